From an optimization exercise on the open Yosys and OpenROAD flow, aimed at small area, a short achievable clock period and few clock cycles per item; shortcuts taken in it are not production practice.
Where RTL was checked, it was by simulation tests only, not by an equivalence proof against the original.
The runs stand in the order in which they began. Some may have run side by side, so a run need not build on the results above it, and the first need not be the original design.
Not every run is shown, and edits may drop behaviour that the tests do not exercise.
The RTL of runs 2 and 6 was laid out without a check of its function.

## flow/run.sh

```bash
#!/bin/bash
# synth_recipe.tcl (not shown) runs the flow's synth.tcl, then flattens the netlist and writes it again
# the make line also repeats each setting of config.mk as NAME=value (left out here)
make -C /OpenROAD-flow-scripts/flow DESIGN_CONFIG=/design/flow/config.mk WORK_HOME=/design/flow/orfs CLKGATE_MAP_FILE= SYNTH_SCRIPT=/design/flow/synth_recipe.tcl finish
```

## flow/config.mk

```make
export PLATFORM = sky130hd
export DESIGN_NAME = mr_tester
export DESIGN_NICKNAME = mr_tester
export VERILOG_FILES = /design/flow/design.v
export SDC_FILE = /design/flow/constraint.sdc
export NUM_CORES = 4
export LEC_CHECK = 0
export CAP_MARGIN = 20
export CORE_MARGIN = 2
export CORE_UTILIZATION = 40
export SLEW_MARGIN = 20
```

## flow/constraint.sdc

```tcl
create_clock -name core_clock -period 10.0 [get_ports {clk}]
set_input_delay 2.0000 -clock core_clock [delete_from_list [all_inputs] [get_ports {clk}]]
set_output_delay 2.0000 -clock core_clock [all_outputs]
set_load 0.01 [all_outputs]
```

## flow/design.v

```verilog
module mont_mul (
    input  wire        clk,
    input  wire        rst,
    input  wire        start,
    input  wire [63:0] a,
    input  wire [63:0] b,
    input  wire [63:0] n,
    output reg         done,
    output reg  [63:0] res
);
    reg [63:0] a_q;
    reg [63:0] b_q;
    reg [64:0] s_q;       
    reg [5:0]  cnt;
    reg        run;
    reg        fin;
    wire [65:0] s1 = {1'b0, s_q} + (a_q[0] ? {2'b00, b_q} : 66'd0);
    wire [65:0] s2 = s1 + (s1[0] ? {2'b00, n} : 66'd0);
    wire [65:0] s_sub = {1'b0, s_q} - {2'b00, n};
    always @(posedge clk) begin
        if (rst) begin
            run  <= 1'b0;
            fin  <= 1'b0;
            done <= 1'b0;
            cnt  <= 6'd0;
        end else begin
            done <= 1'b0;
            if (start) begin
                a_q <= a;
                b_q <= b;
                s_q <= 65'd0;
                cnt <= 6'd0;
                run <= 1'b1;
                fin <= 1'b0;
            end else if (run) begin
                s_q <= s2[65:1];
                a_q <= a_q >> 1;
                cnt <= cnt + 6'd1;
                if (cnt == 6'd63) begin
                    run <= 1'b0;
                    fin <= 1'b1;
                end
            end else if (fin) begin
                fin  <= 1'b0;
                done <= 1'b1;
                res  <= s_sub[65] ? s_q[63:0] : s_sub[63:0];
            end
        end
    end
endmodule
module mr_tester (
    input  wire        clk,
    input  wire        rst,
    input  wire        start,
    input  wire [63:0] n_in,
    output wire        ready,
    output reg         done,
    output reg         prime,
    output reg         bad,
    output reg  [63:0] pw
);
    localparam S_IDLE   = 4'd0;
    localparam S_CHECK  = 4'd1;
    localparam S_CTX    = 4'd2;
    localparam S_LINIT  = 4'd3;
    localparam S_LOOP   = 4'd4;
    localparam S_SQ     = 4'd5;
    localparam S_MUL    = 4'd6;
    localparam S_FROM   = 4'd7;
    localparam S_FROMW  = 4'd8;
    localparam S_TEST   = 4'd9;
    localparam S_SQ2    = 4'd10;
    reg [3:0]  state;
    reg [63:0] n;
    reg [63:0] x;         
    reg [63:0] r;         
    reg [63:0] rn;        
    reg [63:0] d;         
    reg [6:0]  k;         
    reg [6:0]  j;         
    reg [6:0]  cnt;
    reg [63:0] base;      
    reg [63:0] t;         
    reg [63:0] e;         
    reg         mm_start;
    reg  [63:0] mm_a;
    reg  [63:0] mm_b;
    wire        mm_done;
    wire [63:0] mm_res;
    mont_mul u_mm (
        .clk   (clk),
        .rst   (rst),
        .start (mm_start),
        .a     (mm_a),
        .b     (mm_b),
        .n     (n),
        .done  (mm_done),
        .res   (mm_res)
    );
    wire [64:0] x2     = {x, 1'b0};
    wire [64:0] x2_sub = x2 - {1'b0, n};
    wire [63:0] x_dbl  = x2_sub[64] ? x2[63:0] : x2_sub[63:0];
    assign ready = (state == S_IDLE);
    always @(posedge clk) begin
        if (rst) begin
            state    <= S_IDLE;
            done     <= 1'b0;
            prime    <= 1'b0;
            bad      <= 1'b0;
            pw       <= 64'd0;
            mm_start <= 1'b0;
        end else begin
            done     <= 1'b0;
            mm_start <= 1'b0;
            case (state)
            S_IDLE: begin
                if (start) begin
                    n     <= n_in;
                    state <= S_CHECK;
                end
            end
            S_CHECK: begin
                if (!n[0] || n < 64'd3) begin
                    done  <= 1'b1;
                    bad   <= 1'b1;
                    prime <= 1'b0;
                    pw    <= 64'd0;
                    state <= S_IDLE;
                end else begin
                    x     <= 64'd1;
                    cnt   <= 7'd0;
                    d     <= n >> 1;
                    k     <= 7'd1;
                    state <= S_CTX;
                end
            end
            S_CTX: begin
                x   <= x_dbl;
                cnt <= cnt + 7'd1;
                if (!d[0]) begin
                    d <= d >> 1;
                    k <= k + 7'd1;
                end
                if (cnt == 7'd63)
                    r <= x_dbl;
                if (cnt == 7'd64) begin
                    base  <= x_dbl;
                    rn    <= n - r;
                    state <= S_LINIT;
                end
            end
            S_LINIT: begin
                t     <= d[0] ? base : r;
                e     <= d >> 1;
                state <= S_LOOP;
            end
            S_LOOP: begin
                if (e == 64'd0) begin
                    state <= S_FROM;
                end else begin
                    mm_start <= 1'b1;
                    mm_a     <= base;
                    mm_b     <= base;
                    state    <= S_SQ;
                end
            end
            S_SQ: begin
                if (mm_done) begin
                    base <= mm_res;
                    if (e[0]) begin
                        mm_start <= 1'b1;
                        mm_a     <= t;
                        mm_b     <= mm_res;
                        state    <= S_MUL;
                    end else begin
                        e     <= e >> 1;
                        state <= S_LOOP;
                    end
                end
            end
            S_MUL: begin
                if (mm_done) begin
                    t     <= mm_res;
                    e     <= e >> 1;
                    state <= S_LOOP;
                end
            end
            S_FROM: begin
                mm_start <= 1'b1;
                mm_a     <= t;
                mm_b     <= 64'd1;
                state    <= S_FROMW;
            end
            S_FROMW: begin
                if (mm_done) begin
                    pw    <= mm_res;
                    state <= S_TEST;
                end
            end
            S_TEST: begin
                if (t == r || t == rn) begin
                    done  <= 1'b1;
                    bad   <= 1'b0;
                    prime <= 1'b1;
                    state <= S_IDLE;
                end else if (k == 7'd1) begin
                    done  <= 1'b1;
                    bad   <= 1'b0;
                    prime <= 1'b0;
                    state <= S_IDLE;
                end else begin
                    j        <= k - 7'd1;
                    mm_start <= 1'b1;
                    mm_a     <= t;
                    mm_b     <= t;
                    state    <= S_SQ2;
                end
            end
            S_SQ2: begin
                if (mm_done) begin
                    t <= mm_res;
                    if (mm_res == rn) begin
                        done  <= 1'b1;
                        bad   <= 1'b0;
                        prime <= 1'b1;
                        state <= S_IDLE;
                    end else if (j == 7'd1) begin
                        done  <= 1'b1;
                        bad   <= 1'b0;
                        prime <= 1'b0;
                        state <= S_IDLE;
                    end else begin
                        j        <= j - 7'd1;
                        mm_start <= 1'b1;
                        mm_a     <= mm_res;
                        mm_b     <= mm_res;
                    end
                end
            end
            default: state <= S_IDLE;
            endcase
        end
    end
endmodule
```

==> results of run 1 <==
-- registers in the layout (all words and copies together), names as in the netlist, 4 cells and up --
| name | count |
|---|---|
| k | 7 |
| t | 64 |
| r | 64 |
| j | 7 |
| mm_b | 64 |
| e | 63 |
| u_mm.b_q | 64 |
| d | 63 |
| u_mm.a_q | 64 |
| base | 64 |
| mm_a | 64 |
| n | 64 |
| u_mm.res | 64 |
| state | 4 |
| u_mm.s_q | 65 |
| u_mm.cnt | 6 |
| cnt | 7 |
| rn | 64 |
| x | 64 |
| pw | 64 |
-- routing by layer --
layer | track usage | vias to the layer above | wire length [µm]
li1 | - | 22000 | -
met4 | 0.171 | 12 | 16100
met2 | 0.462 | 1987 | 105000
met3 | 0.0699 | 483 | 19100
met5 | 0 | - | 79
met1 | 0.360 | 23400 | 91100
-- cell type report --
type	count	area (µm²)
flip-flops and latches	997	29100
inverters	272	1020
diodes	7	17.5
repair buffers	191	1780
multi-input cells	4360	30000
well taps	2030	2540
clock buffers	143	3110
fillers	14500	83200
clock inverters	78	912
-- path summary, 6_finish.rpt --
path                          from                          to  cells after the start
min reg2reg     mm_b[49]$_DFFE_PP_      u_mm.b_q[49]$_DFFE_PP_                      0
max reg2reg  u_mm.a_q[0]$_DFFE_PP_  u_mm.s_q[63]$_SDFFCE_PP0P_                     24
min             mm_b[49]$_DFFE_PP_      u_mm.b_q[49]$_DFFE_PP_                      0
max          u_mm.a_q[0]$_DFFE_PP_  u_mm.s_q[63]$_SDFFCE_PP0P_                     24
-- placed cells by master, fill, tap and decap left out, types with 16 or more instances in the layout --
master	n
clkbuf_16	118
o21bai_1	57
clkinv_2	16
nand3b_1	67
a221o_1	130
a211oi_1	32
a22o_1	61
o21ai_1	22
o21ai_0	254
buf_4	56
mux2_2	79
xnor2_1	362
nor2b_1	39
o211ai_1	27
clkdlybuf4s50_1	133
ha_1	324
a31oi_1	42
edfxtp_1	916
xor2_1	141
clkbuf_1	19
nand2b_1	42
nor2_1	498
and2_1	216
nand4_1	122
and3_1	38
nand2_1	352
nor3_1	51
mux2i_1	134
a21oi_1	577
a21o_1	174
dfxtp_1	80
clkinv_1	18
inv_1	270
nor4_1	52
o21a_1	54
nand3_1	137
o31ai_1	21
-- logic make-up (layout without fill, tap and decap cells) --
group,count (synthesis),after routing,share of synthesized area
AO/OA/AOI/OAI,1607,1607,0.172
XOR/XNOR,506,506,0.0727
adder cells (fa/ha/maj),330,330,0.0683
buffers and inverters,557,684,0.0349
flip-flops,997,997,0.477
multiplexers,216,216,0.0371
other,1,8,0.0000614
AND/OR/NAND/NOR,1700,1700,0.138
-- metrics by stage --
step | setup WS (ns) | instances
after floorplan | 0.808 | 5914
after global placement | 3.18 | 7849
after detailed placement | 3.03 | 7849
after CTS | 2.99 | 8070
after global routing | 2.36 | 8071
final | 2.73 | 8078
==> run summary, run 1 <==
- Post-place instance area: 64400 µm²
- Clock buffer count from CTS: approximately 120
- CTS sink cnt: between 900 and 1k
- Die Footprint: around 160000 µm²
- Gr usage total: 0.291
- Gr ovfl total: 0
- CP Launch Type: flop
- Final hold vios: 0
- Starting density of the core: 0.402
- HPWL after detailed placement: about 180 mm
- Top-count cell post-synth: edfxtp_1
- Clk Latency, worst-skew pair: roughly 0.79 ns
- Post_cts resized: 0
- EDFF count, synth: roughly 920
- FF-to-FF setup slack: approximately 2.7 ns
- Design area: 68500 µm²
- Cts hold-fix bufs: 0
- Final critical-path share of the clock period: 0.727
- Max-slew violation count: 0
- Fmax: 138 MHz
- CTS clk-pin slew, worst paths: about 0.060 ns
- Die H: between 300 and 400 µm
- Post-synthesis sequential area ratio: 0.477
- Core area: between 150000 and 200000 µm²
- Async set-reset flop share out of synthesis: 0
- Maximum clock path buffer count: 3
- Vias: about 48k
- Largest delay contributor family on the critical path: compound AO/OA/AOI/OAI gates
- Count of cell types in the netlist: 91
- DRC violations left: 0
- DR pass1 iterations: 6
- Setup Viol. Count Final: 0
- Vias in the first global route: around 46k
- Post-synth top area cell: edfxtp_1
- Number of I/O port buffers: 134
- Yosys reg bits: 997
- Root buf cell: clkbuf_16
- Syn_area_per_cell: approximately 10 µm²
- RePlAce Congestion: approximately 1.0
- Setup CP Type: flop to flop
- H-tree Lvls: 3
- First-pass GRT wire length: approximately 330 mm
- Top_reg_cell synth: edfxtp_1
- Largest net degree at the start of global routing: 97
- Mapped Nets: about 6.3k
- RSZ-0062 raised after global routing: false
- WL per Instance: approximately 29 µm
- Worst hold margin: 0.413 ns
- Final worst path period need: between 7 and 8 ns
- Area Growth Syn to Fin: 12.2%
- Mapped Area: just over 60000 µm²
- Final core occ: 0.452
- Area contributors post-synth: edfxtp_1 45%, ha_1 6.7%, xnor2_1 5.2%, a21oi_1 4.7%, nor2_1 3.1%
- Setup Buffers After CTS: 0
- Worst-margin pin slew: roughly 1.4 ns
- Row cnt: about 140
- Synth top area share: 0.451
- Total negative setup slack: 0 ns
- Share of cells above drive strength 1: 0.0664
- Initial antenna violation count: 13
- Max transition margin: 0.0920
- Iter 0 DRT Violations: roughly 5.4k
- Detail Route Antenna Nets: 0
- WL final: 232 mm
- Crit path max fanout: 17
- Worst min-delay path class: flop to flop
- CP peak stage delay: around 0.67 ns
- Final Skew: ~0.046 ns
- CTS tree: done
- Critical path endpoint category: flop
- Status: timing/DRC/antenna clean
- Yosys warnings: 2
- CP max-delay cell: a21oi_1
- CP required: between 10 and 15 ns
- Max Cap Violations: 0
- Post-synth top cells: 916 x edfxtp_1, 577 x a21oi_1, 502 x nor2_1
- Width of the chip: between 300 and 400 µm
- Crit path buffers/inverters: 0
- Cells after Synth: 5914
- Via density: ~5.9
- CP arrival: slightly below 8 ns
- Cell Chain, Critical Path: and2_1 > ha_1 > a211oi_1 > o21ai_0 > a21oi_1 > nor3b_1 > o21ai_0 > nand2b_1 > a21oi_1 > o21ai_0 > a221oi_1 > xnor2_1 > ha_1 > and2_1 > nand3_1 > or4_1 > a21oi_1 > o21bai_1 > nand3_2 > a31oi_2 > o31ai_4 > a31oi_1 > nor3_1 > nor3_1
- IO Pins: roughly 140
- Nets@finish: 6336
Testbench counts, summed over its fixed seeds: cycles 955,933, tests 192.
Power of run 1 is not shown: the default activity estimate is doubtful for this run.
==> run 2, diff against run 1 <==
==> flow/design.v (replaced) <==
module mont_mul (
    input  wire [65:0] s,
    input  wire [65:0] c,
    input  wire        cy,
    input  wire [64:0] b,
    input  wire [63:0] n,
    input  wire [2:0]  d,
    input  wire [2:0]  np,      
    output wire [65:0] so,
    output wire [65:0] co,
    output wire        cyo
);
    wire [2:0] u = s[2:0] + c[2:0] + {2'd0, cy} + (b[2:0] & {3{d[0]}}) + ({b[1:0], 1'd0} & {3{d[1]}}) + ({b[0:0], 2'd0} & {3{d[2]}});
    wire [5:0] qq = u * np;
    wire [2:0] q = qq[2:0];
    wire [68:0] r_s = {3'd0, s};
    wire [68:0] r_c = {3'd0, c};
    wire [68:0] r_p0 = ({4'd0, b} & {69{d[0]}}) << 0;
    wire [68:0] r_p1 = ({4'd0, b} & {69{d[1]}}) << 1 | {68'd0, cy};
    wire [68:0] r_p2 = ({4'd0, b} & {69{d[2]}}) << 2;
    wire [68:0] r_q0 = ({5'd0, n} & {69{q[0]}}) << 0;
    wire [68:0] r_q1 = ({5'd0, n} & {69{q[1]}}) << 1;
    wire [68:0] r_q2 = ({5'd0, n} & {69{q[2]}}) << 2;
    wire [68:0] t_s0 = r_s ^ r_c ^ r_p0;
    wire [68:0] t_c0 = ((r_s & r_c) | (r_s & r_p0) | (r_c & r_p0)) << 1;
    wire [68:0] t_s1 = r_p1 ^ r_p2 ^ t_s0;
    wire [68:0] t_c1 = ((r_p1 & r_p2) | (r_p1 & t_s0) | (r_p2 & t_s0)) << 1;
    wire [68:0] t_s2 = t_c0 ^ r_q0 ^ r_q1;
    wire [68:0] t_c2 = ((t_c0 & r_q0) | (t_c0 & r_q1) | (r_q0 & r_q1)) << 1;
    wire [68:0] t_s3 = r_q2 ^ t_s1 ^ t_c1;
    wire [68:0] t_c3 = ((r_q2 & t_s1) | (r_q2 & t_c1) | (t_s1 & t_c1)) << 1;
    wire [68:0] t_s4 = t_s2 ^ t_c2 ^ t_s3;
    wire [68:0] t_c4 = ((t_s2 & t_c2) | (t_s2 & t_s3) | (t_c2 & t_s3)) << 1;
    wire [68:0] t_s5 = t_c3 ^ t_s4 ^ t_c4;
    wire [68:0] t_c5 = ((t_c3 & t_s4) | (t_c3 & t_c4) | (t_s4 & t_c4)) << 1;
    assign so  = t_s5[68:3];
    assign co  = t_c5[68:3];
    assign cyo = |t_s5[2:0] | |t_c5[2:0];
endmodule
module mr_tester (
    input  wire        clk,
    input  wire        rst,
    input  wire        start,
    input  wire [63:0] n_in,
    output reg         ready,
    output reg         done,
    output reg         prime,
    output reg         bad,
    output reg  [63:0] pw
);
    localparam W = 3;
    localparam S_IDLE = 3'd0;
    localparam S_CHK  = 3'd1;
    localparam S_ABS  = 3'd2;
    localparam S_DBL  = 3'd3;
    localparam S_RUN  = 3'd4;
    localparam S_FIN  = 3'd5;
    localparam OP_LAD = 2'd0;    
    localparam OP_CV0 = 2'd1;    
    localparam OP_SQ2 = 2'd2;    
    localparam OP_CV2 = 2'd3;    
    reg [2:0]   state;
    reg [1:0]   op;
    reg         dm;          
    reg [63:0]  n;
    reg [64:0]  a;           
    reg [64:0]  b;           
    reg [65:0]  s;
    reg [65:0]  c;
    reg         cy;
    reg [W-1:0] dg;          
    reg         dmode;       
    reg [W-1:0] np;          
    reg [5:0]   it;          
    reg [5:0]   len;         
    reg [5:0]   idx;         
    reg [6:0]   rem;         
    reg [5:0]   kk;          
    reg [5:0]   j2;          
    reg [6:0]   v;           
    reg [6:0]   dleft;       
    reg [2:0]   jcnt;        
    reg [6:0] blen;          
    reg [5:0] kz;            
    integer i;
    always @* begin
        blen = 7'd0;
        for (i = 0; i < 64; i = i + 1)
            if (n[i]) blen = i + 1;
        kz = 6'd0;
        for (i = 63; i >= 1; i = i - 1)
            if (n[i]) kz = i;
    end
    wire [63:0] mask;        
    assign mask[63] = n[63];
    genvar g;
    generate
        for (g = 0; g < 63; g = g + 1) begin : g_mask
            assign mask[g] = mask[g+1] | n[g];
        end
    endgenerate
    wire [63:0] r0 = (~n & mask) | 64'd1;                  
    wire [6:0]  lsteps = (blen + 7'd3 + W - 1) / W;
    wire [6:0]  dl0 = W * lsteps - blen;
    wire [2:0]  jmax = (blen >= 7'd40) ? 3'd5 : 3'd4;
    wire [W-1:0] inv1 = n[W-1:0];
    wire [W-1:0] inv2 = inv1 * (2 - n[W-1:0] * inv1);
    wire [W-1:0] npc = 0 - inv2;
    wire nbit = n[idx];
    wire [65:0] cx = s | ({b, 1'b0} & {66{dm}});
    wire [65:0] cyy = c | ({2'b11, ~n} & {66{dm}});
    wire [65:0] cpa = cx + cyy + {65'd0, cy | dm};
    wire        neg = cpa[65];
    wire [64:0] dres = neg ? {b[63:0], 1'b0} : cpa[64:0];   
    wire eq1 = (cpa[63:0] == 64'd1);
    wire eqm = (cpa[63:1] == n[63:1]) & ~cpa[0];            
    wire [65:0] so, co;
    wire        cyo;
    mont_mul u_mm (
        .s(s), .c(c), .cy(cy), .b(b), .n(n), .d(dg), .np(np),
        .so(so), .co(co), .cyo(cyo)
    );
    always @(posedge clk) begin
        if (rst) begin
            state <= S_IDLE;
            ready <= 1'b1;
            done  <= 1'b0;
            dm    <= 1'b0;
        end else begin
            done <= 1'b0;
            case (state)
            S_IDLE: begin
                n <= n_in;
                if (start) begin
                    state <= S_CHK;
                    ready <= 1'b0;
                end
            end
            S_CHK: begin
                if (!n[0] || n[63:1] == 63'd0) begin
                    done  <= 1'b1;
                    bad   <= 1'b1;
                    prime <= 1'b0;
                    pw    <= 64'd0;
                    ready <= 1'b1;
                    state <= S_IDLE;
                end else begin
                    b     <= {1'b0, r0};
                    s     <= 66'd0;
                    c     <= 66'd0;
                    cy    <= 1'b0;
                    len   <= lsteps[5:0];
                    dleft <= dl0;
                    idx   <= blen[5:0] - 6'd1;
                    rem   <= blen - {1'b0, kz};
                    kk    <= kz;
                    jcnt  <= jmax;
                    v     <= 7'd0;
                    np    <= npc;
                    dm    <= 1'b1;
                    state <= S_ABS;
                end
            end
            S_ABS: begin
                if (dleft != 7'd0)
                    b <= dres;
                if (jcnt != 3'd0 && rem != 7'd0) begin
                    v     <= {v[5:0], nbit};
                    idx   <= idx - 6'd1;
                    rem   <= rem - 7'd1;
                    jcnt  <= jcnt - 3'd1;
                    dleft <= dleft - {6'd0, dleft != 7'd0};
                end else begin
                    dleft <= dleft - {6'd0, dleft != 7'd0} + v;
                    state <= S_DBL;
                end
            end
            S_DBL: begin
                if (dleft != 7'd0) begin
                    b     <= dres;
                    dleft <= dleft - 7'd1;
                end else begin
                    dm    <= 1'b0;
                    it    <= len - 6'd1;
                    state <= S_RUN;
                    if (rem == 7'd0) begin
                        op    <= OP_CV0;
                        a     <= 65'd0;
                        dg    <= 1;
                        dmode <= 1'b0;
                    end else begin
                        op    <= OP_LAD;
                        a     <= b;
                        dg    <= nbit ? {b[W-2:0], 1'b0} : b[W-1:0];
                        dmode <= nbit;
                        idx   <= idx - 6'd1;
                        rem   <= rem - 7'd1;
                    end
                end
            end
            S_RUN: begin
                s  <= so;
                c  <= co;
                cy <= cyo;
                a  <= a >> W;
                dg <= dmode ? a[2*W-2:W-1] : a[2*W-1:W];
                it <= it - 6'd1;
                if (it == 6'd0)
                    state <= S_FIN;
            end
            S_FIN: begin
                s     <= 66'd0;
                c     <= 66'd0;
                cy    <= 1'b0;
                it    <= len - 6'd1;
                state <= S_RUN;
                case (op)
                OP_LAD: begin
                    b <= cpa[64:0];
                    if (rem == 7'd0) begin
                        op    <= OP_CV0;
                        a     <= 65'd0;
                        dg    <= 1;
                        dmode <= 1'b0;
                    end else begin
                        a     <= cpa[64:0];
                        dg    <= nbit ? {cpa[W-2:0], 1'b0} : cpa[W-1:0];
                        dmode <= nbit;
                        idx   <= idx - 6'd1;
                        rem   <= rem - 7'd1;
                    end
                end
                OP_CV0: begin
                    pw <= cpa[63:0];
                    if (eq1 || eqm || kk == 6'd1) begin
                        done  <= 1'b1;
                        bad   <= 1'b0;
                        prime <= eq1 | eqm;
                        ready <= 1'b1;
                        state <= S_IDLE;
                    end
                    op    <= OP_SQ2;
                    a     <= b;
                    dg    <= b[W-1:0];
                    dmode <= 1'b0;
                    j2    <= kk - 6'd2;
                end
                OP_SQ2: begin
                    b     <= cpa[64:0];
                    op    <= OP_CV2;
                    a     <= 65'd0;
                    dg    <= 1;
                    dmode <= 1'b0;
                end
                OP_CV2: begin
                    if (eq1 || eqm || j2 == 6'd0) begin
                        done  <= 1'b1;
                        bad   <= 1'b0;
                        prime <= eqm;
                        ready <= 1'b1;
                        state <= S_IDLE;
                    end
                    op    <= OP_SQ2;
                    a     <= b;
                    dg    <= b[W-1:0];
                    dmode <= 1'b0;
                    j2    <= j2 - 6'd1;
                end
                endcase
            end
            default: begin
                state <= S_IDLE;
                ready <= 1'b1;
            end
            endcase
        end
    end
endmodule
==> run 2 against run 1 <==
  * Critical path depth increased by 7
  * Flip-flop and latch count down 539
  * Die area fell by 32%
  * Cell count fell by 30%
  * Synthesized area fell by 32%
==> run summary, run 2 <==
- Status: timing/DRC/antenna clean
- Iter 0 DRT Violations: 4057 (-24%)
- Detail Route Antenna Nets: 0 (unchanged)
- Cell mode on critical path: ha_1
- Width of the chip: 325 µm (-18%)
- Gr usage total: 0.293 (+0.00212)
- Cells after Synth: 4263 (-28%)
- Multiplexer area fraction after synthesis: 0.0193 (-0.0178)
- Final hold vios: 0 (unchanged)
- Yosys reg bits: 458 (-54%)
- Max-slew violation count: 0 (unchanged)
- Post-place instance area: 43900 µm² (-32%)
- HPWL after detailed placement: 119 mm (-33%)
- Initial antenna violation count: 5 (-8)
- Count of cell types in the netlist: 98 (+7.7%)
- Design area: 45800 µm² (-33%)
- CP arrival: 9.15 ns (+1.41 ns)
- Starting density of the core: 0.405 (+0.00251)
- Largest family of logic cells by synthesized area: adder cells
- Mapped Nets: 4837 (-23%)
- Clock buffer count from CTS: 58 (-50%)
- Slack of the critical path: 1.22 ns (-1.51 ns)
- Via density: 6.02 (+1.5%)
- Row cnt: 117 (-18%)
- Die Footprint: 106000 µm² (-32%)
- Post-synth top cells: 485 x nand2_1, 460 x inv_1, 452 x edfxtp_1
- CTS sink cnt: 458 (-54%)
- Max transition margin: 0.227 (+0.135)
- Area Growth Syn to Fin: 10.9%
- Commonest non-fill, non-tap cell in the layout: nand2_1
- DRC violations left: 0 (unchanged)
- Critical path endpoint category: flop
- Top-count cell post-synth: nand2_1
- IO Pins: 135 (unchanged)
- Yosys warnings: 1 (-1)
- Setup CP Type: flop to flop
- Final worst path period need: 8.78 ns (+1.51 ns)
- Clk Latency, worst-skew pair: 0.68 ns (-0.11 ns)
- Die H: 325 µm (-18%)
- WL per Instance: 27.5 µm (-4.2%)
- Vias: 34.1k (-29%)
- Largest net degree at the start of global routing: 76 (-22%)
- Syn_area_per_cell: 9.69 µm² (-6.1%)
- Setup Viol. Count Final: 0 (unchanged)
- CTS clk-pin slew, worst paths: 0.07 ns (about the same)
- Setup Buffers After CTS: 0 (unchanged)
- CP required: 10.37 ns (-0.10 ns)
- Post_cts resized: 0 (unchanged)
- Most frequent cells in the layout: 483 x nand2_1, 460 x inv_1, 452 x edfxtp_1
- Async set-reset flop share out of synthesis: 0 (unchanged)
- EDFF count, synth: 452 (-51%)
- Final critical-path share of the clock period: 0.878 (+0.151)
- Crit path max fanout: 17 (unchanged)
- Post-synthesis sequential area ratio: 0.332 (-0.146)
- Max Cap Violations: 0 (unchanged)
- Number of I/O port buffers: 134 (unchanged)
- Top_reg_cell synth: edfxtp_1
- WL final: 156 mm (-33%)
- Maximum clock path buffer count: 3 (unchanged)
- Area contributors post-synth: edfxtp_1 33%, fa_1 19%, nand2_1 4.4%, inv_1 4.2%, ha_1 3.3%
- Root buf cell: clkbuf_16
- Top Registers: b (65), c (65), s (65)
- First-pass GRT wire length: 232 mm (-29%)
- Total negative setup slack: 0 ns (unchanged)
- Fmax: 114 MHz (-17%)
- Nets@finish: 4823 (-24%)
- Complex-gate fraction of the synthesized area: 0.160 (-0.0124)
- Largest delay contributor family on the critical path: compound AO/OA/AOI/OAI gates
- Final Skew: 0.0358 ns (-0.00973 ns)
- Worst-margin pin slew: 1.15 ns (-0.198 ns)
- Crit path buffers/inverters: 2 (+2)
- CTS tree: done
- Cts hold-fix bufs: 0 (unchanged)
- CP Launch Type: flop
- Synth top area share: 0.329 (-0.122)
- Mapped Area: 41300 µm² (-32%)
- Adder-cell share of the synthesized area: 0.226 (+0.158)
- Worst min-delay path class: flop to flop
- RSZ-0062 raised after global routing: false
- RePlAce Congestion: 1.03 (-1.7%)
- Post-synth top area cell: edfxtp_1
- DR pass1 iterations: 6 (unchanged)
- H-tree Lvls: 2 (-1)
- CP peak stage delay: 0.64 ns (-0.03 ns)
- Vias in the first global route: 33.6k (-27%)
- Pre-CTS setup slack: 1.49 ns (-1.54 ns)
- XOR/XNOR Fraction of Synth Area: 0.0347 (-0.0381)
- Simple-gate share of the synthesized area: 0.161 (+0.0229)
- Share of cells above drive strength 1: 0.0585 (-0.00791)
- Gr ovfl total: 0 (unchanged)
- Core area: 102000 µm² (-33%)
- CP max-delay cell: edfxtp_1
-- run 2: cell count changes after synthesis, sizes merged, moves of 120 or more --
cell / before / now
a21oi: 577 / 201
nand2: 353 / 485
edfxtp: 916 / 452
xnor2: 364 / 109
and3: 40 / 160
ha: 325 / 110
fa: 5 / 397
nor2: 503 / 267
inv: 271 / 464
-- run 2: path summary, 6_finish.rpt --
kind / startpoint / to / slack (ns) / cells after the start
setup / recovery: n[21]$_DFFE_PP_ / dleft[6]$_DFFE_PP_ / 1.22 / 31
hold / removal: a[36]$_DFFE_PP_ / a[33]$_DFFE_PP_ / 0.54 / 2
setup reg to reg: n[21]$_DFFE_PP_ / dleft[6]$_DFFE_PP_ / 1.22 / 31
hold reg to reg: a[36]$_DFFE_PP_ / a[33]$_DFFE_PP_ / 0.54 / 2
-- run 2: tightest hold or removal path, cell delays in order (launching register included) --
cell and delay (ns):
edfxtp_1 0.32, a22oi_1 0.06, o21ai_0 0.06
-- run 2: area by class of cell --
class | instances | area (µm²)
Fill cell | 9816 | 56200
Sequential cell | 458 | 13700
Timing Repair Buffer | 203 | 1880
Antenna cell | 3 | 7.51
Clock inverter | 28 | 246
Clock buffer | 76 | 1580
Multi-Input combinational cell | 3063 | 24900
Tap cell | 1368 | 1710
Inverter | 465 | 1750
-- run 2: cells by family after synthesis --
| group | count (synthesis) |
|---|---|
| AND/OR/NAND/NOR | 1373 |
| buffers and inverters | 742 |
| adder cells (fa/ha/maj) | 508 |
| AO/OA/AOI/OAI | 976 |
| flip-flops | 458 |
| multiplexers | 53 |
| XOR/XNOR | 153 |
-- run 2: per-layer routing --
metal	share of wire	GRT usage
met1	0.42	0.412
met2	0.44	0.446
met3	0.093	0.0611
met4	0.041	0.105
met5	0.000071	0
-- run 2: per-stage QoR --
step / cells / hold WS [ns] / util
after floorplan: 4263 / 0.424 / -
after global placement: 5555 / 0.528 / 0.431
after detailed placement: 5555 / 0.532 / 0.431
after CTS: 5659 / 0.541 / 0.448
after global routing: 5661 / 0.575 / 0.449
final: 5664 / 0.544 / 0.449
Power of run 2 is not shown: the default activity estimate is doubtful for this run.
==> run 3, diff against run 2 <==
--- a/flow/design.v
+++ b/flow/design.v
@@ -4,38 +4,44 @@
     input  wire        cy,
     input  wire [64:0] b,
     input  wire [63:0] n,
-    input  wire [2:0]  d,
-    input  wire [2:0]  np,      
+    input  wire [3:0]  d,
+    input  wire [3:0]  np,      
     output wire [65:0] so,
     output wire [65:0] co,
     output wire        cyo
 );
-    wire [2:0] u = s[2:0] + c[2:0] + {2'd0, cy} + (b[2:0] & {3{d[0]}}) + ({b[1:0], 1'd0} & {3{d[1]}}) + ({b[0:0], 2'd0} & {3{d[2]}});
-    wire [5:0] qq = u * np;
-    wire [2:0] q = qq[2:0];
-    wire [68:0] r_s = {3'd0, s};
-    wire [68:0] r_c = {3'd0, c};
-    wire [68:0] r_p0 = ({4'd0, b} & {69{d[0]}}) << 0;
-    wire [68:0] r_p1 = ({4'd0, b} & {69{d[1]}}) << 1 | {68'd0, cy};
-    wire [68:0] r_p2 = ({4'd0, b} & {69{d[2]}}) << 2;
-    wire [68:0] r_q0 = ({5'd0, n} & {69{q[0]}}) << 0;
-    wire [68:0] r_q1 = ({5'd0, n} & {69{q[1]}}) << 1;
-    wire [68:0] r_q2 = ({5'd0, n} & {69{q[2]}}) << 2;
-    wire [68:0] t_s0 = r_s ^ r_c ^ r_p0;
-    wire [68:0] t_c0 = ((r_s & r_c) | (r_s & r_p0) | (r_c & r_p0)) << 1;
-    wire [68:0] t_s1 = r_p1 ^ r_p2 ^ t_s0;
-    wire [68:0] t_c1 = ((r_p1 & r_p2) | (r_p1 & t_s0) | (r_p2 & t_s0)) << 1;
-    wire [68:0] t_s2 = t_c0 ^ r_q0 ^ r_q1;
-    wire [68:0] t_c2 = ((t_c0 & r_q0) | (t_c0 & r_q1) | (r_q0 & r_q1)) << 1;
-    wire [68:0] t_s3 = r_q2 ^ t_s1 ^ t_c1;
-    wire [68:0] t_c3 = ((r_q2 & t_s1) | (r_q2 & t_c1) | (t_s1 & t_c1)) << 1;
-    wire [68:0] t_s4 = t_s2 ^ t_c2 ^ t_s3;
-    wire [68:0] t_c4 = ((t_s2 & t_c2) | (t_s2 & t_s3) | (t_c2 & t_s3)) << 1;
-    wire [68:0] t_s5 = t_c3 ^ t_s4 ^ t_c4;
-    wire [68:0] t_c5 = ((t_c3 & t_s4) | (t_c3 & t_c4) | (t_s4 & t_c4)) << 1;
-    assign so  = t_s5[68:3];
-    assign co  = t_c5[68:3];
-    assign cyo = |t_s5[2:0] | |t_c5[2:0];
+    wire [3:0] u = s[3:0] + c[3:0] + {3'd0, cy} + (b[3:0] & {4{d[0]}}) + ({b[2:0], 1'd0} & {4{d[1]}}) + ({b[1:0], 2'd0} & {4{d[2]}}) + ({b[0:0], 3'd0} & {4{d[3]}});
+    wire [7:0] qq = u * np;
+    wire [3:0] q = qq[3:0];
+    wire [69:0] r_s = {4'd0, s};
+    wire [69:0] r_c = {4'd0, c};
+    wire [69:0] r_p0 = ({5'd0, b} & {70{d[0]}}) << 0;
+    wire [69:0] r_p1 = ({5'd0, b} & {70{d[1]}}) << 1 | {{69'd0, cy}};
+    wire [69:0] r_p2 = ({5'd0, b} & {70{d[2]}}) << 2;
+    wire [69:0] r_p3 = ({5'd0, b} & {70{d[3]}}) << 3;
+    wire [69:0] r_q0 = ({6'd0, n} & {70{q[0]}}) << 0;
+    wire [69:0] r_q1 = ({6'd0, n} & {70{q[1]}}) << 1;
+    wire [69:0] r_q2 = ({6'd0, n} & {70{q[2]}}) << 2;
+    wire [69:0] r_q3 = ({6'd0, n} & {70{q[3]}}) << 3;
+    wire [69:0] t_s0 = r_s ^ r_c ^ r_p0;
+    wire [69:0] t_c0 = ((r_s & r_c) | (r_s & r_p0) | (r_c & r_p0)) << 1;
+    wire [69:0] t_s1 = r_p1 ^ r_p2 ^ r_p3;
+    wire [69:0] t_c1 = ((r_p1 & r_p2) | (r_p1 & r_p3) | (r_p2 & r_p3)) << 1;
+    wire [69:0] t_s2 = t_s0 ^ t_c0 ^ t_s1;
+    wire [69:0] t_c2 = ((t_s0 & t_c0) | (t_s0 & t_s1) | (t_c0 & t_s1)) << 1;
+    wire [69:0] t_s3 = t_c1 ^ r_q0 ^ r_q1;
+    wire [69:0] t_c3 = ((t_c1 & r_q0) | (t_c1 & r_q1) | (r_q0 & r_q1)) << 1;
+    wire [69:0] t_s4 = r_q2 ^ r_q3 ^ t_s2;
+    wire [69:0] t_c4 = ((r_q2 & r_q3) | (r_q2 & t_s2) | (r_q3 & t_s2)) << 1;
+    wire [69:0] t_s5 = t_c2 ^ t_s3 ^ t_c3;
+    wire [69:0] t_c5 = ((t_c2 & t_s3) | (t_c2 & t_c3) | (t_s3 & t_c3)) << 1;
+    wire [69:0] t_s6 = t_s4 ^ t_c4 ^ t_s5;
+    wire [69:0] t_c6 = ((t_s4 & t_c4) | (t_s4 & t_s5) | (t_c4 & t_s5)) << 1;
+    wire [69:0] t_s7 = t_c5 ^ t_s6 ^ t_c6;
+    wire [69:0] t_c7 = ((t_c5 & t_s6) | (t_c5 & t_c6) | (t_s6 & t_c6)) << 1;
+    assign so  = t_s7[69:4];
+    assign co  = t_c7[69:4];
+    assign cyo = |t_s7[3:0] | |t_c7[3:0];
 endmodule
 module mr_tester (
     input  wire        clk,
@@ -48,7 +54,7 @@
     output reg         bad,
     output reg  [63:0] pw
 );
-    localparam W = 3;
+    localparam W = 4;
     localparam S_IDLE = 3'd0;
     localparam S_CHK  = 3'd1;
     localparam S_ABS  = 3'd2;
--- a/flow/config.mk
+++ b/flow/config.mk
@@ -5,7 +5,9 @@
 export SDC_FILE = /design/flow/constraint.sdc
 export NUM_CORES = 4
 export LEC_CHECK = 0
+export ABC_CLOCK_PERIOD_IN_PS = 3000
 export CAP_MARGIN = 20
 export CORE_MARGIN = 2
-export CORE_UTILIZATION = 40
+export CORE_UTILIZATION = 50
+export SETUP_SLACK_MARGIN = 5
 export SLEW_MARGIN = 20
==> run 3 against run 2 <==
  * Die area is 8.3% lower
  * Critical path depth is 6 lower
  * Highest routed layer unchanged
  * Cell count is 14% higher
==> run summary, run 3 <==
- CTS sink cnt: 459 (+0.22%)
- CP arrival: 6.78 ns (-2.37 ns)
- RSZ-0062 raised after global routing: true
- Max Cap Violations: 0 (unchanged)
- Area contributors post-synth: edfxtp_1 29%, fa_1 22%, inv_1 4.8%, and2_1 3.8%, nand2_1 3.6%
- First-pass GRT wire length: 283 mm (+22%)
- RePlAce Congestion: 1.03 (-0.29%)
- Maximum clock path buffer count: 3 (unchanged)
- Detail Route Antenna Nets: 0 (unchanged)
- Critical path endpoint category: flop
- Most frequent cells in the layout: 567 x inv_1, 454 x fa_1, 453 x edfxtp_1
- Commonest non-fill, non-tap cell in the layout: inv_1
- Final Non-Filler Cells: 6455 (+14%)
- CP Launch Type: flop
- Max transition margin: 0.211 (-0.0166)
- Met3 routed WL: 21.1 mm (+45%)
- WL per Instance: 30.1 µm (+9.6%)
- Mapped Area: 47300 µm² (+15%)
- WL final: 195 mm (+25%)
- Largest net degree at the start of global routing: 74 (-2.6%)
- Area Growth Syn to Fin: 19.4%
- Iter 0 DRT Violations: 5638 (+39%)
- Starting density of the core: 0.505 (+0.101)
- Synth top area share: 0.288 (-0.0411)
- Final Skew: 0.0355 ns (-0.000284 ns)
- Placed Instances: 6167 (+11%)
- Width of the chip: 312 µm (-4.2%)
- Max-slew violation count: 0 (unchanged)
- Final core occ: 0.604 (+0.155)
- Number of I/O port buffers: 134 (unchanged)
- Fmax: 157 MHz (+38%)
- Yosys reg bits: 459 (+0.22%)
- CTS clk-pin slew, worst paths: 0.06 ns (about the same)
- HPWL after detailed placement: 140 mm (+17%)
- Top-count cell post-synth: inv_1
- Setup CP Type: flop to flop
- Vias: 41.5k (+22%)
- Syn_area_per_cell: 9.51 µm² (-1.9%)
- Cts hold-fix bufs: 0 (unchanged)
- Post-synthesis sequential area ratio: 0.290 (-0.0415)
- Clock buffer count from CTS: 55 (-5.2%)
- Top_reg_cell synth: edfxtp_1
- M1 wire length: 78.2 mm (+19%)
- Worst-margin pin slew: 1.18 ns (+0.0291 ns)
- DRC violations left: 0 (unchanged)
- EDFF count, synth: 453 (+0.22%)
- H-tree Lvls: 2 (unchanged)
- Initial antenna violation count: 12 (+7)
- Async set-reset flop share out of synthesis: 0 (unchanged)
- Highest metal used: met5
- Worst min-delay path class: flop to flop
- DR pass1 iterations: 7 (+1)
- Post-synth top cells: 604 x inv_1, 520 x fa_1, 453 x edfxtp_1, 453 x nand2_1, 340 x nor2_1
- Final critical-path share of the clock period: 0.636 (-0.241)
- Clk Latency, worst-skew pair: 0.70 ns (+0.02 ns)
- Post-synth top area cell: edfxtp_1
- Die Footprint: 97100 µm² (-8.3%)
- Status: timing/DRC/antenna clean
- Final hold vios: 0 (unchanged)
- CTS tree: done
- Top Registers: b (65), c (65), s (65)
- Cells on Worst Hold Path: 2 (unchanged)
- Final worst path period need: 6.36 ns (-2.41 ns)
- Nets@finish: 5851 (+21%)
- R2r worst-path depth: 25 (-19%)
- Gr usage total: 0.398 (+0.105)
- Mapped Nets: 5680 (+17%)
- IO Pins: 135 (unchanged)
- Count of cell types in the netlist: 115 (+17%)
- Die H: 312 µm (-4.2%)
- Total negative setup slack: 0 ns (unchanged)
- Row cnt: 112 (-4.3%)
- Core area: 93600 µm² (-8.3%)
- Vias in the first global route: 40.9k (+22%)
- Yosys warnings: 1 (unchanged)
- Gr ovfl total: 0 (unchanged)
- DR WL met2: 84.2 mm (+22%)
- Cells after Synth: 4977 (+17%)
- Via density: 6.43 (+6.8%)
- Share of cells above drive strength 1: 0.173 (+0.114)
- CP required: 10.42 ns (+0.05 ns)
- Crit path max fanout: 4 (-13)
- Setup Viol. Count Final: 0 (unchanged)
- Root buf cell: clkbuf_16
==> run 3: cell count changes after synthesis, moves of 14 or more <==
cell / change
a21oi_1: +18
a22oi_1: -17
and2_1: +182
clkbuf_1: +14
fa_1: +123
inv_1: +144
mux2i_1: +23
nand2_1: -32
nand4_1: +28
nor2_1: +73
o21ai_0: +16
==> run 3: cells by family after synthesis <==
group,synth area share
buf+inv,0.0748
fa+ha+maj,0.251
xor+xnor,0.0304
flops,0.290
mux,0.0224
compound gates,0.151
simple gates,0.180
other cells,0.0000793
==> run 3: area by class of cell <==
| type | count | area [µm²] |
|---|---|---|
| timing repair buffer | 426 | 4150 |
| tap | 1254 | 1570 |
| clock inverter | 36 | 449 |
| antenna | 7 | 17.5 |
| inverter | 604 | 2280 |
| sequential | 459 | 13700 |
| fill | 8138 | 37100 |
| multi-input combinational | 3602 | 32900 |
| clock buffer | 67 | 1440 |
==> run 3: worst paths after layout <==
check	slack, ns	endpoint	from
worst min register to register	0.56	a[4]$_DFFE_PP_	a[8]$_DFFE_PP_
worst max register to register	3.64	s[19]$_SDFFCE_PN0P_	b[0]$_DFFE_PP_
worst max-delay path	3.64	s[19]$_SDFFCE_PN0P_	b[0]$_DFFE_PP_
worst min-delay path	0.56	a[4]$_DFFE_PP_	a[8]$_DFFE_PP_
==> run 3: worst max-delay path: stages (launching register included) <==
cell,delay [ns]
edfxtp_1,0.52
and2_4,0.21
fa_1,0.49
inv_1,0.05
fa_1,0.50
inv_2,0.05
ha_4,0.27
ha_4,0.20
and2_4,0.16
ha_4,0.21
ha_4,0.15
xor2_1,0.14
xnor2_1,0.23
xnor2_2,0.15
xnor2_4,0.27
xnor2_4,0.16
buf_12,0.14
buf_12,0.14
buf_12,0.16
buf_16,0.20
nand2_4,0.06
fa_2,0.53
fa_1,0.41
inv_1,0.09
fa_2,0.43
and3_1,0.16
==> run 3: routing by layer <==
layer | up-vias | global-route usage
met1 | 20900 | 0.547
met4 | 6 | 0.191
met5 | - | 0
li1 | 17500 | -
met2 | 2550 | 0.597
met3 | 519 | 0.0906
==> run 3: through the flow <==
step                hold slack (ns)  area, µm²  setup slack (ns)
finish                        0.565      56500              3.64
global route                  0.591      56500              3.50
CTS                           0.568      55600              3.61
detailed placement            0.551      50100              2.78
global placement              0.542      50100              2.31
floorplan                     0.513      47500              3.88
==> run 3: timing repair <==
action	CTS	global route
hold endpoints to repair	0	0
pin swaps	212	86
setup buffers	145	21
gates cloned	10	2
setup endpoints to repair	306	239
gates resized for setup	475	142
Testbench counts for the RTL of run 3, summed over its fixed seeds: cycles 146,916, tests 192.
Power of run 3 is not shown: the default activity estimate is doubtful for this run.
==> run 4, diff against run 3 <==
==> flow/config.mk (replaced) <==
export PLATFORM = sky130hd
export DESIGN_NAME = mr_tester
export DESIGN_NICKNAME = mr_tester
export VERILOG_FILES = /design/flow/design.v
export SDC_FILE = /design/flow/constraint.sdc
export NUM_CORES = 4
export LEC_CHECK = 0
export CAP_MARGIN = 20
export CORE_MARGIN = 2
export CORE_UTILIZATION = 40
export SLEW_MARGIN = 20
==> run 4 against run 3 <==
  * Still clean on timing, DRC and antenna
  * Via count down 4.1%
  * Maximum frequency down 9.1%
  * Cell count up 1.5%
  * Largest cell class unchanged
==> run summary, run 4 <==
- Die H: 348 µm (+12%)
- WL final: 181 mm (-6.9%)
- Clk Latency, worst-skew pair: 0.71 ns (about the same)
- Worst-margin pin slew: 1.27 ns (+0.0911 ns)
- Initial antenna violation count: 8 (-4)
- DR pass1 iterations: 6 (-1)
- Fmax: 143 MHz (-9.1%)
- Crit. Startpoint: dm$_SDFFE_PP0P_
- Final critical-path share of the clock period: 0.700 (+0.0639)
- Final Skew: 0.0543 ns (+0.0188 ns)
- Cells after Synth: 4977 (unchanged)
- Max-slew violation count: 0 (unchanged)
- Detail Route Antenna Nets: 0 (unchanged)
- Syn_area_per_cell: 9.51 µm² (unchanged)
- Die Footprint: 121000 µm² (+25%)
- First-pass GRT wire length: 269 mm (-5.0%)
- Setup Viol. Count Final: 0 (unchanged)
- Cts hold-fix bufs: 0 (unchanged)
- Share of cells above drive strength 1: 0.0640 (-0.109)
- Total negative setup slack: 0 ns (unchanged)
- Reg2Reg Capture Point: prime$_SDFFCE_PN0P_
- Root buf cell: clkbuf_16
- RePlAce Congestion: 1.08 (+5.2%)
- HPWL after detailed placement: 139 mm (-0.88%)
- Design area: 52400 µm² (-7.3%)
- Iter 0 DRT Violations: 4547 (-19%)
- Final Non-Filler Cells: 6552 (+1.5%)
- Synth top area share: 0.288 (unchanged)
- End of the critical path: prime$_SDFFCE_PN0P_
- CTS sink cnt: 459 (unchanged)
- Vias: 39.9k (-4.1%)
- Setup CP Type: flop to flop
- Commonest non-fill, non-tap cell in the layout: inv_1
- Worst min-delay path class: flop to flop
- Top-count cell post-synth: inv_1
- Yosys warnings: 1 (unchanged)
- H-tree Lvls: 2 (unchanged)
- Width of the chip: 348 µm (+12%)
- Maximum clock path buffer count: 3 (unchanged)
- Critical path endpoint category: flop
- Crit path max fanout: 54 (+50)
- CP required: 10.34 ns (-0.08 ns)
- Mapped Area: 47300 µm² (unchanged)
- Count of cell types in the netlist: 115 (unchanged)
- Starting density of the core: 0.402 (-0.104)
- Post-synthesis sequential area ratio: 0.290 (unchanged)
- Status: timing/DRC/antenna clean
- Final hold vios: 0 (unchanged)
- EDFF count, synth: 453 (unchanged)
- Area contributors post-synth: edfxtp_1 29%, fa_1 22%, inv_1 4.8%, and2_1 3.8%, nand2_1 3.6%
- Gr ovfl total: 0 (unchanged)
- Top_reg_cell synth: edfxtp_1
- Area Growth Syn to Fin: 10.7%
- Async set-reset flop share out of synthesis: 0 (unchanged)
- Reg2reg start: dm$_SDFFE_PP0P_
- Gr usage total: 0.299 (-0.0994)
- FF-to-FF setup slack: 3.00 ns (-0.64 ns)
- CP arrival: 7.34 ns (+0.56 ns)
- Post_cts resized: 0 (-100%)
- Mapped Nets: 5680 (unchanged)
- WL per Instance: 27.6 µm (-8.3%)
- Max Cap Violations: 0 (unchanged)
- Max transition margin: 0.149 (-0.0616)
- Nets@finish: 5669 (-3.1%)
- Setup Buffers After CTS: 0 (-100%)
- CP max-delay cell: o311ai_1
- IO Pins: 135 (unchanged)
- Number of I/O port buffers: 134 (unchanged)
- Largest delay contributor family on the critical path: compound AO/OA/AOI/OAI gates
- RSZ-0062 raised after global routing: false
- Vias in the first global route: 39.4k (-3.6%)
- Post-synth top area cell: edfxtp_1
- Crit path buffers/inverters: 1 (-6)
- Post-synth top cells: 604 x inv_1, 520 x fa_1, 453 x edfxtp_1, 453 x nand2_1, 340 x nor2_1
- Row cnt: 126 (+13%)
- CTS tree: done
- CTS clk-pin slew, worst paths: 0.06 ns (about the same)
- Clock buffer count from CTS: 58 (+5.5%)
- Core area: 118000 µm² (+26%)
- Via density: 6.08 (-5.5%)
- Yosys reg bits: 459 (unchanged)
- Post-place instance area: 50300 µm² (+0.42%)
- R2r worst-path depth: 15 (-40%)
- Cell Chain, Critical Path: buf_4 > a21o_1 > ha_1 > o211ai_1 > a21o_1 > o211ai_1 > a22oi_2 > nand2_1 > o311ai_1 > o2111ai_1 > nor4b_1 > nand4_1 > o21ai_0 > nor2_1 > o41ai_1
- Most frequent cells in the layout: 602 x inv_1, 520 x fa_1, 453 x edfxtp_1
- CP peak stage delay: 0.98 ns (+0.45 ns)
- Final worst path period need: 7.00 ns (+0.639 ns)
- Critical path depth: 15 (-40%)
- DRC violations left: 0 (unchanged)
- Placed Instances: 6441 (+4.4%)
- Top Registers: b (65), c (65), s (65)
- CP Launch Type: flop
- Largest net degree at the start of global routing: 75 (+1.4%)
==> run 4: final cells by class <==
type	count	area, µm²
tap	1536	1920
fill	11300	65400
antenna	2	5.00
multi-input combinational	3601	30200
timing repair buffer	242	2160
clock buffer	65	1500
sequential	459	13700
clock inverter	43	534
inverter	604	2270
==> run 4: cells by family (layout without fill, tap and decap cells) <==
family / Yosys count / in the layout / share of synthesized area
simple gates: 1685 / 1685 / 0.180
compound gates: 1044 / 1044 / 0.151
buf+inv: 917 / 954 / 0.0748
fa+ha+maj: 636 / 636 / 0.251
flops: 459 / 459 / 0.290
xor+xnor: 156 / 156 / 0.0304
mux: 79 / 79 / 0.0224
other cells: 1 / 3 / 0.0000793
==> run 4: per-layer routing <==
| layer | global-route usage | wire (µm) | vias up | part of all wire |
|---|---|---|---|---|
| li1 | - | - | 17100 | - |
| met1 | 0.412 | 74400 | 20200 | 0.41 |
| met2 | 0.468 | 81600 | 2110 | 0.45 |
| met3 | 0.0475 | 16000 | 422 | 0.088 |
| met4 | 0.123 | 8930 | 8 | 0.049 |
| met5 | 0 | 54 | - | 0.00030 |
==> run 4: worst min-delay path, cell delays in order (launching register included) <==
cell and delay, ns:
edfxtp_1 0.32, a22oi_1 0.08, o21ai_0 0.08
==> run 4: stage by stage <==
stage | utilization | hold WS (ns) | setup WS, ns
5_1_grt | 0.445 | 0.588 | 2.77
4_1_cts | 0.444 | 0.553 | 2.70
6_report | 0.445 | 0.553 | 3.00
3_5_place_dp | 0.427 | 0.543 | 2.70
3_3_place_gp | 0.427 | 0.541 | 2.77
2_1_floorplan | - | 0.513 | 0.796
==> run 4: worst min-delay path by stage <==
stage | cells past startpoint | to | slack, ns | start
after global routing | 2 | j2[0]$_DFFE_PP_ | 0.59 | kk[0]$_DFFE_PP_
after floorplan | 2 | j2[0]$_DFFE_PP_ | 0.51 | kk[0]$_DFFE_PP_
after CTS | 2 | a[30]$_DFFE_PP_ | 0.55 | a[34]$_DFFE_PP_
final | 2 | a[30]$_DFFE_PP_ | 0.55 | a[34]$_DFFE_PP_
after global placement | 2 | a[20]$_DFFE_PP_ | 0.54 | a[24]$_DFFE_PP_
after detailed placement | 2 | j2[0]$_DFFE_PP_ | 0.54 | kk[0]$_DFFE_PP_
Power of run 4 is not shown: the default activity estimate is doubtful for this run.
==> run 5, diff against run 4 <==
==> flow/design.v (replaced) <==
module mont_mul (
    input  wire [65:0]   s,
    input  wire [65:0]   c,
    input  wire [3:0]    xl,      
    input  wire [3:1]    yl,      
    input  wire [64:0]   b,
    input  wire [63:0]   n,
    input  wire [3:0]    d,       
    input  wire [3:0]    db,      
    input  wire [3:0]    np,      
    output wire [65:0]   so,
    output wire [65:0]   co,
    output wire [3:0]    xlo,
    output wire [3:1]    ylo
);
    wire cy = |xl | |yl;
    wire [3:0] ux = s[3:0] ^ c[3:0] ^ db;
    wire [3:0] uy = {(s[2:0] & c[2:0]) | (s[2:0] & db[2:0]) | (c[2:0] & db[2:0]), 1'b0};
    wire [3:0] ug = ux & uy;
    wire [3:0] up = ux ^ uy;
    wire uc0 = (cy);
    wire uc1 = (ug[0]) | (cy & up[0]);
    wire uc2 = (ug[0] & up[1]) | (ug[1]) | (cy & up[0] & up[1]);
    wire uc3 = (ug[0] & up[1] & up[2]) | (ug[1] & up[2]) | (ug[2]) | (cy & up[0] & up[1] & up[2]);
    wire [3:0] u = up ^ {uc3, uc2, uc1, uc0};
    reg [3:0] q;
    always @* begin
        case ({np[3:1], u})
        7'd0: q = 4'd0;
        7'd1: q = 4'd1;
        7'd2: q = 4'd2;
        7'd3: q = 4'd3;
        7'd4: q = 4'd4;
        7'd5: q = 4'd5;
        7'd6: q = 4'd6;
        7'd7: q = 4'd7;
        7'd8: q = 4'd8;
        7'd9: q = 4'd9;
        7'd10: q = 4'd10;
        7'd11: q = 4'd11;
        7'd12: q = 4'd12;
        7'd13: q = 4'd13;
        7'd14: q = 4'd14;
        7'd15: q = 4'd15;
        7'd16: q = 4'd0;
        7'd17: q = 4'd3;
        7'd18: q = 4'd6;
        7'd19: q = 4'd9;
        7'd20: q = 4'd12;
        7'd21: q = 4'd15;
        7'd22: q = 4'd2;
        7'd23: q = 4'd5;
        7'd24: q = 4'd8;
        7'd25: q = 4'd11;
        7'd26: q = 4'd14;
        7'd27: q = 4'd1;
        7'd28: q = 4'd4;
        7'd29: q = 4'd7;
        7'd30: q = 4'd10;
        7'd31: q = 4'd13;
        7'd32: q = 4'd0;
        7'd33: q = 4'd5;
        7'd34: q = 4'd10;
        7'd35: q = 4'd15;
        7'd36: q = 4'd4;
        7'd37: q = 4'd9;
        7'd38: q = 4'd14;
        7'd39: q = 4'd3;
        7'd40: q = 4'd8;
        7'd41: q = 4'd13;
        7'd42: q = 4'd2;
        7'd43: q = 4'd7;
        7'd44: q = 4'd12;
        7'd45: q = 4'd1;
        7'd46: q = 4'd6;
        7'd47: q = 4'd11;
        7'd48: q = 4'd0;
        7'd49: q = 4'd7;
        7'd50: q = 4'd14;
        7'd51: q = 4'd5;
        7'd52: q = 4'd12;
        7'd53: q = 4'd3;
        7'd54: q = 4'd10;
        7'd55: q = 4'd1;
        7'd56: q = 4'd8;
        7'd57: q = 4'd15;
        7'd58: q = 4'd6;
        7'd59: q = 4'd13;
        7'd60: q = 4'd4;
        7'd61: q = 4'd11;
        7'd62: q = 4'd2;
        7'd63: q = 4'd9;
        7'd64: q = 4'd0;
        7'd65: q = 4'd9;
        7'd66: q = 4'd2;
        7'd67: q = 4'd11;
        7'd68: q = 4'd4;
        7'd69: q = 4'd13;
        7'd70: q = 4'd6;
        7'd71: q = 4'd15;
        7'd72: q = 4'd8;
        7'd73: q = 4'd1;
        7'd74: q = 4'd10;
        7'd75: q = 4'd3;
        7'd76: q = 4'd12;
        7'd77: q = 4'd5;
        7'd78: q = 4'd14;
        7'd79: q = 4'd7;
        7'd80: q = 4'd0;
        7'd81: q = 4'd11;
        7'd82: q = 4'd6;
        7'd83: q = 4'd1;
        7'd84: q = 4'd12;
        7'd85: q = 4'd7;
        7'd86: q = 4'd2;
        7'd87: q = 4'd13;
        7'd88: q = 4'd8;
        7'd89: q = 4'd3;
        7'd90: q = 4'd14;
        7'd91: q = 4'd9;
        7'd92: q = 4'd4;
        7'd93: q = 4'd15;
        7'd94: q = 4'd10;
        7'd95: q = 4'd5;
        7'd96: q = 4'd0;
        7'd97: q = 4'd13;
        7'd98: q = 4'd10;
        7'd99: q = 4'd7;
        7'd100: q = 4'd4;
        7'd101: q = 4'd1;
        7'd102: q = 4'd14;
        7'd103: q = 4'd11;
        7'd104: q = 4'd8;
        7'd105: q = 4'd5;
        7'd106: q = 4'd2;
        7'd107: q = 4'd15;
        7'd108: q = 4'd12;
        7'd109: q = 4'd9;
        7'd110: q = 4'd6;
        7'd111: q = 4'd3;
        7'd112: q = 4'd0;
        7'd113: q = 4'd15;
        7'd114: q = 4'd14;
        7'd115: q = 4'd13;
        7'd116: q = 4'd12;
        7'd117: q = 4'd11;
        7'd118: q = 4'd10;
        7'd119: q = 4'd9;
        7'd120: q = 4'd8;
        7'd121: q = 4'd7;
        7'd122: q = 4'd6;
        7'd123: q = 4'd5;
        7'd124: q = 4'd4;
        7'd125: q = 4'd3;
        7'd126: q = 4'd2;
        7'd127: q = 4'd1;
        default: q = 4'd0;
        endcase
    end
    wire [69:0] r_s = {4'd0, s};
    wire [69:0] r_c = {4'd0, c};
    wire [69:0] r_p0 = ({5'd0, b} & {70{d[0]}}) << 0;
    wire [69:0] r_p1 = ({5'd0, b} & {70{d[1]}}) << 1 | {69'd0, cy};
    wire [69:0] r_p2 = ({5'd0, b} & {70{d[2]}}) << 2;
    wire [69:0] r_p3 = ({5'd0, b} & {70{d[3]}}) << 3;
    wire [69:0] r_q0 = ({6'd0, n} & {70{q[0]}}) << 0;
    wire [69:0] r_q1 = ({6'd0, n} & {70{q[1]}}) << 1;
    wire [69:0] r_q2 = ({6'd0, n} & {70{q[2]}}) << 2;
    wire [69:0] r_q3 = ({6'd0, n} & {70{q[3]}}) << 3;
    wire [69:0] t_s0 = r_p0 ^ r_p1 ^ r_p2;
    wire [69:0] t_c0 = ((r_p0 & r_p1) | (r_p0 & r_p2) | (r_p1 & r_p2)) << 1;
    wire [69:0] t_s1 = r_p3 ^ r_s ^ r_c;
    wire [69:0] t_c1 = ((r_p3 & r_s) | (r_p3 & r_c) | (r_s & r_c)) << 1;
    wire [69:0] t_s2 = t_s0 ^ t_c0 ^ t_s1;
    wire [69:0] t_c2 = ((t_s0 & t_c0) | (t_s0 & t_s1) | (t_c0 & t_s1)) << 1;
    wire [69:0] t_s3 = t_c1 ^ t_s2 ^ t_c2;
    wire [69:0] t_c3 = ((t_c1 & t_s2) | (t_c1 & t_c2) | (t_s2 & t_c2)) << 1;
    wire [69:0] t_s4 = r_q0 ^ r_q1 ^ r_q2;
    wire [69:0] t_c4 = ((r_q0 & r_q1) | (r_q0 & r_q2) | (r_q1 & r_q2)) << 1;
    wire [69:0] t_s5 = r_q3 ^ t_s3 ^ t_c3;
    wire [69:0] t_c5 = ((r_q3 & t_s3) | (r_q3 & t_c3) | (t_s3 & t_c3)) << 1;
    wire [69:0] t_s6 = t_s4 ^ t_c4 ^ t_s5;
    wire [69:0] t_c6 = ((t_s4 & t_c4) | (t_s4 & t_s5) | (t_c4 & t_s5)) << 1;
    wire [69:0] t_s7 = t_c5 ^ t_s6 ^ t_c6;
    wire [69:0] t_c7 = ((t_c5 & t_s6) | (t_c5 & t_c6) | (t_s6 & t_c6)) << 1;
    assign so  = t_s7[69:4];
    assign co  = t_c7[69:4];
    assign xlo = t_s7[3:0];
    assign ylo = t_c7[3:1];
endmodule
module mr_tester (
    input  wire        clk,
    input  wire        rst,
    input  wire        start,
    input  wire [63:0] n_in,
    output reg         ready,
    output reg         done,
    output reg         prime,
    output reg         bad,
    output reg  [63:0] pw
);
    localparam W  = 4;
    localparam W2 = 2 * W;
    localparam BX = W * 33 + 1;             
    localparam S_IDLE = 3'd0;
    localparam S_CHK  = 3'd1;
    localparam S_CHK2 = 3'd2;
    localparam S_ABS  = 3'd3;
    localparam S_DBL  = 3'd4;
    localparam S_RUN  = 3'd5;
    localparam S_FIN  = 3'd6;
    localparam OP_LAD = 2'd0;    
    localparam OP_CV0 = 2'd1;    
    localparam OP_SQ2 = 2'd2;    
    localparam OP_CV2 = 2'd3;    
    reg [2:0]   state;
    reg [1:0]   op;
    reg         dm;          
    reg         dmode;       
    reg         conv;        
    reg [5:0]   it;          
    reg [5:0]   len;         
    reg [4:0]   dix;         
    reg [5:0]   idx;         
    reg [6:0]   rem;         
    reg [5:0]   kk;          
    reg [5:0]   j2;          
    reg [6:0]   v;           
    reg [6:0]   dleft;       
    reg [2:0]   jcnt;        
    reg [6:0]   blen;        
    reg [5:0]   kz;          
    reg [63:0]   n;
    reg [64:0]   b;          
    reg [65:0]   s;
    reg [65:0]   c;
    reg [W-1:0]  xl;
    reg [W-1:1]  yl;
    reg [W-1:0]  dg;         
    reg [W-1:0]  dn;         
    reg [W-1:0]  db;         
    reg [W-1:0]  np;         
    wire st_idle = (state == S_IDLE);
    wire st_chk  = (state == S_CHK);
    wire st_chk2 = (state == S_CHK2);
    wire st_abs  = (state == S_ABS);
    wire st_dbl  = (state == S_DBL);
    wire st_run  = (state == S_RUN);
    wire st_fin  = (state == S_FIN);
    reg [6:0] blen_c;
    reg [5:0] kz_c;
    integer i;
    always @* begin
        blen_c = 7'd0;
        for (i = 0; i < 64; i = i + 1)
            if (n[i]) blen_c = i + 1;
        kz_c = 6'd0;
        for (i = 63; i >= 1; i = i - 1)
            if (n[i]) kz_c = i;
    end
    wire [63:0] mask;        
    assign mask[63] = n[63];
    genvar g;
    generate
        for (g = 0; g < 63; g = g + 1) begin : g_mask
            assign mask[g] = mask[g+1] | n[g];
        end
    endgenerate
    wire [63:0] r0 = (~n & mask) | 64'd1;                  
    wire        badn = !n[0] || (n[63:1] == 63'd0);
    wire [6:0]  lsteps = (blen + 7'd3 + W - 1) / W;
    wire [6:0]  dl0 = W * lsteps - blen;
    wire [2:0]  jmax = (blen >= 7'd40) ? 3'd5 : 3'd4;
    wire [W-1:0] inv1 = n[W-1:0];
    wire [W-1:0] inv2 = inv1 * (2 - n[W-1:0] * inv1);
    wire [W-1:0] inv3 = inv2 * (2 - n[W-1:0] * inv2);
    wire [W-1:0] npc = 0 - inv3;
    wire nbit = n[idx];
    wire        cy = |xl | |yl;
    wire [65:0] cx = s | ({b, 1'b0} & {66{dm}});
    wire [65:0] cyy = c | ({2'b11, ~n} & {66{dm}});
    wire [66:0] cpaw = {cx, 1'b1} + {cyy, cy | dm};         
    wire [65:0] cpa = cpaw[66:1];
    wire        neg = cpa[65];
    wire [64:0] dres = neg ? {b[63:0], 1'b0} : cpa[64:0];   
    wire eq1 = (cpa[63:0] == 64'd1);
    wire eqm = (cpa[63:1] == n[63:1]) & ~cpa[0];            
    wire dbl_end = st_dbl && (dleft == 7'd0);
    wire go      = dbl_end || st_fin;
    wire ld_cpa  = st_fin && (op == OP_LAD || op == OP_SQ2);
    wire go_conv = (dbl_end && rem == 7'd0) ||
                   (st_fin && op == OP_LAD && rem == 7'd0) ||
                   (st_fin && op == OP_SQ2);
    wire go_dbl  = !go_conv && nbit && (dbl_end || (st_fin && op == OP_LAD));
    wire [W2-1:0] bn = ld_cpa ? cpa[W2-1:0] : b[W2-1:0];    
    wire [W-1:0]  d0 = go_conv ? {{(W-1){1'b0}}, 1'b1} :
                       go_dbl  ? {bn[W-2:0], 1'b0} : bn[W-1:0];
    wire [W-1:0]  d1 = go_conv ? {W{1'b0}} :
                       go_dbl  ? bn[W2-2:W-1] : bn[W2-1:W];
    wire [W-1:0]  db0 = d0 * bn[W-1:0];
    wire [BX-1:0] bx = {{(BX-66){1'b0}}, b, 1'b0};
    wire [W:0]    win = bx[dix * W +: W + 1];
    wire [W-1:0]  dfetch = conv ? {W{1'b0}} : (dmode ? win[W-1:0] : win[W:1]);
    wire [W-1:0]  dbnext = dn * b[W-1:0];
    wire [65:0]  so, co;
    wire [W-1:0] xlo;
    wire [W-1:1] ylo;
    mont_mul u_mm (
        .s(s), .c(c), .xl(xl), .yl(yl), .b(b), .n(n),
        .d(dg), .db(db), .np(np),
        .so(so), .co(co), .xlo(xlo), .ylo(ylo)
    );
    always @(posedge clk) begin
        if (st_idle)
            n <= n_in;
        if (st_chk) begin
            b    <= {1'b0, r0};
            np   <= npc;
            blen <= blen_c;
            kz   <= kz_c;
        end else if ((st_abs || st_dbl) && dleft != 7'd0)
            b <= dres;
        else if (ld_cpa)
            b <= cpa[64:0];
        if (st_chk || (st_fin && op == OP_CV0))
            pw <= st_chk ? 64'd0 : cpa[63:0];
        if (st_run) begin
            s  <= so;
            c  <= co;
            xl <= xlo;
            yl <= ylo;
        end else begin
            s  <= 66'd0;
            c  <= 66'd0;
            xl <= {W{1'b0}};
            yl <= {(W-1){1'b0}};
        end
        if (go) begin
            dg <= d0;
            dn <= d1;
            db <= db0;
        end else begin
            dg <= dn;
            dn <= dfetch;
            db <= dbnext;
        end
    end
    always @(posedge clk) begin
        if (rst) begin
            state <= S_IDLE;
            ready <= 1'b1;
            done  <= 1'b0;
            dm    <= 1'b0;
        end else begin
            done <= 1'b0;
            if (go) begin
                it    <= len - 6'd1;
                dix   <= 5'd2;
                conv  <= go_conv;
                dmode <= go_dbl;
            end else begin
                it  <= it - 6'd1;
                dix <= dix + 5'd1;
            end
            case (state)
            S_IDLE: begin
                if (start) begin
                    state <= S_CHK;
                    ready <= 1'b0;
                end
            end
            S_CHK: begin
                if (badn) begin
                    done  <= 1'b1;
                    bad   <= 1'b1;
                    prime <= 1'b0;
                    ready <= 1'b1;
                    state <= S_IDLE;
                end else begin
                    state <= S_CHK2;
                end
            end
            S_CHK2: begin
                len   <= lsteps[5:0];
                dleft <= dl0;
                idx   <= blen[5:0] - 6'd1;
                rem   <= blen - {1'b0, kz};
                kk    <= kz;
                jcnt  <= jmax;
                v     <= 7'd0;
                dm    <= 1'b1;
                state <= S_ABS;
            end
            S_ABS: begin
                if (jcnt != 3'd0 && rem != 7'd0) begin
                    v     <= {v[5:0], nbit};
                    idx   <= idx - 6'd1;
                    rem   <= rem - 7'd1;
                    jcnt  <= jcnt - 3'd1;
                    dleft <= dleft - {6'd0, dleft != 7'd0};
                end else begin
                    dleft <= dleft - {6'd0, dleft != 7'd0} + v;
                    state <= S_DBL;
                end
            end
            S_DBL: begin
                if (dleft != 7'd0) begin
                    dleft <= dleft - 7'd1;
                end else begin
                    dm    <= 1'b0;
                    state <= S_RUN;
                    op    <= (rem == 7'd0) ? OP_CV0 : OP_LAD;
                    if (rem != 7'd0) begin
                        idx <= idx - 6'd1;
                        rem <= rem - 7'd1;
                    end
                end
            end
            S_RUN: begin
                if (it == 6'd0)
                    state <= S_FIN;
            end
            S_FIN: begin
                state <= S_RUN;
                case (op)
                OP_LAD: begin
                    if (rem == 7'd0) begin
                        op <= OP_CV0;
                    end else begin
                        idx <= idx - 6'd1;
                        rem <= rem - 7'd1;
                    end
                end
                OP_CV0: begin
                    if (eq1 || eqm || kk == 6'd1) begin
                        done  <= 1'b1;
                        bad   <= 1'b0;
                        prime <= eq1 | eqm;
                        ready <= 1'b1;
                        state <= S_IDLE;
                    end
                    op <= OP_SQ2;
                    j2 <= kk - 6'd2;
                end
                OP_SQ2: begin
                    op <= OP_CV2;
                end
                OP_CV2: begin
                    if (eq1 || eqm || j2 == 6'd0) begin
                        done  <= 1'b1;
                        bad   <= 1'b0;
                        prime <= eqm;
                        ready <= 1'b1;
                        state <= S_IDLE;
                    end
                    op <= OP_SQ2;
                    j2 <= j2 - 6'd1;
                end
                endcase
            end
            default: begin
                state <= S_IDLE;
                ready <= 1'b1;
            end
            endcase
        end
    end
endmodule
==> flow/flow/run.sh (new file) <==
#!/bin/bash
# The standard ORFS layout (standard.sh) with three knobs changed:
#  - synthesis runs Yosys's synth without its internal "abc -fast" (SYNTH_ARGS=-noabc);
#    the final ABC mapping still runs. This keeps the carry-save adder tree as
#    full-adder cells without an inverter between each pair of them. The
#    registers, their names and their cells are those of the standard synthesis.
set -euo pipefail
bash standard.sh SYNTH_ARGS=-noabc SETUP_SLACK_MARGIN=6.5 TNS_END_PERCENT=5 finish > make_finish.log 2>&1
==> flow/standard.sh (new file) <==
#!/bin/bash
# synth_recipe.tcl (not shown) runs the flow's synth.tcl, then flattens the netlist and writes it again
# the make line also repeats each setting of config.mk as NAME=value (left out here)
make -C /OpenROAD-flow-scripts/flow DESIGN_CONFIG=/design/flow/config.mk WORK_HOME=/design/flow/orfs CLKGATE_MAP_FILE= SYNTH_SCRIPT=/design/flow/synth_recipe.tcl "${@:-finish}"
--- a/flow/config.mk
+++ b/flow/config.mk
@@ -7,5 +7,5 @@
 export LEC_CHECK = 0
 export CAP_MARGIN = 20
 export CORE_MARGIN = 2
-export CORE_UTILIZATION = 40
+export CORE_UTILIZATION = 50
 export SLEW_MARGIN = 20
removed: flow/run.sh
==> run 5 against run 4 <==
  * Flip-flop and latch count down 30
  * Count of clock-buffer cells in the layout increased by 3
  * Cell area decreased by 5.6%
  * Largest cell class unchanged
  * Routed wire length shrank 9.5%
  * Utilization up 15 points
  * Clock skew rose by 0.0067 ns
  * Setup slack improved by 1.6 ns
  * Via count down 13%
  * Critical path depth rose by 4
==> run summary, run 5 <==
- Status: timing/DRC/antenna clean
- Width of the chip: 293 µm (-16%)
- Core area: 83200 µm² (-29%)
- CP required: 10.34 ns (about the same)
- CTS tree: done
- Final worst path period need: 5.42 ns (-1.58 ns)
- Largest net degree at the start of global routing: 82 (+9.3%)
- CP arrival: 5.77 ns (-1.57 ns)
- Vias: 34.8k (-13%)
- First-pass GRT wire length: 237 mm (-12%)
- Fill count: 7180 (-37%)
- Clk Latency, worst-skew pair: 0.68 ns (-0.03 ns)
- Share of cells above drive strength 1: 0.149 (+0.0850)
- Final critical-path share of the clock period: 0.542 (-0.158)
- Commonest non-fill, non-tap cell in the layout: and2_1
- Worst-margin pin slew: 1.14 ns (-0.140 ns)
- Mapped Area: 41800 µm² (-12%)
- Post-place instance area: 44000 µm² (-13%)
- Design area: 49400 µm² (-5.6%)
- Synth top area share: 0.249 (-0.0380)
- Post-synth top cells: 631 x and2_1, 521 x fa_1, 344 x nor2_1
- Mapped Nets: 4889 (-14%)
- FF-to-FF setup slack: 4.58 ns (+1.58 ns)
- Max Cap Violations: 0 (unchanged)
- Reg with most FFs: c
- DR pass1 iterations: 6 (unchanged)
- Cells after Synth: 4149 (-17%)
- Setup Viol. Count Final: 0 (unchanged)
- IO Pins: 135 (unchanged)
- Nets@finish: 5043 (-11%)
- Top Registers: c (66), b (65), s (65)
- Final hold vios: 0 (unchanged)
- Detail Route Antenna Nets: 0 (unchanged)
- Pre-CTS setup slack: 2.84 ns (+0.140 ns)
- Yosys warnings: 2 (+1)
- Die H: 293 µm (-16%)
- Die Footprint: 85900 µm² (-29%)
- WL per Instance: 30.1 µm (+9.1%)
- DRC violations left: 0 (unchanged)
- Final Skew: 0.0610 ns (+0.00673 ns)
- Gr usage total: 0.375 (+0.0764)
- Max-slew violation count: 0 (unchanged)
- Post-synth top area cell: fa_1
- Root buf cell: clkbuf_16
- Maximum clock path buffer count: 3 (unchanged)
- EDFF count, synth: 272 (-40%)
- Via density: 6.41 (+5.5%)
- Top-count cell post-synth: and2_1
- CTS clk-pin slew, worst paths: 0.06 ns (about the same)
- Clock buffer count from CTS: 54 (-6.9%)
- Async set-reset flop share out of synthesis: 0 (unchanged)
- Number of I/O port buffers: 134 (unchanged)
- Worst min-delay path class: flop to flop
- Count of cell types in the netlist: 89 (-23%)
- Slack of the critical path: 4.58 ns (+1.58 ns)
- Post-synthesis sequential area ratio: 0.271 (-0.0195)
- Fmax: 184 MHz (+29%)
- Syn_area_per_cell: 10.1 µm² (+6.0%)
- Max FFs per register: between 60 and 70
- Cts hold-fix bufs: 0 (unchanged)
- CP Launch Type: flop
- FF/Latch Area: 11300 µm² (-17%)
- Area Growth Syn to Fin: 18.2%
- Top_reg_cell synth: edfxtp_1
- Setup CP Type: flop to flop
- Gr ovfl total: 0 (unchanged)
- Row cnt: 106 (-16%)
- H-tree Lvls: 2 (unchanged)
- Multi-input gate area: 30600 µm² (+1.3%)
- CTS sink cnt: 429 (-6.5%)
- WL final: 164 mm (-9.5%)
- Area contributors post-synth: fa_1 25%, edfxtp_1 20%, and2_1 9.4%, dfxtp_1 7.5%, ha_1 4.5%
- Initial antenna violation count: 12 (+4)
- Iter 0 DRT Violations: 3975 (-13%)
- Vias in the first global route: 34.5k (-12%)
- Starting density of the core: 0.503 (+0.101)
- Yosys reg bits: 429 (-6.5%)
- HPWL after detailed placement: 117 mm (-16%)
- Max transition margin: 0.243 (+0.0940)
- RePlAce Congestion: 1.06 (-1.9%)
- Critical path endpoint category: flop
- Crit path max fanout: 11 (-80%)
- Most frequent cells in the layout: 612 x and2_1, 509 x fa_1, 331 x nor2_1
- RSZ-0062 raised after global routing: true
- Total negative setup slack: 0 ns (unchanged)
## run 5: cell count changes in the layout (fill, tap and decap cells not counted), sizes merged, moves of 21 or more
cell    previous run  this run
ha               116       152
nand2            454       216
inv              604       131
o21ai            246       172
and2             290       632
buf              108       219
edfxtp           453       272
dfxtp              6       157
nor4              50        29
xnor2            104       125
and3             159        18
nor3             108        76
a22oi             46         8
## run 5: cell families after synthesis
group                    after synthesis  share of synthesized area
AND/OR/NAND/NOR                     1533                      0.194
flip-flops                           429                      0.271
adder cells (fa/ha/maj)              673                      0.295
buffers and inverters                399                     0.0366
AO/OA/AOI/OAI                        844                      0.132
XOR/XNOR                             182                     0.0385
multiplexers                          89                     0.0336
## run 5: final timing paths
kind	depth (start not counted)	startpoint	endpoint
min reg2reg	0	kz[3]$_SDFFCE_PP0N_	kk[3]$_DFFE_PP_
min	0	kz[3]$_SDFFCE_PP0N_	kk[3]$_DFFE_PP_
max	19	dm$_SDFFE_PP0P_	bad$_DFFE_PP_
max reg2reg	19	dm$_SDFFE_PP0P_	bad$_DFFE_PP_
## run 5: area by class of cell
| class | count | share of cell area |
|---|---|---|
| clock buffers | 68 | 0.0296 |
| well taps | 1080 | 0.0273 |
| clock inverters | 34 | 0.0107 |
| inverters | 134 | 0.0106 |
| repair buffers | 362 | 0.0730 |
| multi-input cells | 3322 | 0.619 |
| flip-flops and latches | 429 | 0.229 |
| diodes | 2 | 0.000101 |
## run 5: through the flow
step,util,hold slack (ns),instances
5_1_grt,0.594,0.484,5429
6_report,0.594,0.461,5431
3_3_place_gp,0.529,0.457,5150
4_1_cts,0.582,0.464,5388
2_1_floorplan,-,0.424,4149
3_5_place_dp,0.529,0.450,5151
## run 5: metal layers
layer  vias up  global-route usage  part of all wire
met2      2084               0.566              0.44
met3       470              0.0832              0.11
li1      14700                   -                 -
met4         8               0.161             0.056
met5         -                   0           0.00028
met1     17600               0.521              0.40
## run 5: repair_timing
item,CTS,global route
pin swaps,45,90
cloned,10,5
resized for setup,230,148
setup buffers,125,34
endpoints found under the setup margin,376,425
## run 5: worst max-delay path, stage by stage, from the launching register on
cell,delay (ns)
dfxtp_4,0.37
buf_12,0.15
buf_2,0.16
buf_4,0.15
a21o_1,0.18
ha_4,0.30
a21o_1,0.20
a211o_1,0.33
o22ai_4,0.21
nor2_4,0.09
buf_4,0.15
xnor2_1,0.64
nand4_1,0.35
nor4bb_2,0.42
nand4_1,0.22
or4_4,0.49
nor4_4,0.17
buf_6,0.18
nor4_4,0.06
o31ai_2,0.26
Testbench counts for the RTL of run 5, summed over its fixed seeds: cycles 147,108, tests 192.
Power of run 5 is not shown: the default activity estimate is doubtful for this run.
==> run 6, diff against run 5 <==
--- a/flow/design.v
+++ b/flow/design.v
@@ -1,192 +1,89 @@
 module mont_mul (
     input  wire [65:0]   s,
     input  wire [65:0]   c,
-    input  wire [3:0]    xl,      
-    input  wire [3:1]    yl,      
+    input  wire [2:0]    xl,      
+    input  wire [2:1]    yl,      
     input  wire [64:0]   b,
     input  wire [63:0]   n,
-    input  wire [3:0]    d,       
-    input  wire [3:0]    db,      
-    input  wire [3:0]    np,      
+    input  wire [2:0]    d,       
+    input  wire [2:0]    db,      
+    input  wire [2:0]    np,      
     output wire [65:0]   so,
     output wire [65:0]   co,
-    output wire [3:0]    xlo,
-    output wire [3:1]    ylo
+    output wire [2:0]    xlo,
+    output wire [2:1]    ylo
 );
     wire cy = |xl | |yl;
-    wire [3:0] ux = s[3:0] ^ c[3:0] ^ db;
-    wire [3:0] uy = {(s[2:0] & c[2:0]) | (s[2:0] & db[2:0]) | (c[2:0] & db[2:0]), 1'b0};
-    wire [3:0] ug = ux & uy;
-    wire [3:0] up = ux ^ uy;
+    wire [2:0] ux = s[2:0] ^ c[2:0] ^ db;
+    wire [2:0] uy = {(s[1:0] & c[1:0]) | (s[1:0] & db[1:0]) | (c[1:0] & db[1:0]), 1'b0};
+    wire [2:0] ug = ux & uy;
+    wire [2:0] up = ux ^ uy;
     wire uc0 = (cy);
     wire uc1 = (ug[0]) | (cy & up[0]);
     wire uc2 = (ug[0] & up[1]) | (ug[1]) | (cy & up[0] & up[1]);
-    wire uc3 = (ug[0] & up[1] & up[2]) | (ug[1] & up[2]) | (ug[2]) | (cy & up[0] & up[1] & up[2]);
-    wire [3:0] u = up ^ {uc3, uc2, uc1, uc0};
-    reg [3:0] q;
+    wire [2:0] u = up ^ {uc2, uc1, uc0};
+    reg [2:0] q;
     always @* begin
-        case ({np[3:1], u})
-        7'd0: q = 4'd0;
-        7'd1: q = 4'd1;
-        7'd2: q = 4'd2;
-        7'd3: q = 4'd3;
-        7'd4: q = 4'd4;
-        7'd5: q = 4'd5;
-        7'd6: q = 4'd6;
-        7'd7: q = 4'd7;
-        7'd8: q = 4'd8;
-        7'd9: q = 4'd9;
-        7'd10: q = 4'd10;
-        7'd11: q = 4'd11;
-        7'd12: q = 4'd12;
-        7'd13: q = 4'd13;
-        7'd14: q = 4'd14;
-        7'd15: q = 4'd15;
-        7'd16: q = 4'd0;
-        7'd17: q = 4'd3;
-        7'd18: q = 4'd6;
-        7'd19: q = 4'd9;
-        7'd20: q = 4'd12;
-        7'd21: q = 4'd15;
-        7'd22: q = 4'd2;
-        7'd23: q = 4'd5;
-        7'd24: q = 4'd8;
-        7'd25: q = 4'd11;
-        7'd26: q = 4'd14;
-        7'd27: q = 4'd1;
-        7'd28: q = 4'd4;
-        7'd29: q = 4'd7;
-        7'd30: q = 4'd10;
-        7'd31: q = 4'd13;
-        7'd32: q = 4'd0;
-        7'd33: q = 4'd5;
-        7'd34: q = 4'd10;
-        7'd35: q = 4'd15;
-        7'd36: q = 4'd4;
-        7'd37: q = 4'd9;
-        7'd38: q = 4'd14;
-        7'd39: q = 4'd3;
-        7'd40: q = 4'd8;
-        7'd41: q = 4'd13;
-        7'd42: q = 4'd2;
-        7'd43: q = 4'd7;
-        7'd44: q = 4'd12;
-        7'd45: q = 4'd1;
-        7'd46: q = 4'd6;
-        7'd47: q = 4'd11;
-        7'd48: q = 4'd0;
-        7'd49: q = 4'd7;
-        7'd50: q = 4'd14;
-        7'd51: q = 4'd5;
-        7'd52: q = 4'd12;
-        7'd53: q = 4'd3;
-        7'd54: q = 4'd10;
-        7'd55: q = 4'd1;
-        7'd56: q = 4'd8;
-        7'd57: q = 4'd15;
-        7'd58: q = 4'd6;
-        7'd59: q = 4'd13;
-        7'd60: q = 4'd4;
-        7'd61: q = 4'd11;
-        7'd62: q = 4'd2;
-        7'd63: q = 4'd9;
-        7'd64: q = 4'd0;
-        7'd65: q = 4'd9;
-        7'd66: q = 4'd2;
-        7'd67: q = 4'd11;
-        7'd68: q = 4'd4;
-        7'd69: q = 4'd13;
-        7'd70: q = 4'd6;
-        7'd71: q = 4'd15;
-        7'd72: q = 4'd8;
-        7'd73: q = 4'd1;
-        7'd74: q = 4'd10;
-        7'd75: q = 4'd3;
-        7'd76: q = 4'd12;
-        7'd77: q = 4'd5;
-        7'd78: q = 4'd14;
-        7'd79: q = 4'd7;
-        7'd80: q = 4'd0;
-        7'd81: q = 4'd11;
-        7'd82: q = 4'd6;
-        7'd83: q = 4'd1;
-        7'd84: q = 4'd12;
-        7'd85: q = 4'd7;
-        7'd86: q = 4'd2;
-        7'd87: q = 4'd13;
-        7'd88: q = 4'd8;
-        7'd89: q = 4'd3;
-        7'd90: q = 4'd14;
-        7'd91: q = 4'd9;
-        7'd92: q = 4'd4;
-        7'd93: q = 4'd15;
-        7'd94: q = 4'd10;
-        7'd95: q = 4'd5;
-        7'd96: q = 4'd0;
-        7'd97: q = 4'd13;
-        7'd98: q = 4'd10;
-        7'd99: q = 4'd7;
-        7'd100: q = 4'd4;
-        7'd101: q = 4'd1;
-        7'd102: q = 4'd14;
-        7'd103: q = 4'd11;
-        7'd104: q = 4'd8;
-        7'd105: q = 4'd5;
-        7'd106: q = 4'd2;
-        7'd107: q = 4'd15;
-        7'd108: q = 4'd12;
-        7'd109: q = 4'd9;
-        7'd110: q = 4'd6;
-        7'd111: q = 4'd3;
-        7'd112: q = 4'd0;
-        7'd113: q = 4'd15;
-        7'd114: q = 4'd14;
-        7'd115: q = 4'd13;
-        7'd116: q = 4'd12;
-        7'd117: q = 4'd11;
-        7'd118: q = 4'd10;
-        7'd119: q = 4'd9;
-        7'd120: q = 4'd8;
-        7'd121: q = 4'd7;
-        7'd122: q = 4'd6;
-        7'd123: q = 4'd5;
-        7'd124: q = 4'd4;
-        7'd125: q = 4'd3;
-        7'd126: q = 4'd2;
-        7'd127: q = 4'd1;
-        default: q = 4'd0;
+        case ({np[2:1], u})
+        5'd0: q = 3'd0;
+        5'd1: q = 3'd1;
+        5'd2: q = 3'd2;
+        5'd3: q = 3'd3;
+        5'd4: q = 3'd4;
+        5'd5: q = 3'd5;
+        5'd6: q = 3'd6;
+        5'd7: q = 3'd7;
+        5'd8: q = 3'd0;
+        5'd9: q = 3'd3;
+        5'd10: q = 3'd6;
+        5'd11: q = 3'd1;
+        5'd12: q = 3'd4;
+        5'd13: q = 3'd7;
+        5'd14: q = 3'd2;
+        5'd15: q = 3'd5;
+        5'd16: q = 3'd0;
+        5'd17: q = 3'd5;
+        5'd18: q = 3'd2;
+        5'd19: q = 3'd7;
+        5'd20: q = 3'd4;
+        5'd21: q = 3'd1;
+        5'd22: q = 3'd6;
+        5'd23: q = 3'd3;
+        5'd24: q = 3'd0;
+        5'd25: q = 3'd7;
+        5'd26: q = 3'd6;
+        5'd27: q = 3'd5;
+        5'd28: q = 3'd4;
+        5'd29: q = 3'd3;
+        5'd30: q = 3'd2;
+        5'd31: q = 3'd1;
+        default: q = 3'd0;
         endcase
     end
-    wire [69:0] r_s = {4'd0, s};
-    wire [69:0] r_c = {4'd0, c};
-    wire [69:0] r_p0 = ({5'd0, b} & {70{d[0]}}) << 0;
-    wire [69:0] r_p1 = ({5'd0, b} & {70{d[1]}}) << 1 | {69'd0, cy};
-    wire [69:0] r_p2 = ({5'd0, b} & {70{d[2]}}) << 2;
-    wire [69:0] r_p3 = ({5'd0, b} & {70{d[3]}}) << 3;
-    wire [69:0] r_q0 = ({6'd0, n} & {70{q[0]}}) << 0;
-    wire [69:0] r_q1 = ({6'd0, n} & {70{q[1]}}) << 1;
-    wire [69:0] r_q2 = ({6'd0, n} & {70{q[2]}}) << 2;
-    wire [69:0] r_q3 = ({6'd0, n} & {70{q[3]}}) << 3;
-    wire [69:0] t_s0 = r_p0 ^ r_p1 ^ r_p2;
-    wire [69:0] t_c0 = ((r_p0 & r_p1) | (r_p0 & r_p2) | (r_p1 & r_p2)) << 1;
-    wire [69:0] t_s1 = r_p3 ^ r_s ^ r_c;
-    wire [69:0] t_c1 = ((r_p3 & r_s) | (r_p3 & r_c) | (r_s & r_c)) << 1;
-    wire [69:0] t_s2 = t_s0 ^ t_c0 ^ t_s1;
-    wire [69:0] t_c2 = ((t_s0 & t_c0) | (t_s0 & t_s1) | (t_c0 & t_s1)) << 1;
-    wire [69:0] t_s3 = t_c1 ^ t_s2 ^ t_c2;
-    wire [69:0] t_c3 = ((t_c1 & t_s2) | (t_c1 & t_c2) | (t_s2 & t_c2)) << 1;
-    wire [69:0] t_s4 = r_q0 ^ r_q1 ^ r_q2;
-    wire [69:0] t_c4 = ((r_q0 & r_q1) | (r_q0 & r_q2) | (r_q1 & r_q2)) << 1;
-    wire [69:0] t_s5 = r_q3 ^ t_s3 ^ t_c3;
-    wire [69:0] t_c5 = ((r_q3 & t_s3) | (r_q3 & t_c3) | (t_s3 & t_c3)) << 1;
-    wire [69:0] t_s6 = t_s4 ^ t_c4 ^ t_s5;
-    wire [69:0] t_c6 = ((t_s4 & t_c4) | (t_s4 & t_s5) | (t_c4 & t_s5)) << 1;
-    wire [69:0] t_s7 = t_c5 ^ t_s6 ^ t_c6;
-    wire [69:0] t_c7 = ((t_c5 & t_s6) | (t_c5 & t_c6) | (t_s6 & t_c6)) << 1;
-    assign so  = t_s7[69:4];
-    assign co  = t_c7[69:4];
-    assign xlo = t_s7[3:0];
-    assign ylo = t_c7[3:1];
+    wire [68:0] r_s = {3'd0, s};
+    wire [68:0] r_c = {3'd0, c};
+    wire [68:0] r_p0 = ({4'd0, b} & {69{d[0]}}) << 0;
+    wire [68:0] r_p1 = ({4'd0, b} & {69{d[1]}}) << 1 | {68'd0, cy};
+    wire [68:0] r_p2 = ({4'd0, b} & {69{d[2]}}) << 2;
+    wire [68:0] r_q0 = ({5'd0, n} & {69{q[0]}}) << 0;
+    wire [68:0] r_q1 = ({5'd0, n} & {69{q[1]}}) << 1;
+    wire [68:0] r_q2 = ({5'd0, n} & {69{q[2]}}) << 2;
+    wire [68:0] t_s0 = r_p0 ^ r_p1 ^ r_p2;
+    wire [68:0] t_c0 = ((r_p0 & r_p1) | (r_p0 & r_p2) | (r_p1 & r_p2)) << 1;
+    wire [68:0] t_s1 = r_s ^ r_c ^ t_s0;
+    wire [68:0] t_c1 = ((r_s & r_c) | (r_s & t_s0) | (r_c & t_s0)) << 1;
+    wire [68:0] t_s2 = t_c0 ^ t_s1 ^ t_c1;
+    wire [68:0] t_c2 = ((t_c0 & t_s1) | (t_c0 & t_c1) | (t_s1 & t_c1)) << 1;
+    wire [68:0] t_s3 = r_q0 ^ r_q1 ^ r_q2;
+    wire [68:0] t_c3 = ((r_q0 & r_q1) | (r_q0 & r_q2) | (r_q1 & r_q2)) << 1;
+    wire [68:0] t_s4 = t_s2 ^ t_c2 ^ t_s3;
+    wire [68:0] t_c4 = ((t_s2 & t_c2) | (t_s2 & t_s3) | (t_c2 & t_s3)) << 1;
+    wire [68:0] t_s5 = t_c3 ^ t_s4 ^ t_c4;
+    wire [68:0] t_c5 = ((t_c3 & t_s4) | (t_c3 & t_c4) | (t_s4 & t_c4)) << 1;
+    assign so  = t_s5[68:3];
+    assign co  = t_c5[68:3];
+    assign xlo = t_s5[2:0];
+    assign ylo = t_c5[2:1];
 endmodule
 module mr_tester (
     input  wire        clk,
@@ -199,7 +96,7 @@
     output reg         bad,
     output reg  [63:0] pw
 );
-    localparam W  = 4;
+    localparam W  = 3;
     localparam W2 = 2 * W;
     localparam BX = W * 33 + 1;             
     localparam S_IDLE = 3'd0;
==> run 6 against run 5 <==
  * Hold slack better by 0.031 ns
  * Routed wire length is 4.3% lower
  * Still clean on timing, DRC and antenna
  * First-iteration DRC count is 5.1% lower
  * Highest routed layer unchanged
==> run summary, run 6 <==
- Status: timing/DRC/antenna clean
- Most frequent cells in the layout: 388 x fa_1, 365 x and2_1, 319 x nor2_1
- Clk Latency, worst-skew pair: 0.64 ns (-0.04 ns)
- Placed Instances: 4866 (-5.5%)
- Via density: 6.51 (+1.5%)
- Fmax: 176 MHz (-4.5%)
- Core area: 77600 µm² (-6.7%)
- Number of I/O port buffers: 134 (unchanged)
- CP Launch Type: flop
- WL per Instance: 30.5 µm (+1.0%)
- RePlAce Congestion: 1.05 (-1.1%)
- Vias in the first global route: 33.1k (-4.1%)
- Final Non-Filler Cells: 5147 (-5.2%)
- Pre-CTS setup slack: 3.11 ns (+0.275 ns)
- Crit path max fanout: 15 (+4)
- Post-synth top area cell: edfxtp_1
- Die Footprint: 80800 µm² (-6.0%)
- Multi-input gate area: 28100 µm² (-8.1%)
- Mapped Nets: 4497 (-8.0%)
- Commonest non-fill, non-tap cell in the layout: fa_1
- Worst-margin pin slew: 1.15 ns (+0.0135 ns)
- Width of the chip: 284 µm (-3.0%)
- CTS tree: done
- CP arrival: 5.97 ns (+0.20 ns)
- Largest delay contributor family on the critical path: compound AO/OA/AOI/OAI gates
- DR pass1 iterations: 7 (+1)
- Critical path endpoint category: flop
- Synth top area share: 0.207 (-0.0423)
- Area contributors post-synth: edfxtp_1 21%, fa_1 20%, dfxtp_1 7.7%, and2_1 5.9%, mux4_2 4.8%
- Max FFs per register: 66 (unchanged)
- First-pass GRT wire length: 227 mm (-4.1%)
- Maximum clock path buffer count: 3 (unchanged)
- Count of cell types in the netlist: 87 (-2.2%)
- Yosys warnings: 2 (unchanged)
- Iter 0 DRT Violations: 3774 (-5.1%)
- CTS sink cnt: 423 (-1.4%)
- Top-count cell post-synth: fa_1
- Fill count: 6700 (-6.7%)
- Worst min-delay path class: flop to flop
- Post-synth top cells: 397 x fa_1, 369 x and2_1, 329 x nor2_1
- Total negative setup slack: 0 ns (unchanged)
- Final hold vios: 0 (unchanged)
- FF/Latch Area: 11200 µm² (-1.1%)
- Initial antenna violation count: 11 (-1)
- Max transition margin: 0.234 (-0.00966)
- Clock buffer count from CTS: 52 (-3.7%)
- Largest net degree at the start of global routing: 93 (+13%)
- Detail Route Antenna Nets: 0 (unchanged)
- Setup Viol. Count Final: 0 (unchanged)
- IO Pins: 135 (unchanged)
- Cell Chain, Critical Path: inv_1 > a41oi_1 > a21oi_1 > o311ai_0 > a31oi_1 > o311ai_0 > a31oi_1 > o311ai_0 > a21oi_1 > nor4_1
- Top Registers: c (66), b (65), s (65)
- Async set-reset flop share out of synthesis: 0 (unchanged)
- Slack of the critical path: 4.32 ns (-0.253 ns)
- Yosys reg bits: 423 (-1.4%)
- Vias: 33.5k (-3.8%)
- Row cnt: 102 (-3.8%)
- Area Growth Syn to Fin: 18.5%
- CP max-delay cell: o311ai_0
- Cell mode on critical path: o311ai_0
- Mapped Area: 39300 µm² (-6.0%)
- EDFF count, synth: 271 (-0.37%)
- Final Skew: 0.0303 ns (-0.0307 ns)
- Top_reg_cell synth: edfxtp_1
- Gr usage total: 0.379 (+0.00386)
- Crit path buffers/inverters: 1 (-4)
- Die H: 284 µm (-3.0%)
- Starting density of the core: 0.506 (+0.00350)
- RSZ-0062 raised after global routing: true
- Gr ovfl total: 0 (unchanged)
- Worst hold margin: 0.492 ns (+0.0308 ns)
- CTS clk-pin slew, worst paths: 0.06 ns (about the same)
- Max Cap Violations: 0 (unchanged)
- WL final: 157 mm (-4.3%)
- Cells after Synth: 3906 (-5.9%)
- Root buf cell: clkbuf_16
- Nets@finish: 4647 (-7.9%)
- DRC violations left: 0 (unchanged)
- Final critical-path share of the clock period: 0.568 (+0.0253)
- CP peak stage delay: 0.94 ns (+0.30 ns)
- Final worst path period need: 5.68 ns (+0.253 ns)
- Max-slew violation count: 0 (unchanged)
- H-tree Lvls: 2 (unchanged)
- Post-synthesis sequential area ratio: 0.285 (+0.0141)
- Syn_area_per_cell: 10.1 µm² (-0.19%)
- Reg with most FFs: c
- Setup CP Type: flop to flop
- HPWL after detailed placement: 110 mm (-6.2%)
- CP required: 10.29 ns (-0.05 ns)
- Share of cells above drive strength 1: 0.159 (+0.0100)
## run 6: cell types whose count changed in the layout (fill, tap and decap cells not counted), moves of 13 or more
cell	previous run	this run
and2_1	612	365
and3_1	15	146
fa_1	509	388
mux4_2	40	84
a21oi_1	209	184
ha_2	29	13
o22ai_1	9	25
and2_4	19	4
a211oi_1	20	33
mux2i_1	44	57
nand2_1	210	223
o21ai_0	141	128
## run 6: path summary, 6_finish.rpt
check                  start                  end  slack [ns]  cells past startpoint
max          n[63]$_DFFE_PN_  kz[2]$_SDFFCE_PP0N_        4.32                     10
min            dn[2]$_DFF_P_        dg[2]$_DFF_P_        0.49                      2
max reg2reg  n[63]$_DFFE_PN_  kz[2]$_SDFFCE_PP0N_        4.32                     10
min reg2reg    dn[2]$_DFF_P_        dg[2]$_DFF_P_        0.49                      2
## run 6: cell type report
type | instances | share of cell area
diodes | 7 | 0.000376
clock buffers | 63 | 0.0299
clock inverters | 35 | 0.0107
inverters | 138 | 0.0112
multi-input cells | 3083 | 0.604
flip-flops and latches | 423 | 0.240
well taps | 1040 | 0.0279
repair buffers | 358 | 0.0752
## run 6: stage by stage
stage,utilization,cell area (µm²)
final,0.600,46600
after CTS,0.594,46100
after global placement,0.534,41500
after detailed placement,0.535,41500
after global routing,0.600,46600
after floorplan,-,39400
## run 6: repair_timing
action                     4_1_cts  5_1_grt
hold buffers                     0        0
setup buffers                  142       18
setup endpoints to repair      383      432
gates resized for setup        252       64
pin swaps                       80       38
gates cloned                     9        6
## run 6: worst register-to-register path: stages (launching register included)
cell,delay [ns]
edfxtp_1,0.73
inv_1,0.34
a41oi_1,0.39
a21oi_1,0.22
o311ai_0,0.59
a31oi_1,0.33
o311ai_0,0.62
a31oi_1,0.32
o311ai_0,0.94
a21oi_1,0.16
nor4_1,0.73
## run 6: routing by layer
| metal | GRT usage | vias up | part of all wire |
|---|---|---|---|
| li1 | - | 14200 | - |
| met4 | 0.174 | 12 | 0.058 |
| met3 | 0.103 | 450 | 0.12 |
| met5 | 0 | - | 0.00052 |
| met1 | 0.522 | 16800 | 0.40 |
| met2 | 0.557 | 2043 | 0.43 |
## run 6: cell families after synthesis
family | share of synthesized area
AOI/OAI and AO/OA | 0.142
xor gates and xnor gates | 0.0455
adders and majority gates | 0.243
DFF | 0.285
and+or+nand+nor | 0.182
other | 0.0000955
muxes | 0.0647
buffers and inverters | 0.0388
Power of run 6 is not shown: the default activity estimate is doubtful for this run.
==> run 7, diff against run 6 <==
==> flow/design.v: back to that of run 5 <==
==> flow/flow/run.sh (replaced) <==
#!/bin/bash
set -euo pipefail
bash standard.sh SETUP_SLACK_MARGIN=6.5 TNS_END_PERCENT=5 finish > make_finish.log 2>&1
==> run 7 against run 6 <==
  * Largest cell class unchanged
  * Synthesized cell count increased by 19%
  * Register-to-register slack got worse by 0.096 ns
  * Non-clock buffer count decreased by 73
  * Clock skew increased by 0.0051 ns
  * Cell area increased by 7.2%
  * Setup slack got worse by 0.096 ns
  * Highest routed layer unchanged
  * Flip-flop and latch count increased by 6
==> run summary, run 7 <==
- Count of cell types in the netlist: 107 (+23%)
- Via density: 6.12 (-6.1%)
- Vias in the first global route: 36.1k (+9.1%)
- Fmax: 173 MHz (-1.7%)
- Max-slew violation count: 0 (unchanged)
- Detail Route Antenna Nets: 0 (unchanged)
- Row cnt: 108 (+5.9%)
- Mapped Nets: 5385 (+20%)
- Number of I/O port buffers: 134 (unchanged)
- Gr ovfl total: 0 (unchanged)
- Vias: 36.3k (+8.2%)
- Most frequent cells in the layout: 654 x inv_1, 517 x fa_1, 431 x and2_1
- Maximum clock path buffer count: 3 (unchanged)
- Width of the chip: 300 µm (+5.6%)
- Yosys reg bits: 429 (+1.4%)
- HPWL after detailed placement: 117 mm (+6.8%)
- Cts hold-fix bufs: 0 (unchanged)
- CP Launch Type: flop
- Post-synth top cells: 663 x inv_1, 519 x fa_1, 432 x and2_1
- Total negative setup slack: 0 ns (unchanged)
- RSZ-0062 raised after global routing: true
- CTS sink cnt: 429 (+1.4%)
- Nets@finish: 5450 (+17%)
- Critical path endpoint category: flop
- Post-place instance area: 46300 µm² (+12%)
- Syn_area_per_cell: 9.42 µm² (-6.4%)
- Mapped Area: 43900 µm² (+12%)
- Post-synthesis sequential area ratio: 0.258 (-0.0268)
- Share of cells above drive strength 1: 0.0935 (-0.0655)
- Final critical-path share of the clock period: 0.577 (+0.00956)
- WL per Instance: 27.2 µm (-11%)
- Commonest non-fill, non-tap cell in the layout: inv_1
- H-tree Lvls: 2 (unchanged)
- Async set-reset flop share out of synthesis: 0 (unchanged)
- Top_reg_cell synth: edfxtp_1
- Max transition margin: 0.260 (+0.0267)
- Max Cap Violations: 0 (unchanged)
- Worst-margin pin slew: 1.11 ns (-0.0392 ns)
- Top-count cell post-synth: inv_1
- Setup Viol. Count Final: 0 (unchanged)
- EDFF count, synth: 272 (+0.37%)
- Final hold vios: 0 (unchanged)
- Worst min-delay path class: flop to flop
- DR pass1 iterations: 6 (-1)
- Top Registers: c (66), b (65), s (65)
- Die H: 300 µm (+5.6%)
- Status: timing/DRC/antenna clean
- Final worst path period need: 5.77 ns (+0.0956 ns)
- First-pass GRT wire length: 239 mm (+5.5%)
- Core area: 86900 µm² (+12%)
- IO Pins: 135 (unchanged)
- Area Growth Syn to Fin: 13.8%
- Crit path max fanout: 4 (-11)
- Synth top area share: 0.237 (+0.0297)
- CP required: 10.36 ns (+0.07 ns)
- Iter 0 DRT Violations: 3641 (-3.5%)
- FF-to-FF setup slack: 4.23 ns (-0.10 ns)
- CTS clk-pin slew, worst paths: 0.07 ns (about the same)
- DRC violations left: 0 (unchanged)
- Post-synth top area cell: fa_1
- Reg with most FFs: c
- RePlAce Congestion: 1.00 (-4.6%)
- Setup CP Type: flop to flop
- Cells after Synth: 4659 (+19%)
- Clk Latency, worst-skew pair: 0.67 ns (+0.03 ns)
- Root buf cell: clkbuf_16
- Gr usage total: 0.357 (-0.0219)
- Clock buffer count from CTS: 54 (+3.8%)
- Initial antenna violation count: 12 (+1)
- Final Skew: 0.0354 ns (+0.00508 ns)
- Largest net degree at the start of global routing: 80 (-14%)
- Worst hold margin: 0.468 ns (-0.0240 ns)
- Starting density of the core: 0.505 (-0.00143)
- WL final: 161 mm (+2.7%)
- Die Footprint: 90100 µm² (+11%)
- Yosys warnings: 2 (unchanged)
- Area contributors post-synth: fa_1 24%, edfxtp_1 19%, dfxtp_1 7.2%, and2_1 6.2%, inv_1 5.7%
- Design area: 49900 µm² (+7.2%)
- CP arrival: 6.13 ns (+0.16 ns)
- CTS tree: done
- Max FFs per register: 66 (unchanged)
[run 7: routing by layer]
metal | share of wire | track usage | vias to the layer above
li1 | - | - | 15700
met3 | 0.10 | 0.0787 | 413
met2 | 0.44 | 0.544 | 1885
met1 | 0.42 | 0.500 | 18300
met4 | 0.046 | 0.133 | 16
met5 | 0.00089 | 0 | -
[run 7: area by class of cell]
cell class / count / area (µm²)
flip-flops and latches: 429 / 11300
repair buffers: 285 / 2920
multi-input cells: 3289 / 29700
inverters: 665 / 2500
clock inverters: 37 / 531
well taps: 1155 / 1450
diodes: 4 / 10.0
fillers: 7777 / 37000
clock buffers: 65 / 1470
[run 7: through the flow]
step | util | setup WS [ns] | std cells
after floorplan | - | 4.67 | 4659
after global placement | 0.533 | 3.21 | 5751
after detailed placement | 0.533 | 3.05 | 5752
after CTS | 0.569 | 4.24 | 5902
after global routing | 0.574 | 4.11 | 5926
final | 0.575 | 4.23 | 5929
[run 7: repair_timing]
action / in CTS / in global routing
setup endpoints to repair: 411 / 509
pin swaps: 32 / 68
cloned: 10 / 4
setup buffers: 38 / 19
resized for setup: 95 / 60
[run 7: worst max-delay path, stage by stage, from the launching register on]
cell and delay [ns]:
dfxtp_1 0.30, or4_4 0.54, or3_4 0.37, buf_6 0.13, or2_4 0.22, fa_2 0.43
a211oi_4 0.30, o211ai_1 0.21, nand4b_1 0.21, buf_12 0.15, buf_4 0.11, a211oi_2 0.11
o31ai_2 0.38, xor2_2 0.36, nor4b_1 0.29, nand4_1 0.13, or4_4 0.56, nor4_4 0.13
buf_4 0.20, o311ai_4 0.12, a21oi_2 0.19
[run 7: cell families after synthesis]
kind of cell,after synthesis,share of synthesized area
muxes,83,0.0323
DFF,429,0.258
and+or+nand+nor,1513,0.181
buffers and inverters,943,0.0818
adders and majority gates,659,0.277
AOI/OAI and AO/OA,849,0.131
xor gates and xnor gates,183,0.0389
[run 7: worst paths after layout]
kind,end,start,cells after the start
max,prime$_SDFFCE_PN0P_,xl[3]$_SDFF_PN0_,20
min,kk[4]$_DFFE_PP_,kz[4]$_SDFFCE_PP0P_,0
max reg2reg,prime$_SDFFCE_PN0P_,xl[3]$_SDFF_PN0_,20
min reg2reg,kk[4]$_DFFE_PP_,kz[4]$_SDFFCE_PP0P_,0
Testbench counts for the RTL of run 7, summed over its fixed seeds: cycles 147,108, tests 192.
Power of run 7 is not shown: the default activity estimate is doubtful for this run.
==> run 8, diff against run 7 <==
==> flow/run.sh (new file) <==
#!/bin/bash
# synth_recipe.tcl (not shown) runs the flow's synth.tcl, then flattens the netlist and writes it again
# the make line also repeats each setting of config.mk as NAME=value (left out here)
make -C /OpenROAD-flow-scripts/flow DESIGN_CONFIG=/design/flow/config.mk WORK_HOME=/design/flow/orfs CLKGATE_MAP_FILE= SYNTH_SCRIPT=/design/flow/synth_recipe.tcl finish
--- a/flow/config.mk
+++ b/flow/config.mk
@@ -8,4 +8,6 @@
 export CAP_MARGIN = 20
 export CORE_MARGIN = 2
 export CORE_UTILIZATION = 50
+export SETUP_SLACK_MARGIN = 5
 export SLEW_MARGIN = 20
+export TNS_END_PERCENT = 5
removed: flow/flow/run.sh
removed: flow/standard.sh
==> run 8 against run 7 <==
  * Cell count fell by 0.56%
  * Via count fell by 0.49%
  * Register-to-register slack barely moved
  * Critical path depth did not move
  * Clock skew rose by 0.030 ns
  * Setup slack got worse by 0.0028 ns
  * Highest routed layer unchanged
  * Critical endpoint is now s[55]$_SDFF_PN0_
  * Still clean on timing, DRC and antenna
  * Die area did not move
==> run summary, run 8 <==
- Status: timing/DRC/antenna clean
- WL final: 156 mm (-3.3%)
- Total negative setup slack: 0 ns (unchanged)
- RSZ-0062 raised after global routing: true
- Post-synthesis sequential area ratio: 0.258 (unchanged)
- Die Footprint: 90100 µm² (unchanged)
- XOR/XNOR Fraction of Synth Area: 0.0388 (unchanged)
- Clock buffer count from CTS: 55 (+1.9%)
- CP max-delay cell: fa_2
- Final critical-path share of the clock period: 0.578 (about the same)
- Complex-gate fraction of the synthesized area: 0.131 (unchanged)
- Detail Route Antenna Nets: 0 (unchanged)
- IO Pins: 135 (unchanged)
- Yosys warnings: 2 (unchanged)
- DRC violations left: 0 (unchanged)
- Final Skew: 0.0659 ns (+0.0305 ns)
- Root buf cell: clkbuf_16
- Synth top area share: 0.237 (unchanged)
- Largest family of logic cells by synthesized area: adder cells
- Top_reg_cell synth: edfxtp_1
- Async set-reset flop share out of synthesis: 0 (unchanged)
- HPWL after detailed placement: 116 mm (-1.1%)
- Starting density of the core: 0.505 (unchanged)
- Share of cells above drive strength 1: 0.0817 (-0.0118)
- H-tree Lvls: 2 (unchanged)
- Row cnt: 108 (unchanged)
- Top-count cell post-synth: inv_1
- Vias: 36.1k (-0.49%)
- Placed Instances: 5749 (-0.052%)
- RePlAce Congestion: 1.04 (+3.4%)
- First-pass GRT wire length: 236 mm (-1.6%)
- Syn_area_per_cell: 9.42 µm² (unchanged)
- Commonest non-fill, non-tap cell in the layout: inv_1
- Setup CP Type: flop to flop
- Clk Latency, worst-skew pair: 0.67 ns (about the same)
- Area Growth Syn to Fin: 11.8%
- Gr ovfl total: 0 (unchanged)
- Final Non-Filler Cells: 5896 (-0.56%)
- Setup Viol. Count Final: 0 (unchanged)
- CP Launch Type: flop
- R2r worst-path depth: 20 (unchanged)
- WL per Instance: 26.4 µm (-2.8%)
- Final worst path period need: 5.78 ns (+0.00277 ns)
- Fmax: 173 MHz (about the same)
- Count of cell types in the netlist: 107 (unchanged)
- CP arrival: 6.34 ns (+0.21 ns)
- Cells after Synth: 4659 (unchanged)
- Yosys reg bits: 429 (unchanged)
- Max-slew violation count: 0 (unchanged)
- FF-to-FF setup slack: 4.22 ns (about the same)
- Number of I/O port buffers: 134 (unchanged)
- Width of the chip: 300 µm (unchanged)
- Nets@finish: 5419 (-0.57%)
- CP peak stage delay: 0.73 ns (+0.17 ns)
- Maximum clock path buffer count: 3 (unchanged)
- Top Registers: c (66), b (65), s (65)
- Worst-margin pin slew: 1.21 ns (+0.102 ns)
- Simple-gate share of the synthesized area: 0.181 (unchanged)
- Post-synth top area cell: fa_1
- Worst min-delay path class: flop to flop
- Via density: 6.12 (about the same)
- Mapped Area: 43900 µm² (unchanged)
- Critical path endpoint category: flop
- CTS clk-pin slew, worst paths: 0.06 ns (about the same)
- Final core occ: 0.564 (-0.0102)
- Cell mode on critical path: fa_1
- Post-synth top cells: 663 x inv_1, 519 x fa_1, 432 x and2_1
- Largest net degree at the start of global routing: 81 (+1.3%)
- Initial antenna violation count: 11 (-1)
- Most frequent cells in the layout: 657 x inv_1, 517 x fa_1, 431 x and2_1
- Gr usage total: 0.349 (-0.00747)
- Post-place instance area: 46300 µm² (-0.16%)
- CTS sink cnt: 429 (unchanged)
- Cell Chain, Critical Path: or4_4 > or3_4 > ha_4 > fa_2 > ha_4 > mux4_2 > nand2_2 > o21ai_1 > a21oi_1 > nor2_1 > a21oi_4 > buf_12 > buf_12 > buf_16 > nand2_1 > fa_1 > fa_1 > inv_1 > fa_1 > and3_1
- Mapped Nets: 5385 (unchanged)
- Max transition margin: 0.187 (-0.0737)
- CP required: 10.57 ns (+0.21 ns)
- Final hold vios: 0 (unchanged)
- Area contributors post-synth: fa_1 24%, edfxtp_1 19%, dfxtp_1 7.2%, and2_1 6.2%, inv_1 5.7%
- Iter 0 DRT Violations: 3849 (+5.7%)
- Crit path max fanout: 8 (+4)
- Cells on Worst Hold Path: 2 (+2)
- DR pass1 iterations: 6 (unchanged)
- Reg with most FFs: c
- Max FFs per register: 66 (unchanged)
- Adder-cell share of the synthesized area: 0.277 (unchanged)
- Design area: 49000 µm² (-1.8%)
- Max Cap Violations: 0 (unchanged)
- Die H: 300 µm (unchanged)
- Multiplexer area fraction after synthesis: 0.0323 (unchanged)
- Core area: 86900 µm² (unchanged)
- EDFF count, synth: 272 (unchanged)
- Vias in the first global route: 36.3k (+0.68%)
- CTS tree: done
run 8: final timing paths:
kind                    startpoint          endpoint
hold reg to reg      dn[3]$_DFF_P_     dg[3]$_DFF_P_
setup / recovery  xl[2]$_SDFF_PN0_  s[55]$_SDFF_PN0_
setup reg to reg  xl[2]$_SDFF_PN0_  s[55]$_SDFF_PN0_
hold / removal       dn[3]$_DFF_P_     dg[3]$_DFF_P_
run 8: per-layer routing:
layer  GRT usage  part of all wire  vias up
met4       0.134             0.044        8
li1            -                 -    15600
met2       0.539              0.45     1902
met1       0.490              0.41    18200
met3      0.0664             0.096      364
met5           0           0.00030        -
run 8: metrics by stage:
stage / worst slack, ns / hold slack, ns
floorplan: 4.30 / 0.424
global placement: 3.42 / 0.438
detailed placement: 3.43 / 0.456
CTS: 4.26 / 0.473
global route: 4.06 / 0.494
finish: 4.22 / 0.477
run 8: final cells by class:
cell class | instances | area, µm²
sequential | 429 | 11300
multi-input combinational | 3287 | 29500
timing repair buffer | 255 | 2470
clock inverter | 27 | 292
clock buffer | 76 | 1520
tap | 1155 | 1450
antenna | 2 | 5.00
inverter | 665 | 2500
fill | 7860 | 37900
run 8: repair_timing:
action | in CTS | in global routing
setup buffers | 34 | 2
gates resized for setup | 82 | 18
cloned | 5 | 1
hold buffers | 0 | 0
pin swaps | 30 | 25
setup endpoints to repair | 211 | 204
run 8: logic make-up after synthesis:
| kind of cell | after synthesis |
|---|---|
| flip-flops | 429 |
| AO/OA/AOI/OAI | 849 |
| buffers and inverters | 943 |
| multiplexers | 83 |
| AND/OR/NAND/NOR | 1513 |
| XOR/XNOR | 183 |
| adder cells (fa/ha/maj) | 659 |
run 8: worst max-delay path: cells and delay by family, from the launching register on:
family	cells	cell delay [ns]
multiplexers	1	0.45
AO/OA/AOI/OAI	3	0.35
adder cells (fa/ha/maj)	6	2.68
flip-flops	1	0.30
AND/OR/NAND/NOR	6	1.31
buffers and inverters	4	0.55
Power of run 8 is not shown: the default activity estimate is doubtful for this run.
==> run 9, diff against run 8 <==
==> flow/design.v (replaced) <==
module mont_mul (
    input  wire [65:0]   s,
    input  wire [65:0]   c,
    input  wire [3:0]    xl,      
    input  wire [3:1]    yl,      
    input  wire [64:0]   b,
    input  wire [63:0]   n,
    input  wire [3:0]    d,       
    input  wire [3:0]    q,       
    input  wire [7:0]    db,      
    input  wire [3:0]    dbn,     
    input  wire [3:0]    np,      
    output wire [65:0]   so,
    output wire [65:0]   co,
    output wire [3:0]    xlo,
    output wire [3:1]    ylo,
    output wire [3:0]    qn       
);
    wire cy = |xl | |yl;
    wire [7:0] l_s = s[7:0];
    wire [7:0] l_c = c[7:0];
    wire [7:0] l_db = db;
    wire [7:0] l_dbn = {dbn, 4'd0};
    wire [7:0] l_q0 = ((n[7:0] & {8{q[0]}}) << 0);
    wire [7:0] l_q1 = ((n[7:0] & {8{q[1]}}) << 1) | {7'd0, cy};
    wire [7:0] l_q2 = ((n[7:0] & {8{q[2]}}) << 2);
    wire [7:0] l_q3 = ((n[7:0] & {8{q[3]}}) << 3);
    wire [7:0] l_s0 = l_s ^ l_c ^ l_db;
    wire [7:0] l_c0 = ((l_s & l_c) | (l_s & l_db) | (l_c & l_db)) << 1;
    wire [7:0] l_s1 = l_q0 ^ l_q1 ^ l_q2;
    wire [7:0] l_c1 = ((l_q0 & l_q1) | (l_q0 & l_q2) | (l_q1 & l_q2)) << 1;
    wire [7:0] l_s2 = l_dbn ^ l_s0 ^ l_c0;
    wire [7:0] l_c2 = ((l_dbn & l_s0) | (l_dbn & l_c0) | (l_s0 & l_c0)) << 1;
    wire [7:0] l_s3 = l_q3 ^ l_s1 ^ l_c1;
    wire [7:0] l_c3 = ((l_q3 & l_s1) | (l_q3 & l_c1) | (l_s1 & l_c1)) << 1;
    wire [7:0] l_s4 = l_s3 ^ l_c3 ^ l_s2;
    wire [7:0] l_c4 = ((l_s3 & l_c3) | (l_s3 & l_s2) | (l_c3 & l_s2)) << 1;
    wire [7:0] l_s5 = l_c2 ^ l_s4 ^ l_c4;
    wire [7:0] l_c5 = ((l_c2 & l_s4) | (l_c2 & l_c4) | (l_s4 & l_c4)) << 1;
    wire lcy = |l_s5[3:0] | |l_c5[3:1];
    wire [3:0] ux = l_s5[7:4];
    wire [3:0] uy = l_c5[7:4];
    wire [3:0] ug = ux & uy;
    wire [3:0] up = ux ^ uy;
    wire uc0 = (lcy);
    wire uc1 = (ug[0]) | (lcy & up[0]);
    wire uc2 = (ug[0] & up[1]) | (ug[1]) | (lcy & up[0] & up[1]);
    wire uc3 = (ug[0] & up[1] & up[2]) | (ug[1] & up[2]) | (ug[2]) | (lcy & up[0] & up[1] & up[2]);
    wire [3:0] u = up ^ {uc3, uc2, uc1, uc0};
    reg [3:0] qt;
    always @* begin
        case ({np[3:1], u})
        7'd0: qt = 4'd0;
        7'd1: qt = 4'd1;
        7'd2: qt = 4'd2;
        7'd3: qt = 4'd3;
        7'd4: qt = 4'd4;
        7'd5: qt = 4'd5;
        7'd6: qt = 4'd6;
        7'd7: qt = 4'd7;
        7'd8: qt = 4'd8;
        7'd9: qt = 4'd9;
        7'd10: qt = 4'd10;
        7'd11: qt = 4'd11;
        7'd12: qt = 4'd12;
        7'd13: qt = 4'd13;
        7'd14: qt = 4'd14;
        7'd15: qt = 4'd15;
        7'd16: qt = 4'd0;
        7'd17: qt = 4'd3;
        7'd18: qt = 4'd6;
        7'd19: qt = 4'd9;
        7'd20: qt = 4'd12;
        7'd21: qt = 4'd15;
        7'd22: qt = 4'd2;
        7'd23: qt = 4'd5;
        7'd24: qt = 4'd8;
        7'd25: qt = 4'd11;
        7'd26: qt = 4'd14;
        7'd27: qt = 4'd1;
        7'd28: qt = 4'd4;
        7'd29: qt = 4'd7;
        7'd30: qt = 4'd10;
        7'd31: qt = 4'd13;
        7'd32: qt = 4'd0;
        7'd33: qt = 4'd5;
        7'd34: qt = 4'd10;
        7'd35: qt = 4'd15;
        7'd36: qt = 4'd4;
        7'd37: qt = 4'd9;
        7'd38: qt = 4'd14;
        7'd39: qt = 4'd3;
        7'd40: qt = 4'd8;
        7'd41: qt = 4'd13;
        7'd42: qt = 4'd2;
        7'd43: qt = 4'd7;
        7'd44: qt = 4'd12;
        7'd45: qt = 4'd1;
        7'd46: qt = 4'd6;
        7'd47: qt = 4'd11;
        7'd48: qt = 4'd0;
        7'd49: qt = 4'd7;
        7'd50: qt = 4'd14;
        7'd51: qt = 4'd5;
        7'd52: qt = 4'd12;
        7'd53: qt = 4'd3;
        7'd54: qt = 4'd10;
        7'd55: qt = 4'd1;
        7'd56: qt = 4'd8;
        7'd57: qt = 4'd15;
        7'd58: qt = 4'd6;
        7'd59: qt = 4'd13;
        7'd60: qt = 4'd4;
        7'd61: qt = 4'd11;
        7'd62: qt = 4'd2;
        7'd63: qt = 4'd9;
        7'd64: qt = 4'd0;
        7'd65: qt = 4'd9;
        7'd66: qt = 4'd2;
        7'd67: qt = 4'd11;
        7'd68: qt = 4'd4;
        7'd69: qt = 4'd13;
        7'd70: qt = 4'd6;
        7'd71: qt = 4'd15;
        7'd72: qt = 4'd8;
        7'd73: qt = 4'd1;
        7'd74: qt = 4'd10;
        7'd75: qt = 4'd3;
        7'd76: qt = 4'd12;
        7'd77: qt = 4'd5;
        7'd78: qt = 4'd14;
        7'd79: qt = 4'd7;
        7'd80: qt = 4'd0;
        7'd81: qt = 4'd11;
        7'd82: qt = 4'd6;
        7'd83: qt = 4'd1;
        7'd84: qt = 4'd12;
        7'd85: qt = 4'd7;
        7'd86: qt = 4'd2;
        7'd87: qt = 4'd13;
        7'd88: qt = 4'd8;
        7'd89: qt = 4'd3;
        7'd90: qt = 4'd14;
        7'd91: qt = 4'd9;
        7'd92: qt = 4'd4;
        7'd93: qt = 4'd15;
        7'd94: qt = 4'd10;
        7'd95: qt = 4'd5;
        7'd96: qt = 4'd0;
        7'd97: qt = 4'd13;
        7'd98: qt = 4'd10;
        7'd99: qt = 4'd7;
        7'd100: qt = 4'd4;
        7'd101: qt = 4'd1;
        7'd102: qt = 4'd14;
        7'd103: qt = 4'd11;
        7'd104: qt = 4'd8;
        7'd105: qt = 4'd5;
        7'd106: qt = 4'd2;
        7'd107: qt = 4'd15;
        7'd108: qt = 4'd12;
        7'd109: qt = 4'd9;
        7'd110: qt = 4'd6;
        7'd111: qt = 4'd3;
        7'd112: qt = 4'd0;
        7'd113: qt = 4'd15;
        7'd114: qt = 4'd14;
        7'd115: qt = 4'd13;
        7'd116: qt = 4'd12;
        7'd117: qt = 4'd11;
        7'd118: qt = 4'd10;
        7'd119: qt = 4'd9;
        7'd120: qt = 4'd8;
        7'd121: qt = 4'd7;
        7'd122: qt = 4'd6;
        7'd123: qt = 4'd5;
        7'd124: qt = 4'd4;
        7'd125: qt = 4'd3;
        7'd126: qt = 4'd2;
        7'd127: qt = 4'd1;
        default: qt = 4'd0;
        endcase
    end
    assign qn = qt;
    wire [69:0] r_s = {4'd0, s};
    wire [69:0] r_c = {4'd0, c};
    wire [69:0] r_p0 = ({5'd0, b} & {70{d[0]}}) << 0;
    wire [69:0] r_p1 = ({5'd0, b} & {70{d[1]}}) << 1 | {69'd0, cy};
    wire [69:0] r_p2 = ({5'd0, b} & {70{d[2]}}) << 2;
    wire [69:0] r_p3 = ({5'd0, b} & {70{d[3]}}) << 3;
    wire [69:0] r_q0 = ({6'd0, n} & {70{q[0]}}) << 0;
    wire [69:0] r_q1 = ({6'd0, n} & {70{q[1]}}) << 1;
    wire [69:0] r_q2 = ({6'd0, n} & {70{q[2]}}) << 2;
    wire [69:0] r_q3 = ({6'd0, n} & {70{q[3]}}) << 3;
    wire [69:0] t_s0 = r_p0 ^ r_p1 ^ r_p2;
    wire [69:0] t_c0 = ((r_p0 & r_p1) | (r_p0 & r_p2) | (r_p1 & r_p2)) << 1;
    wire [69:0] t_s1 = r_p3 ^ r_q0 ^ r_q1;
    wire [69:0] t_c1 = ((r_p3 & r_q0) | (r_p3 & r_q1) | (r_q0 & r_q1)) << 1;
    wire [69:0] t_s2 = r_q2 ^ r_q3 ^ r_s;
    wire [69:0] t_c2 = ((r_q2 & r_q3) | (r_q2 & r_s) | (r_q3 & r_s)) << 1;
    wire [69:0] t_s3 = r_c ^ t_s0 ^ t_c0;
    wire [69:0] t_c3 = ((r_c & t_s0) | (r_c & t_c0) | (t_s0 & t_c0)) << 1;
    wire [69:0] t_s4 = t_s1 ^ t_c1 ^ t_s2;
    wire [69:0] t_c4 = ((t_s1 & t_c1) | (t_s1 & t_s2) | (t_c1 & t_s2)) << 1;
    wire [69:0] t_s5 = t_c2 ^ t_s3 ^ t_c3;
    wire [69:0] t_c5 = ((t_c2 & t_s3) | (t_c2 & t_c3) | (t_s3 & t_c3)) << 1;
    wire [69:0] t_s6 = t_s4 ^ t_c4 ^ t_s5;
    wire [69:0] t_c6 = ((t_s4 & t_c4) | (t_s4 & t_s5) | (t_c4 & t_s5)) << 1;
    wire [69:0] t_s7 = t_c5 ^ t_s6 ^ t_c6;
    wire [69:0] t_c7 = ((t_c5 & t_s6) | (t_c5 & t_c6) | (t_s6 & t_c6)) << 1;
    assign so  = t_s7[69:4];
    assign co  = t_c7[69:4];
    assign xlo = t_s7[3:0];
    assign ylo = t_c7[3:1];
endmodule
module mont_start (
    input  wire [7:0] bn,
    input  wire       conv,
    input  wire       dbl,
    input  wire [3:0] np,
    output wire [3:0] d0,
    output wire [3:0] d1,
    output reg  [7:0] db0,
    output reg  [3:0] dbn0,
    output reg  [3:0] q0
);
    assign d0 = conv ? 4'd1 : dbl ? {bn[2:0], 1'b0} : bn[3:0];
    assign d1 = conv ? 4'd0 : dbl ? bn[6:3] : bn[7:4];
    always @* db0 = d0 * bn;
    always @* dbn0 = d1 * bn[3:0];
    always @* begin
        case ({conv, dbl, np[3:1], bn[3:0]})
        9'd0: q0 = 4'd0;
        9'd1: q0 = 4'd1;
        9'd2: q0 = 4'd4;
        9'd3: q0 = 4'd9;
        9'd4: q0 = 4'd0;
        9'd5: q0 = 4'd9;
        9'd6: q0 = 4'd4;
        9'd7: q0 = 4'd1;
        9'd8: q0 = 4'd0;
        9'd9: q0 = 4'd1;
        9'd10: q0 = 4'd4;
        9'd11: q0 = 4'd9;
        9'd12: q0 = 4'd0;
        9'd13: q0 = 4'd9;
        9'd14: q0 = 4'd4;
        9'd15: q0 = 4'd1;
        9'd16: q0 = 4'd0;
        9'd17: q0 = 4'd3;
        9'd18: q0 = 4'd12;
        9'd19: q0 = 4'd11;
        9'd20: q0 = 4'd0;
        9'd21: q0 = 4'd11;
        9'd22: q0 = 4'd12;
        9'd23: q0 = 4'd3;
        9'd24: q0 = 4'd0;
        9'd25: q0 = 4'd3;
        9'd26: q0 = 4'd12;
        9'd27: q0 = 4'd11;
        9'd28: q0 = 4'd0;
        9'd29: q0 = 4'd11;
        9'd30: q0 = 4'd12;
        9'd31: q0 = 4'd3;
        9'd32: q0 = 4'd0;
        9'd33: q0 = 4'd5;
        9'd34: q0 = 4'd4;
        9'd35: q0 = 4'd13;
        9'd36: q0 = 4'd0;
        9'd37: q0 = 4'd13;
        9'd38: q0 = 4'd4;
        9'd39: q0 = 4'd5;
        9'd40: q0 = 4'd0;
        9'd41: q0 = 4'd5;
        9'd42: q0 = 4'd4;
        9'd43: q0 = 4'd13;
        9'd44: q0 = 4'd0;
        9'd45: q0 = 4'd13;
        9'd46: q0 = 4'd4;
        9'd47: q0 = 4'd5;
        9'd48: q0 = 4'd0;
        9'd49: q0 = 4'd7;
        9'd50: q0 = 4'd12;
        9'd51: q0 = 4'd15;
        9'd52: q0 = 4'd0;
        9'd53: q0 = 4'd15;
        9'd54: q0 = 4'd12;
        9'd55: q0 = 4'd7;
        9'd56: q0 = 4'd0;
        9'd57: q0 = 4'd7;
        9'd58: q0 = 4'd12;
        9'd59: q0 = 4'd15;
        9'd60: q0 = 4'd0;
        9'd61: q0 = 4'd15;
        9'd62: q0 = 4'd12;
        9'd63: q0 = 4'd7;
        9'd64: q0 = 4'd0;
        9'd65: q0 = 4'd9;
        9'd66: q0 = 4'd4;
        9'd67: q0 = 4'd1;
        9'd68: q0 = 4'd0;
        9'd69: q0 = 4'd1;
        9'd70: q0 = 4'd4;
        9'd71: q0 = 4'd9;
        9'd72: q0 = 4'd0;
        9'd73: q0 = 4'd9;
        9'd74: q0 = 4'd4;
        9'd75: q0 = 4'd1;
        9'd76: q0 = 4'd0;
        9'd77: q0 = 4'd1;
        9'd78: q0 = 4'd4;
        9'd79: q0 = 4'd9;
        9'd80: q0 = 4'd0;
        9'd81: q0 = 4'd11;
        9'd82: q0 = 4'd12;
        9'd83: q0 = 4'd3;
        9'd84: q0 = 4'd0;
        9'd85: q0 = 4'd3;
        9'd86: q0 = 4'd12;
        9'd87: q0 = 4'd11;
        9'd88: q0 = 4'd0;
        9'd89: q0 = 4'd11;
        9'd90: q0 = 4'd12;
        9'd91: q0 = 4'd3;
        9'd92: q0 = 4'd0;
        9'd93: q0 = 4'd3;
        9'd94: q0 = 4'd12;
        9'd95: q0 = 4'd11;
        9'd96: q0 = 4'd0;
        9'd97: q0 = 4'd13;
        9'd98: q0 = 4'd4;
        9'd99: q0 = 4'd5;
        9'd100: q0 = 4'd0;
        9'd101: q0 = 4'd5;
        9'd102: q0 = 4'd4;
        9'd103: q0 = 4'd13;
        9'd104: q0 = 4'd0;
        9'd105: q0 = 4'd13;
        9'd106: q0 = 4'd4;
        9'd107: q0 = 4'd5;
        9'd108: q0 = 4'd0;
        9'd109: q0 = 4'd5;
        9'd110: q0 = 4'd4;
        9'd111: q0 = 4'd13;
        9'd112: q0 = 4'd0;
        9'd113: q0 = 4'd15;
        9'd114: q0 = 4'd12;
        9'd115: q0 = 4'd7;
        9'd116: q0 = 4'd0;
        9'd117: q0 = 4'd7;
        9'd118: q0 = 4'd12;
        9'd119: q0 = 4'd15;
        9'd120: q0 = 4'd0;
        9'd121: q0 = 4'd15;
        9'd122: q0 = 4'd12;
        9'd123: q0 = 4'd7;
        9'd124: q0 = 4'd0;
        9'd125: q0 = 4'd7;
        9'd126: q0 = 4'd12;
        9'd127: q0 = 4'd15;
        9'd128: q0 = 4'd0;
        9'd129: q0 = 4'd2;
        9'd130: q0 = 4'd8;
        9'd131: q0 = 4'd2;
        9'd132: q0 = 4'd0;
        9'd133: q0 = 4'd2;
        9'd134: q0 = 4'd8;
        9'd135: q0 = 4'd2;
        9'd136: q0 = 4'd0;
        9'd137: q0 = 4'd2;
        9'd138: q0 = 4'd8;
        9'd139: q0 = 4'd2;
        9'd140: q0 = 4'd0;
        9'd141: q0 = 4'd2;
        9'd142: q0 = 4'd8;
        9'd143: q0 = 4'd2;
        9'd144: q0 = 4'd0;
        9'd145: q0 = 4'd6;
        9'd146: q0 = 4'd8;
        9'd147: q0 = 4'd6;
        9'd148: q0 = 4'd0;
        9'd149: q0 = 4'd6;
        9'd150: q0 = 4'd8;
        9'd151: q0 = 4'd6;
        9'd152: q0 = 4'd0;
        9'd153: q0 = 4'd6;
        9'd154: q0 = 4'd8;
        9'd155: q0 = 4'd6;
        9'd156: q0 = 4'd0;
        9'd157: q0 = 4'd6;
        9'd158: q0 = 4'd8;
        9'd159: q0 = 4'd6;
        9'd160: q0 = 4'd0;
        9'd161: q0 = 4'd10;
        9'd162: q0 = 4'd8;
        9'd163: q0 = 4'd10;
        9'd164: q0 = 4'd0;
        9'd165: q0 = 4'd10;
        9'd166: q0 = 4'd8;
        9'd167: q0 = 4'd10;
        9'd168: q0 = 4'd0;
        9'd169: q0 = 4'd10;
        9'd170: q0 = 4'd8;
        9'd171: q0 = 4'd10;
        9'd172: q0 = 4'd0;
        9'd173: q0 = 4'd10;
        9'd174: q0 = 4'd8;
        9'd175: q0 = 4'd10;
        9'd176: q0 = 4'd0;
        9'd177: q0 = 4'd14;
        9'd178: q0 = 4'd8;
        9'd179: q0 = 4'd14;
        9'd180: q0 = 4'd0;
        9'd181: q0 = 4'd14;
        9'd182: q0 = 4'd8;
        9'd183: q0 = 4'd14;
        9'd184: q0 = 4'd0;
        9'd185: q0 = 4'd14;
        9'd186: q0 = 4'd8;
        9'd187: q0 = 4'd14;
        9'd188: q0 = 4'd0;
        9'd189: q0 = 4'd14;
        9'd190: q0 = 4'd8;
        9'd191: q0 = 4'd14;
        9'd192: q0 = 4'd0;
        9'd193: q0 = 4'd2;
        9'd194: q0 = 4'd8;
        9'd195: q0 = 4'd2;
        9'd196: q0 = 4'd0;
        9'd197: q0 = 4'd2;
        9'd198: q0 = 4'd8;
        9'd199: q0 = 4'd2;
        9'd200: q0 = 4'd0;
        9'd201: q0 = 4'd2;
        9'd202: q0 = 4'd8;
        9'd203: q0 = 4'd2;
        9'd204: q0 = 4'd0;
        9'd205: q0 = 4'd2;
        9'd206: q0 = 4'd8;
        9'd207: q0 = 4'd2;
        9'd208: q0 = 4'd0;
        9'd209: q0 = 4'd6;
        9'd210: q0 = 4'd8;
        9'd211: q0 = 4'd6;
        9'd212: q0 = 4'd0;
        9'd213: q0 = 4'd6;
        9'd214: q0 = 4'd8;
        9'd215: q0 = 4'd6;
        9'd216: q0 = 4'd0;
        9'd217: q0 = 4'd6;
        9'd218: q0 = 4'd8;
        9'd219: q0 = 4'd6;
        9'd220: q0 = 4'd0;
        9'd221: q0 = 4'd6;
        9'd222: q0 = 4'd8;
        9'd223: q0 = 4'd6;
        9'd224: q0 = 4'd0;
        9'd225: q0 = 4'd10;
        9'd226: q0 = 4'd8;
        9'd227: q0 = 4'd10;
        9'd228: q0 = 4'd0;
        9'd229: q0 = 4'd10;
        9'd230: q0 = 4'd8;
        9'd231: q0 = 4'd10;
        9'd232: q0 = 4'd0;
        9'd233: q0 = 4'd10;
        9'd234: q0 = 4'd8;
        9'd235: q0 = 4'd10;
        9'd236: q0 = 4'd0;
        9'd237: q0 = 4'd10;
        9'd238: q0 = 4'd8;
        9'd239: q0 = 4'd10;
        9'd240: q0 = 4'd0;
        9'd241: q0 = 4'd14;
        9'd242: q0 = 4'd8;
        9'd243: q0 = 4'd14;
        9'd244: q0 = 4'd0;
        9'd245: q0 = 4'd14;
        9'd246: q0 = 4'd8;
        9'd247: q0 = 4'd14;
        9'd248: q0 = 4'd0;
        9'd249: q0 = 4'd14;
        9'd250: q0 = 4'd8;
        9'd251: q0 = 4'd14;
        9'd252: q0 = 4'd0;
        9'd253: q0 = 4'd14;
        9'd254: q0 = 4'd8;
        9'd255: q0 = 4'd14;
        9'd256: q0 = 4'd0;
        9'd257: q0 = 4'd1;
        9'd258: q0 = 4'd2;
        9'd259: q0 = 4'd3;
        9'd260: q0 = 4'd4;
        9'd261: q0 = 4'd5;
        9'd262: q0 = 4'd6;
        9'd263: q0 = 4'd7;
        9'd264: q0 = 4'd8;
        9'd265: q0 = 4'd9;
        9'd266: q0 = 4'd10;
        9'd267: q0 = 4'd11;
        9'd268: q0 = 4'd12;
        9'd269: q0 = 4'd13;
        9'd270: q0 = 4'd14;
        9'd271: q0 = 4'd15;
        9'd272: q0 = 4'd0;
        9'd273: q0 = 4'd3;
        9'd274: q0 = 4'd6;
        9'd275: q0 = 4'd9;
        9'd276: q0 = 4'd12;
        9'd277: q0 = 4'd15;
        9'd278: q0 = 4'd2;
        9'd279: q0 = 4'd5;
        9'd280: q0 = 4'd8;
        9'd281: q0 = 4'd11;
        9'd282: q0 = 4'd14;
        9'd283: q0 = 4'd1;
        9'd284: q0 = 4'd4;
        9'd285: q0 = 4'd7;
        9'd286: q0 = 4'd10;
        9'd287: q0 = 4'd13;
        9'd288: q0 = 4'd0;
        9'd289: q0 = 4'd5;
        9'd290: q0 = 4'd10;
        9'd291: q0 = 4'd15;
        9'd292: q0 = 4'd4;
        9'd293: q0 = 4'd9;
        9'd294: q0 = 4'd14;
        9'd295: q0 = 4'd3;
        9'd296: q0 = 4'd8;
        9'd297: q0 = 4'd13;
        9'd298: q0 = 4'd2;
        9'd299: q0 = 4'd7;
        9'd300: q0 = 4'd12;
        9'd301: q0 = 4'd1;
        9'd302: q0 = 4'd6;
        9'd303: q0 = 4'd11;
        9'd304: q0 = 4'd0;
        9'd305: q0 = 4'd7;
        9'd306: q0 = 4'd14;
        9'd307: q0 = 4'd5;
        9'd308: q0 = 4'd12;
        9'd309: q0 = 4'd3;
        9'd310: q0 = 4'd10;
        9'd311: q0 = 4'd1;
        9'd312: q0 = 4'd8;
        9'd313: q0 = 4'd15;
        9'd314: q0 = 4'd6;
        9'd315: q0 = 4'd13;
        9'd316: q0 = 4'd4;
        9'd317: q0 = 4'd11;
        9'd318: q0 = 4'd2;
        9'd319: q0 = 4'd9;
        9'd320: q0 = 4'd0;
        9'd321: q0 = 4'd9;
        9'd322: q0 = 4'd2;
        9'd323: q0 = 4'd11;
        9'd324: q0 = 4'd4;
        9'd325: q0 = 4'd13;
        9'd326: q0 = 4'd6;
        9'd327: q0 = 4'd15;
        9'd328: q0 = 4'd8;
        9'd329: q0 = 4'd1;
        9'd330: q0 = 4'd10;
        9'd331: q0 = 4'd3;
        9'd332: q0 = 4'd12;
        9'd333: q0 = 4'd5;
        9'd334: q0 = 4'd14;
        9'd335: q0 = 4'd7;
        9'd336: q0 = 4'd0;
        9'd337: q0 = 4'd11;
        9'd338: q0 = 4'd6;
        9'd339: q0 = 4'd1;
        9'd340: q0 = 4'd12;
        9'd341: q0 = 4'd7;
        9'd342: q0 = 4'd2;
        9'd343: q0 = 4'd13;
        9'd344: q0 = 4'd8;
        9'd345: q0 = 4'd3;
        9'd346: q0 = 4'd14;
        9'd347: q0 = 4'd9;
        9'd348: q0 = 4'd4;
        9'd349: q0 = 4'd15;
        9'd350: q0 = 4'd10;
        9'd351: q0 = 4'd5;
        9'd352: q0 = 4'd0;
        9'd353: q0 = 4'd13;
        9'd354: q0 = 4'd10;
        9'd355: q0 = 4'd7;
        9'd356: q0 = 4'd4;
        9'd357: q0 = 4'd1;
        9'd358: q0 = 4'd14;
        9'd359: q0 = 4'd11;
        9'd360: q0 = 4'd8;
        9'd361: q0 = 4'd5;
        9'd362: q0 = 4'd2;
        9'd363: q0 = 4'd15;
        9'd364: q0 = 4'd12;
        9'd365: q0 = 4'd9;
        9'd366: q0 = 4'd6;
        9'd367: q0 = 4'd3;
        9'd368: q0 = 4'd0;
        9'd369: q0 = 4'd15;
        9'd370: q0 = 4'd14;
        9'd371: q0 = 4'd13;
        9'd372: q0 = 4'd12;
        9'd373: q0 = 4'd11;
        9'd374: q0 = 4'd10;
        9'd375: q0 = 4'd9;
        9'd376: q0 = 4'd8;
        9'd377: q0 = 4'd7;
        9'd378: q0 = 4'd6;
        9'd379: q0 = 4'd5;
        9'd380: q0 = 4'd4;
        9'd381: q0 = 4'd3;
        9'd382: q0 = 4'd2;
        9'd383: q0 = 4'd1;
        9'd384: q0 = 4'd0;
        9'd385: q0 = 4'd1;
        9'd386: q0 = 4'd2;
        9'd387: q0 = 4'd3;
        9'd388: q0 = 4'd4;
        9'd389: q0 = 4'd5;
        9'd390: q0 = 4'd6;
        9'd391: q0 = 4'd7;
        9'd392: q0 = 4'd8;
        9'd393: q0 = 4'd9;
        9'd394: q0 = 4'd10;
        9'd395: q0 = 4'd11;
        9'd396: q0 = 4'd12;
        9'd397: q0 = 4'd13;
        9'd398: q0 = 4'd14;
        9'd399: q0 = 4'd15;
        9'd400: q0 = 4'd0;
        9'd401: q0 = 4'd3;
        9'd402: q0 = 4'd6;
        9'd403: q0 = 4'd9;
        9'd404: q0 = 4'd12;
        9'd405: q0 = 4'd15;
        9'd406: q0 = 4'd2;
        9'd407: q0 = 4'd5;
        9'd408: q0 = 4'd8;
        9'd409: q0 = 4'd11;
        9'd410: q0 = 4'd14;
        9'd411: q0 = 4'd1;
        9'd412: q0 = 4'd4;
        9'd413: q0 = 4'd7;
        9'd414: q0 = 4'd10;
        9'd415: q0 = 4'd13;
        9'd416: q0 = 4'd0;
        9'd417: q0 = 4'd5;
        9'd418: q0 = 4'd10;
        9'd419: q0 = 4'd15;
        9'd420: q0 = 4'd4;
        9'd421: q0 = 4'd9;
        9'd422: q0 = 4'd14;
        9'd423: q0 = 4'd3;
        9'd424: q0 = 4'd8;
        9'd425: q0 = 4'd13;
        9'd426: q0 = 4'd2;
        9'd427: q0 = 4'd7;
        9'd428: q0 = 4'd12;
        9'd429: q0 = 4'd1;
        9'd430: q0 = 4'd6;
        9'd431: q0 = 4'd11;
        9'd432: q0 = 4'd0;
        9'd433: q0 = 4'd7;
        9'd434: q0 = 4'd14;
        9'd435: q0 = 4'd5;
        9'd436: q0 = 4'd12;
        9'd437: q0 = 4'd3;
        9'd438: q0 = 4'd10;
        9'd439: q0 = 4'd1;
        9'd440: q0 = 4'd8;
        9'd441: q0 = 4'd15;
        9'd442: q0 = 4'd6;
        9'd443: q0 = 4'd13;
        9'd444: q0 = 4'd4;
        9'd445: q0 = 4'd11;
        9'd446: q0 = 4'd2;
        9'd447: q0 = 4'd9;
        9'd448: q0 = 4'd0;
        9'd449: q0 = 4'd9;
        9'd450: q0 = 4'd2;
        9'd451: q0 = 4'd11;
        9'd452: q0 = 4'd4;
        9'd453: q0 = 4'd13;
        9'd454: q0 = 4'd6;
        9'd455: q0 = 4'd15;
        9'd456: q0 = 4'd8;
        9'd457: q0 = 4'd1;
        9'd458: q0 = 4'd10;
        9'd459: q0 = 4'd3;
        9'd460: q0 = 4'd12;
        9'd461: q0 = 4'd5;
        9'd462: q0 = 4'd14;
        9'd463: q0 = 4'd7;
        9'd464: q0 = 4'd0;
        9'd465: q0 = 4'd11;
        9'd466: q0 = 4'd6;
        9'd467: q0 = 4'd1;
        9'd468: q0 = 4'd12;
        9'd469: q0 = 4'd7;
        9'd470: q0 = 4'd2;
        9'd471: q0 = 4'd13;
        9'd472: q0 = 4'd8;
        9'd473: q0 = 4'd3;
        9'd474: q0 = 4'd14;
        9'd475: q0 = 4'd9;
        9'd476: q0 = 4'd4;
        9'd477: q0 = 4'd15;
        9'd478: q0 = 4'd10;
        9'd479: q0 = 4'd5;
        9'd480: q0 = 4'd0;
        9'd481: q0 = 4'd13;
        9'd482: q0 = 4'd10;
        9'd483: q0 = 4'd7;
        9'd484: q0 = 4'd4;
        9'd485: q0 = 4'd1;
        9'd486: q0 = 4'd14;
        9'd487: q0 = 4'd11;
        9'd488: q0 = 4'd8;
        9'd489: q0 = 4'd5;
        9'd490: q0 = 4'd2;
        9'd491: q0 = 4'd15;
        9'd492: q0 = 4'd12;
        9'd493: q0 = 4'd9;
        9'd494: q0 = 4'd6;
        9'd495: q0 = 4'd3;
        9'd496: q0 = 4'd0;
        9'd497: q0 = 4'd15;
        9'd498: q0 = 4'd14;
        9'd499: q0 = 4'd13;
        9'd500: q0 = 4'd12;
        9'd501: q0 = 4'd11;
        9'd502: q0 = 4'd10;
        9'd503: q0 = 4'd9;
        9'd504: q0 = 4'd8;
        9'd505: q0 = 4'd7;
        9'd506: q0 = 4'd6;
        9'd507: q0 = 4'd5;
        9'd508: q0 = 4'd4;
        9'd509: q0 = 4'd3;
        9'd510: q0 = 4'd2;
        9'd511: q0 = 4'd1;
        default: q0 = 4'd0;
        endcase
    end
endmodule
module mr_tester (
    input  wire        clk,
    input  wire        rst,
    input  wire        start,
    input  wire [63:0] n_in,
    output reg         ready,
    output reg         done,
    output reg         prime,
    output reg         bad,
    output reg  [63:0] pw
);
    localparam W  = 4;
    localparam W2 = 2 * W;
    localparam BX = W * 33 + 1;             
    localparam S_IDLE = 3'd0;
    localparam S_CHK  = 3'd1;
    localparam S_CHK2 = 3'd2;
    localparam S_ABS  = 3'd3;
    localparam S_DBL  = 3'd4;
    localparam S_RUN  = 3'd5;
    localparam S_FIN  = 3'd6;
    localparam OP_LAD = 2'd0;    
    localparam OP_CV0 = 2'd1;    
    localparam OP_SQ2 = 2'd2;    
    localparam OP_CV2 = 2'd3;    
    reg [2:0]   state;
    reg [1:0]   op;
    reg         dm;          
    reg         dmode;       
    reg         conv;        
    reg [5:0]   it;          
    reg [5:0]   len;         
    reg [4:0]   dix;         
    reg [5:0]   idx;         
    reg [6:0]   rem;         
    reg [5:0]   kk;          
    reg [5:0]   j2;          
    reg [6:0]   v;           
    reg [6:0]   dleft;       
    reg [2:0]   jcnt;        
    reg [6:0]   blen;        
    reg [5:0]   kz;          
    reg         chk;         
    reg         first;       
    reg         lastcv;      
    reg [63:0]   n;
    reg [64:0]   b;          
    reg [65:0]   s;
    reg [65:0]   c;
    reg [W-1:0]  xl;
    reg [W-1:1]  yl;
    reg [W-1:0]  dg;         
    reg [W-1:0]  dn;         
    reg [W-1:0]  qg;         
    reg [W2-1:0] db;         
    reg [W-1:0]  dbn;        
    reg [W-1:0]  np;         
    reg [7:0]    e1r;        
    reg [7:0]    emr;        
    wire st_idle = (state == S_IDLE);
    wire st_chk  = (state == S_CHK);
    wire st_chk2 = (state == S_CHK2);
    wire st_abs  = (state == S_ABS);
    wire st_dbl  = (state == S_DBL);
    wire st_run  = (state == S_RUN);
    wire st_fin  = (state == S_FIN);
    reg [6:0] blen_c;
    reg [5:0] kz_c;
    integer i;
    always @* begin
        blen_c = 7'd0;
        for (i = 0; i < 64; i = i + 1)
            if (n[i]) blen_c = i + 1;
        kz_c = 6'd0;
        for (i = 63; i >= 1; i = i - 1)
            if (n[i]) kz_c = i;
    end
    wire [63:0] mask;        
    assign mask[63] = n[63];
    genvar g;
    generate
        for (g = 0; g < 63; g = g + 1) begin : g_mask
            assign mask[g] = mask[g+1] | n[g];
        end
    endgenerate
    wire [63:0] r0 = (~n & mask) | 64'd1;                  
    wire        badn = !n[0] || (n[63:1] == 63'd0);
    wire [6:0]  lsteps = (blen + 7'd3 + W - 1) / W;
    wire [6:0]  dl0 = W * lsteps - blen;
    wire [2:0]  jmax = (blen >= 7'd40) ? 3'd5 : 3'd4;
    wire [W-1:0] inv1 = n[W-1:0];
    wire [W-1:0] inv2 = inv1 * (2 - n[W-1:0] * inv1);
    wire [W-1:0] inv3 = inv2 * (2 - n[W-1:0] * inv2);
    wire [W-1:0] npc = 0 - inv3;
    wire nbit = n[idx];
    reg  nb;                 
    wire        cy = |xl | |yl;
    wire [66:0] cpaw = {s, 1'b1} + {c, cy | dm};             
    wire [65:0] cpa = cpaw[66:1];
    wire        neg = cpa[65];
    wire [64:0] dres = neg ? s[64:0] : cpa[64:0];           
    wire        dbl_now = (st_abs || st_dbl) && (dleft != 7'd0);
    wire [63:0] nm1 = {n[63:1], 1'b0};
    wire [7:0]  e1c, emc;
    generate
        for (g = 0; g < 8; g = g + 1) begin : g_eq
            assign e1c[g] = (cpa[8*g+7:8*g] == ((g == 0) ? 8'd1 : 8'd0));
            assign emc[g] = (cpa[8*g+7:8*g] == nm1[8*g+7:8*g]);
        end
    endgenerate
    wire dbl_end = st_dbl && (dleft == 7'd0);
    wire go      = dbl_end || st_fin;
    wire ld_cpa  = st_fin && (op == OP_LAD || op == OP_SQ2);
    wire go_conv = (dbl_end && rem == 7'd0) ||
                   (st_fin && op == OP_LAD && rem == 7'd0) ||
                   (st_fin && op == OP_SQ2);
    wire go_dbl  = !go_conv && nb && (dbl_end || (st_fin && op == OP_LAD));
    wire [W2-1:0] lo = s[W2-1:0] + c[W2-1:0] + {{(W2-1){1'b0}}, cy};
    wire [W2-1:0] bn = ld_cpa ? lo : b[W2-1:0];
    wire [W-1:0]  d0, d1, dbn0, q0;
    wire [W2-1:0] db0;
    mont_start u_ms (
        .bn(bn), .conv(go_conv), .dbl(go_dbl), .np(np),
        .d0(d0), .d1(d1), .db0(db0), .dbn0(dbn0), .q0(q0)
    );
    wire [BX-1:0] bx = {{(BX-66){1'b0}}, b, 1'b0};
    wire [W:0]    win = bx[dix * W +: W + 1];
    wire [W-1:0]  dfetch = conv ? {W{1'b0}} : (dmode ? win[W-1:0] : win[W:1]);
    wire [W2-1:0] dbnext = dn * b[W2-1:0];
    wire [W-1:0]  dbnn = dfetch * b[W-1:0];
    wire [65:0]  so, co;
    wire [W-1:0] xlo, qn;
    wire [W-1:1] ylo;
    mont_mul u_mm (
        .s(s), .c(c), .xl(xl), .yl(yl), .b(b), .n(n),
        .d(dg), .q(qg), .db(db), .dbn(dbn), .np(np),
        .so(so), .co(co), .xlo(xlo), .ylo(ylo), .qn(qn)
    );
    always @(posedge clk) begin
        if (st_idle)
            n <= n_in;
        if (st_chk) begin
            b    <= {1'b0, r0};
            np   <= npc;
            blen <= blen_c;
            kz   <= kz_c;
        end else if (dbl_now)
            b <= dres;
        else if (ld_cpa)
            b <= cpa[64:0];
        if (st_chk || (st_fin && op == OP_CV0))
            pw <= st_chk ? 64'd0 : cpa[63:0];
        if (st_run) begin
            s  <= so;
            c  <= co;
            xl <= xlo;
            yl <= ylo;
        end else begin
            xl <= {W{1'b0}};
            yl <= {(W-1){1'b0}};
            if (st_chk) begin
                s <= {1'b0, r0, 1'b0};
                c <= {2'b11, ~n};
            end else if (dbl_now) begin
                s <= {dres, 1'b0};
            end else if (!((st_chk2 || st_abs || st_dbl) && !go)) begin
                s <= 66'd0;
                c <= 66'd0;
            end
        end
        e1r <= e1c;
        nb  <= nbit;
        emr <= emc;
        if (go) begin
            dg <= d0;
            dn <= d1;
            db  <= db0;
            dbn <= dbn0;
            qg  <= q0;
        end else begin
            dg <= dn;
            dn <= dfetch;
            db  <= dbnext;
            dbn <= dbnn;
            qg  <= qn;
        end
    end
    always @(posedge clk) begin
        if (rst) begin
            state <= S_IDLE;
            ready <= 1'b1;
            done  <= 1'b0;
            dm    <= 1'b0;
            chk   <= 1'b0;
        end else begin
            done <= 1'b0;
            if (go) begin
                it    <= len - 6'd1;
                dix   <= 5'd2;
                conv  <= go_conv;
                dmode <= go_dbl;
            end else begin
                it  <= it - 6'd1;
                dix <= dix + 5'd1;
            end
            case (state)
            S_IDLE: begin
                if (start) begin
                    state <= S_CHK;
                    ready <= 1'b0;
                end
            end
            S_CHK: begin
                if (badn) begin
                    done  <= 1'b1;
                    bad   <= 1'b1;
                    prime <= 1'b0;
                    ready <= 1'b1;
                    state <= S_IDLE;
                end else begin
                    state <= S_CHK2;
                end
            end
            S_CHK2: begin
                len   <= lsteps[5:0];
                dleft <= dl0;
                idx   <= blen[5:0] - 6'd1;
                rem   <= blen - {1'b0, kz};
                kk    <= kz;
                jcnt  <= jmax;
                v     <= 7'd0;
                dm    <= 1'b1;
                state <= S_ABS;
            end
            S_ABS: begin
                if (jcnt != 3'd0 && rem != 7'd0) begin
                    v     <= {v[5:0], nbit};
                    idx   <= idx - 6'd1;
                    rem   <= rem - 7'd1;
                    jcnt  <= jcnt - 3'd1;
                    dleft <= dleft - {6'd0, dleft != 7'd0};
                end else begin
                    dleft <= dleft - {6'd0, dleft != 7'd0} + v;
                    state <= S_DBL;
                end
            end
            S_DBL: begin
                if (dleft != 7'd0) begin
                    dleft <= dleft - 7'd1;
                end else begin
                    dm    <= 1'b0;
                    state <= S_RUN;
                    op    <= (rem == 7'd0) ? OP_CV0 : OP_LAD;
                    if (rem != 7'd0) begin
                        idx <= idx - 6'd1;
                        rem <= rem - 7'd1;
                    end
                end
            end
            S_RUN: begin
                chk <= 1'b0;
                if (it == 6'd0)
                    state <= S_FIN;
                if (chk) begin
                    if ((&emr) || (first && (&e1r)) || (&e1r) || lastcv) begin
                        done  <= 1'b1;
                        bad   <= 1'b0;
                        prime <= (&emr) || (first && (&e1r));
                        ready <= 1'b1;
                        state <= S_IDLE;
                    end
                end
            end
            S_FIN: begin
                state <= S_RUN;
                case (op)
                OP_LAD: begin
                    if (rem == 7'd0) begin
                        op <= OP_CV0;
                    end else begin
                        idx <= idx - 6'd1;
                        rem <= rem - 7'd1;
                    end
                end
                OP_CV0: begin
                    chk    <= 1'b1;
                    first  <= 1'b1;
                    lastcv <= (kk == 6'd1);
                    op     <= OP_SQ2;
                    j2     <= kk - 6'd2;
                end
                OP_SQ2: begin
                    op <= OP_CV2;
                end
                OP_CV2: begin
                    chk    <= 1'b1;
                    first  <= 1'b0;
                    lastcv <= (j2 == 6'd0);
                    op     <= OP_SQ2;
                    j2     <= j2 - 6'd1;
                end
                endcase
            end
            default: begin
                state <= S_IDLE;
                ready <= 1'b1;
            end
            endcase
        end
    end
endmodule
==> flow/flow/run.sh (new file) <==
#!/bin/bash
set -euo pipefail
bash standard.sh SETUP_SLACK_MARGIN=6.5 TNS_END_PERCENT=5 finish > make_finish.log 2>&1
==> flow/standard.sh (new file) <==
#!/bin/bash
# synth_recipe.tcl (not shown) runs the flow's synth.tcl, then flattens the netlist and writes it again
# the make line also repeats each setting of config.mk as NAME=value (left out here)
make -C /OpenROAD-flow-scripts/flow DESIGN_CONFIG=/design/flow/config.mk WORK_HOME=/design/flow/orfs CLKGATE_MAP_FILE= SYNTH_SCRIPT=/design/flow/synth_recipe.tcl "${@:-finish}"
--- a/flow/config.mk
+++ b/flow/config.mk
@@ -8,6 +8,4 @@
 export CAP_MARGIN = 20
 export CORE_MARGIN = 2
 export CORE_UTILIZATION = 50
-export SETUP_SLACK_MARGIN = 5
 export SLEW_MARGIN = 20
-export TNS_END_PERCENT = 5
removed: flow/run.sh
==> run 9 against run 8 <==
  * Count of clock-buffer cells in the layout fell by 6
  * Clock skew fell by 0.027 ns
  * Synthesized area rose by 7.8%
  * Flip-flop and latch count rose by 33
  * First-iteration DRC count rose by 29%
  * Utilization rose by 3.6 points
  * Critical path depth rose by 1
==> run summary, run 9 <==
- CP peak stage delay: 0.53 ns (-0.20 ns)
- RePlAce Congestion: 0.959 (-7.4%)
- H-tree Lvls: 2 (unchanged)
- Synth top area share: 0.258 (+0.0210)
- CP max-delay cell: edfxtp_1
- DR pass1 iterations: 9 (+3)
- First-pass GRT wire length: 261 mm (+11%)
- Final hold vios: 0 (unchanged)
- Hold endpoint: kk[3]$_DFFE_PP_
- Highest metal used: met5
- Cell Chain, Critical Path: and2_4 > fa_1 > fa_1 > fa_1 > inv_2 > fa_1 > nand4b_1 > or3_4 > ha_4 > o21a_4 > nor2_4 > xor2_4 > buf_12 > nor2_4 > a21oi_2 > nor2_1 > a21o_1 > mux4_2 > mux2i_1 > nand2_1 > o31ai_2
- Top-count cell post-synth: inv_1
- WL per Instance: 27.6 µm (+4.7%)
- Yosys warnings: 3 (+1)
- Area Growth Syn to Fin: 18.7%
- Yosys reg bits: 462 (+7.7%)
- Nets@finish: 5945 (+9.7%)
- Starting density of the core: 0.506 (+0.000904)
- Cell mode on critical path: fa_1
- CTS clk-pin slew, worst paths: 0.06 ns (about the same)
- Top_reg_cell synth: edfxtp_1
- Row cnt: 112 (+3.7%)
- Top Registers: c (66), s (66), b (65)
- EDFF count, synth: 406 (+49%)
- Fill count: 8036 (+2.2%)
- Gr usage total: 0.365 (+0.0154)
- DR WL met2: 81.1 mm (+17%)
- Mapped Area: 47300 µm² (+7.8%)
- Max Cap Violations: 0 (unchanged)
- M1 wire length: 64.9 mm (+0.63%)
- Total negative setup slack: 0 ns (unchanged)
- Detail Route Antenna Nets: 0 (unchanged)
- Worst-margin pin slew: 1.05 ns (-0.162 ns)
- Setup Viol. Count Final: 0 (unchanged)
- Worst hold margin: 0.483 ns (+0.00622 ns)
- Final worst path period need: 5.42 ns (-0.352 ns)
- Most frequent cells in the layout: 722 x inv_1, 557 x fa_1, 448 x and2_1
- CTS sink cnt: 462 (+7.7%)
- Critical path endpoint category: flop
- Via density: 6.14 (+0.38%)
- Iter 0 DRT Violations: 4947 (+29%)
- Largest net degree at the start of global routing: 132 (+63%)
- Reg2reg start: n[2]$_DFFE_PN_
- RSZ-0062 raised after global routing: true
- Async set-reset flop share out of synthesis: 0 (unchanged)
- HPWL after detailed placement: 113 mm (-2.5%)
- R2r worst-path depth: 21 (+5.0%)
- Commonest non-fill, non-tap cell in the layout: inv_1
- Reg2Reg Capture Point: qg[3]$_DFF_P_
- Root buf cell: clkbuf_16
- IO Pins: 135 (unchanged)
- Share of cells above drive strength 1: 0.139 (+0.0572)
- Setup CP Type: flop to flop
- CTS tree: done
- CP required: 10.58 ns (about the same)
- Crit path max fanout: 6 (-2)
- Core area: 93500 µm² (+7.6%)
- Post-synth top cells: 731 x inv_1, 566 x fa_1, 457 x and2_1
- Cells on Worst Hold Path: 0 (-2)
- Vias: 39.7k (+9.9%)
- FF-to-FF setup slack: 4.58 ns (+0.35 ns)
- Final Skew: 0.0384 ns (-0.0274 ns)
- CP Launch Type: flop
- Initial antenna violation count: 22 (+11)
- WL final: 178 mm (+15%)
- Final critical-path share of the clock period: 0.542 (-0.0352)
- Hold Startpoint: kz[3]$_SDFFCE_PP0P_
- Maximum clock path buffer count: 3 (unchanged)
- Max transition margin: 0.298 (+0.111)
- Count of cell types in the netlist: 94 (-12%)
- Clock buffer count from CTS: 59 (+7.3%)
- Worst min-delay path class: flop to flop
- Gr ovfl total: 0 (unchanged)
- Max-slew violation count: 0 (unchanged)
- Clk Latency, worst-skew pair: 0.71 ns (+0.04 ns)
- CP arrival: 6.00 ns (-0.34 ns)
- Cells after Synth: 4905 (+5.3%)
- Vias in the first global route: 39.5k (+8.8%)
- Number of I/O port buffers: 134 (unchanged)
- DRC violations left: 0 (unchanged)
- Met3 routed WL: 21.5 mm (+43%)
- Die H: 311 µm (+3.8%)
- Area contributors post-synth: edfxtp_1 26%, fa_1 24%, and2_1 6.0%, inv_1 5.8%, ha_1 4.5%
- Post-place instance area: 49800 µm² (+7.6%)
- Syn_area_per_cell: 9.64 µm² (+2.4%)
- Mapped Nets: 5708 (+6.0%)
- Die Footprint: 97000 µm² (+7.7%)
- Fmax: 184 MHz (+6.5%)
- Post-synth top area cell: edfxtp_1
- Post-synthesis sequential area ratio: 0.282 (+0.0238)
- Design area: 56100 µm² (+14%)
- Status: timing/DRC/antenna clean
- Final core occ: 0.600 (+0.0361)
- Width of the chip: 311 µm (+3.8%)
-- run 9: cell types whose count changed after synthesis, sizes merged, moves of 30 or more --
| cell | change |
|---|---|
| ha | +30 |
| nand3 | +34 |
| nand2 | +120 |
| dfxtp | -101 |
| a31oi | +78 |
| inv | +71 |
| a21o | -96 |
| a21oi | -33 |
| and3 | -132 |
| edfxtp | +134 |
| fa | +47 |
-- run 9: per-stage QoR --
stage / std cells / setup slack [ns]
4_1_cts: 6323 / 4.71
3_5_place_dp: 6077 / 3.48
6_report: 6458 / 4.58
2_1_floorplan: 4905 / 4.85
5_1_grt: 6445 / 4.41
3_3_place_gp: 6077 / 3.55
-- run 9: repair_timing --
item | in CTS | in global routing
cloned | 11 | 3
endpoints found under the hold margin | 0 | 0
hold buffers | 0 | 0
setup buffers | 125 | 118
pin swaps | 103 | 105
endpoints found under the setup margin | 471 | 429
gates resized for setup | 145 | 193
-- run 9: how the worst max path moves through the flow --
stage	from	endpoint	depth (start not counted)
after global routing	n[2]$_DFFE_PN_	qg[3]$_DFF_P_	21
after floorplan	n[1]$_DFFE_PN_	qg[3]$_DFF_P_	23
final	n[2]$_DFFE_PN_	qg[3]$_DFF_P_	21
after detailed placement	qg[2]$_DFF_P_	qg[3]$_DFF_P_	21
after CTS	n[2]$_DFFE_PN_	qg[3]$_DFF_P_	20
after global placement	qg[2]$_DFF_P_	qg[3]$_DFF_P_	21
-- run 9: layout make-up --
| class | count | area [µm²] | share of cell area |
|---|---|---|---|
| antenna | 13 | 32.5 | 0.000580 |
| clock buffer | 70 | 1550 | 0.0276 |
| clock inverter | 40 | 479 | 0.00854 |
| inverter | 735 | 2780 | 0.0495 |
| multi-input combinational | 3438 | 31700 | 0.566 |
| sequential | 462 | 13400 | 0.238 |
| tap | 1254 | 1570 | 0.0280 |
| timing repair buffer | 446 | 4630 | 0.0825 |
-- run 9: kinds of logic after synthesis --
family	share of synthesized area
buf+inv	0.0804
xor+xnor	0.0438
mux	0.0318
fa+ha+maj	0.285
simple gates	0.166
compound gates	0.112
flops	0.282
-- run 9: worst max-delay path, delay by kind of cell (launching register included) --
family                     cells  cell delay, ns
AOI/OAI and AO/OA              4            0.62
xor gates and xnor gates       1            0.23
adders and majority gates      5            2.13
buffers and inverters          2            0.18
DFF                            1            0.53
muxes                          2            0.61
and+or+nand+nor                7            1.01
-- run 9: metal layers --
metal / up-vias / track usage
met1: 19800 / 0.469
met3: 624 / 0.0867
met5: - / 0
met4: 8 / 0.182
li1: 16800 / -
met2: 2490 / 0.578
Testbench counts for the RTL of run 9, summed over its fixed seeds: cycles 147,300, tests 192.
Power of run 9 is left out: the tool's default activity adds up to more than one toggle a clock period on the data nets, which glitch-free logic cannot reach.
==> run 10, diff against run 9 <==
==> flow/run.sh (new file) <==
#!/bin/bash
# synth_recipe.tcl (not shown) runs the flow's synth.tcl, then flattens the netlist and writes it again
# the make line also repeats each setting of config.mk as NAME=value (left out here)
make -C /OpenROAD-flow-scripts/flow DESIGN_CONFIG=/design/flow/config.mk WORK_HOME=/design/flow/orfs CLKGATE_MAP_FILE= SYNTH_SCRIPT=/design/flow/synth_recipe.tcl finish
--- a/flow/config.mk
+++ b/flow/config.mk
@@ -7,5 +7,7 @@
 export LEC_CHECK = 0
 export CAP_MARGIN = 20
 export CORE_MARGIN = 2
-export CORE_UTILIZATION = 50
+export CORE_UTILIZATION = 60
+export SETUP_SLACK_MARGIN = 5
 export SLEW_MARGIN = 20
+export TNS_END_PERCENT = 5
removed: flow/flow/run.sh
removed: flow/standard.sh
==> run 10 against run 9 <==
  * Still clean
  * Maximum frequency up 0.54%
  * Critical path depth down 11
  * Sequential share of layout area up 1.7 points
  * Routed wire length down 5.8%
  * Largest cell class unchanged
==> run summary, run 10 <==
- Post-synth top cells: 731 x inv_1, 566 x fa_1, 457 x and2_1
- Crit path max fanout: 15 (+9)
- Max transition margin: 0.224 (-0.0739)
- EDFF count, synth: 406 (unchanged)
- Cts hold-fix bufs: 0 (unchanged)
- Vias: 38.7k (-2.5%)
- Via density: 6.42 (+4.5%)
- Met1 track demand over resource: 0.573 (+0.104)
- Setup Viol. Count Final: 0 (unchanged)
- Root buf cell: clkbuf_16
- Critical path endpoint category: flop
- CTS sink cnt: 462 (unchanged)
- Final Skew: 0.0316 ns (-0.00680 ns)
- Max Cap Violations: 0 (unchanged)
- Die H: 285 µm (-8.6%)
- HPWL after detailed placement: 115 mm (+1.6%)
- Starting density of the core: 0.608 (+0.102)
- FF-to-FF setup slack: 4.61 ns (+0.03 ns)
- Iter 0 DRT Violations: 5078 (+2.6%)
- Mapped Nets: 5708 (unchanged)
- Top Usage Layer GRT: met2
- Mapped Area: 47300 µm² (unchanged)
- Cells after Synth: 4905 (unchanged)
- DR pass1 iterations: 6 (-3)
- Post-synthesis sequential area ratio: 0.282 (unchanged)
- Final worst path period need: 5.39 ns (-0.0292 ns)
- Number of I/O port buffers: 134 (unchanged)
- Setup CP Type: flop to flop
- Detail Route Antenna Nets: 0 (unchanged)
- Largest net degree at the start of global routing: 69 (-48%)
- RSZ-0062 raised after global routing: true
- RePlAce Congestion: 0.998 (+4.1%)
- IO Pins: 135 (unchanged)
- Status: timing/DRC/antenna clean
- Yosys reg bits: 462 (unchanged)
- Commonest non-fill, non-tap cell in the layout: inv_1
- Clock buffer count from CTS: 57 (-3.4%)
- Gr ovfl total: 0 (unchanged)
- Final hold vios: 0 (unchanged)
- Gr usage total: 0.421 (+0.0565)
- WL per Instance: 27.9 µm (+0.93%)
- Top Registers: c (66), s (66), b (65)
- Share of cells above drive strength 1: 0.0734 (-0.0655)
- Top_reg_cell synth: edfxtp_1
- Total negative setup slack: 0 ns (unchanged)
- Initial antenna violation count: 8 (-64%)
- Count of cell types in the netlist: 94 (unchanged)
- Fmax: 185 MHz (+0.54%)
- Most frequent cells in the layout: 727 x inv_1, 563 x fa_1, 452 x and2_1
- Maximum clock path buffer count: 3 (unchanged)
- First-pass GRT wire length: 253 mm (-3.3%)
- CP arrival: 5.77 ns (-0.23 ns)
- Vias in the first global route: 39.2k (-0.78%)
- Worst hold margin: 0.516 ns (+0.0326 ns)
- Clk Latency, worst-skew pair: 0.67 ns (-0.04 ns)
- DRC violations left: 0 (unchanged)
- Post-synth top area cell: edfxtp_1
- Worst min-delay path class: flop to flop
- CTS tree: done
- Async set-reset flop share out of synthesis: 0 (unchanged)
- Row cnt: 102 (-8.9%)
- Fill count: 6314 (-21%)
- Nets@finish: 5741 (-3.4%)
- Final critical-path share of the clock period: 0.539 (-0.00292)
- Area Growth Syn to Fin: 10.8%
- Syn_area_per_cell: 9.64 µm² (unchanged)
- Grt met3 use: 0.104 (+0.0173)
- Max-slew violation count: 0 (unchanged)
- CTS clk-pin slew, worst paths: 0.06 ns (about the same)
- CP Launch Type: flop
- Area contributors post-synth: edfxtp_1 26%, fa_1 24%, and2_1 6.0%, inv_1 5.8%, ha_1 4.5%
- Yosys warnings: 3 (unchanged)
- CP required: 10.38 ns (-0.20 ns)
- Width of the chip: 285 µm (-8.6%)
- Routing usage on met2: 0.630 (+0.0517)
- H-tree Lvls: 2 (unchanged)
- Worst-margin pin slew: 1.16 ns (+0.107 ns)
- Synth top area share: 0.258 (unchanged)
- Top-count cell post-synth: inv_1
- Core area: 77700 µm² (-17%)
- Die Footprint: 81000 µm² (-16%)
- WL final: 168 mm (-5.8%)
[run 10: cell counts after synthesis]
Identical to the previous run, type by type.
[run 10: what timing repair did]
action | in CTS | in global routing
pin swaps | 19 | 9
setup endpoints to repair | 121 | 34
gates cloned | 2 | 0
resized for setup | 65 | 7
setup buffers | 50 | 5
[run 10: logic make-up (layout without fill, tap and decap cells)]
logic type               count (synthesis)  after routing  share of synthesized area
XOR/XNOR                               229            229                     0.0438
flip-flops                             462            462                      0.282
buffers and inverters                 1008           1088                     0.0804
other                                    0              4                          0
AND/OR/NAND/NOR                       1565           1565                      0.166
adder cells (fa/ha/maj)                736            736                      0.285
AO/OA/AOI/OAI                          816            816                      0.112
multiplexers                            89             89                     0.0318
[run 10: area by class of cell]
| cell class | count | area (µm²) | area share |
|---|---|---|---|
| clock inverters | 39 | 467 | 0.00891 |
| repair buffers | 247 | 2380 | 0.0455 |
| multi-input cells | 3435 | 30500 | 0.583 |
| diodes | 4 | 10.0 | 0.000191 |
| flip-flops and latches | 462 | 13300 | 0.255 |
| inverters | 735 | 2770 | 0.0530 |
| clock buffers | 67 | 1550 | 0.0295 |
| well taps | 1040 | 1300 | 0.0249 |
[run 10: final timing paths]
path                        start              end  depth (start not counted)
setup / recovery  n[58]$_DFFE_PN_  s[15]$_DFFE_PP_                         10
hold / removal      dn[3]$_DFF_P_    dg[3]$_DFF_P_                          2
setup reg to reg  n[58]$_DFFE_PN_  s[15]$_DFFE_PP_                         10
hold reg to reg     dn[3]$_DFF_P_    dg[3]$_DFF_P_                          2
[run 10: worst max-delay path, stage by stage, from the launching register on]
cell	delay, ns
edfxtp_1	0.72
or3_1	0.63
nor3_2	0.60
nand3_1	0.49
nor3_1	0.42
nand2b_1	0.42
nor3_1	0.90
and2_1	0.43
nand2_1	0.13
o211ai_1	0.23
a31oi_1	0.13
[run 10: layer usage]
metal  part of all wire  wire, µm  vias to the layer above
met3               0.13     21700                      561
met1               0.38     63200                    19000
met5            0.00038        64                        -
met2               0.43     73100                     2738
met4              0.060     10100                        8
li1                   -         -                    16300
[run 10: stage by stage]
stage               cells  cell area (µm²)   util  setup slack (ns)
floorplan            4905            47300      -              3.84
global route         6025            52300  0.673              4.48
global placement     5861            49400  0.636              3.46
CTS                  6019            52200  0.672              4.74
finish               6029            52400  0.674              4.61
detailed placement   5861            49400  0.636              3.26
Power of run 10 is left out for the same reason.
==> run 11, diff against run 10 <==
--- a/flow/design.v
+++ b/flow/design.v
@@ -906,12 +906,13 @@
         end else begin
             xl <= {W{1'b0}};
             yl <= {(W-1){1'b0}};
-            if (st_chk) begin
-                s <= {1'b0, r0, 1'b0};
-                c <= {2'b11, ~n};
-            end else if (dbl_now) begin
+            if (dbl_now) begin
                 s <= {dres, 1'b0};
-            end else if (!((st_chk2 || st_abs || st_dbl) && !go)) begin
+                c <= {2'b11, ~n};
+            end else if ((st_chk2 || st_abs || st_dbl) && !go) begin
+                s <= {b, 1'b0};
+                c <= {2'b11, ~n};
+            end else begin
                 s <= 66'd0;
                 c <= 66'd0;
             end
==> run 11 against run 10 <==
  * Still clean
  * Utilization is 0.13 points lower
  * Global-route usage fell by 2.5 points
  * Clock skew shrank 0.0097 ns
  * Register-to-register slack worse by 0.03 ns
  * Synthesized area shrank 2.6%
  * Synthesized cell count is 0.29% lower
  * Cell count down 0.32%
  * Non-clock buffer count shrank 16
  * Maximum frequency fell by 0.64%
  * Cell area down 2.5%
  * Largest cell class unchanged
==> run summary, run 11 <==
- Total negative setup slack: 0 ns (unchanged)
- Cts hold-fix bufs: 0 (unchanged)
- Width of the chip: 281 µm (-1.3%)
- Simple-gate share of the synthesized area: 0.169 (+0.00279)
- Crit path max fanout: 4 (-11)
- Gr ovfl total: 0 (unchanged)
- Reg2reg start: yl[3]$_SDFF_PN0_
- Starting density of the core: 0.606 (-0.00173)
- Synth top area share: 0.246 (-0.0119)
- Final critical-path share of the clock period: 0.543 (+0.00350)
- Top Registers: c (66), s (66), b (65)
- Worst-margin pin slew: 1.12 ns (-0.0350 ns)
- R2r worst-path depth: 26 (+16)
- Number of I/O port buffers: 134 (unchanged)
- CP Launch Type: flop
- Largest net degree at the start of global routing: 136 (+97%)
- Share of cells above drive strength 1: 0.0701 (-0.00336)
- Iter 0 DRT Violations: 3996 (-21%)
- Hold Startpoint: chk$_SDFFE_PP0P_
- Initial antenna violation count: 9 (+1)
- Mapped Area: 46100 µm² (-2.6%)
- Post-synthesis sequential area ratio: 0.260 (-0.0213)
- H-tree Lvls: 2 (unchanged)
- Yosys warnings: 3 (unchanged)
- Gr usage total: 0.396 (-0.0251)
- Final Non-Filler Cells: 6010 (-0.32%)
- CP arrival: 5.94 ns (+0.17 ns)
- Core area: 75900 µm² (-2.3%)
- Die Footprint: 79000 µm² (-2.5%)
- Multiplexer area fraction after synthesis: 0.0375 (+0.00570)
- Max-slew violation count: 0 (unchanged)
- Row cnt: 101 (-0.98%)
- Status: timing/DRC/antenna clean
- Most frequent cells in the layout: 722 x inv_1, 563 x fa_1, 466 x and2_1
- Cells after Synth: 4891 (-0.29%)
- CTS clk-pin slew, worst paths: 0.06 ns (about the same)
- Setup CP Type: flop to flop
- DR pass1 iterations: 6 (unchanged)
- Cells on Worst Hold Path: 2 (unchanged)
- CTS sink cnt: 462 (unchanged)
- Top-count cell post-synth: inv_1
- Yosys reg bits: 462 (unchanged)
- Critical path endpoint category: flop
- CTS tree: done
- Clk Latency, worst-skew pair: 0.64 ns (-0.03 ns)
- Clock buffer count from CTS: 57 (unchanged)
- Post-synth top cells: 726 x inv_1, 566 x fa_1, 467 x and2_1
- Vias in the first global route: 37.3k (-4.8%)
- XOR/XNOR Fraction of Synth Area: 0.0444 (+0.000633)
- Root buf cell: clkbuf_16
- Fill count: 6197 (-1.9%)
- Max Cap Violations: 0 (unchanged)
- Post-synth top area cell: fa_1
- Adder-cell share of the synthesized area: 0.292 (+0.00748)
- Fmax: 184 MHz (-0.64%)
- Final Skew: 0.0220 ns (-0.00967 ns)
- Highest metal used: met5
- Vias: 37.2k (-3.9%)
- Area Growth Syn to Fin: 10.9% (about the same)
- Final worst path period need: 5.43 ns (+0.0350 ns)
- Syn_area_per_cell: 9.42 µm² (-2.3%)
- Async set-reset flop share out of synthesis: 0 (unchanged)
- Area contributors post-synth: fa_1 25%, edfxtp_1 18%, dfxtp_1 8.2%, and2_1 6.3%, inv_1 5.9%
- First-pass GRT wire length: 233 mm (-7.8%)
- RSZ-0062 raised after global routing: true
- HPWL after detailed placement: 109 mm (-4.8%)
- EDFF count, synth: 274 (-33%)
- Top_reg_cell synth: edfxtp_1
- M1 wire length: 59.4 mm (-6.1%)
- WL per Instance: 25.5 µm (-8.7%)
- DR WL met2: 69.8 mm (-4.4%)
- Commonest non-fill, non-tap cell in the layout: inv_1
- Die H: 281 µm (-1.3%)
- Crit. Startpoint: yl[3]$_SDFF_PN0_
- Detail Route Antenna Nets: 0 (unchanged)
- RePlAce Congestion: 0.952 (-4.7%)
- IO Pins: 135 (unchanged)
- Mapped Nets: 5694 (-0.25%)
- Placed Instances: 5843 (-0.31%)
- Complex-gate fraction of the synthesized area: 0.115 (+0.00283)
- Met3 routed WL: 16.6 mm (-24%)
- Max transition margin: 0.252 (+0.0286)
- Final hold vios: 0 (unchanged)
- WL final: 153 mm (-9.0%)
- Count of cell types in the netlist: 90 (-4.3%)
- Largest family of logic cells by synthesized area: adder cells
- Worst min-delay path class: flop to flop
- Worst hold margin: 0.465 ns (-0.0512 ns)
- Setup Viol. Count Final: 0 (unchanged)
- DRC violations left: 0 (unchanged)
- Via density: 6.19 (-3.6%)
- CP required: 10.51 ns (+0.13 ns)
- Maximum clock path buffer count: 3 (unchanged)
- Nets@finish: 5721 (-0.35%)
==> run 11: cell types whose count changed in the layout (fill, tap and decap cells not counted), moves of 26 or more <==
cell / delta
o21ai_0: +45
nand2_1: +26
a221o_1: +31
dfxtp_1: +133
a31oi_1: -73
edfxtp_1: -132
nand3_1: -39
==> run 11: logic make-up (layout without fill, tap and decap cells) <==
family                   count (synthesis)  after routing
adder cells (fa/ha/maj)                736            736
XOR/XNOR                               227            227
AND/OR/NAND/NOR                       1549           1549
other                                    0             13
buffers and inverters                  993           1069
flip-flops                             462            462
multiplexers                           112            112
AO/OA/AOI/OAI                          812            812
==> run 11: path summary, 6_finish.rpt <==
kind	slack (ns)	endpoint
worst max-delay path	4.57	db[7]$_DFF_P_
worst min-delay path	0.46	chk$_SDFFE_PP0P_
worst max register to register	4.57	db[7]$_DFF_P_
worst min register to register	0.46	chk$_SDFFE_PP0P_
==> run 11: cell type report <==
class / count / area, µm² / share of cell area
multi-input cells: 3436 / 30600 / 0.600
flip-flops and latches: 462 / 12000 / 0.235
repair buffers: 231 / 2280 / 0.0446
well taps: 1030 / 1290 / 0.0252
clock inverters: 34 / 350 / 0.00686
diodes: 13 / 32.5 / 0.000637
clock buffers: 74 / 1690 / 0.0331
inverters: 730 / 2750 / 0.0539
==> run 11: timing repair <==
item,CTS,global route
gates cloned,4,0
resized for setup,60,19
setup buffers,38,3
endpoints found under the setup margin,65,105
pin swaps,22,14
==> run 11: stage by stage <==
stage                      util  setup slack, ns  cell area [µm²]
final                     0.672             4.57            51100
after global routing      0.672             4.31            51000
after CTS                 0.671             4.54            50900
after detailed placement  0.635             3.64            48200
after global placement    0.634             3.72            48100
after floorplan               -             4.00            46100
==> run 11: worst max-delay path, cell delays in order, from the launching register on <==
cell and delay, ns:
dfxtp_1 0.30, or4_4 0.53, or3_4 0.36, inv_2 0.07, fa_2 0.22, nor2b_1 0.06
o21a_1 0.19, or3_4 0.35, a31oi_4 0.21, nor2_2 0.06, a21oi_2 0.18, nor2_4 0.07
nand2_2 0.08, fa_1 0.40, fa_1 0.49, inv_1 0.06, ha_1 0.27, a21o_1 0.17
a21oi_2 0.17, o21bai_1 0.08, a21oi_1 0.18, xnor2_1 0.15, xnor2_1 0.15, xnor2_1 0.15
xnor2_1 0.15, xnor2_1 0.14, a21oi_1 0.08
==> run 11: layer usage <==
metal,track usage,vias up
met1,0.526,18500
met5,0,-
li1,-,16200
met2,0.618,2049
met3,0.0968,379
met4,0.176,8
Testbench counts for the RTL of run 11, summed over its fixed seeds: cycles 147,300, tests 192.
Power of run 11 is not shown: the default activity estimate is doubtful for this run.
==> run 12, diff against run 11 <==
==> flow/design.v: back to that of run 5 <==
--- a/flow/config.mk
+++ b/flow/config.mk
@@ -7,7 +7,7 @@
 export LEC_CHECK = 0
 export CAP_MARGIN = 20
 export CORE_MARGIN = 2
-export CORE_UTILIZATION = 60
+export CORE_UTILIZATION = 65
 export SETUP_SLACK_MARGIN = 5
 export SLEW_MARGIN = 20
 export TNS_END_PERCENT = 5
==> run 12 against run 11 <==
  * Still clean on timing, DRC and antenna
  * Cell area down 3.5%
  * First-iteration DRC count up 27%
  * Hold slack better by 0.0021 ns
  * Flip-flop and latch count down 33
  * Clock skew up 0.0039 ns
  * Register-to-register slack worse by 0.40 ns
  * Synthesized area down 4.8%
  * Via count up 0.47%
  * Sequential share of layout area down 0.56 points
  * Count of clock-buffer cells in the layout down 16
  * Non-clock buffer count up 42
==> run summary, run 12 <==
- IO Pins: 135 (unchanged)
- Setup CP Type: flop to flop
- CTS sink cnt: 429 (-7.1%)
- Grt met3 use: 0.132 (+0.0350)
- First-pass GRT wire length: 231 mm (-0.67%)
- Post-synth top cells: 663 x inv_1, 519 x fa_1, 432 x and2_1
- Pre-CTS setup slack: 2.99 ns (-0.648 ns)
- Maximum clock path buffer count: 3 (unchanged)
- Yosys warnings: 2 (-1)
- Placed Instances: 5454 (-6.7%)
- Fmax: 172 MHz (-6.8%)
- EDFF count, synth: 272 (-0.73%)
- Synth top area share: 0.237 (-0.00913)
- CP max-delay cell: fa_2
- Final Non-Filler Cells: 5628 (-6.4%)
- Cell Chain, Critical Path: or4_4 > or3_4 > ha_4 > fa_2 > ha_4 > mux4_2 > nand2_2 > o21ai_2 > a21oi_1 > nor2_1 > a21oi_4 > buf_12 > buf_16 > buf_12 > nand2_4 > fa_1 > fa_1 > inv_2 > fa_1 > and3_1
- Vias: 37.4k (+0.47%)
- WL final: 153 mm (+0.16%)
- Die H: 264 µm (-6.2%)
- Worst-margin pin slew: 1.11 ns (-0.0157 ns)
- DRC violations left: 0 (unchanged)
- Share of cells above drive strength 1: 0.0949 (+0.0248)
- Root buf cell: clkbuf_16
- Area Growth Syn to Fin: 12.4%
- Max-slew violation count: 0 (unchanged)
- Mapped Area: 43900 µm² (-4.8%)
- Setup Viol. Count Final: 0 (unchanged)
- Critical path endpoint category: flop
- CP required: 10.52 ns (about the same)
- Max FFs per register: between 60 and 70
- Met1 track demand over resource: 0.587 (+0.0610)
- Initial antenna violation count: 9 (unchanged)
- Yosys reg bits: 429 (-7.1%)
- HPWL after detailed placement: 109 mm (-0.39%)
- Mapped Nets: 5385 (-5.4%)
- Max transition margin: 0.263 (+0.0105)
- Row cnt: 95 (-5.9%)
- Post-synthesis sequential area ratio: 0.258 (-0.00248)
- Clk Latency, worst-skew pair: 0.65 ns (about the same)
- Top-count cell post-synth: inv_1
- Largest delay contributor family on the critical path: adder cells
- Count of cell types in the netlist: 107 (+19%)
- RSZ-0062 raised after global routing: true
- CP arrival: 6.34 ns (+0.40 ns)
- WL per Instance: 27.2 µm (+7.0%)
- Nets@finish: 5435 (-5.0%)
- Top Registers: c (66), b (65), s (65)
- Async set-reset flop share out of synthesis: 0 (unchanged)
- Commonest non-fill, non-tap cell in the layout: inv_1
- Slack of the critical path: 4.17 ns (-0.396 ns)
- Top_reg_cell synth: edfxtp_1
- Total negative setup slack: 0 ns (unchanged)
- Die Footprint: 69600 µm² (-12%)
- Final hold vios: 0 (unchanged)
- Fill count: 4962 (-20%)
- Final worst path period need: 5.83 ns (+0.396 ns)
- Worst min-delay path class: flop to flop
- Syn_area_per_cell: 9.42 µm² (about the same)
- Largest net degree at the start of global routing: 81 (-40%)
- DR pass1 iterations: 9 (+3)
- Gr usage total: 0.442 (+0.0458)
- Final critical-path share of the clock period: 0.583 (+0.0396)
- CTS clk-pin slew, worst paths: 0.07 ns (about the same)
- Via density: 6.64 (+7.3%)
- Cell mode on critical path: fa_1
- Max Cap Violations: 0 (unchanged)
- Starting density of the core: 0.654 (+0.0478)
- Routing usage on met2: 0.663 (+0.0445)
- Post-synth top area cell: fa_1
- Crit path max fanout: 7 (+3)
- Most frequent cells in the layout: 654 x inv_1, 516 x fa_1, 431 x and2_1
- Status: timing/DRC/antenna clean
- Top Usage Layer GRT: met2
- Cells after Synth: 4659 (-4.7%)
- Reg with most FFs: c
- Final core occ: 0.735 (+0.0629)
- Final Skew: 0.0259 ns (+0.00390 ns)
- CP peak stage delay: 0.69 ns (+0.16 ns)
- RePlAce Congestion: 1.06 (+12%)
- H-tree Lvls: 2 (unchanged)
- Width of the chip: 264 µm (-6.2%)
- Area contributors post-synth: fa_1 24%, edfxtp_1 19%, dfxtp_1 7.2%, and2_1 6.2%, inv_1 5.7%
- Crit path buffers/inverters: 4 (+2)
- Core area: 67000 µm² (-12%)
- Vias in the first global route: 37.5k (+0.56%)
- CTS tree: done
- CP Launch Type: flop
- Gr ovfl total: 0 (unchanged)
- Clock buffer count from CTS: 51 (-11%)
- Number of I/O port buffers: 134 (unchanged)
- Detail Route Antenna Nets: 0 (unchanged)
- Iter 0 DRT Violations: 5088 (+27%)
==> run 12: timing repair <==
action,CTS,global route
endpoints found under the setup margin,212,204
setup buffers,41,24
cloned,7,2
hold buffers,0,0
gates resized for setup,128,45
pin swaps,49,43
endpoints found under the hold margin,0,0
==> run 12: path summary, 6_finish.rpt <==
path,from,end,slack (ns),depth (start not counted)
max,yl[2]$_SDFF_PN0_,s[35]$_SDFF_PN0_,4.17,20
min,kz[5]$_SDFFCE_PP0P_,kk[5]$_DFFE_PP_,0.47,0
max reg2reg,yl[2]$_SDFF_PN0_,s[35]$_SDFF_PN0_,4.17,20
min reg2reg,kz[5]$_SDFFCE_PP0P_,kk[5]$_DFFE_PP_,0.47,0
==> run 12: per-layer routing <==
metal  routed length [µm]  vias up
li1                     -    15700
met1                56300    18400
met2                66100     2675
met3                20900      623
met4                10100       12
met5                   75        -
==> run 12: metrics by stage <==
stage | instance area [µm²] | hold WS, ns
finish | 49300 | 0.467
global route | 49300 | 0.496
CTS | 48700 | 0.468
detailed placement | 45800 | 0.439
global placement | 45800 | 0.436
floorplan | 43900 | 0.424
==> run 12: cells by family after synthesis <==
| logic type | count (synthesis) | synth area share |
|---|---|---|
| fa+ha+maj | 659 | 0.277 |
| xor+xnor | 183 | 0.0389 |
| buf+inv | 943 | 0.0818 |
| compound gates | 849 | 0.131 |
| flops | 429 | 0.258 |
| mux | 83 | 0.0323 |
| simple gates | 1513 | 0.181 |
==> run 12: cell type report <==
type | count | area [µm²] | share of cell area
inverter | 665 | 2510 | 0.0509
clock buffer | 58 | 1360 | 0.0277
multi-input combinational | 3289 | 29800 | 0.605
tap | 873 | 1090 | 0.0222
sequential | 429 | 11300 | 0.230
clock inverter | 38 | 434 | 0.00881
timing repair buffer | 273 | 2760 | 0.0559
antenna | 3 | 7.51 | 0.000152
Testbench counts for the RTL of run 12, summed over its fixed seeds: cycles 147,108, tests 192.
Power of run 12 is not shown: the default activity estimate is doubtful for this run.
==> run 13, diff against run 12 <==
==> flow/design.v: back to that of run 11 <==
--- a/flow/config.mk
+++ b/flow/config.mk
@@ -7,7 +7,7 @@
 export LEC_CHECK = 0
 export CAP_MARGIN = 20
 export CORE_MARGIN = 2
-export CORE_UTILIZATION = 65
+export CORE_UTILIZATION = 70
 export SETUP_SLACK_MARGIN = 5
 export SLEW_MARGIN = 20
 export TNS_END_PERCENT = 5
==> run 13 against run 12 <==
  * First-iteration DRC count decreased by 6.4%
  * Critical path depth grew 7
  * Non-clock buffer count down 47
  * Via count increased by 2.9%
  * Routed wire length down 0.81%
==> run summary, run 13 <==
- CP required: 10.48 ns (-0.04 ns)
- Die H: 261 µm (-1.2%)
- WL final: 152 mm (-0.81%)
- Total negative setup slack: 0 ns (unchanged)
- Max transition margin: 0.147 (-0.115)
- Row cnt: 94 (-1.1%)
- Largest net degree at the start of global routing: 137 (+69%)
- DRC violations left: 0 (unchanged)
- Maximum clock path buffer count: 3 (unchanged)
- Vias: 38.4k (+2.9%)
- Top Registers: c (66), s (66), b (65)
- IO Pins: 135 (unchanged)
- Synth top area share: 0.246 (+0.00913)
- CTS sink cnt: 462 (+7.7%)
- Clk Latency, worst-skew pair: 0.64 ns (about the same)
- Initial antenna violation count: 8 (-1)
- Gr usage total: 0.457 (+0.0150)
- RePlAce Congestion: 0.982 (-7.7%)
- Core area: 65500 µm² (-2.3%)
- Starting density of the core: 0.703 (+0.0488)
- Width of the chip: 261 µm (-1.2%)
- H-tree Lvls: 2 (unchanged)
- Post-synthesis sequential area ratio: 0.260 (+0.00248)
- Crit path buffers/inverters: 3 (-1)
- Placed Instances: 5679 (+4.1%)
- Mapped Area: 46100 µm² (+5.0%)
- Iter 0 DRT Violations: 4763 (-6.4%)
- Worst hold margin: 0.461 ns (-0.00577 ns)
- Final worst path period need: 5.67 ns (-0.154 ns)
- Syn_area_per_cell: 9.42 µm² (about the same)
- Fmax: 176 MHz (+2.7%)
- WL per Instance: 26.1 µm (-4.3%)
- Cells after Synth: 4891 (+5.0%)
- Via density: 6.59 (-0.70%)
- Post-synth top area cell: fa_1
- CP arrival: 6.16 ns (-0.18 ns)
- Final core occ: 0.771 (+0.0361)
- Clock buffer count from CTS: 56 (+9.8%)
- Top_reg_cell synth: edfxtp_1
- Gr ovfl total: 0 (unchanged)
- Area Growth Syn to Fin: 9.70%
- Share of cells above drive strength 1: 0.0637 (-0.0312)
- First-pass GRT wire length: 232 mm (+0.28%)
- Critical path endpoint category: flop
- Worst min-delay path class: flop to flop
- Vias in the first global route: 39.1k (+4.2%)
- Nets@finish: 5716 (+5.2%)
- Setup Viol. Count Final: 0 (unchanged)
- Status: timing/DRC/antenna clean
- Final Skew: 0.0267 ns (+0.000790 ns)
- HPWL after detailed placement: 106 mm (-2.6%)
- CTS tree: done
- EDFF count, synth: 274 (+0.74%)
- Cell mode on critical path: xnor2_1
- Post-synth top cells: 726 x inv_1, 566 x fa_1, 467 x and2_1
- CTS clk-pin slew, worst paths: 0.06 ns (about the same)
- Max Cap Violations: 0 (unchanged)
- Largest delay contributor family on the critical path: simple AND/OR/NAND/NOR gates
- Yosys reg bits: 462 (+7.7%)
- CP Launch Type: flop
- Number of I/O port buffers: 134 (unchanged)
- CP max-delay cell: or4_4
- Async set-reset flop share out of synthesis: 0 (unchanged)
- Mapped Nets: 5694 (+5.7%)
- Crit path max fanout: 4 (-3)
- Area contributors post-synth: fa_1 25%, edfxtp_1 18%, dfxtp_1 8.2%, and2_1 6.3%, inv_1 5.9%
- Most frequent cells in the layout: 723 x inv_1, 564 x fa_1, 466 x and2_1
- Top-count cell post-synth: inv_1
- DR pass1 iterations: 7 (-2)
- Final critical-path share of the clock period: 0.567 (-0.0154)
- Root buf cell: clkbuf_16
- Count of cell types in the netlist: 90 (-16%)
- CP peak stage delay: 0.54 ns (-0.15 ns)
- RSZ-0062 raised after global routing: true
- Final hold vios: 0 (unchanged)
- Detail Route Antenna Nets: 0 (unchanged)
- Die Footprint: 67900 µm² (-2.5%)
- Yosys warnings: 3 (+1)
- Max-slew violation count: 0 (unchanged)
- Cts hold-fix bufs: 0 (unchanged)
- Setup CP Type: flop to flop
- Commonest non-fill, non-tap cell in the layout: inv_1
- Worst-margin pin slew: 1.28 ns (+0.173 ns)
- Final Non-Filler Cells: 5834 (+3.7%)
## run 13: path summary, 6_finish.rpt
path	cells past startpoint	slack [ns]	from	endpoint
max	27	4.33	yl[3]$_SDFF_PN0_	db[7]$_DFF_P_
min	2	0.46	chk$_SDFFE_PP0P_	chk$_SDFFE_PP0P_
max reg2reg	27	4.33	yl[3]$_SDFF_PN0_	db[7]$_DFF_P_
min reg2reg	2	0.46	chk$_SDFFE_PP0P_	chk$_SDFFE_PP0P_
## run 13: repair_timing
| item | CTS | global route |
|---|---|---|
| endpoints found under the setup margin | 77 | 24 |
| cloned | 5 | 0 |
| pin swaps | 22 | 10 |
| gates resized for setup | 51 | 10 |
| setup buffers | 33 | 2 |
## run 13: cell families (layout without fill, tap and decap cells)
kind of cell / after synthesis / in the layout / synth area share
buffers and inverters: 993 / 1060 / 0.0822
and+or+nand+nor: 1549 / 1549 / 0.169
AOI/OAI and AO/OA: 812 / 813 / 0.115
other: 0 / 11 / 0
adders and majority gates: 736 / 736 / 0.292
xor gates and xnor gates: 227 / 227 / 0.0444
muxes: 112 / 112 / 0.0375
DFF: 462 / 462 / 0.260
## run 13: metrics by stage
stage | worst slack [ns] | cell area [µm²]
2_1_floorplan | 4.00 | 46100
3_3_place_gp | 3.65 | 47900
3_5_place_dp | 3.56 | 48000
4_1_cts | 4.39 | 50500
5_1_grt | 4.11 | 50500
6_report | 4.33 | 50500
## run 13: layer usage
layer,vias up,wire length [µm],track usage
li1,16200,-,-
met2,2827,67600,0.701
met4,4,11100,0.278
met1,18800,53100,0.576
met3,696,20300,0.133
met5,-,37,0
## run 13: worst reg2reg max path: cells and delay by family, from the launching register on
family                     cells  cell delay (ns)
AOI/OAI and AO/OA              8             1.24
adders and majority gates      4             1.39
xor gates and xnor gates       5             0.80
DFF                            1             0.32
buffers and inverters          3             0.26
and+or+nand+nor                7             1.49
## run 13: layout make-up
| type | instances | area, µm² |
|---|---|---|
| diodes | 11 | 27.5 |
| repair buffers | 226 | 2200 |
| multi-input cells | 3437 | 30600 |
| clock buffers | 79 | 1620 |
| flip-flops and latches | 462 | 12000 |
| clock inverters | 25 | 248 |
| well taps | 864 | 1080 |
| fillers | 4589 | 15000 |
| inverters | 730 | 2750 |
Testbench counts for the RTL of run 13, summed over its fixed seeds: cycles 147,300, tests 192.
Power of run 13 is not shown: the default activity estimate is doubtful for this run.
==> run 14, diff against run 13 <==
--- a/flow/config.mk
+++ b/flow/config.mk
@@ -7,7 +7,5 @@
 export LEC_CHECK = 0
 export CAP_MARGIN = 20
 export CORE_MARGIN = 2
-export CORE_UTILIZATION = 70
-export SETUP_SLACK_MARGIN = 5
+export CORE_UTILIZATION = 60
 export SLEW_MARGIN = 20
-export TNS_END_PERCENT = 5
==> run 14 against run 13 <==
  * Clock skew is 0.0073 ns higher
  * Synthesized cell count unchanged
  * Utilization fell by 11 points
  * Critical path type unchanged
==> run summary, run 14 <==
- Area contributors post-synth: fa_1 25%, edfxtp_1 18%, dfxtp_1 8.2%, and2_1 6.3%, inv_1 5.9%
- Die Footprint: 79000 µm² (+16%)
- Largest net degree at the start of global routing: 136 (-0.73%)
- Cts hold-fix bufs: 0 (unchanged)
- Yosys reg bits: 462 (unchanged)
- EDFF count, synth: 274 (unchanged)
- WL per Instance: 25.0 µm (-4.3%)
- Critical path endpoint category: flop
- Simple-gate share of the synthesized area: 0.169 (unchanged)
- RePlAce Congestion: 0.993 (+1.1%)
- Max Cap Violations: 0 (unchanged)
- Vias in the first global route: 37.0k (-5.3%)
- Core area: 75900 µm² (+16%)
- Nets@finish: 5676 (-0.70%)
- Synth top area share: 0.246 (unchanged)
- Post-synthesis sequential area ratio: 0.260 (unchanged)
- Die H: 281 µm (+7.9%)
- Pre-CTS setup slack: 3.54 ns (-0.0221 ns)
- Initial antenna violation count: 4 (-4)
- FF/Latch Area: 12000 µm² (about the same)
- Post_cts resized: 0 (-100%)
- Final hold vios: 0 (unchanged)
- Gr ovfl total: 0 (unchanged)
- Largest family of logic cells by synthesized area: adder cells
- Async set-reset flop share out of synthesis: 0 (unchanged)
- Top Registers: c (66), s (66), b (65)
- Cells after Synth: 4891 (unchanged)
- Syn_area_per_cell: 9.42 µm² (unchanged)
- Worst min-delay path class: flop to flop
- Width of the chip: 281 µm (+7.9%)
- Setup Buffers After CTS: 0 (-100%)
- Multiplexer area fraction after synthesis: 0.0375 (unchanged)
- Multi-input gate area: 30400 µm² (-0.69%)
- CP Launch Type: flop
- Yosys warnings: 3 (unchanged)
- Iter 0 DRT Violations: 3870 (-19%)
- H-tree Lvls: 2 (unchanged)
- Setup Viol. Count Final: 0 (unchanged)
- Total negative setup slack: 0 ns (unchanged)
- Clock buffer count from CTS: 57 (+1.8%)
- Share of cells above drive strength 1: 0.0506 (-0.0131)
- Post-synth top area cell: fa_1
- Complex-gate fraction of the synthesized area: 0.115 (unchanged)
- Slack of the critical path: 3.47 ns (-0.856 ns)
- Maximum clock path buffer count: 3 (unchanged)
- Final worst path period need: 6.53 ns (+0.856 ns)
- Setup CP Type: flop to flop
- HPWL after detailed placement: 109 mm (+2.5%)
- XOR/XNOR Fraction of Synth Area: 0.0444 (unchanged)
- RSZ-0062 raised after global routing: false
- Root buf cell: clkbuf_16
- CP arrival: 7.02 ns (+0.86 ns)
- Number of I/O port buffers: 134 (unchanged)
- WL final: 149 mm (-2.3%)
- Vias: 36.8k (-4.2%)
- Count of cell types in the netlist: 90 (unchanged)
- Starting density of the core: 0.606 (-0.0966)
- DRC violations left: 0 (unchanged)
- Post-synth top cells: 726 x inv_1, 566 x fa_1, 467 x and2_1
- Final critical-path share of the clock period: 0.653 (+0.0856)
- Status: timing/DRC/antenna clean
- Top-count cell post-synth: inv_1
- Detail Route Antenna Nets: 0 (unchanged)
- FF-to-FF setup slack: 3.47 ns (-0.86 ns)
- CTS tree: done
- Worst-margin pin slew: 1.13 ns (-0.148 ns)
- Fmax: 153 MHz (-13%)
- CP required: 10.50 ns (+0.02 ns)
- Crit path max fanout: 14 (+10)
- Gr usage total: 0.385 (-0.0720)
- Fill count: 6410 (+40%)
- Mapped Area: 46100 µm² (unchanged)
- Max transition margin: 0.246 (+0.0988)
- IO Pins: 135 (unchanged)
- Clk Latency, worst-skew pair: 0.66 ns (+0.02 ns)
- Mapped Nets: 5694 (unchanged)
- Worst hold margin: 0.473 ns (+0.0121 ns)
- DR pass1 iterations: 6 (-1)
- Top_reg_cell synth: edfxtp_1
- Row cnt: 101 (+7.4%)
- Area Growth Syn to Fin: 8.76%
- CTS clk-pin slew, worst paths: 0.06 ns (about the same)
- Final Skew: 0.0340 ns (+0.00730 ns)
- Most frequent cells in the layout: 725 x inv_1, 566 x fa_1, 467 x and2_1
- First-pass GRT wire length: 228 mm (-1.9%)
- CTS sink cnt: 462 (unchanged)
- Commonest non-fill, non-tap cell in the layout: inv_1
- Via density: 6.19 (-6.1%)
- Max-slew violation count: 0 (unchanged)
- Adder-cell share of the synthesized area: 0.292 (unchanged)
-- run 14: cell counts after synthesis --
No cell type changed its count.
-- run 14: path summary, 6_finish.rpt --
check	start	to	cells after the start
setup reg to reg	yl[3]$_SDFF_PN0_	db[7]$_DFF_P_	24
hold / removal	chk$_SDFFE_PP0P_	chk$_SDFFE_PP0P_	2
setup / recovery	yl[3]$_SDFF_PN0_	db[7]$_DFF_P_	24
hold reg to reg	chk$_SDFFE_PP0P_	chk$_SDFFE_PP0P_	2
-- run 14: layout make-up --
type / count / area share
clock buffers: 75 / 0.0317
multi-input cells: 3436 / 0.606
diodes: 4 / 0.000200
well taps: 1030 / 0.0257
flip-flops and latches: 462 / 0.240
inverters: 730 / 0.0547
clock inverters: 31 / 0.00632
repair buffers: 186 / 0.0352
-- run 14: cell families after synthesis --
group | after synthesis
adder cells (fa/ha/maj) | 736
buffers and inverters | 993
flip-flops | 462
AO/OA/AOI/OAI | 812
XOR/XNOR | 227
AND/OR/NAND/NOR | 1549
multiplexers | 112
-- run 14: per-stage QoR --
stage / std cells / utilization / instance area, µm²
5_1_grt: 5950 / 0.659 / 50100
6_report: 5954 / 0.660 / 50100
2_1_floorplan: 4891 / - / 46100
4_1_cts: 5949 / 0.659 / 50100
3_3_place_gp: 5843 / 0.634 / 48200
3_5_place_dp: 5843 / 0.634 / 48200
-- run 14: metal layers --
| metal | track usage | vias up | part of all wire |
|---|---|---|---|
| met2 | 0.605 | 1965 | 0.46 |
| met5 | 0 | - | 0 |
| met3 | 0.0686 | 381 | 0.096 |
| met1 | 0.528 | 18400 | 0.40 |
| li1 | - | 16100 | - |
| met4 | 0.163 | 0 | 0.047 |
-- run 14: critical path: stages, from the launching register on --
cell      delay [ns]
dfxtp_1         0.30
or4_1           0.58
or3_1           0.40
inv_1           0.10
fa_1            0.41
nor2_1          0.11
a21o_1          0.48
clkinv_1        0.50
nor2_1          0.26
a21oi_1         0.09
or3_1           0.35
fa_1            0.50
fa_1            0.49
inv_1           0.06
ha_1            0.26
a21o_1          0.15
a21oi_1         0.23
o21bai_1        0.09
a21oi_1         0.17
xnor2_1         0.16
xnor2_1         0.16
xnor2_1         0.16
xnor2_1         0.16
xnor2_1         0.14
a21oi_1         0.08
Power of run 14 is not shown: the default activity estimate is doubtful for this run.
==> run 15, diff against run 14 <==
--- a/flow/design.v
+++ b/flow/design.v
@@ -226,7 +226,530 @@
 );
     assign d0 = conv ? 4'd1 : dbl ? {bn[2:0], 1'b0} : bn[3:0];
     assign d1 = conv ? 4'd0 : dbl ? bn[6:3] : bn[7:4];
-    always @* db0 = d0 * bn;
+    reg [7:0] sq, sqd;
+    always @* begin
+        case (bn)
+        8'd0: sq = 8'd0;
+        8'd1: sq = 8'd1;
+        8'd2: sq = 8'd4;
+        8'd3: sq = 8'd9;
+        8'd4: sq = 8'd16;
+        8'd5: sq = 8'd25;
+        8'd6: sq = 8'd36;
+        8'd7: sq = 8'd49;
+        8'd8: sq = 8'd64;
+        8'd9: sq = 8'd81;
+        8'd10: sq = 8'd100;
+        8'd11: sq = 8'd121;
+        8'd12: sq = 8'd144;
+        8'd13: sq = 8'd169;
+        8'd14: sq = 8'd196;
+        8'd15: sq = 8'd225;
+        8'd16: sq = 8'd0;
+        8'd17: sq = 8'd17;
+        8'd18: sq = 8'd36;
+        8'd19: sq = 8'd57;
+        8'd20: sq = 8'd80;
+        8'd21: sq = 8'd105;
+        8'd22: sq = 8'd132;
+        8'd23: sq = 8'd161;
+        8'd24: sq = 8'd192;
+        8'd25: sq = 8'd225;
+        8'd26: sq = 8'd4;
+        8'd27: sq = 8'd41;
+        8'd28: sq = 8'd80;
+        8'd29: sq = 8'd121;
+        8'd30: sq = 8'd164;
+        8'd31: sq = 8'd209;
+        8'd32: sq = 8'd0;
+        8'd33: sq = 8'd33;
+        8'd34: sq = 8'd68;
+        8'd35: sq = 8'd105;
+        8'd36: sq = 8'd144;
+        8'd37: sq = 8'd185;
+        8'd38: sq = 8'd228;
+        8'd39: sq = 8'd17;
+        8'd40: sq = 8'd64;
+        8'd41: sq = 8'd113;
+        8'd42: sq = 8'd164;
+        8'd43: sq = 8'd217;
+        8'd44: sq = 8'd16;
+        8'd45: sq = 8'd73;
+        8'd46: sq = 8'd132;
+        8'd47: sq = 8'd193;
+        8'd48: sq = 8'd0;
+        8'd49: sq = 8'd49;
+        8'd50: sq = 8'd100;
+        8'd51: sq = 8'd153;
+        8'd52: sq = 8'd208;
+        8'd53: sq = 8'd9;
+        8'd54: sq = 8'd68;
+        8'd55: sq = 8'd129;
+        8'd56: sq = 8'd192;
+        8'd57: sq = 8'd1;
+        8'd58: sq = 8'd68;
+        8'd59: sq = 8'd137;
+        8'd60: sq = 8'd208;
+        8'd61: sq = 8'd25;
+        8'd62: sq = 8'd100;
+        8'd63: sq = 8'd177;
+        8'd64: sq = 8'd0;
+        8'd65: sq = 8'd65;
+        8'd66: sq = 8'd132;
+        8'd67: sq = 8'd201;
+        8'd68: sq = 8'd16;
+        8'd69: sq = 8'd89;
+        8'd70: sq = 8'd164;
+        8'd71: sq = 8'd241;
+        8'd72: sq = 8'd64;
+        8'd73: sq = 8'd145;
+        8'd74: sq = 8'd228;
+        8'd75: sq = 8'd57;
+        8'd76: sq = 8'd144;
+        8'd77: sq = 8'd233;
+        8'd78: sq = 8'd68;
+        8'd79: sq = 8'd161;
+        8'd80: sq = 8'd0;
+        8'd81: sq = 8'd81;
+        8'd82: sq = 8'd164;
+        8'd83: sq = 8'd249;
+        8'd84: sq = 8'd80;
+        8'd85: sq = 8'd169;
+        8'd86: sq = 8'd4;
+        8'd87: sq = 8'd97;
+        8'd88: sq = 8'd192;
+        8'd89: sq = 8'd33;
+        8'd90: sq = 8'd132;
+        8'd91: sq = 8'd233;
+        8'd92: sq = 8'd80;
+        8'd93: sq = 8'd185;
+        8'd94: sq = 8'd36;
+        8'd95: sq = 8'd145;
+        8'd96: sq = 8'd0;
+        8'd97: sq = 8'd97;
+        8'd98: sq = 8'd196;
+        8'd99: sq = 8'd41;
+        8'd100: sq = 8'd144;
+        8'd101: sq = 8'd249;
+        8'd102: sq = 8'd100;
+        8'd103: sq = 8'd209;
+        8'd104: sq = 8'd64;
+        8'd105: sq = 8'd177;
+        8'd106: sq = 8'd36;
+        8'd107: sq = 8'd153;
+        8'd108: sq = 8'd16;
+        8'd109: sq = 8'd137;
+        8'd110: sq = 8'd4;
+        8'd111: sq = 8'd129;
+        8'd112: sq = 8'd0;
+        8'd113: sq = 8'd113;
+        8'd114: sq = 8'd228;
+        8'd115: sq = 8'd89;
+        8'd116: sq = 8'd208;
+        8'd117: sq = 8'd73;
+        8'd118: sq = 8'd196;
+        8'd119: sq = 8'd65;
+        8'd120: sq = 8'd192;
+        8'd121: sq = 8'd65;
+        8'd122: sq = 8'd196;
+        8'd123: sq = 8'd73;
+        8'd124: sq = 8'd208;
+        8'd125: sq = 8'd89;
+        8'd126: sq = 8'd228;
+        8'd127: sq = 8'd113;
+        8'd128: sq = 8'd0;
+        8'd129: sq = 8'd129;
+        8'd130: sq = 8'd4;
+        8'd131: sq = 8'd137;
+        8'd132: sq = 8'd16;
+        8'd133: sq = 8'd153;
+        8'd134: sq = 8'd36;
+        8'd135: sq = 8'd177;
+        8'd136: sq = 8'd64;
+        8'd137: sq = 8'd209;
+        8'd138: sq = 8'd100;
+        8'd139: sq = 8'd249;
+        8'd140: sq = 8'd144;
+        8'd141: sq = 8'd41;
+        8'd142: sq = 8'd196;
+        8'd143: sq = 8'd97;
+        8'd144: sq = 8'd0;
+        8'd145: sq = 8'd145;
+        8'd146: sq = 8'd36;
+        8'd147: sq = 8'd185;
+        8'd148: sq = 8'd80;
+        8'd149: sq = 8'd233;
+        8'd150: sq = 8'd132;
+        8'd151: sq = 8'd33;
+        8'd152: sq = 8'd192;
+        8'd153: sq = 8'd97;
+        8'd154: sq = 8'd4;
+        8'd155: sq = 8'd169;
+        8'd156: sq = 8'd80;
+        8'd157: sq = 8'd249;
+        8'd158: sq = 8'd164;
+        8'd159: sq = 8'd81;
+        8'd160: sq = 8'd0;
+        8'd161: sq = 8'd161;
+        8'd162: sq = 8'd68;
+        8'd163: sq = 8'd233;
+        8'd164: sq = 8'd144;
+        8'd165: sq = 8'd57;
+        8'd166: sq = 8'd228;
+        8'd167: sq = 8'd145;
+        8'd168: sq = 8'd64;
+        8'd169: sq = 8'd241;
+        8'd170: sq = 8'd164;
+        8'd171: sq = 8'd89;
+        8'd172: sq = 8'd16;
+        8'd173: sq = 8'd201;
+        8'd174: sq = 8'd132;
+        8'd175: sq = 8'd65;
+        8'd176: sq = 8'd0;
+        8'd177: sq = 8'd177;
+        8'd178: sq = 8'd100;
+        8'd179: sq = 8'd25;
+        8'd180: sq = 8'd208;
+        8'd181: sq = 8'd137;
+        8'd182: sq = 8'd68;
+        8'd183: sq = 8'd1;
+        8'd184: sq = 8'd192;
+        8'd185: sq = 8'd129;
+        8'd186: sq = 8'd68;
+        8'd187: sq = 8'd9;
+        8'd188: sq = 8'd208;
+        8'd189: sq = 8'd153;
+        8'd190: sq = 8'd100;
+        8'd191: sq = 8'd49;
+        8'd192: sq = 8'd0;
+        8'd193: sq = 8'd193;
+        8'd194: sq = 8'd132;
+        8'd195: sq = 8'd73;
+        8'd196: sq = 8'd16;
+        8'd197: sq = 8'd217;
+        8'd198: sq = 8'd164;
+        8'd199: sq = 8'd113;
+        8'd200: sq = 8'd64;
+        8'd201: sq = 8'd17;
+        8'd202: sq = 8'd228;
+        8'd203: sq = 8'd185;
+        8'd204: sq = 8'd144;
+        8'd205: sq = 8'd105;
+        8'd206: sq = 8'd68;
+        8'd207: sq = 8'd33;
+        8'd208: sq = 8'd0;
+        8'd209: sq = 8'd209;
+        8'd210: sq = 8'd164;
+        8'd211: sq = 8'd121;
+        8'd212: sq = 8'd80;
+        8'd213: sq = 8'd41;
+        8'd214: sq = 8'd4;
+        8'd215: sq = 8'd225;
+        8'd216: sq = 8'd192;
+        8'd217: sq = 8'd161;
+        8'd218: sq = 8'd132;
+        8'd219: sq = 8'd105;
+        8'd220: sq = 8'd80;
+        8'd221: sq = 8'd57;
+        8'd222: sq = 8'd36;
+        8'd223: sq = 8'd17;
+        8'd224: sq = 8'd0;
+        8'd225: sq = 8'd225;
+        8'd226: sq = 8'd196;
+        8'd227: sq = 8'd169;
+        8'd228: sq = 8'd144;
+        8'd229: sq = 8'd121;
+        8'd230: sq = 8'd100;
+        8'd231: sq = 8'd81;
+        8'd232: sq = 8'd64;
+        8'd233: sq = 8'd49;
+        8'd234: sq = 8'd36;
+        8'd235: sq = 8'd25;
+        8'd236: sq = 8'd16;
+        8'd237: sq = 8'd9;
+        8'd238: sq = 8'd4;
+        8'd239: sq = 8'd1;
+        8'd240: sq = 8'd0;
+        8'd241: sq = 8'd241;
+        8'd242: sq = 8'd228;
+        8'd243: sq = 8'd217;
+        8'd244: sq = 8'd208;
+        8'd245: sq = 8'd201;
+        8'd246: sq = 8'd196;
+        8'd247: sq = 8'd193;
+        8'd248: sq = 8'd192;
+        8'd249: sq = 8'd193;
+        8'd250: sq = 8'd196;
+        8'd251: sq = 8'd201;
+        8'd252: sq = 8'd208;
+        8'd253: sq = 8'd217;
+        8'd254: sq = 8'd228;
+        8'd255: sq = 8'd241;
+        default: sq = 8'd0;
+        endcase
+    end
+    always @* begin
+        case (bn)
+        8'd0: sqd = 8'd0;
+        8'd1: sqd = 8'd2;
+        8'd2: sqd = 8'd8;
+        8'd3: sqd = 8'd18;
+        8'd4: sqd = 8'd32;
+        8'd5: sqd = 8'd50;
+        8'd6: sqd = 8'd72;
+        8'd7: sqd = 8'd98;
+        8'd8: sqd = 8'd0;
+        8'd9: sqd = 8'd18;
+        8'd10: sqd = 8'd40;
+        8'd11: sqd = 8'd66;
+        8'd12: sqd = 8'd96;
+        8'd13: sqd = 8'd130;
+        8'd14: sqd = 8'd168;
+        8'd15: sqd = 8'd210;
+        8'd16: sqd = 8'd0;
+        8'd17: sqd = 8'd34;
+        8'd18: sqd = 8'd72;
+        8'd19: sqd = 8'd114;
+        8'd20: sqd = 8'd160;
+        8'd21: sqd = 8'd210;
+        8'd22: sqd = 8'd8;
+        8'd23: sqd = 8'd66;
+        8'd24: sqd = 8'd0;
+        8'd25: sqd = 8'd50;
+        8'd26: sqd = 8'd104;
+        8'd27: sqd = 8'd162;
+        8'd28: sqd = 8'd224;
+        8'd29: sqd = 8'd34;
+        8'd30: sqd = 8'd104;
+        8'd31: sqd = 8'd178;
+        8'd32: sqd = 8'd0;
+        8'd33: sqd = 8'd66;
+        8'd34: sqd = 8'd136;
+        8'd35: sqd = 8'd210;
+        8'd36: sqd = 8'd32;
+        8'd37: sqd = 8'd114;
+        8'd38: sqd = 8'd200;
+        8'd39: sqd = 8'd34;
+        8'd40: sqd = 8'd0;
+        8'd41: sqd = 8'd82;
+        8'd42: sqd = 8'd168;
+        8'd43: sqd = 8'd2;
+        8'd44: sqd = 8'd96;
+        8'd45: sqd = 8'd194;
+        8'd46: sqd = 8'd40;
+        8'd47: sqd = 8'd146;
+        8'd48: sqd = 8'd0;
+        8'd49: sqd = 8'd98;
+        8'd50: sqd = 8'd200;
+        8'd51: sqd = 8'd50;
+        8'd52: sqd = 8'd160;
+        8'd53: sqd = 8'd18;
+        8'd54: sqd = 8'd136;
+        8'd55: sqd = 8'd2;
+        8'd56: sqd = 8'd0;
+        8'd57: sqd = 8'd114;
+        8'd58: sqd = 8'd232;
+        8'd59: sqd = 8'd98;
+        8'd60: sqd = 8'd224;
+        8'd61: sqd = 8'd98;
+        8'd62: sqd = 8'd232;
+        8'd63: sqd = 8'd114;
+        8'd64: sqd = 8'd0;
+        8'd65: sqd = 8'd130;
+        8'd66: sqd = 8'd8;
+        8'd67: sqd = 8'd146;
+        8'd68: sqd = 8'd32;
+        8'd69: sqd = 8'd178;
+        8'd70: sqd = 8'd72;
+        8'd71: sqd = 8'd226;
+        8'd72: sqd = 8'd0;
+        8'd73: sqd = 8'd146;
+        8'd74: sqd = 8'd40;
+        8'd75: sqd = 8'd194;
+        8'd76: sqd = 8'd96;
+        8'd77: sqd = 8'd2;
+        8'd78: sqd = 8'd168;
+        8'd79: sqd = 8'd82;
+        8'd80: sqd = 8'd0;
+        8'd81: sqd = 8'd162;
+        8'd82: sqd = 8'd72;
+        8'd83: sqd = 8'd242;
+        8'd84: sqd = 8'd160;
+        8'd85: sqd = 8'd82;
+        8'd86: sqd = 8'd8;
+        8'd87: sqd = 8'd194;
+        8'd88: sqd = 8'd0;
+        8'd89: sqd = 8'd178;
+        8'd90: sqd = 8'd104;
+        8'd91: sqd = 8'd34;
+        8'd92: sqd = 8'd224;
+        8'd93: sqd = 8'd162;
+        8'd94: sqd = 8'd104;
+        8'd95: sqd = 8'd50;
+        8'd96: sqd = 8'd0;
+        8'd97: sqd = 8'd194;
+        8'd98: sqd = 8'd136;
+        8'd99: sqd = 8'd82;
+        8'd100: sqd = 8'd32;
+        8'd101: sqd = 8'd242;
+        8'd102: sqd = 8'd200;
+        8'd103: sqd = 8'd162;
+        8'd104: sqd = 8'd0;
+        8'd105: sqd = 8'd210;
+        8'd106: sqd = 8'd168;
+        8'd107: sqd = 8'd130;
+        8'd108: sqd = 8'd96;
+        8'd109: sqd = 8'd66;
+        8'd110: sqd = 8'd40;
+        8'd111: sqd = 8'd18;
+        8'd112: sqd = 8'd0;
+        8'd113: sqd = 8'd226;
+        8'd114: sqd = 8'd200;
+        8'd115: sqd = 8'd178;
+        8'd116: sqd = 8'd160;
+        8'd117: sqd = 8'd146;
+        8'd118: sqd = 8'd136;
+        8'd119: sqd = 8'd130;
+        8'd120: sqd = 8'd0;
+        8'd121: sqd = 8'd242;
+        8'd122: sqd = 8'd232;
+        8'd123: sqd = 8'd226;
+        8'd124: sqd = 8'd224;
+        8'd125: sqd = 8'd226;
+        8'd126: sqd = 8'd232;
+        8'd127: sqd = 8'd242;
+        8'd128: sqd = 8'd0;
+        8'd129: sqd = 8'd2;
+        8'd130: sqd = 8'd8;
+        8'd131: sqd = 8'd18;
+        8'd132: sqd = 8'd32;
+        8'd133: sqd = 8'd50;
+        8'd134: sqd = 8'd72;
+        8'd135: sqd = 8'd98;
+        8'd136: sqd = 8'd0;
+        8'd137: sqd = 8'd18;
+        8'd138: sqd = 8'd40;
+        8'd139: sqd = 8'd66;
+        8'd140: sqd = 8'd96;
+        8'd141: sqd = 8'd130;
+        8'd142: sqd = 8'd168;
+        8'd143: sqd = 8'd210;
+        8'd144: sqd = 8'd0;
+        8'd145: sqd = 8'd34;
+        8'd146: sqd = 8'd72;
+        8'd147: sqd = 8'd114;
+        8'd148: sqd = 8'd160;
+        8'd149: sqd = 8'd210;
+        8'd150: sqd = 8'd8;
+        8'd151: sqd = 8'd66;
+        8'd152: sqd = 8'd0;
+        8'd153: sqd = 8'd50;
+        8'd154: sqd = 8'd104;
+        8'd155: sqd = 8'd162;
+        8'd156: sqd = 8'd224;
+        8'd157: sqd = 8'd34;
+        8'd158: sqd = 8'd104;
+        8'd159: sqd = 8'd178;
+        8'd160: sqd = 8'd0;
+        8'd161: sqd = 8'd66;
+        8'd162: sqd = 8'd136;
+        8'd163: sqd = 8'd210;
+        8'd164: sqd = 8'd32;
+        8'd165: sqd = 8'd114;
+        8'd166: sqd = 8'd200;
+        8'd167: sqd = 8'd34;
+        8'd168: sqd = 8'd0;
+        8'd169: sqd = 8'd82;
+        8'd170: sqd = 8'd168;
+        8'd171: sqd = 8'd2;
+        8'd172: sqd = 8'd96;
+        8'd173: sqd = 8'd194;
+        8'd174: sqd = 8'd40;
+        8'd175: sqd = 8'd146;
+        8'd176: sqd = 8'd0;
+        8'd177: sqd = 8'd98;
+        8'd178: sqd = 8'd200;
+        8'd179: sqd = 8'd50;
+        8'd180: sqd = 8'd160;
+        8'd181: sqd = 8'd18;
+        8'd182: sqd = 8'd136;
+        8'd183: sqd = 8'd2;
+        8'd184: sqd = 8'd0;
+        8'd185: sqd = 8'd114;
+        8'd186: sqd = 8'd232;
+        8'd187: sqd = 8'd98;
+        8'd188: sqd = 8'd224;
+        8'd189: sqd = 8'd98;
+        8'd190: sqd = 8'd232;
+        8'd191: sqd = 8'd114;
+        8'd192: sqd = 8'd0;
+        8'd193: sqd = 8'd130;
+        8'd194: sqd = 8'd8;
+        8'd195: sqd = 8'd146;
+        8'd196: sqd = 8'd32;
+        8'd197: sqd = 8'd178;
+        8'd198: sqd = 8'd72;
+        8'd199: sqd = 8'd226;
+        8'd200: sqd = 8'd0;
+        8'd201: sqd = 8'd146;
+        8'd202: sqd = 8'd40;
+        8'd203: sqd = 8'd194;
+        8'd204: sqd = 8'd96;
+        8'd205: sqd = 8'd2;
+        8'd206: sqd = 8'd168;
+        8'd207: sqd = 8'd82;
+        8'd208: sqd = 8'd0;
+        8'd209: sqd = 8'd162;
+        8'd210: sqd = 8'd72;
+        8'd211: sqd = 8'd242;
+        8'd212: sqd = 8'd160;
+        8'd213: sqd = 8'd82;
+        8'd214: sqd = 8'd8;
+        8'd215: sqd = 8'd194;
+        8'd216: sqd = 8'd0;
+        8'd217: sqd = 8'd178;
+        8'd218: sqd = 8'd104;
+        8'd219: sqd = 8'd34;
+        8'd220: sqd = 8'd224;
+        8'd221: sqd = 8'd162;
+        8'd222: sqd = 8'd104;
+        8'd223: sqd = 8'd50;
+        8'd224: sqd = 8'd0;
+        8'd225: sqd = 8'd194;
+        8'd226: sqd = 8'd136;
+        8'd227: sqd = 8'd82;
+        8'd228: sqd = 8'd32;
+        8'd229: sqd = 8'd242;
+        8'd230: sqd = 8'd200;
+        8'd231: sqd = 8'd162;
+        8'd232: sqd = 8'd0;
+        8'd233: sqd = 8'd210;
+        8'd234: sqd = 8'd168;
+        8'd235: sqd = 8'd130;
+        8'd236: sqd = 8'd96;
+        8'd237: sqd = 8'd66;
+        8'd238: sqd = 8'd40;
+        8'd239: sqd = 8'd18;
+        8'd240: sqd = 8'd0;
+        8'd241: sqd = 8'd226;
+        8'd242: sqd = 8'd200;
+        8'd243: sqd = 8'd178;
+        8'd244: sqd = 8'd160;
+        8'd245: sqd = 8'd146;
+        8'd246: sqd = 8'd136;
+        8'd247: sqd = 8'd130;
+        8'd248: sqd = 8'd0;
+        8'd249: sqd = 8'd242;
+        8'd250: sqd = 8'd232;
+        8'd251: sqd = 8'd226;
+        8'd252: sqd = 8'd224;
+        8'd253: sqd = 8'd226;
+        8'd254: sqd = 8'd232;
+        8'd255: sqd = 8'd242;
+        default: sqd = 8'd0;
+        endcase
+    end
+    always @* db0 = conv ? bn : dbl ? sqd : sq;
     always @* dbn0 = d1 * bn[3:0];
     always @* begin
         case ({conv, dbl, np[3:1], bn[3:0]})
@@ -797,6 +1320,7 @@
     reg [65:0]   c;
     reg [W-1:0]  xl;
     reg [W-1:1]  yl;
+    reg          cyr;        
     reg [W-1:0]  dg;         
     reg [W-1:0]  dn;         
     reg [W-1:0]  qg;         
@@ -843,7 +1367,7 @@
     wire nbit = n[idx];
     reg  nb;                 
     wire        cy = |xl | |yl;
-    wire [66:0] cpaw = {s, 1'b1} + {c, cy | dm};             
+    wire [66:0] cpaw = {s, 1'b1} + {c, cyr | dm};            
     wire [65:0] cpa = cpaw[66:1];
     wire        neg = cpa[65];
     wire [64:0] dres = neg ? s[64:0] : cpa[64:0];           
@@ -863,7 +1387,7 @@
                    (st_fin && op == OP_LAD && rem == 7'd0) ||
                    (st_fin && op == OP_SQ2);
     wire go_dbl  = !go_conv && nb && (dbl_end || (st_fin && op == OP_LAD));
-    wire [W2-1:0] lo = s[W2-1:0] + c[W2-1:0] + {{(W2-1){1'b0}}, cy};
+    wire [W2-1:0] lo = s[W2-1:0] + c[W2-1:0] + {{(W2-1){1'b0}}, cyr};
     wire [W2-1:0] bn = ld_cpa ? lo : b[W2-1:0];
     wire [W-1:0]  d0, d1, dbn0, q0;
     wire [W2-1:0] db0;
@@ -903,9 +1427,11 @@
             c  <= co;
             xl <= xlo;
             yl <= ylo;
+            cyr <= |xlo | |ylo;
         end else begin
             xl <= {W{1'b0}};
             yl <= {(W-1){1'b0}};
+            cyr <= 1'b0;
             if (dbl_now) begin
                 s <= {dres, 1'b0};
                 c <= {2'b11, ~n};
--- a/flow/config.mk
+++ b/flow/config.mk
@@ -8,4 +8,6 @@
 export CAP_MARGIN = 20
 export CORE_MARGIN = 2
 export CORE_UTILIZATION = 60
+export SETUP_SLACK_MARGIN = 5
 export SLEW_MARGIN = 20
+export TNS_END_PERCENT = 5
==> run 15 against run 14 <==
  * Cell count increased by 4.2%
  * Synthesized area increased by 1.3%
  * Sequential share of layout area decreased by 0.65 points
  * Via count increased by 6.2%
  * Synthesized cell count increased by 4.2%
  * Cell area increased by 3.0%
  * Critical endpoint is now qg[3]$_DFF_P_
  * Largest cell class unchanged
==> run summary, run 15 <==
- CTS sink cnt: 463 (+0.22%)
- CP arrival: 5.98 ns (-1.04 ns)
- Synth top area share: 0.239 (-0.00660)
- IO Pins: 135 (unchanged)
- Width of the chip: 283 µm (+0.64%)
- Initial antenna violation count: 4 (unchanged)
- FF/Latch Area: 12000 µm² (+0.20%)
- Yosys reg bits: 463 (+0.22%)
- Critical path endpoint category: flop
- Root buf cell: clkbuf_16
- Post-synth top cells: 725 x inv_1, 558 x fa_1, 444 x and2_1, 444 x nand2_1, 318 x nor2_1
- Status: timing/DRC/antenna clean
- CTS clk-pin slew, worst paths: 0.06 ns (about the same)
- EDFF count, synth: 274 (unchanged)
- Maximum clock path buffer count: 3 (unchanged)
- Gr ovfl total: 0 (unchanged)
- Max transition margin: 0.195 (-0.0510)
- Setup CP Type: flop to flop
- Nets@finish: 5899 (+3.9%)
- Row cnt: 102 (+0.99%)
- Async set-reset flop share out of synthesis: 0 (unchanged)
- Worst hold margin: 0.445 ns (-0.0285 ns)
- Count of cell types in the netlist: 89 (-1.1%)
- H-tree Lvls: 2 (unchanged)
- Post-synth top area cell: fa_1
- Clk Latency, worst-skew pair: 0.67 ns (about the same)
- Cells after Synth: 5098 (+4.2%)
- Yosys warnings: 3 (unchanged)
- Top-count cell post-synth: inv_1
- Final critical-path share of the clock period: 0.543 (-0.110)
- Core area: 77200 µm² (+1.7%)
- Vias in the first global route: 38.7k (+4.6%)
- CP required: 10.55 ns (+0.05 ns)
- Final Skew: 0.0375 ns (+0.00351 ns)
- Via density: 6.30 (+1.9%)
- Area Growth Syn to Fin: 10.6%
- Max-slew violation count: 0 (unchanged)
- CTS tree: done
- Die Footprint: 80000 µm² (+1.3%)
- Area contributors post-synth: fa_1 24%, edfxtp_1 18%, dfxtp_1 8.1%, and2_1 6.0%, inv_1 5.8%
- First-pass GRT wire length: 243 mm (+6.7%)
- Mapped Area: 46700 µm² (+1.3%)
- RSZ-0062 raised after global routing: true
- DR pass1 iterations: 6 (unchanged)
- WL final: 161 mm (+8.4%)
- Vias: 39.1k (+6.2%)
- Largest net degree at the start of global routing: 131 (-3.7%)
- Setup Viol. Count Final: 0 (unchanged)
- Most frequent cells in the layout: 722 x inv_1, 558 x fa_1, 441 x and2_1
- Multi-input gate area: 31000 µm² (+2.0%)
- WL per Instance: 25.9 µm (+4.0%)
- DRC violations left: 0 (unchanged)
- Top_reg_cell synth: edfxtp_1
- Total negative setup slack: 0 ns (unchanged)
- Clock buffer count from CTS: 57 (unchanged)
- Post-synthesis sequential area ratio: 0.257 (-0.00293)
- Worst min-delay path class: flop to flop
- Mapped Nets: 5885 (+3.4%)
- CP Launch Type: flop
- Gr usage total: 0.409 (+0.0235)
- Final hold vios: 0 (unchanged)
- Syn_area_per_cell: 9.15 µm² (-2.8%)
- Fill count: 6406 (-0.062%)
- Max Cap Violations: 0 (unchanged)
- Number of I/O port buffers: 134 (unchanged)
- HPWL after detailed placement: 112 mm (+3.3%)
- Starting density of the core: 0.604 (-0.00212)
- Worst-margin pin slew: 1.20 ns (+0.0684 ns)
- Top Registers: c (66), s (66), b (65)
- Detail Route Antenna Nets: 0 (unchanged)
- Final worst path period need: 5.43 ns (-1.10 ns)
- RePlAce Congestion: 0.990 (-0.34%)
- Share of cells above drive strength 1: 0.0672 (+0.0166)
- Commonest non-fill, non-tap cell in the layout: inv_1
- Iter 0 DRT Violations: 4477 (+16%)
- Crit path max fanout: 9 (-5)
- Fmax: 184 MHz (+20%)
- Die H: 283 µm (+0.64%)
## run 15: cell types whose count changed in the layout (fill, tap and decap cells not counted), moves of 25 or more
cell,delta
a21oi_1,+91
nand3_1,+25
buf_4,+60
mux2i_1,-25
o21ai_0,+36
and2_1,-26
## run 15: cell type report
class                   instances  share of cell area
clock inverters                38             0.00973
clock buffers                  70              0.0294
flip-flops and latches        463               0.233
repair buffers                260              0.0488
diodes                          3            0.000146
multi-input cells            3603               0.601
well taps                    1040              0.0252
inverters                     727              0.0529
## run 15: logic make-up (layout without fill, tap and decap cells)
family | count (synthesis) | in the layout | share of synthesized area
AOI/OAI and AO/OA | 982 | 982 | 0.132
xor gates and xnor gates | 222 | 223 | 0.0431
adders and majority gates | 720 | 720 | 0.283
buffers and inverters | 1033 | 1095 | 0.0835
DFF | 463 | 463 | 0.257
muxes | 82 | 82 | 0.0299
other | 2 | 5 | 0.000161
and+or+nand+nor | 1594 | 1594 | 0.172
## run 15: worst paths after layout
| path | startpoint | to | slack, ns | cells after the start |
|---|---|---|---|---|
| max | qg[2]$_DFF_P_ | qg[3]$_DFF_P_ | 4.57 | 21 |
| min reg2reg | kz[2]$_SDFFCE_PP0P_ | kk[2]$_DFFE_PP_ | 0.44 | 0 |
| min | kz[2]$_SDFFCE_PP0P_ | kk[2]$_DFFE_PP_ | 0.44 | 0 |
| max reg2reg | qg[2]$_DFF_P_ | qg[3]$_DFF_P_ | 4.57 | 21 |
## run 15: critical path, cell delays in order, from the launching register on
cell	delay, ns
dfxtp_4	0.42
buf_4	0.21
buf_4	0.25
nand2_1	0.11
inv_1	0.10
fa_1	0.42
fa_1	0.51
inv_1	0.05
fa_1	0.48
fa_1	0.51
inv_1	0.04
ha_1	0.33
o21a_1	0.15
o21a_1	0.21
nor2_2	0.16
xnor3_2	0.37
xnor2_2	0.18
mux2i_1	0.09
mux4_2	0.44
nand2_1	0.07
o21ai_1	0.07
a22oi_1	0.17
## run 15: what timing repair did
item                       CTS  global route
hold buffers                 0             0
setup endpoints to repair  121           104
gates cloned                 7             0
hold endpoints to repair     0             0
gates resized for setup     39             2
setup buffers               28             7
pin swaps                   17             7
## run 15: through the flow
step	setup WS, ns	instances	cell area, µm²	util
6_report	4.57	6204	51600	0.668
5_1_grt	4.38	6201	51600	0.668
4_1_cts	4.60	6194	51500	0.667
2_1_floorplan	4.29	5098	46700	-
3_5_place_dp	3.58	6051	48900	0.634
3_3_place_gp	3.62	6050	48900	0.634
## run 15: metal layers
layer	global-route usage	share of wire
met1	0.556	0.39
met2	0.617	0.44
met3	0.105	0.12
met4	0.187	0.055
met5	0	0.00030
Testbench counts for the RTL of run 15, summed over its fixed seeds: cycles 147,300, tests 192.
Power of run 15 is not shown: the default activity estimate is doubtful for this run.
==> run 16, diff against run 15 <==
--- a/flow/design.v
+++ b/flow/design.v
@@ -1323,6 +1323,7 @@
     reg          cyr;        
     reg [W-1:0]  dg;         
     reg [W-1:0]  dn;         
+    reg [W-1:0]  dn2;        
     reg [W-1:0]  qg;         
     reg [W2-1:0] db;         
     reg [W-1:0]  dbn;        
@@ -1387,8 +1388,10 @@
                    (st_fin && op == OP_LAD && rem == 7'd0) ||
                    (st_fin && op == OP_SQ2);
     wire go_dbl  = !go_conv && nb && (dbl_end || (st_fin && op == OP_LAD));
-    wire [W2-1:0] lo = s[W2-1:0] + c[W2-1:0] + {{(W2-1){1'b0}}, cyr};
-    wire [W2-1:0] bn = ld_cpa ? lo : b[W2-1:0];
+    wire [3*W-1:0] lo = s[3*W-1:0] + c[3*W-1:0] + {{(3*W-1){1'b0}}, cyr};
+    wire [3*W-1:0] bn3 = ld_cpa ? lo : b[3*W-1:0];
+    wire [W2-1:0] bn = bn3[W2-1:0];
+    wire [W-1:0]  d2 = go_conv ? {W{1'b0}} : go_dbl ? bn3[3*W-2:W2-1] : bn3[3*W-1:W2];
     wire [W-1:0]  d0, d1, dbn0, q0;
     wire [W2-1:0] db0;
     mont_start u_ms (
@@ -1399,7 +1402,7 @@
     wire [W:0]    win = bx[dix * W +: W + 1];
     wire [W-1:0]  dfetch = conv ? {W{1'b0}} : (dmode ? win[W-1:0] : win[W:1]);
     wire [W2-1:0] dbnext = dn * b[W2-1:0];
-    wire [W-1:0]  dbnn = dfetch * b[W-1:0];
+    wire [W-1:0]  dbnn = dn2 * b[W-1:0];
     wire [65:0]  so, co;
     wire [W-1:0] xlo, qn;
     wire [W-1:1] ylo;
@@ -1449,12 +1452,14 @@
         if (go) begin
             dg <= d0;
             dn <= d1;
+            dn2 <= d2;
             db  <= db0;
             dbn <= dbn0;
             qg  <= q0;
         end else begin
             dg <= dn;
-            dn <= dfetch;
+            dn <= dn2;
+            dn2 <= dfetch;
             db  <= dbnext;
             dbn <= dbnn;
             qg  <= qn;
@@ -1471,7 +1476,7 @@
             done <= 1'b0;
             if (go) begin
                 it    <= len - 6'd1;
-                dix   <= 5'd2;
+                dix   <= 5'd3;
                 conv  <= go_conv;
                 dmode <= go_dbl;
             end else begin
==> run 16 against run 15 <==
  * Sequential share of layout area about the same
  * Cell area increased by 0.52%
  * Setup slack improved by 0.24 ns
  * Register-to-register slack better by 0.24 ns
  * Synthesized cell count increased by 0.14%
  * Global-route usage decreased by 0.85 points
  * Routed wire length about the same
  * Count of clock-buffer cells in the layout grew 10
  * Cell count grew 0.16%
  * Synthesized area up 1.1%
==> run summary, run 16 <==
- DRC violations left: 0 (unchanged)
- Post-place instance area: 49200 µm² (+0.60%)
- Die Footprint: 80900 µm² (+1.1%)
- Final critical-path share of the clock period: 0.519 (-0.0239)
- Worst hold margin: 0.467 ns (+0.0224 ns)
- Hold Startpoint: chk$_SDFFE_PP0P_
- Core area: 77600 µm² (+0.50%)
- Final worst path period need: 5.19 ns (-0.239 ns)
- Setup CP Type: flop to flop
- Clock buffer count from CTS: 57 (unchanged)
- Design area: 51900 µm² (+0.52%)
- Die H: 284 µm (+0.54%)
- Nets@finish: 5907 (+0.14%)
- Share of cells above drive strength 1: 0.0741 (+0.00687)
- CP Launch Type: flop
- CP peak stage delay: 0.58 ns (+0.07 ns)
- Syn_area_per_cell: 9.24 µm² (+0.96%)
- Reg2reg start: qg[3]$_DFF_P_
- Fill count: 6484 (+1.2%)
- DR pass1 iterations: 7 (+1)
- Max-slew violation count: 0 (unchanged)
- Gr usage total: 0.400 (-0.00848)
- Cts hold-fix bufs: 0 (unchanged)
- Maximum clock path buffer count: 3 (unchanged)
- Area Growth Syn to Fin: 9.92%
- Worst-margin pin slew: 1.11 ns (-0.0886 ns)
- WL final: 161 mm (about the same)
- Post-synthesis sequential area ratio: 0.256 (-0.00111)
- Count of cell types in the netlist: 102 (+15%)
- Worst min-delay path class: flop to flop
- RePlAce Congestion: 0.977 (-1.3%)
- Largest net degree at the start of global routing: 80 (-39%)
- Commonest non-fill, non-tap cell in the layout: inv_1
- Via density: 6.31 (about the same)
- Post-synth top cells: 728 x inv_1, 558 x fa_1, 482 x nand2_1
- Max transition margin: 0.250 (+0.0548)
- Fmax: 193 MHz (+4.6%)
- Setup Viol. Count Final: 0 (unchanged)
- Cells after Synth: 5105 (+0.14%)
- Starting density of the core: 0.608 (+0.00365)
- Top Registers: c (66), s (66), b (65)
- Most frequent cells in the layout: 725 x inv_1, 554 x fa_1, 479 x nand2_1
- Area contributors post-synth: fa_1 24%, edfxtp_1 17%, dfxtp_1 8.2%, and2_1 6.1%, inv_1 5.8%
- Vias in the first global route: 39.3k (+1.5%)
- Cell mode on critical path: fa_1
- Crit path max fanout: 63 (+54)
- CP required: 10.49 ns (-0.06 ns)
- CTS tree: done
- H-tree Lvls: 2 (unchanged)
- First-pass GRT wire length: 245 mm (+0.90%)
- Yosys warnings: 3 (unchanged)
- Total negative setup slack: 0 ns (unchanged)
- Synth top area share: 0.237 (-0.00261)
- CTS clk-pin slew, worst paths: 0.06 ns (about the same)
- Critical path endpoint category: flop
- Cell Chain, Critical Path: buf_8 > nand2_1 > fa_1 > inv_1 > fa_1 > fa_1 > ha_1 > ha_2 > o21a_4 > o21a_4 > buf_4 > nor2_4 > nand2_1 > a21boi_1 > xor2_1 > mux4_2 > a21oi_2 > nor2_1
- Final hold vios: 0 (unchanged)
- Post-synth top area cell: fa_1
- Vias: 39.2k (+0.26%)
- Mapped Nets: 5892 (+0.12%)
- Number of I/O port buffers: 134 (unchanged)
- Initial antenna violation count: 10 (+6)
- Clk Latency, worst-skew pair: 0.67 ns (about the same)
- Final Skew: 0.0360 ns (-0.00146 ns)
- Row cnt: 102 (unchanged)
- Width of the chip: 284 µm (+0.54%)
- CTS sink cnt: 467 (+0.86%)
- CP arrival: 5.68 ns (-0.30 ns)
- RSZ-0062 raised after global routing: true
- Root buf cell: clkbuf_16
- EDFF count, synth: 274 (unchanged)
- Final core occ: 0.668 (about the same)
- Yosys reg bits: 467 (+0.86%)
- Status: timing/DRC/antenna clean
- Detail Route Antenna Nets: 0 (unchanged)
- Max Cap Violations: 0 (unchanged)
- Top-count cell post-synth: inv_1
- IO Pins: 135 (unchanged)
- Gr ovfl total: 0 (unchanged)
- Async set-reset flop share out of synthesis: 0 (unchanged)
- Crit. Startpoint: qg[3]$_DFF_P_
- Iter 0 DRT Violations: 4545 (+1.5%)
- HPWL after detailed placement: 112 mm (-0.37%)
- Top_reg_cell synth: edfxtp_1
- WL per Instance: 25.9 µm (-0.15%)
- CP max-delay cell: fa_1
- Mapped Area: 47200 µm² (+1.1%)
run 16: cell type report:
class                           instances  area [µm²]  area share
Sequential cell                       467       12100       0.234
Clock inverter                         27         224     0.00432
Tap cell                             1040        1300      0.0251
Inverter                              731        2750      0.0530
Clock buffer                           80        1600      0.0309
Antenna cell                            6        15.0    0.000290
Multi-Input combinational cell       3602       31400       0.606
Timing Repair Buffer                  261        2430      0.0469
run 16: path summary, 6_finish.rpt:
kind,to,slack [ns],cells past startpoint
hold reg to reg,chk$_SDFFE_PP0P_,0.47,2
setup / recovery,qg[3]$_DFF_P_,4.81,18
hold / removal,chk$_SDFFE_PP0P_,0.47,2
setup reg to reg,qg[3]$_DFF_P_,4.81,18
run 16: logic make-up (layout without fill, tap and decap cells):
group,Yosys count,count (layout),synth area share
buf+inv,1036,1099,0.0843
flops,467,467,0.256
other cells,2,8,0.000159
fa+ha+maj,720,720,0.280
compound gates,921,921,0.125
xor+xnor,229,229,0.0434
mux,139,139,0.0429
simple gates,1591,1591,0.168
run 16: timing repair:
item,4_1_cts,5_1_grt
gates resized for setup,31,27
endpoints found under the setup margin,3,25
cloned,2,0
pin swaps,15,16
setup buffers,48,8
run 16: worst max-delay path: cells and delay by family, from the launching register on:
| kind | cells | cell delay (ns) |
|---|---|---|
| adder cells (fa/ha/maj) | 5 | 2.02 |
| AO/OA/AOI/OAI | 4 | 0.73 |
| buffers and inverters | 3 | 0.69 |
| AND/OR/NAND/NOR | 4 | 0.59 |
| multiplexers | 1 | 0.47 |
| flip-flops | 1 | 0.38 |
| XOR/XNOR | 1 | 0.15 |
run 16: layer usage:
metal  vias to the layer above  wire length, µm  GRT usage
met2                      2400            72100      0.615
met1                     19400            62100      0.543
met4                         6             8240      0.177
met3                       460            18600     0.0927
li1                      16900                -          -
met5                         -               37          0
run 16: stage by stage:
step	instances	setup WS [ns]
6_report	6214	4.81
4_1_cts	6199	4.93
3_3_place_gp	6042	4.00
5_1_grt	6212	4.66
3_5_place_dp	6042	3.92
2_1_floorplan	5105	4.38
Testbench counts for the RTL of run 16, summed over its fixed seeds: cycles 147,300, tests 192.
Power of run 16 is not shown: the default activity estimate is doubtful for this run.
==> run 17, diff against run 16 <==
--- a/flow/design.v
+++ b/flow/design.v
@@ -47,141 +47,12 @@
     wire uc2 = (ug[0] & up[1]) | (ug[1]) | (lcy & up[0] & up[1]);
     wire uc3 = (ug[0] & up[1] & up[2]) | (ug[1] & up[2]) | (ug[2]) | (lcy & up[0] & up[1] & up[2]);
     wire [3:0] u = up ^ {uc3, uc2, uc1, uc0};
-    reg [3:0] qt;
-    always @* begin
-        case ({np[3:1], u})
-        7'd0: qt = 4'd0;
-        7'd1: qt = 4'd1;
-        7'd2: qt = 4'd2;
-        7'd3: qt = 4'd3;
-        7'd4: qt = 4'd4;
-        7'd5: qt = 4'd5;
-        7'd6: qt = 4'd6;
-        7'd7: qt = 4'd7;
-        7'd8: qt = 4'd8;
-        7'd9: qt = 4'd9;
-        7'd10: qt = 4'd10;
-        7'd11: qt = 4'd11;
-        7'd12: qt = 4'd12;
-        7'd13: qt = 4'd13;
-        7'd14: qt = 4'd14;
-        7'd15: qt = 4'd15;
-        7'd16: qt = 4'd0;
-        7'd17: qt = 4'd3;
-        7'd18: qt = 4'd6;
-        7'd19: qt = 4'd9;
-        7'd20: qt = 4'd12;
-        7'd21: qt = 4'd15;
-        7'd22: qt = 4'd2;
-        7'd23: qt = 4'd5;
-        7'd24: qt = 4'd8;
-        7'd25: qt = 4'd11;
-        7'd26: qt = 4'd14;
-        7'd27: qt = 4'd1;
-        7'd28: qt = 4'd4;
-        7'd29: qt = 4'd7;
-        7'd30: qt = 4'd10;
-        7'd31: qt = 4'd13;
-        7'd32: qt = 4'd0;
-        7'd33: qt = 4'd5;
-        7'd34: qt = 4'd10;
-        7'd35: qt = 4'd15;
-        7'd36: qt = 4'd4;
-        7'd37: qt = 4'd9;
-        7'd38: qt = 4'd14;
-        7'd39: qt = 4'd3;
-        7'd40: qt = 4'd8;
-        7'd41: qt = 4'd13;
-        7'd42: qt = 4'd2;
-        7'd43: qt = 4'd7;
-        7'd44: qt = 4'd12;
-        7'd45: qt = 4'd1;
-        7'd46: qt = 4'd6;
-        7'd47: qt = 4'd11;
-        7'd48: qt = 4'd0;
-        7'd49: qt = 4'd7;
-        7'd50: qt = 4'd14;
-        7'd51: qt = 4'd5;
-        7'd52: qt = 4'd12;
-        7'd53: qt = 4'd3;
-        7'd54: qt = 4'd10;
-        7'd55: qt = 4'd1;
-        7'd56: qt = 4'd8;
-        7'd57: qt = 4'd15;
-        7'd58: qt = 4'd6;
-        7'd59: qt = 4'd13;
-        7'd60: qt = 4'd4;
-        7'd61: qt = 4'd11;
-        7'd62: qt = 4'd2;
-        7'd63: qt = 4'd9;
-        7'd64: qt = 4'd0;
-        7'd65: qt = 4'd9;
-        7'd66: qt = 4'd2;
-        7'd67: qt = 4'd11;
-        7'd68: qt = 4'd4;
-        7'd69: qt = 4'd13;
-        7'd70: qt = 4'd6;
-        7'd71: qt = 4'd15;
-        7'd72: qt = 4'd8;
-        7'd73: qt = 4'd1;
-        7'd74: qt = 4'd10;
-        7'd75: qt = 4'd3;
-        7'd76: qt = 4'd12;
-        7'd77: qt = 4'd5;
-        7'd78: qt = 4'd14;
-        7'd79: qt = 4'd7;
-        7'd80: qt = 4'd0;
-        7'd81: qt = 4'd11;
-        7'd82: qt = 4'd6;
-        7'd83: qt = 4'd1;
-        7'd84: qt = 4'd12;
-        7'd85: qt = 4'd7;
-        7'd86: qt = 4'd2;
-        7'd87: qt = 4'd13;
-        7'd88: qt = 4'd8;
-        7'd89: qt = 4'd3;
-        7'd90: qt = 4'd14;
-        7'd91: qt = 4'd9;
-        7'd92: qt = 4'd4;
-        7'd93: qt = 4'd15;
-        7'd94: qt = 4'd10;
-        7'd95: qt = 4'd5;
-        7'd96: qt = 4'd0;
-        7'd97: qt = 4'd13;
-        7'd98: qt = 4'd10;
-        7'd99: qt = 4'd7;
-        7'd100: qt = 4'd4;
-        7'd101: qt = 4'd1;
-        7'd102: qt = 4'd14;
-        7'd103: qt = 4'd11;
-        7'd104: qt = 4'd8;
-        7'd105: qt = 4'd5;
-        7'd106: qt = 4'd2;
-        7'd107: qt = 4'd15;
-        7'd108: qt = 4'd12;
-        7'd109: qt = 4'd9;
-        7'd110: qt = 4'd6;
-        7'd111: qt = 4'd3;
-        7'd112: qt = 4'd0;
-        7'd113: qt = 4'd15;
-        7'd114: qt = 4'd14;
-        7'd115: qt = 4'd13;
-        7'd116: qt = 4'd12;
-        7'd117: qt = 4'd11;
-        7'd118: qt = 4'd10;
-        7'd119: qt = 4'd9;
-        7'd120: qt = 4'd8;
-        7'd121: qt = 4'd7;
-        7'd122: qt = 4'd6;
-        7'd123: qt = 4'd5;
-        7'd124: qt = 4'd4;
-        7'd125: qt = 4'd3;
-        7'd126: qt = 4'd2;
-        7'd127: qt = 4'd1;
-        default: qt = 4'd0;
-        endcase
-    end
-    assign qn = qt;
+    wire m1 = np[1] & u[0];
+    wire c2 = u[1] & m1;
+    wire t20 = u[2], t21 = np[1] & u[1], t22 = np[2] & u[0];
+    wire e2 = (t20 & t21) ^ (t20 & t22) ^ (t20 & c2) ^ (t21 & t22) ^ (t21 & c2) ^ (t22 & c2);
+    assign qn = {u[3] ^ (np[1] & u[2]) ^ (np[2] & u[1]) ^ (np[3] & u[0]) ^ e2,
+                 t20 ^ t21 ^ t22 ^ c2, u[1] ^ m1, u[0]};
     wire [69:0] r_s = {4'd0, s};
     wire [69:0] r_c = {4'd0, c};
     wire [69:0] r_p0 = ({5'd0, b} & {70{d[0]}}) << 0;
==> run 17 against run 16 <==
  * Setup slack gained 0.18 ns
  * Largest cell class unchanged
  * Register-to-register slack better by 0.18 ns
  * Maximum frequency grew 3.7%
  * Still clean
  * Global-route usage up 1.3 points
  * Via count is 1.5% higher
  * Utilization shrank 0.59 points
  * Flip-flop and latch count did not move
  * Cell count down 0.13%
  * Sequential share of layout area fell by 0.13 points
  * Highest routed layer unchanged
  * Cell area grew 0.59%
==> run summary, run 17 <==
- Share of cells above drive strength 1: 0.0693 (-0.00480)
- Gr usage total: 0.413 (+0.0127)
- Worst min-delay path class: flop to flop
- Max-slew violation count: 0 (unchanged)
- Complex-gate fraction of the synthesized area: 0.131 (+0.00547)
- FF-to-FF setup slack: 5.00 ns (+0.18 ns)
- Gr ovfl total: 0 (unchanged)
- Number of I/O port buffers: 134 (unchanged)
- Top-count cell post-synth: inv_1
- WL per Instance: 26.9 µm (+3.8%)
- Post-synth top area cell: fa_1
- XOR/XNOR Fraction of Synth Area: 0.0432 (-0.000217)
- CTS clk-pin slew, worst paths: 0.06 ns (about the same)
- Area contributors post-synth: fa_1 24%, edfxtp_1 17%, dfxtp_1 8.1%, and2_1 5.8%, inv_1 5.8%
- CTS sink cnt: 467 (unchanged)
- Simple-gate share of the synthesized area: 0.171 (+0.00352)
- Design area: 52200 µm² (+0.59%)
- DRC violations left: 0 (unchanged)
- Via density: 6.42 (+1.7%)
- Yosys warnings: 2 (-1)
- DR pass1 iterations: 8 (+1)
- Clk Latency, worst-skew pair: 0.66 ns (about the same)
- Total negative setup slack: 0 ns (unchanged)
- Reg2reg start: n[2]$_DFFE_PN_
- Width of the chip: 285 µm (+0.37%)
- Cells after Synth: 5115 (+0.20%)
- Detail Route Antenna Nets: 0 (unchanged)
- Final core occ: 0.662 (-0.00586)
- Reg2Reg Capture Point: qg[3]$_DFF_P_
- R2r worst-path depth: 21 (+3)
- Critical path endpoint category: flop
- First-pass GRT wire length: 252 mm (+2.8%)
- RePlAce Congestion: 1.00 (+2.3%)
- Status: timing/DRC/antenna clean
- WL final: 167 mm (+3.6%)
- Nets@finish: 5884 (-0.39%)
- IO Pins: 135 (unchanged)
- Top_reg_cell synth: edfxtp_1
- CP Launch Type: flop
- Iter 0 DRT Violations: 4913 (+8.1%)
- Initial antenna violation count: 6 (-4)
- Clock buffer count from CTS: 58 (+1.8%)
- Vias in the first global route: 39.8k (+1.2%)
- Core area: 78700 µm² (+1.5%)
- Top Registers: c (66), s (66), b (65)
- H-tree Lvls: 2 (unchanged)
- Max transition margin: 0.193 (-0.0566)
- Setup CP Type: flop to flop
- Hold Startpoint: conv$_DFFE_PP_
- Cts hold-fix bufs: 0 (unchanged)
- Setup Viol. Count Final: 0 (unchanged)
- Async set-reset flop share out of synthesis: 0 (unchanged)
- Die Footprint: 81500 µm² (+0.74%)
- Final Skew: 0.0263 ns (-0.00972 ns)
- Multiplexer area fraction after synthesis: 0.0380 (-0.00487)
- Commonest non-fill, non-tap cell in the layout: inv_1
- RSZ-0062 raised after global routing: true
- Die H: 285 µm (+0.37%)
- Most frequent cells in the layout: 734 x inv_1, 557 x fa_1, 445 x nand2_1
- Final critical-path share of the clock period: 0.500 (-0.0184)
- Area Growth Syn to Fin: 9.75%
- Mapped Area: 47500 µm² (+0.75%)
- Maximum clock path buffer count: 3 (unchanged)
- Synth top area share: 0.235 (-0.00176)
- Adder-cell share of the synthesized area: 0.277 (-0.00318)
- Final worst path period need: 5.00 ns (-0.184 ns)
- Cells on Worst Hold Path: 1 (-1)
- Hold endpoint: dn2[1]$_DFF_P_
- Starting density of the core: 0.604 (-0.00438)
- Yosys reg bits: 467 (unchanged)
- Routing usage on met2: 0.615 (about the same)
- Largest net degree at the start of global routing: 66 (-18%)
- Grt met3 use: 0.0999 (+0.00722)
- Met1 track demand over resource: 0.563 (+0.0194)
- Top Usage Layer GRT: met2
- Fmax: 200 MHz (+3.7%)
- Post-synthesis sequential area ratio: 0.254 (-0.00190)
- Crit path max fanout: 5 (-92%)
- Post-place instance area: 49600 µm² (+0.74%)
- CP arrival: 5.53 ns (-0.15 ns)
- Row cnt: 103 (+0.98%)
- Largest family of logic cells by synthesized area: adder cells
- CP required: 10.52 ns (+0.03 ns)
- Final hold vios: 0 (unchanged)
- Root buf cell: clkbuf_16
- HPWL after detailed placement: 116 mm (+4.0%)
- Max Cap Violations: 0 (unchanged)
- Worst-margin pin slew: 1.21 ns (+0.0966 ns)
- Post-synth top cells: 735 x inv_1, 558 x fa_1, 449 x nand2_1
- Count of cell types in the netlist: 115 (+13%)
- Syn_area_per_cell: 9.29 µm² (+0.55%)
- Vias: 39.8k (+1.5%)
- CTS tree: done
- EDFF count, synth: 274 (unchanged)
- Mapped Nets: 5897 (+0.085%)
## run 17: cell types whose count changed after synthesis, moves of 13 or more
cell	delta
nand2_1	-33
nor3_1	+32
a21oi_1	-27
nand3_1	+27
nor2_1	-26
a211o_1	+18
o32a_1	+17
xnor2_1	-16
and2_1	-13
## run 17: routing by layer
layer  vias to the layer above  routed length, µm
met1                     19800              64600
met5                         -                 15
met4                         2              10300
met2                      2494              72500
li1                      17000                  -
met3                       520              19400
## run 17: layout make-up
cell class,instances,area [µm²]
timing repair buffer,242,2310
clock inverter,32,429
fill,6511,26600
antenna,5,12.5
tap,1050,1310
inverter,739,2780
clock buffer,77,1650
sequential,467,12100
multi-input combinational,3594,31600
## run 17: per-stage QoR
| stage | instances | hold slack [ns] | setup WS [ns] |
|---|---|---|---|
| 2_1_floorplan | 5115 | 0.421 | 4.44 |
| 3_3_place_gp | 6054 | 0.507 | 4.31 |
| 3_5_place_dp | 6055 | 0.518 | 4.27 |
| 4_1_cts | 6187 | 0.514 | 4.94 |
| 5_1_grt | 6204 | 0.542 | 4.78 |
| 6_report | 6206 | 0.510 | 5.00 |
## run 17: kinds of logic after synthesis
kind of cell	after synthesis
adders and majority gates	716
buffers and inverters	1055
other	2
AOI/OAI and AO/OA	932
and+or+nand+nor	1605
xor gates and xnor gates	217
muxes	121
DFF	467
## run 17: how the worst max path moves through the flow
stage	endpoint	slack, ns	start	cells past startpoint
after floorplan	state[2]$_SDFFE_PP0P_	4.44	state[1]$_SDFFE_PP0P_	5
after detailed placement	qg[3]$_DFF_P_	4.27	qg[2]$_DFF_P_	21
after global routing	qg[3]$_DFF_P_	4.78	n[2]$_DFFE_PN_	21
after global placement	qg[3]$_DFF_P_	4.31	qg[2]$_DFF_P_	21
final	qg[3]$_DFF_P_	5.00	n[2]$_DFFE_PN_	21
after CTS	qg[3]$_DFF_P_	4.94	qg[2]$_DFF_P_	21
## run 17: repair_timing
action                                  4_1_cts  5_1_grt
pin swaps                                     3        5
endpoints found under the setup margin       61       63
gates resized for setup                      10        9
setup buffers                                20       14
gates cloned                                  3        0
## run 17: critical path, cell delays in order, from the launching register on
cell and delay, ns:
edfxtp_1 0.49, nand2_2 0.11, inv_1 0.06, fa_1 0.53
inv_1 0.05, fa_1 0.51, inv_1 0.06, fa_1 0.45
fa_1 0.49, ha_1 0.30, ha_1 0.21, o21ai_1 0.12
nand2b_1 0.12, xor2_2 0.18, ha_2 0.19, xnor2_2 0.13
xnor2_1 0.13, xnor2_1 0.15, xnor2_1 0.21, xnor2_1 0.15
xnor2_1 0.14, o22ai_1 0.08
Testbench counts for the RTL of run 17, summed over its fixed seeds: cycles 147,300, tests 192.
Power of run 17 is not shown: the default activity estimate is doubtful for this run.
==> run 18, diff against run 17 <==
==> flow/design.v: back to that of run 16 <==
--- a/flow/config.mk
+++ b/flow/config.mk
@@ -10,4 +10,3 @@
 export CORE_UTILIZATION = 60
 export SETUP_SLACK_MARGIN = 5
 export SLEW_MARGIN = 20
-export TNS_END_PERCENT = 5
==> run 18 against run 17 <==
  * Cell count is essentially flat
  * Clock skew is 0.012 ns higher
  * Register-to-register slack worse by 0.097 ns
  * Still clean
==> run summary, run 18 <==
- Status: timing/DRC/antenna clean
- Worst-margin pin slew: 1.23 ns (+0.0218 ns)
- Core area: 77600 µm² (-1.5%)
- CP required: 10.57 ns (+0.05 ns)
- Area contributors post-synth: fa_1 24%, edfxtp_1 17%, dfxtp_1 8.2%, and2_1 6.1%, inv_1 5.8%
- Crit path max fanout: 5 (unchanged)
- FF/Latch Area: 12100 µm² (about the same)
- Fmax: 196 MHz (-1.9%)
- Mapped Nets: 5892 (-0.085%)
- CP Launch Type: flop
- Async set-reset flop share out of synthesis: 0 (unchanged)
- WL per Instance: 25.8 µm (-4.2%)
- Vias in the first global route: 39.5k (-0.62%)
- Most frequent cells in the layout: 725 x inv_1, 556 x fa_1, 479 x nand2_1
- Cts hold-fix bufs: 0 (unchanged)
- DR pass1 iterations: 6 (-2)
- Die Footprint: 80900 µm² (-0.73%)
- Final Skew: 0.0381 ns (+0.0118 ns)
- Total negative setup slack: 0 ns (unchanged)
- Max transition margin: 0.174 (-0.0189)
- H-tree Lvls: 2 (unchanged)
- Gr ovfl total: 0 (unchanged)
- Root buf cell: clkbuf_16
- Setup CP Type: flop to flop
- Final worst path period need: 5.10 ns (+0.0972 ns)
- Gr usage total: 0.399 (-0.0139)
- Initial antenna violation count: 11 (+5)
- HPWL after detailed placement: 110 mm (-4.9%)
- Number of I/O port buffers: 134 (unchanged)
- Share of cells above drive strength 1: 0.0717 (+0.00243)
- Clock buffer count from CTS: 57 (-1.7%)
- Detail Route Antenna Nets: 0 (unchanged)
- Fill count: 6474 (-0.57%)
- CTS clk-pin slew, worst paths: 0.06 ns (about the same)
- RePlAce Congestion: 1.01 (+0.68%)
- Final hold vios: 0 (unchanged)
- Setup Viol. Count Final: 0 (unchanged)
- Worst min-delay path class: flop to flop
- Width of the chip: 284 µm (-0.37%)
- Critical path endpoint category: flop
- Post-synthesis sequential area ratio: 0.256 (+0.00190)
- Top Registers: c (66), s (66), b (65)
- Mapped Area: 47200 µm² (-0.74%)
- Starting density of the core: 0.608 (+0.00438)
- CP arrival: 5.67 ns (+0.14 ns)
- IO Pins: 135 (unchanged)
- Row cnt: 102 (-0.97%)
- Post-synth top area cell: fa_1
- CTS tree: done
- Top-count cell post-synth: inv_1
- Maximum clock path buffer count: 3 (unchanged)
- Synth top area share: 0.237 (+0.00176)
- Area Growth Syn to Fin: 10.5%
- Via density: 6.28 (-2.1%)
- Count of cell types in the netlist: 102 (-11%)
- Post-synth top cells: 728 x inv_1, 558 x fa_1, 482 x nand2_1
- Max-slew violation count: 0 (unchanged)
- FF-to-FF setup slack: 4.90 ns (-0.10 ns)
- DRC violations left: 0 (unchanged)
- WL final: 160 mm (-4.2%)
- EDFF count, synth: 274 (unchanged)
- Die H: 284 µm (-0.37%)
- Cells after Synth: 5105 (-0.20%)
- Nets@finish: 5896 (+0.20%)
- Yosys reg bits: 467 (unchanged)
- Final critical-path share of the clock period: 0.510 (+0.00972)
- Iter 0 DRT Violations: 4465 (-9.1%)
- Syn_area_per_cell: 9.24 µm² (-0.55%)
- First-pass GRT wire length: 245 mm (-2.8%)
- Largest net degree at the start of global routing: 77 (+17%)
- Clk Latency, worst-skew pair: 0.67 ns (about the same)
- Multi-input gate area: 31400 µm² (-0.48%)
- CTS sink cnt: 467 (unchanged)
- Top_reg_cell synth: edfxtp_1
- RSZ-0062 raised after global routing: true
- Vias: 38.9k (-2.2%)
- Commonest non-fill, non-tap cell in the layout: inv_1
- Max Cap Violations: 0 (unchanged)
- Yosys warnings: 3 (+1)
-- run 18: area by class of cell --
cell class,count,area share
Tap cell,1040,0.0250
Antenna cell,3,0.000144
Sequential cell,467,0.232
Timing Repair Buffer,250,0.0466
Clock buffer,72,0.0296
Multi-Input combinational cell,3602,0.602
Inverter,731,0.0527
Clock inverter,36,0.0113
-- run 18: cells by family (layout without fill, tap and decap cells) --
kind of cell / after synthesis / count (layout) / share of synthesized area
AO/OA/AOI/OAI: 921 / 921 / 0.125
other: 2 / 5 / 0.000159
XOR/XNOR: 229 / 229 / 0.0434
AND/OR/NAND/NOR: 1591 / 1591 / 0.168
adder cells (fa/ha/maj): 720 / 720 / 0.280
flip-flops: 467 / 467 / 0.256
multiplexers: 139 / 139 / 0.0429
buffers and inverters: 1036 / 1089 / 0.0843
-- run 18: per-layer routing --
layer	part of all wire	vias up	GRT usage	routed length (µm)
met5	0.00053	-	0	85
li1	-	16900	-	-
met2	0.44	2289	0.609	70700
met4	0.051	12	0.181	8210
met3	0.12	434	0.0957	18500
met1	0.39	19300	0.542	62300
-- run 18: final timing paths --
path                                   endpoint  cells after the start                start
worst max-delay path              qg[3]$_DFF_P_                     17       n[3]$_DFFE_PN_
worst min-delay path            kk[4]$_DFFE_PP_                      0  kz[4]$_SDFFCE_PP0P_
worst max register to register    qg[3]$_DFF_P_                     17       n[3]$_DFFE_PN_
worst min register to register  kk[4]$_DFFE_PP_                      0  kz[4]$_SDFFCE_PP0P_
-- run 18: metrics by stage --
stage,instance area [µm²],instances,util,hold slack (ns),worst slack [ns]
floorplan,47300,5105,-,0.416,4.93
global placement,49400,6048,0.636,0.435,4.34
detailed placement,49400,6048,0.636,0.447,4.28
CTS,52000,6193,0.670,0.460,4.94
global route,52100,6200,0.672,0.471,4.75
finish,52100,6201,0.672,0.454,4.90
-- run 18: repair_timing --
| action | 4_1_cts | 5_1_grt |
|---|---|---|
| pin swaps | 15 | 5 |
| setup buffers | 33 | 3 |
| gates resized for setup | 22 | 10 |
| cloned | 4 | 0 |
| endpoints found under the setup margin | 70 | 4 |
-- run 18: worst max-delay path, stage by stage (launching register included) --
cell	delay, ns
edfxtp_1	0.41
buf_4	0.17
and2_1	0.19
fa_1	0.56
fa_1	0.43
fa_1	0.50
inv_1	0.06
fa_2	0.44
nand3_2	0.08
inv_1	0.06
fa_2	0.40
xnor2_4	0.26
ha_4	0.25
mux4_2	0.44
mux4_2	0.47
o21ai_2	0.15
a21oi_2	0.04
nor2_1	0.08
Testbench counts for the RTL of run 18, summed over its fixed seeds: cycles 147,300, tests 192.
Power of run 18 is not shown: the default activity estimate is doubtful for this run.
==> run 19, diff against run 18 <==
==> flow/design.v: back to that of run 17 <==
==> run 19 against run 18 <==
  * Still clean
  * Cell count about the same
  * Via count increased by 2.4%
  * Flip-flop and latch count unchanged
==> run summary, run 19 <==
- Status: timing/DRC/antenna clean
- Vias: 39.9k (+2.4%)
- Most frequent cells in the layout: 734 x inv_1, 557 x fa_1, 444 x nand2_1
- Count of cell types in the netlist: 115 (+13%)
- Worst min-delay path class: flop to flop
- EDFF count, synth: 274 (unchanged)
- Async set-reset flop share out of synthesis: 0 (unchanged)
- Worst-margin pin slew: 1.14 ns (-0.0917 ns)
- Reg2Reg Capture Point: qg[3]$_DFF_P_
- Mapped Area: 47500 µm² (+0.75%)
- Die H: 285 µm (+0.37%)
- Fmax: 200 MHz (+1.9%)
- Initial antenna violation count: 10 (-1)
- Gr ovfl total: 0 (unchanged)
- Cell Chain, Critical Path: and2_4 > fa_1 > inv_1 > fa_1 > inv_1 > fa_1 > fa_1 > ha_1 > ha_1 > o21ai_1 > nand2b_1 > xor2_2 > ha_2 > xnor2_2 > xnor2_1 > xnor2_1 > xnor2_1 > xnor2_1 > xnor2_1 > o22ai_1
- Iter 0 DRT Violations: 4650 (+4.1%)
- CTS sink cnt: 467 (unchanged)
- WL per Instance: 27.0 µm (+4.7%)
- Top Registers: c (66), s (66), b (65)
- Yosys reg bits: 467 (unchanged)
- Top-count cell post-synth: inv_1
- Hold Startpoint: dn2[1]$_DFF_P_
- CP required: 10.49 ns (-0.08 ns)
- Share of cells above drive strength 1: 0.0682 (-0.00352)
- Hold endpoint: dn[1]$_DFF_P_
- DRC violations left: 0 (unchanged)
- Grt met3 use: 0.0861 (-0.00962)
- Row cnt: 103 (+0.98%)
- Root buf cell: clkbuf_16
- Starting density of the core: 0.604 (-0.00438)
- Syn_area_per_cell: 9.29 µm² (+0.55%)
- Top_reg_cell synth: edfxtp_1
- Width of the chip: 285 µm (+0.37%)
- Clock buffer count from CTS: 57 (unchanged)
- Cts hold-fix bufs: 0 (unchanged)
- CP max-delay cell: fa_1
- FF-to-FF setup slack: 4.99 ns (+0.10 ns)
- RePlAce Congestion: 0.968 (-3.8%)
- Total negative setup slack: 0 ns (unchanged)
- Final critical-path share of the clock period: 0.501 (-0.00956)
- Clk Latency, worst-skew pair: 0.66 ns (about the same)
- R2r worst-path depth: 20 (+3)
- Via density: 6.43 (+2.4%)
- CP arrival: 5.50 ns (-0.17 ns)
- IO Pins: 135 (unchanged)
- Final worst path period need: 5.01 ns (-0.0956 ns)
- WL final: 167 mm (+4.7%)
- Commonest non-fill, non-tap cell in the layout: inv_1
- Reg2reg start: n[3]$_DFFE_PN_
- Crit path buffers/inverters: 2 (-1)
- Synth top area share: 0.235 (-0.00176)
- Largest delay contributor family on the critical path: adder cells
- Mapped Nets: 5897 (+0.085%)
- Max transition margin: 0.237 (+0.0629)
- Area Growth Syn to Fin: 9.65%
- Met1 track demand over resource: 0.560 (+0.0182)
- Critical path endpoint category: flop
- Max Cap Violations: 0 (unchanged)
- H-tree Lvls: 2 (unchanged)
- Cells after Synth: 5115 (+0.20%)
- Largest net degree at the start of global routing: 80 (+3.9%)
- CTS tree: done
- CP peak stage delay: 0.51 ns (-0.05 ns)
- Gr usage total: 0.414 (+0.0150)
- Post-synthesis sequential area ratio: 0.254 (-0.00190)
- Core area: 78700 µm² (+1.5%)
- Maximum clock path buffer count: 3 (unchanged)
- First-pass GRT wire length: 253 mm (+3.1%)
- Area contributors post-synth: fa_1 24%, edfxtp_1 17%, dfxtp_1 8.1%, and2_1 5.8%, inv_1 5.8%
- Routing usage on met2: 0.626 (+0.0171)
- Detail Route Antenna Nets: 0 (unchanged)
- Cells on Worst Hold Path: 2 (+2)
- DR pass1 iterations: 7 (+1)
- Post-synth top area cell: fa_1
- Die Footprint: 81500 µm² (+0.74%)
- CP Launch Type: flop
- Yosys warnings: 2 (-1)
- Number of I/O port buffers: 134 (unchanged)
- Final Skew: 0.0345 ns (-0.00363 ns)
- Top Usage Layer GRT: met2
- Nets@finish: 5882 (-0.24%)
- CTS clk-pin slew, worst paths: 0.06 ns (about the same)
- Vias in the first global route: 40.0k (+1.3%)
- RSZ-0062 raised after global routing: true
- HPWL after detailed placement: 116 mm (+5.1%)
- Final hold vios: 0 (unchanged)
- Post-synth top cells: 735 x inv_1, 558 x fa_1, 449 x nand2_1
- Setup Viol. Count Final: 0 (unchanged)
- Cell mode on critical path: xnor2_1
- Crit path max fanout: 4 (-1)
- Max-slew violation count: 0 (unchanged)
- Fill count: 6526 (+0.80%)
- Setup CP Type: flop to flop
[run 19: cell types whose count changed in the layout (fill, tap and decap cells not counted), sizes merged, moves of 14 or more]
cell	change
a211o	+18
nor3	+36
xnor2	-17
o32a	+16
nand2	-31
and2	-14
nand3	+26
nor2	-26
a21oi	-23
[run 19: worst min-delay path, delay by kind of cell (launching register included)]
kind,cells,cell delay (ns)
flip-flops,1,0.34
AO/OA/AOI/OAI,1,0.06
AND/OR/NAND/NOR,1,0.07
[run 19: worst max-delay path by stage]
stage,start,end,cells after the start
after global placement,qg[2]$_DFF_P_,qg[3]$_DFF_P_,21
after detailed placement,qg[2]$_DFF_P_,qg[3]$_DFF_P_,21
after CTS,qg[2]$_DFF_P_,qg[3]$_DFF_P_,22
after floorplan,n[1]$_DFFE_PN_,qg[3]$_DFF_P_,22
final,n[3]$_DFFE_PN_,qg[3]$_DFF_P_,20
after global routing,n[2]$_DFFE_PN_,qg[3]$_DFF_P_,21
[run 19: kinds of logic after synthesis]
group | count (synthesis) | synth area share
and+or+nand+nor | 1605 | 0.171
buffers and inverters | 1055 | 0.0855
AOI/OAI and AO/OA | 932 | 0.131
adders and majority gates | 716 | 0.277
DFF | 467 | 0.254
xor gates and xnor gates | 217 | 0.0432
muxes | 121 | 0.0380
other | 2 | 0.000158
[run 19: stage by stage]
stage	instances	hold WS (ns)	cell area [µm²]	setup slack, ns	util
floorplan	5115	0.421	47600	5.01	-
global placement	6051	0.501	49600	4.34	0.630
detailed placement	6052	0.508	49600	4.27	0.630
CTS	6181	0.516	51900	4.95	0.659
global route	6201	0.536	52100	4.73	0.662
finish	6204	0.519	52100	4.99	0.662
[run 19: cell type report]
type                            instances  area [µm²]  share of cell area
Antenna cell                            8        20.0            0.000384
Clock buffer                           73        1550              0.0297
Clock inverter                         32         415             0.00797
Inverter                              739        2780              0.0532
Multi-Input combinational cell       3594       31600               0.606
Sequential cell                       467       12100               0.233
Tap cell                             1050        1310              0.0252
Timing Repair Buffer                  241        2340              0.0450
[run 19: per-layer routing]
| layer | vias up | routed length, µm |
|---|---|---|
| met5 | - | 55 |
| met4 | 8 | 10800 |
| met3 | 552 | 19100 |
| met2 | 2567 | 73400 |
| met1 | 19700 | 64000 |
| li1 | 17100 | - |
[run 19: timing repair]
| item | in CTS | in global routing |
|---|---|---|
| setup buffers | 21 | 14 |
| gates resized for setup | 12 | 14 |
| gates cloned | 3 | 1 |
| pin swaps | 1 | 10 |
| setup endpoints to repair | 77 | 24 |
Testbench counts for the RTL of run 19, summed over its fixed seeds: cycles 147,300, tests 192.
Power of run 19 is not shown: the default activity estimate is doubtful for this run.
==> run 20, diff against run 19 <==
--- a/flow/config.mk
+++ b/flow/config.mk
@@ -7,6 +7,8 @@
 export LEC_CHECK = 0
 export CAP_MARGIN = 20
 export CORE_MARGIN = 2
-export CORE_UTILIZATION = 60
+export CORE_UTILIZATION = 55
+export PLACE_DENSITY_LB_ADDON = 0.1
 export SETUP_SLACK_MARGIN = 5
 export SLEW_MARGIN = 20
+export TNS_END_PERCENT = 5
==> run 20 against run 19 <==
  * Flip-flop and latch count stayed put
  * Synthesized area did not move
  * Clock skew decreased by 0.016 ns
  * Synthesized cell count unchanged
  * Maximum frequency decreased by 0.87%
  * Sequential share of layout area fell by 0.091 points
  * Utilization down 4.9 points
  * Non-clock buffer count fell by 4
  * Register-to-register slack got worse by 0.04 ns
==> run summary, run 20 <==
- Cell mode on critical path: xnor2_1
- Top Registers: c (66), s (66), b (65)
- CP peak stage delay: 0.56 ns (+0.05 ns)
- Final critical-path share of the clock period: 0.505 (+0.00441)
- Yosys reg bits: 467 (unchanged)
- Setup CP Type: flop to flop
- Setup Viol. Count Final: 0 (unchanged)
- CTS clk-pin slew, worst paths: 0.06 ns (about the same)
- Cts hold-fix bufs: 0 (unchanged)
- Gr ovfl total: 0 (unchanged)
- Maximum clock path buffer count: 3 (unchanged)
- R2r worst-path depth: 21 (+5.0%)
- Count of cell types in the netlist: 115 (unchanged)
- Core area: 85400 µm² (+8.5%)
- Row cnt: 107 (+3.9%)
- CP required: 10.52 ns (+0.03 ns)
- Syn_area_per_cell: 9.29 µm² (unchanged)
- Yosys warnings: 2 (unchanged)
- Top_reg_cell synth: edfxtp_1
- Initial antenna violation count: 9 (-1)
- Gr usage total: 0.364 (-0.0494)
- Fmax: 198 MHz (-0.87%)
- HPWL after detailed placement: 115 mm (-0.91%)
- CP arrival: 5.57 ns (+0.07 ns)
- CTS tree: done
- Root buf cell: clkbuf_16
- Vias in the first global route: 39.6k (-1.1%)
- Largest net degree at the start of global routing: 71 (-11%)
- DR pass1 iterations: 6 (-1)
- Max Cap Violations: 0 (unchanged)
- Worst-margin pin slew: 1.16 ns (+0.0244 ns)
- Worst min-delay path class: flop to flop
- Post-synth top area cell: fa_1
- Critical path endpoint category: flop
- Clock buffer count from CTS: 58 (+1.8%)
- First-pass GRT wire length: 246 mm (-2.7%)
- Max-slew violation count: 0 (unchanged)
- Clk Latency, worst-skew pair: 0.66 ns (about the same)
- Final Skew: 0.0185 ns (-0.0160 ns)
- Share of cells above drive strength 1: 0.0688 (+0.000583)
- Total negative setup slack: 0 ns (unchanged)
- Area contributors post-synth: fa_1 24%, edfxtp_1 17%, dfxtp_1 8.1%, and2_1 5.8%, inv_1 5.8%
- Final hold vios: 0 (unchanged)
- DRC violations left: 0 (unchanged)
- Starting density of the core: 0.556 (-0.0472)
- Die Footprint: 88800 µm² (+9.0%)
- Status: timing/DRC/antenna clean
- Final Non-Filler Cells: 6291 (+1.4%)
- Most frequent cells in the layout: 734 x inv_1, 556 x fa_1, 447 x nand2_1
- Final core occ: 0.612 (-0.0495)
- Mapped Area: 47500 µm² (unchanged)
- Number of I/O port buffers: 134 (unchanged)
- Post-synthesis sequential area ratio: 0.254 (unchanged)
- Max transition margin: 0.222 (-0.0151)
- Cells after Synth: 5115 (unchanged)
- Area Growth Syn to Fin: 10.0%
- WL final: 162 mm (-3.1%)
- Placed Instances: 6150 (+1.6%)
- Cells on Worst Hold Path: 0 (-2)
- Async set-reset flop share out of synthesis: 0 (unchanged)
- Iter 0 DRT Violations: 4483 (-3.6%)
- Vias: 39.5k (-0.87%)
- Crit path max fanout: 20 (+16)
- Width of the chip: 298 µm (+4.4%)
- CP Launch Type: flop
- Die H: 298 µm (+4.4%)
- CP max-delay cell: fa_1
- CTS sink cnt: 467 (unchanged)
- Top-count cell post-synth: inv_1
- Via density: 6.29 (-2.2%)
- Commonest non-fill, non-tap cell in the layout: inv_1
- FF-to-FF setup slack: 4.95 ns (-0.04 ns)
- Post-synth top cells: 735 x inv_1, 558 x fa_1, 449 x nand2_1
- Final worst path period need: 5.05 ns (+0.0441 ns)
- Mapped Nets: 5897 (unchanged)
- Synth top area share: 0.235 (unchanged)
- RSZ-0062 raised after global routing: true
- H-tree Lvls: 2 (unchanged)
- RePlAce Congestion: 0.994 (+2.6%)
- EDFF count, synth: 274 (unchanged)
- WL per Instance: 25.8 µm (-4.5%)
- Cell Chain, Critical Path: buf_12 > nand2_1 > inv_1 > fa_1 > fa_1 > fa_1 > inv_1 > fa_2 > nand3_2 > inv_1 > fa_2 > xnor2_2 > and2_4 > ha_2 > xnor2_2 > xnor2_1 > xnor2_1 > xnor2_1 > xnor2_1 > xnor2_1 > o22ai_1
- Detail Route Antenna Nets: 0 (unchanged)
- Worst hold margin: 0.472 ns (-0.0468 ns)
- Nets@finish: 5879 (-0.051%)
- IO Pins: 135 (unchanged)
==> run 20: cell counts after synthesis <==
Identical to the previous run, type by type.
==> run 20: area by class of cell <==
| type | count | area, µm² |
|---|---|---|
| Fill cell | 7413 | 33100 |
| Multi-Input combinational cell | 3594 | 31600 |
| Sequential cell | 467 | 12100 |
| Inverter | 739 | 2780 |
| Timing Repair Buffer | 237 | 2310 |
| Clock buffer | 69 | 1570 |
| Tap cell | 1144 | 1430 |
| Clock inverter | 40 | 495 |
| Antenna cell | 1 | 2.50 |
==> run 20: cells by family after synthesis <==
| group | after synthesis | share of synthesized area |
|---|---|---|
| AND/OR/NAND/NOR | 1605 | 0.171 |
| buffers and inverters | 1055 | 0.0855 |
| AO/OA/AOI/OAI | 932 | 0.131 |
| adder cells (fa/ha/maj) | 716 | 0.277 |
| flip-flops | 467 | 0.254 |
| XOR/XNOR | 217 | 0.0432 |
| multiplexers | 121 | 0.0380 |
| other | 2 | 0.000158 |
==> run 20: worst paths after layout <==
check / from / to
hold reg to reg: kz[2]$_SDFFCE_PP0P_ / kk[2]$_DFFE_PP_
setup reg to reg: n[1]$_DFFE_PN_ / qg[3]$_DFF_P_
hold / removal: kz[2]$_SDFFCE_PP0P_ / kk[2]$_DFFE_PP_
setup / recovery: n[1]$_DFFE_PN_ / qg[3]$_DFF_P_
==> run 20: through the flow <==
stage | instance area, µm² | setup slack (ns)
3_5_place_dp | 49700 | 4.05
6_report | 52300 | 4.95
5_1_grt | 52300 | 4.77
4_1_cts | 52200 | 4.93
3_3_place_gp | 49700 | 4.12
2_1_floorplan | 47500 | 4.44
==> run 20: timing repair <==
action,4_1_cts,5_1_grt
setup buffers,22,5
cloned,4,0
pin swaps,5,11
gates resized for setup,26,10
endpoints found under the setup margin,41,53
==> run 20: per-layer routing <==
metal	up-vias	track usage	wire, µm
met5	-	0	46
li1	17000	-	-
met2	2279	0.572	73000
met1	19700	0.478	62000
met4	6	0.190	10000
met3	517	0.0752	16900
==> run 20: critical path: cells and delay by family (launching register included) <==
family	cells	cell delay [ns]
adder cells (fa/ha/maj)	6	2.53
XOR/XNOR	7	1.10
flip-flops	1	0.42
AND/OR/NAND/NOR	3	0.40
buffers and inverters	4	0.37
AO/OA/AOI/OAI	1	0.09
Power of run 20 is not shown: the default activity estimate is doubtful for this run.

re-timing with driven ports:
The results above use ideal ports. As a check the final layouts listed here were re-extracted and re-timed, cells and wires unchanged. Step 1 sets driving cells, clkbuf_16 on the clock port and buf_2 on the other inputs (assumed; they add their load-dependent delay and slew). Step 2 adds t to the input delays and takes it off the output delays; t is the mean of the earliest and latest rising clock arrival at the registers after step 1. Input paths then give back, and output paths get back, about the clock's delay inside the block. a / b / c = ideal / step 1 / step 2; a / b = the first two.
run | t (ns) | setup slack, ns | worst setup path after step 2 | worst slew at a driven data input, ns
run 1 | 0.847 | 2.731 / 2.731 / 2.731 | register to register | 0.04
run 2 | 0.732 | 1.224 / 1.224 / 1.224 | register to register | 0.09
run 3 | 0.753 | 3.638 / 3.638 / 3.638 | register to register | 0.05
run 4 | 0.759 | 2.999 / 2.999 / 2.999 | register to register | 0.04
run 5 | 0.722 | 4.575 / 4.575 / 4.575 | register to register | 0.06
run 6 | 0.695 | 4.322 / 4.322 / 4.322 | register to register | 0.06
run 7 | 0.726 | 4.227 / 4.227 / 4.227 | register to register | 0.06
run 8 | 0.711 | 4.224 / 4.224 / 4.224 | register to register | 0.05
run 9 | 0.758 | 4.576 / 4.576 / 4.576 | register to register | 0.04
run 10 | 0.722 | 4.605 / 4.605 / 4.605 | register to register | 0.04
run 11 | 0.708 | 4.570 / 4.570 / 4.570 | register to register | 0.04
run 12 | 0.705 | 4.174 / 4.174 / 4.174 | register to register | 0.05
run 13 | 0.704 | 4.329 / 4.329 / 4.329 | register to register | 0.05
run 14 | 0.714 | 3.473 / 3.473 / 3.473 | register to register | 0.04
run 15 | 0.716 | 4.572 / 4.572 / 4.572 | register to register | 0.08
run 16 | 0.716 | 4.812 / 4.812 / 4.812 | register to register | 0.04
run 17 | 0.728 | 4.996 / 4.996 / 4.996 | register to register | 0.05
run 18 | 0.713 | 4.899 / 4.899 / 4.899 | register to register | 0.05
run 19 | 0.718 | 4.994 / 4.994 / 4.994 | register to register | 0.05
run 20 | 0.714 | 4.950 / 4.950 / 4.950 | register to register | 0.04
After both steps setup and hold are still met in every run listed.
